This is an optimization exercise on Yosys and OpenROAD, whose aim is small area, a short achievable clock period and few clock cycles per item, not a production implementation.
Only simulation tests tie the RTL to the original design; equivalence was not proved.
The runs stand in the order in which they began. Some may have run side by side, so a run need not build on the results above it, and the first need not be the original design.
Some runs may be left out. An edit can pass the tests and still lose a function that they never use.
Power figures rest on the tool's default switching activity, not on a simulated workload.

**flow/config.mk**
```make
export PLATFORM = sky130hd
export DESIGN_NAME = bitwriter_unit
export DESIGN_NICKNAME = bitwriter_unit
export VERILOG_FILES = /design/flow/design.v
export SDC_FILE = /design/flow/constraint.sdc
export NUM_CORES = 4
export LEC_CHECK = 0
export CAP_MARGIN = 20
export CORE_MARGIN = 2
export CORE_UTILIZATION = 40
export SLEW_MARGIN = 20
```
**flow/constraint.sdc**
```tcl
create_clock -name core_clock -period 5.0 [get_ports {clk}]
set_input_delay 1.0000 -clock core_clock [delete_from_list [all_inputs] [get_ports {clk}]]
set_output_delay 1.0000 -clock core_clock [all_outputs]
set_load 0.01 [all_outputs]
```
**flow/run.sh**
```bash
#!/bin/bash
# synth_recipe.tcl (not shown) runs the flow's synth.tcl, then flattens the netlist and writes it again
# the make line also repeats each setting of config.mk as NAME=value (left out here)
make -C /OpenROAD-flow-scripts/flow DESIGN_CONFIG=/design/flow/config.mk WORK_HOME=/design/flow/orfs CLKGATE_MAP_FILE= SYNTH_SCRIPT=/design/flow/synth_recipe.tcl finish
```
**flow/design.v**
```verilog
module bitwriter_unit (
  input             clk,
  input             rst,
  input             cmd_valid,
  output            cmd_ready,
  input      [7:0]  cmd_op,
  input      [63:0] cmd_arg0,
  input      [31:0] cmd_arg1,
  output            m_valid,
  output     [7:0]  m_data,
  input             m_ready,
  input      [1:0]  m_resp,
  input      [63:0] m_pos,
  input      [63:0] m_len,
  input             m_seekable,
  output reg        m_close,
  output            l_valid,
  output     [7:0]  l_data,
  input             l_ready,
  input      [1:0]  l_resp,
  input      [63:0] l_pos,
  input      [63:0] l_len,
  input             l_seekable,
  output reg        l_close,
  output reg        rsp_valid,
  output reg [3:0]  rsp_status,
  output reg [63:0] rsp_res
);
  localparam ST_OK       = 4'd0;
  localparam ST_EOS      = 4'd1;
  localparam ST_INVALID  = 4'd3;
  localparam ST_ILLSTATE = 4'd4;
  localparam ST_IOERR    = 4'd6;
  localparam ST_ILLCMD   = 4'd7;
  localparam ST_NOTSUPP  = 4'd8;
  localparam FN_OPEN = 4'd0, FN_BIT = 4'd1, FN_BITS32 = 4'd2, FN_BITS64 = 4'd3, FN_REP = 4'd4,
             FN_GETPOS = 4'd5, FN_LEN = 4'd6, FN_FLUSH = 4'd7, FN_CLOSE = 4'd8;
  localparam S_IDLE = 2'd0;
  localparam S_EXEC = 2'd1;
  localparam S_BITS = 2'd2;
  localparam S_EMIT = 2'd3;
  reg        att_m, att_l;
  reg [7:0]  buf_m, buf_l;
  reg [3:0]  cur_m, cur_l;
  reg [1:0]  state;
  reg [7:0]  op;
  reg [63:0] arg0;
  reg [31:0] arg1;
  reg [31:0] cnt;         
  reg        rep;         
  reg        flushing;    
  reg        closing;
  wire        unit_l   = (op[7:4] == 4'h5);
  wire        unit_ok  = (op[7:4] == 4'h3) || unit_l;
  wire [3:0]  fn       = op[3:0];
  wire        op_ok    = unit_ok && (fn <= FN_CLOSE);
  wire        att      = unit_l ? att_l : att_m;
  wire [7:0]  bbuf     = unit_l ? buf_l : buf_m;
  wire [3:0]  cur      = unit_l ? cur_l : cur_m;
  wire [63:0] dev_pos  = unit_l ? l_pos : m_pos;
  wire [63:0] dev_len  = unit_l ? l_len : m_len;
  wire        dev_seek = unit_l ? l_seekable : m_seekable;
  wire        dev_rdy  = unit_l ? l_ready : m_ready;
  wire [1:0]  dev_resp = unit_l ? l_resp : m_resp;
  wire signed [31:0] n = arg1;
  wire       next_bit = rep ? arg0[0] : arg0[cnt - 32'd1];
  reg [7:0]  buf_next;
  always @* begin
    buf_next = bbuf;
    if (unit_l) buf_next[cur[2:0]]        = next_bit;
    else        buf_next[3'd7 - cur[2:0]] = next_bit;
  end
  assign cmd_ready = (state == S_IDLE);
  assign m_valid   = (state == S_EMIT) && !unit_l;
  assign l_valid   = (state == S_EMIT) && unit_l;
  assign m_data    = buf_m;
  assign l_data    = buf_l;
  task set_unit(input [7:0] b, input [3:0] c);
    begin
      if (unit_l) begin buf_l <= b; cur_l <= c; end
      else        begin buf_m <= b; cur_m <= c; end
    end
  endtask
  task finish(input [3:0] st);
    begin
      rsp_valid  <= 1'b1;
      rsp_status <= st;
      state      <= S_IDLE;
    end
  endtask
  task start_write(input [31:0] cnt_in, input rep_in);
    begin
      if (cnt_in == 32'd0) finish(ST_OK);
      else if (cur == 4'd8) finish(ST_ILLSTATE);
      else begin
        cnt   <= cnt_in;
        rep   <= rep_in;
        state <= S_BITS;
      end
    end
  endtask
  always @(posedge clk) begin
    if (rst) begin
      state     <= S_IDLE;
      rsp_valid <= 1'b0;
      m_close   <= 1'b0;
      l_close   <= 1'b0;
      att_m <= 1'b0; buf_m <= 8'd0; cur_m <= 4'd0;
      att_l <= 1'b0; buf_l <= 8'd0; cur_l <= 4'd0;
    end else begin
      rsp_valid <= 1'b0;
      m_close   <= 1'b0;
      l_close   <= 1'b0;
      case (state)
        S_IDLE: begin
          if (cmd_valid) begin
            op    <= cmd_op;
            arg0  <= cmd_arg0;
            arg1  <= cmd_arg1;
            state <= S_EXEC;
          end
        end
        S_EXEC: begin
          flushing <= 1'b0;
          closing  <= 1'b0;
          if (!op_ok) finish(ST_ILLCMD);
          else if (fn == FN_OPEN) begin
            if (unit_l) att_l <= 1'b1; else att_m <= 1'b1;
            set_unit(8'd0, 4'd0);
            finish(ST_OK);
          end else if (!att) finish(ST_ILLSTATE);
          else begin
            case (fn)
              FN_BIT: start_write(32'd1, 1'b1);
              FN_BITS32: begin
                if (n < 0 || n > 31) finish(ST_INVALID);
                else start_write(n, 1'b0);
              end
              FN_BITS64: begin
                if (n < 0 || n > 63) finish(ST_INVALID);
                else start_write(n, 1'b0);
              end
              FN_REP: begin
                if (n < 0) finish(ST_INVALID);
                else start_write(n, 1'b1);
              end
              FN_GETPOS, FN_LEN: begin
                if (!dev_seek) finish(ST_NOTSUPP);
                else begin
                  rsp_res <= {(fn == FN_GETPOS ? dev_pos[60:0] : dev_len[60:0]), 3'b000}
                             + {60'd0, cur};
                  finish(ST_OK);
                end
              end
              default: begin   
                if (cur != 4'd0) begin
                  flushing <= 1'b1;
                  closing  <= (fn == FN_CLOSE);
                  state    <= S_EMIT;
                end else begin
                  if (unit_l) att_l <= 1'b0; else att_m <= 1'b0;
                  if (fn == FN_CLOSE) begin
                    if (unit_l) l_close <= 1'b1; else m_close <= 1'b1;
                  end
                  finish(ST_OK);
                end
              end
            endcase
          end
        end
        S_BITS: begin
          set_unit(buf_next, cur + 4'd1);
          cnt <= cnt - 32'd1;
          if (cur == 4'd7) state <= S_EMIT;
          else if (cnt == 32'd1) finish(ST_OK);
        end
        S_EMIT: begin
          if (dev_rdy) begin
            if (dev_resp != 2'd0) begin
              finish(dev_resp[1] ? ST_IOERR : ST_EOS);
            end else begin
              set_unit(8'd0, 4'd0);
              if (flushing) begin
                if (unit_l) att_l <= 1'b0; else att_m <= 1'b0;
                if (closing) begin
                  if (unit_l) l_close <= 1'b1; else m_close <= 1'b1;
                end
                finish(ST_OK);
              end else if (cnt == 32'd0) finish(ST_OK);
              else state <= S_BITS;
            end
          end
        end
      endcase
    end
  end
endmodule
```
==> flow_metrics.py, run 1 <==
metrics = {
    "outcome": {
        "status": "complete, no violations",
    },
    "timing": {
        "tns_ps": 0,
        "rsz0062_at_grt": "false",
        "setup_viol": 0,
        "max_freq_mhz": 242,
        "finalCritPeriodShare_pct": 82.6,
        "finClkSkew_ps": 11.6,
        "slew_headroom_pct": 42.2,
        "timing.final.crit_period_ps": 4130,
        "hold_viol_final": 0,
        "tightestPinTransition_ps": 864,
        "slew_violations": 0,
    },
    "setup_path": {
        "worstSetupPathType": "flip-flop to flip-flop",
        "cp_slowest_stage_delay_ps": 630,
        "arrival_ps": 4410,
        "worstPathRequired_ps": 5280,
        "endpoint_kind": "flip-flop",
        "critPathTopFamily": "simple AND/OR/NAND/NOR gates",
        "cp_max_fo": 43,
        "path_cells": "nand4bb_4 > buf_4 > buf_4 > mux4_1 > and3_1 > and3_1 > nand4_1 > nor4_1 > xor2_1",
        "worstSetupStartpointType": "flip-flop",
        "cp.buffers_inverters": 2,
        "slowest_stage": "buf_4",
    },
    "route": {
        "drc": 0,
        "firstDrtPassIters": 5,
        "vias_per_cell": 5.46,
        "drt_wl_total_um": 46300,
        "ant_nets": 0,
        "vias": 11100,
        "wire_per_inst_um": 22.7,
        "drtIter0Drc": 727,
    },
    "logic_synthesis": {
        "synthCells": 1134,
        "synth_seq_cells": 238,
        "yosys.area_share.simple_pct": 15.7,
        "muxShareOfSynthArea_pct": 16.2,
        "ys_seq_area_share_pct": 49.8,
        "synthesis.area_sq_um": 13700,
        "synth.top_cells.by_area": "edfxtp_1 (45%), mux4_2 (8.0%), mux2i_1 (5.0%)",
        "synth_top_area_cell": "edfxtp_1",
        "synth_fp_nets": 1521,
        "synthXorXnorAreaFrac_pct": 5.98,
        "ys_types": 81,
        "syn_area_per_cell_sq_um": 12.1,
        "synthTopCellsByCount": "edfxtp_1 (207), nand2_1 (107), mux2i_1 (68)",
        "synth_comb_area_leader": "multiplexers",
        "synth_edf_count": 207,
        "synth_fa_ha_area_share_pct": 1.46,
        "synthFlopType": "edfxtp_1",
        "async_flop_share_pct": 0,
        "synth_top_area_share_pct": 45.3,
        "ys_warn_count": 1,
        "synth_compound_area_share_pct": 7.37,
        "post-synth-top-count-cell": "edfxtp_1",
    },
    "floorplan": {
        "io_pins": 461,
        "dieWidth_um": 189,
        "floorplan.initialDensity_pct": 40.8,
        "die_h_um": 189,
        "dieArea_sq_um": 35800,
        "core_area_sq_um": 33700,
        "rows": 67,
    },
    "pwr": {
        "max-vdd-ir-drop_v": 0.000344,
        "p_leak_nw": 6.79,
        "power_density_nw_per_um2": 243,
    },
    "clock_network": {
        "htreeDepth": 1,
        "postCtsSetupRepairBufs": 0,
        "cts_hold_buffers": 0,
        "cts_tree": "built",
        "cts.reportedPaths.clkPinSlew_ps": 60,
        "cts_root_buf": "clkbuf_16",
        "numCtsBuffers": 27,
        "clkLatencyLatePin_ps": 550,
        "clock_path_buffers": 3,
        "clock_sinks": 238,
        "ctsResizeCount": 0,
    },
    "placement": {
        "gp_routability_congestion": 0.927,
        "dpl.hpwl_um": 36200,
        "io_buffers": 448,
        "dp.cells": 1982,
    },
    "grt": {
        "grt_pass1_vias": 11400,
        "grt_overflow": 0,
        "grt_use_total_pct": 25.4,
        "grt_max_degree": 61,
        "antenna_found_initial": 7,
        "grt_pass1_wl_um": 68800,
    },
    "cells_and_area": {
        "num-fill-cells": 2870,
        "drive_gt1_share_pct": 8.65,
        "final_net_count": 1950,
        "stdcell_count": 2037,
        "area_delta_synth_final_pct": 42.1,
    },
    "worst_hold_path": {
        "min_path_type": "flip-flop to flip-flop",
    },
    "flow_run": {
        "maxCapViolations": 0,
    },
}
## per-stage QoR
stage	setup slack (ps)	area (sq um)	total power, mW	hold slack (ps)	utilization (%)
floorplan	26.5	13800	2.49	436	-
global placement	1080	18600	2.86	442	55.3
detailed placement	936	18600	2.87	448	55.3
CTS	906	19500	4.79	456	57.9
global route	582	19500	4.91	471	57.9
finish	870	19500	4.74	454	57.9
## cells in the final DEF, fill, tap and decap left out, types with 36 or more instances in the layout
master,netlist,routed
xnor2_1,62,62
nand4_1,43,43
o21ai_0,60,60
nand2_1,107,107
clkdlybuf4s50_1,0,448
mux2i_1,68,68
edfxtp_1,207,207
mux4_2,49,49
nor2_1,51,50
nand3_1,36,36
## where the power goes
group	internal, mW	total (mW)	leakage, nW	switching, mW
combinational	0.365	0.601	4.23	0.236
clock	1.10	1.91	0.416	0.809
sequential	2.21	2.23	2.15	0.0194
## worst paths after layout
kind                            startpoint          end  slack, ps  cells after the start
worst max register to register       op[1]  rsp_res[50]        870                      9
worst max-delay path                 op[1]  rsp_res[50]        870                      9
worst min-delay path              cur_l[2]     cur_l[2]        450                      2
worst min register to register    cur_l[2]     cur_l[2]        450                      2
## cells by family after synthesis
kind of cell | Yosys count
buffers and inverters | 90
XOR/XNOR | 92
adder cells (fa/ha/maj) | 16
AND/OR/NAND/NOR | 400
AO/OA/AOI/OAI | 162
flip-flops | 238
multiplexers | 136
## flip-flops by register name, indices dropped and copies added (netlist names), 2 cells and up
| name | count |
|---|---|
| cur_l | 4 |
| state | 2 |
| arg0 | 64 |
| cur_m | 4 |
| cnt | 32 |
| arg1 | 32 |
| rsp_res | 64 |
| buf_l | 8 |
| op | 8 |
| rsp_status | 4 |
| buf_m | 8 |
## layout make-up
cell class / count / area [sq um] / area share, %
Clock inverter: 12 / 113 / 0.577
Inverter: 21 / 78.8 / 0.404
Timing Repair Buffer: 469 / 4670 / 23.9
Multi-Input combinational cell: 806 / 6500 / 33.3
Tap cell: 448 / 561 / 2.87
Sequential cell: 238 / 6840 / 35.0
Antenna cell: 6 / 15.0 / 0.0769
Clock buffer: 37 / 743 / 3.81
## worst reg2reg max path, cell delays in order (launching register included)
cell	delay [ps]
edfxtp_1	590
nand4bb_4	210
buf_4	470
buf_4	640
mux4_1	400
and3_1	240
and3_1	430
nand4_1	330
nor4_1	430
xor2_1	120
## layer usage
layer / GRT usage (%) / up-vias / part of all wire (%) / routed length [um]
met4: 8.65 / 2 / 3.4 / 1570
met2: 43.5 / 453 / 48 / 22100
met1: 31.3 / 5324 / 41 / 18800
li1: - / 5259 / - / -
met3: 6.17 / 78 / 8.1 / 3770
met5: 0 / - / 0.028 / 13
Testbench counts, summed over its fixed seeds: cycles 59,705, items 4,000.
==> run 2, diff against run 1 <==
==> flow/design.v (replaced) <==
module bitwriter_unit (
  input             clk,
  input             rst,
  input             cmd_valid,
  output            cmd_ready,
  input      [7:0]  cmd_op,
  input      [63:0] cmd_arg0,
  input      [31:0] cmd_arg1,
  output            m_valid,
  output     [7:0]  m_data,
  input             m_ready,
  input      [1:0]  m_resp,
  input      [63:0] m_pos,
  input      [63:0] m_len,
  input             m_seekable,
  output reg        m_close,
  output            l_valid,
  output     [7:0]  l_data,
  input             l_ready,
  input      [1:0]  l_resp,
  input      [63:0] l_pos,
  input      [63:0] l_len,
  input             l_seekable,
  output reg        l_close,
  output            rsp_valid,
  output     [3:0]  rsp_status,
  output     [63:0] rsp_res
);
  localparam ST_OK       = 4'd0;
  localparam ST_EOS      = 4'd1;
  localparam ST_INVALID  = 4'd3;
  localparam ST_ILLSTATE = 4'd4;
  localparam ST_IOERR    = 4'd6;
  localparam ST_ILLCMD   = 4'd7;
  localparam ST_NOTSUPP  = 4'd8;
  reg        att_m, att_l;
  reg [7:0]  buf_m, buf_l;
  reg [3:0]  cur_m, cur_l;
  reg        busy;        
  reg        e_l;         
  reg [28:0] e_cnt;       
  reg [63:0] e_dat;       
  reg [7:0]  e_head;      
  reg [3:0]  e_cur;       
  reg        e_first;     
  reg        e_flush;     
  reg        e_close;     
  reg        r_valid;
  reg [3:0]  r_status;
  reg        r_l;         
  reg        r_len;       
  wire       e_rdy  = e_l ? l_ready : m_ready;
  wire [1:0] e_resp = e_l ? l_resp  : m_resp;
  wire       e_last = (e_cnt == 29'd1);
  reg [7:0] e_byte;
  always @* begin
    case (e_cnt[2:0])
      3'd1: e_byte = e_dat[7:0];
      3'd2: e_byte = e_dat[15:8];
      3'd3: e_byte = e_dat[23:16];
      3'd4: e_byte = e_dat[31:24];
      3'd5: e_byte = e_dat[39:32];
      3'd6: e_byte = e_dat[47:40];
      3'd7: e_byte = e_dat[55:48];
      default: e_byte = e_dat[63:56];
    endcase
  end
  wire [7:0] e_low  = e_flush ? 8'h00 : (8'hFF >> e_cur);
  wire [7:0] x_byte = e_first ? (e_head | (e_byte & e_low)) : e_byte;
  wire e_go   = busy && e_rdy;
  wire e_fail = e_go && (e_resp != 2'd0);
  wire e_done = e_go && (e_resp == 2'd0) && e_last;
  assign m_valid = busy && !e_l;
  assign l_valid = busy && e_l;
  assign m_data  = x_byte;
  assign l_data  = {x_byte[0], x_byte[1], x_byte[2], x_byte[3],
                    x_byte[4], x_byte[5], x_byte[6], x_byte[7]};
  assign cmd_ready = !busy || (e_done && !e_close);
  wire   acc       = cmd_valid && cmd_ready;
  wire        u      = (cmd_op[7:4] == 4'h5);
  wire [3:0]  fn     = cmd_op[3:0];
  wire        op_ok  = ((cmd_op[7:4] == 4'h3) || u) && (fn <= 4'd8);
  wire        att    = u ? att_l : att_m;
  wire [7:0]  wbuf   = u ? buf_l : buf_m;
  wire [3:0]  wcur   = u ? cur_l : cur_m;
  wire        seek   = u ? l_seekable : m_seekable;
  wire        f_open  = (fn == 4'd0);
  wire        f_bit   = (fn == 4'd1);
  wire        f_b32   = (fn == 4'd2);
  wire        f_b64   = (fn == 4'd3);
  wire        f_rep   = (fn == 4'd4);
  wire        f_pos   = (fn == 4'd5) || (fn == 4'd6);
  wire        f_write = f_bit || f_b32 || f_b64 || f_rep;
  wire        f_fl    = (fn == 4'd7) || (fn == 4'd8);
  wire        neg     = cmd_arg1[31];
  wire        bad     = (f_b32 && (neg || (cmd_arg1[30:5] != 26'd0))) ||
                        (f_b64 && (neg || (cmd_arg1[30:6] != 25'd0))) ||
                        (f_rep && neg);
  wire        zero    = !f_bit && (cmd_arg1 == 32'd0);
  wire        rep     = f_bit || f_rep;
  wire        v       = cmd_arg0[0];
  wire [2:0]  nl      = f_bit ? 3'd1 : cmd_arg1[2:0];
  wire [27:0] nh      = f_bit ? 28'd0 : cmd_arg1[30:3];
  wire [3:0]  s       = {1'b0, wcur[2:0]} + {1'b0, nl};
  wire [2:0]  r       = s[2:0];
  wire        k0      = !s[3] && (nh == 28'd0);
  wire [28:0] k       = {1'b0, nh} + {28'd0, s[3]};
  wire        w_go    = op_ok && att && f_write && !bad && !zero && !wcur[3];
  wire        fl_go   = op_ok && att && f_fl;
  wire        emit    = (w_go && !k0) || (fl_go && (wcur != 4'd0));
  wire [7:0]  topr    = ~(8'hFF >> r);
  wire [7:0]  topc    = ~(8'hFF >> wcur[2:0]);
  wire [7:0]  tbits   = rep ? {8{v}} : (cmd_arg0[7:0] << (4'd8 - {1'b0, r}));
  wire [7:0]  nbuf    = k0 ? (wbuf | (tbits & topr & ~topc)) : (tbits & topr);
  reg [3:0] st;
  always @* begin
    if (!op_ok)               st = ST_ILLCMD;
    else if (f_open)          st = ST_OK;
    else if (!att)            st = ST_ILLSTATE;
    else if (f_write) begin
      if (bad)                st = ST_INVALID;
      else if (zero)          st = ST_OK;
      else if (wcur[3])       st = ST_ILLSTATE;
      else                    st = ST_OK;
    end
    else if (f_pos && !seek)  st = ST_NOTSUPP;
    else                      st = ST_OK;
  end
  wire        e_res = e_fail || (e_done && !e_close);
  assign rsp_valid  = r_valid || e_res;
  assign rsp_status = e_res ? (e_fail ? (e_resp[1] ? ST_IOERR : ST_EOS) : ST_OK) : r_status;
  wire [63:0] rp    = r_l ? (r_len ? l_len : l_pos) : (r_len ? m_len : m_pos);
  wire [3:0]  rcur  = r_l ? cur_l : cur_m;
  assign rsp_res    = {rp[60:0] + {60'd0, rcur[3]}, rcur[2:0]};
  always @(posedge clk) begin
    if (rst) begin
      att_m <= 1'b0; buf_m <= 8'd0; cur_m <= 4'd0;
      att_l <= 1'b0; buf_l <= 8'd0; cur_l <= 4'd0;
      busy    <= 1'b0;
      r_valid <= 1'b0;
      m_close <= 1'b0;
      l_close <= 1'b0;
    end else begin
      r_valid <= 1'b0;
      m_close <= 1'b0;
      l_close <= 1'b0;
      if (e_go) begin
        e_first <= 1'b0;
        e_cnt   <= e_cnt - 29'd1;
        if (e_fail || e_last) busy <= 1'b0;
        if (e_fail) begin
          if (e_l) begin att_l <= 1'b1; buf_l <= x_byte; cur_l <= e_flush ? e_cur : 4'd8; end
          else     begin att_m <= 1'b1; buf_m <= x_byte; cur_m <= e_flush ? e_cur : 4'd8; end
        end else if (e_last && e_close) begin
          r_valid  <= 1'b1;
          r_status <= ST_OK;
          if (e_l) l_close <= 1'b1; else m_close <= 1'b1;
        end
      end
      if (acc) begin
        r_valid  <= !emit;
        r_status <= st;
        r_l      <= u;
        r_len    <= fn[1];
        if (emit) begin
          busy    <= 1'b1;
          e_l     <= u;
          e_cnt   <= fl_go ? 29'd1 : k;
          e_dat   <= rep ? {64{v}} : (cmd_arg0 >> r);
          e_head  <= wbuf;
          e_cur   <= wcur;
          e_first <= 1'b1;
          e_flush <= fl_go;
          e_close <= fn[3];
        end
        if (op_ok) begin
          if (f_open) begin
            if (u) begin att_l <= 1'b1; buf_l <= 8'd0; cur_l <= 4'd0; end
            else   begin att_m <= 1'b1; buf_m <= 8'd0; cur_m <= 4'd0; end
          end else if (w_go) begin
            if (u) begin buf_l <= nbuf; cur_l <= {1'b0, r}; end
            else   begin buf_m <= nbuf; cur_m <= {1'b0, r}; end
          end else if (fl_go) begin
            if (u) begin att_l <= 1'b0; buf_l <= 8'd0; cur_l <= 4'd0; end
            else   begin att_m <= 1'b0; buf_m <= 8'd0; cur_m <= 4'd0; end
            if (wcur == 4'd0 && fn[3]) begin
              if (u) l_close <= 1'b1; else m_close <= 1'b1;
            end
          end
        end
      end
    end
  end
endmodule
==> flow_metrics.py, run 2 <==
metrics = {
    "logic_synthesis": {
        "post-synth-top-count-cell": "nand2_1",
        "synthTopCellsByCount": "nand2_1 (228), edfxtp_1 (114), mux4_2 (114)",
        "synth.top_cells.by_area": "edfxtp_1 (25%), mux4_2 (19%), nand2_1 (6.3%)",
        "synth_top_area_cell": "edfxtp_1",
        "synthesis.area_sq_um": 13600,
        "synth_seq_cells": 144,
        "synth_edf_count": 114,
        "synth_top_area_share_pct": 25.3,
        "synth_fp_nets": 1796,
        "syn_area_per_cell_sq_um": 9.62,
        "ys_types": 85,
        "ys_seq_area_share_pct": 29.7,
        "synthFlopType": "edfxtp_1",
        "async_flop_share_pct": 0,
        "synthCells": 1409,
        "ys_warn_count": 1,
    },
    "placement": {
        "io_buffers": 448,
        "dpl.hpwl_um": 43700,
        "gp_routability_congestion": 0.926,
    },
    "grt": {
        "grt_use_total_pct": 29.7,
        "grt_pass1_vias": 13300,
        "grt_pass1_wl_um": 80100,
        "antenna_found_initial": 6,
        "grt_max_degree": 65,
        "grt_overflow": 0,
    },
    "timing": {
        "hold_viol_final": 0,
        "slew_violations": 0,
        "timing.final.crit_period_ps": 5060,
        "slew_headroom_pct": 36.6,
        "rsz0062_at_grt": "true",
        "tightestPinTransition_ps": 943,
        "tns_ps": -106,
        "finalCritPeriodShare_pct": 101,
        "max_freq_mhz": 198,
        "setup_viol": 2,
        "timing.final.ws_setup_ps": -61.4,
        "finClkSkew_ps": 11.5,
    },
    "route": {
        "vias_per_cell": 5.83,
        "vias": 13700,
        "ant_nets": 0,
        "drc": 0,
        "drtIter0Drc": 1118,
        "wire_per_inst_um": 22.9,
        "firstDrtPassIters": 7,
        "drt_wl_total_um": 54100,
    },
    "clock_network": {
        "clock_sinks": 144,
        "htreeDepth": 4,
        "cts_root_buf": "clkbuf_16",
        "clkLatencyLatePin_ps": 430,
        "cts_hold_buffers": 0,
        "cts_tree": "built",
        "numCtsBuffers": 17,
        "clock_path_buffers": 2,
        "cts.reportedPaths.clkPinSlew_ps": 60,
    },
    "cells_and_area": {
        "drive_gt1_share_pct": 17.6,
        "final_net_count": 2281,
        "largest_reg_flops": 64,
        "area_delta_synth_final_pct": 46.5,
        "max_flop_register": "e_dat",
        "layout_common_cells": "clkdlybuf4s50_1 (431), nand2_1 (226), buf_4 (117)",
        "largestRegisters": "e_dat (64), e_cnt (29)",
        "layout_commonest_cell": "clkdlybuf4s50_1",
    },
    "pwr": {
        "power_density_nw_per_um2": 191,
        "max-vdd-ir-drop_v": 0.000295,
        "p_leak_nw": 7.07,
        "power.total_mw": 3.80,
    },
    "flow_run": {
        "maxCapViolations": 0,
    },
    "floorplan": {
        "io_pins": 461,
        "floorplan.initialDensity_pct": 40.5,
        "dieArea_sq_um": 35400,
        "rows": 67,
        "core_area_sq_um": 33400,
        "dieWidth_um": 188,
        "die_h_um": 188,
    },
    "setup_path": {
        "worstSetupPathType": "input port to output pin",
        "cp_max_fo": 6,
        "endpoint_kind": "output pin",
        "worstSetupStartpointType": "input port",
        "worstPathRequired_ps": 4000,
        "arrival_ps": 4060,
    },
    "outcome": {
        "status": "failed layout checks",
        "so.violations": "negative setup slack",
    },
    "worst_hold_path": {
        "min_path_type": "flip-flop to flip-flop",
    },
}
run 2: critical path, cell delays in order:
cell and delay, ps:
clkdlybuf4s50_1 480, mux4_2 280, nand4_1 190, nor4_4 340, and3_4 260, or4b_4 550
nor3_2 220, xor2_1 180, clkdlybuf4s50_1 560
run 2: cell families after synthesis:
kind of cell               share of synthesized area [%]
and+or+nand+nor                                     20.1
AOI/OAI and AO/OA                                   13.4
muxes                                               23.1
buffers and inverters                               4.74
DFF                                                 29.7
xor gates and xnor gates                            7.50
adders and majority gates                           1.48
run 2: per-stage QoR:
stage	cells	worst slack (ps)	hold WS, ps	instance area, sq um	util (%)
after global placement	2320	-240	488	19200	57.3
final	2357	-61.4	518	19900	59.4
after global routing	2355	-142	537	19900	59.3
after detailed placement	2320	-242	499	19200	57.3
after floorplan	1409	5.63	469	13600	-
after CTS	2353	1.17	512	19800	59.1
run 2: metal layers:
metal | wire [um] | global-route usage, % | vias to the layer above
li1 | - | - | 6388
met1 | 23500 | 41.5 | 6697
met2 | 24100 | 45.1 | 575
met3 | 4860 | 7.67 | 74
met4 | 1560 | 9.51 | 6
met5 | 41 | 0 | -
run 2: area by class of cell:
cell class / count / area (sq um)
Clock buffer: 18 / 429
Clock inverter: 14 / 140
Multi-Input combinational cell: 1116 / 8990
Fill cell: 2869 / 13600
Inverter: 43 / 161
Sequential cell: 144 / 4020
Antenna cell: 2 / 5.00
Tap cell: 448 / 561
Timing Repair Buffer: 572 / 5550
run 2: power breakdown:
part	switching, mW	internal (mW)	total [mW]	leakage (nW)
Combinational	0.537	0.666	1.20	5.50
Sequential	0.0148	1.32	1.34	1.30
Clock	0.553	0.701	1.25	0.277
run 2: path summary, 6_finish.rpt:
check / from / endpoint / slack [ps] / cells after the start
worst max-delay path: m_len[19] / rsp_res[63] / -60 / 9
worst min-delay path: att_m / att_m / 520 / 1
worst max register to register: e_cnt[6] / buf_m[2] / 1150 / 7
worst min register to register: att_m / att_m / 520 / 1
run 2: timing repair:
action                                  CTS  global route
setup buffers                             1             2
gates resized for setup                   9            22
pin swaps                                 1             0
endpoints found under the setup margin   19            30
gates cloned                              0             0
Testbench counts for the RTL of run 2, summed over its fixed seeds: cycles 7,958, items 4,000.
==> run 3, diff against run 2 <==
--- a/flow/design.v
+++ b/flow/design.v
@@ -40,3 +40,6 @@
   reg        e_l;         
-  reg [28:0] e_cnt;       
+  reg        e_rep;       
+  reg        e_x;         
+  reg [2:0]  e_m;         
+  reg [2:0]  e_r;         
   reg [63:0] e_dat;       
@@ -53,16 +56,8 @@
   wire [1:0] e_resp = e_l ? l_resp  : m_resp;
-  wire       e_last = (e_cnt == 29'd1);
-  reg [7:0] e_byte;
-  always @* begin
-    case (e_cnt[2:0])
-      3'd1: e_byte = e_dat[7:0];
-      3'd2: e_byte = e_dat[15:8];
-      3'd3: e_byte = e_dat[23:16];
-      3'd4: e_byte = e_dat[31:24];
-      3'd5: e_byte = e_dat[39:32];
-      3'd6: e_byte = e_dat[47:40];
-      3'd7: e_byte = e_dat[55:48];
-      default: e_byte = e_dat[63:56];
-    endcase
-  end
+  wire [27:0] e_q   = e_dat[27:0];
+  wire       e_last = e_rep ? (e_x ? (e_q == 28'd0) : (e_q == 28'd1)) : (e_m == 3'd0);
+  wire [71:0] e_ext = {8'd0, e_dat};
+  wire [15:0] e_win = e_ext[{e_m, 3'b000} +: 16];
+  wire [15:0] e_sh  = e_win >> e_r;
+  wire [7:0] e_byte = e_rep ? {8{e_dat[28]}} : e_sh[7:0];
   wire [7:0] e_low  = e_flush ? 8'h00 : (8'hFF >> e_cur);
@@ -106,3 +101,2 @@
   wire        k0      = !s[3] && (nh == 28'd0);
-  wire [28:0] k       = {1'b0, nh} + {28'd0, s[3]};
   wire        w_go    = op_ok && att && f_write && !bad && !zero && !wcur[3];
@@ -148,3 +142,5 @@
         e_first <= 1'b0;
-        e_cnt   <= e_cnt - 29'd1;
+        e_m     <= e_m - 3'd1;
+        e_x     <= 1'b0;
+        if (e_rep && !e_x) e_dat[27:0] <= e_q - 28'd1;
         if (e_fail || e_last) busy <= 1'b0;
@@ -167,4 +163,7 @@
           e_l     <= u;
-          e_cnt   <= fl_go ? 29'd1 : k;
-          e_dat   <= rep ? {64{v}} : (cmd_arg0 >> r);
+          e_rep   <= rep && !fl_go;
+          e_x     <= s[3];
+          e_m     <= fl_go ? 3'd0 : (nh[2:0] - {2'd0, !s[3]});
+          e_r     <= r;
+          e_dat   <= (rep && !fl_go) ? {cmd_arg0[63:29], v, nh} : cmd_arg0;
           e_head  <= wbuf;
==> flow/flow/run.sh (new file) <==
#!/bin/bash
# Standard ORFS layout, with the port buffers made from buf_1 cells instead of the
# default choice; the full make output goes to standard.log.
set -euo pipefail
export BUFFER_PORTS_ARGS="-buffer_cell sky130_fd_sc_hd__buf_1"
bash standard.sh > standard.log 2>&1
==> flow/standard.sh (new file) <==
#!/bin/bash
# synth_recipe.tcl (not shown) runs the flow's synth.tcl, then flattens the netlist and writes it again
# the make line also repeats each setting of config.mk as NAME=value (left out here)
make -C /OpenROAD-flow-scripts/flow DESIGN_CONFIG=/design/flow/config.mk WORK_HOME=/design/flow/orfs CLKGATE_MAP_FILE= SYNTH_SCRIPT=/design/flow/synth_recipe.tcl "${@:-finish}"
removed: flow/run.sh
==> flow_metrics.py, run 3 <==
metrics = {
    "logic_synthesis": {
        "synthTopCellsByCount": "nand2_1 (134), nor2_1 (106), edfxtp_1 (93)",
        "synthCells": 1193,
        "synth_top_area_share_pct": 24.6,
        "ys_types": 84,
        "synthesis.area_sq_um": 11400,
        "post-synth-top-count-cell": "nand2_1",
        "synth_top_area_cell": "edfxtp_1",
        "synth_fp_nets": 1580,
        "async_flop_share_pct": 0,
        "synthFlopType": "edfxtp_1",
        "ys_warn_count": 1,
        "synth_edf_count": 93,
        "syn_area_per_cell_sq_um": 9.52,
        "synth_seq_cells": 123,
        "ys_seq_area_share_pct": 29.9,
        "synth.top_cells.by_area": "edfxtp_1 (25%), mux4_2 (15%), dfxtp_1 (5.3%)",
    },
    "grt": {
        "antenna_found_initial": 10,
        "grt_pass1_vias": 10800,
        "busiest_layer": "met1",
        "met3_usage_pct": 9.64,
        "grt_use_met2_pct": 44.3,
        "grt_overflow": 0,
        "met1_usage_pct": 44.8,
        "grt_pass1_wl_um": 67400,
        "grt_use_total_pct": 31.1,
        "grt_max_degree": 68,
    },
    "pwr": {
        "max-vdd-ir-drop_v": 0.000201,
        "power.total_mw": 3.21,
        "p_leak_nw": 4.90,
        "power_density_nw_per_um2": 226,
    },
    "timing": {
        "fin_hold_ws_ps": 512,
        "tightestPinTransition_ps": 1070,
        "slew_headroom_pct": 27.9,
        "timing.final.crit_period_ps": 4760,
        "slew_violations": 0,
        "finClkSkew_ps": 11.5,
        "finalCritPeriodShare_pct": 95.3,
        "max_freq_mhz": 210,
        "setup_viol": 0,
        "hold_viol_final": 0,
    },
    "worst_hold_path": {
        "min_path_type": "flip-flop to flip-flop",
    },
    "cells_and_area": {
        "max_flop_register": "e_dat",
        "stdcell_count": 2026,
        "layout_common_cells": "buf_1 (448), nand2_1 (134), nor2_1 (105)",
        "final_net_count": 2016,
        "layout_commonest_cell": "buf_1",
        "final_area_sq_um": 14200,
        "final_util_pct": 51.0,
        "drive_gt1_share_pct": 12.7,
        "area_delta_synth_final_pct": 25.1,
        "largest_reg_flops": 64,
    },
    "route": {
        "drc": 0,
        "wire_per_inst_um": 23.7,
        "firstDrtPassIters": 5,
        "vias_per_cell": 5.82,
        "drt_wl_total_um": 48000,
        "vias": 11800,
        "ant_nets": 0,
        "drtIter0Drc": 1150,
    },
    "floorplan": {
        "dieWidth_um": 172,
        "die_h_um": 172,
        "rows": 61,
        "core_area_sq_um": 27900,
        "dieArea_sq_um": 29700,
        "io_pins": 461,
        "floorplan.initialDensity_pct": 40.8,
    },
    "placement": {
        "gp_routability_congestion": 0.892,
        "io_buffers": 448,
        "dpl.hpwl_um": 38400,
        "dp.cells": 1987,
        "placed_area_sq_um": 13600,
    },
    "setup_path": {
        "worstSetupStartpointType": "flip-flop",
        "endpoint_kind": "output pin",
        "cp_max_fo": 31,
        "worstPathRequired_ps": 4000,
        "worstSetupPathType": "flip-flop to output pin",
        "arrival_ps": 3760,
        "ff2ff_setup_slack_ps": 1420,
    },
    "clock_network": {
        "clock_sinks": 123,
        "htreeDepth": 4,
        "cts_hold_buffers": 0,
        "cts_tree": "built",
        "clkLatencyLatePin_ps": 430,
        "numCtsBuffers": 17,
        "cts.reportedPaths.clkPinSlew_ps": 60,
        "cts_root_buf": "clkbuf_16",
        "clock_path_buffers": 2,
    },
    "flow_run": {
        "maxCapViolations": 0,
    },
    "outcome": {
        "status": "complete, no violations",
    },
}
run 3: path summary, 6_finish.rpt:
| check | cells past startpoint | startpoint | to |
|---|---|---|---|
| setup / recovery | 10 | r_len | rsp_res[63] |
| hold reg to reg | 2 | buf_l[0] | buf_l[0] |
| setup reg to reg | 9 | e_m[0] | buf_l[4] |
| hold / removal | 2 | buf_l[0] | buf_l[0] |
run 3: worst max-delay path: stages (launching register included):
cell and delay [ps]:
edfxtp_1 380, buf_12 230, buf_4 420, mux4_2 370, and3_1 210, and3_1 300
and3_1 490, nand2_2 240, nor4_2 280, xor2_1 200, buf_1 170
run 3: cell families after synthesis:
kind of cell | after synthesis | synth area share, %
AO/OA/AOI/OAI | 225 | 13.1
XOR/XNOR | 93 | 7.17
adder cells (fa/ha/maj) | 16 | 1.76
buffers and inverters | 113 | 4.76
flip-flops | 123 | 29.9
multiplexers | 159 | 22.7
AND/OR/NAND/NOR | 464 | 20.6
run 3: what timing repair did:
item / CTS / global route
resized for setup: 0 / 2
setup buffers: 0 / 0
endpoints found under the setup margin: 0 / 3
run 3: final cells by class:
| cell class | instances | area, sq um |
|---|---|---|
| Clock inverter | 15 | 173 |
| Tap cell | 378 | 473 |
| Multi-Input combinational cell | 957 | 7450 |
| Clock buffer | 17 | 425 |
| Antenna cell | 6 | 15.0 |
| Sequential cell | 123 | 3390 |
| Fill cell | 2700 | 13700 |
| Timing Repair Buffer | 499 | 2160 |
| Inverter | 31 | 116 |
run 3: per-layer routing:
layer | routed length, um | up-vias
met5 | 42 | -
met4 | 1100 | 6
met3 | 4840 | 75
met2 | 20500 | 619
met1 | 21600 | 5695
li1 | - | 5397
run 3: per-stage QoR:
step	setup WS (ps)	TNS, ps
floorplan	141	0
global placement	347	0
detailed placement	355	0
CTS	181	0
global route	-6.99	-13.2
finish	237	0
run 3: where the power goes:
part	switching, mW	leakage [nW]	internal (mW)	total, mW
clock	0.491	0.282	0.782	1.27
combinational	0.451	3.50	0.341	0.791
sequential	0.0326	1.12	1.12	1.15
Testbench counts for the RTL of run 3, summed over its fixed seeds: cycles 7,958, items 4,000.
==> run 4, diff against run 3 <==
==> flow/run.sh (new file) <==
#!/bin/bash
# synth_recipe.tcl (not shown) runs the flow's synth.tcl, then flattens the netlist and writes it again
# the make line also repeats each setting of config.mk as NAME=value (left out here)
make -C /OpenROAD-flow-scripts/flow DESIGN_CONFIG=/design/flow/config.mk WORK_HOME=/design/flow/orfs CLKGATE_MAP_FILE= SYNTH_SCRIPT=/design/flow/synth_recipe.tcl finish
removed: flow/flow/run.sh
removed: flow/standard.sh
==> flow_metrics.py, run 4 <==
metrics = {
    "logic_synthesis": {
        "synth_seq_cells": 123,
        "synthTopCellsByCount": "nand2_1 (134), nor2_1 (106), edfxtp_1 (93)",
        "post-synth-top-count-cell": "nand2_1",
        "synthFlopType": "edfxtp_1",
        "ys_warn_count": 1,
        "synth.top_cells.by_area": "edfxtp_1 (25%), mux4_2 (15%), dfxtp_1 (5.3%)",
        "async_flop_share_pct": 0,
        "synthCells": 1193,
        "synth_edf_count": 93,
        "syn_area_per_cell_sq_um": 9.52,
        "synth_top_area_cell": "edfxtp_1",
        "synth_fp_nets": 1580,
        "ys_seq_area_share_pct": 29.9,
        "ys_types": 84,
        "synthesis.area_sq_um": 11400,
        "synth_top_area_share_pct": 24.6,
    },
    "floorplan": {
        "die_h_um": 172,
        "core_area_sq_um": 27900,
        "rows": 61,
        "dieWidth_um": 172,
        "dieArea_sq_um": 29700,
        "floorplan.initialDensity_pct": 40.8,
        "io_pins": 461,
    },
    "timing": {
        "rsz0062_at_grt": "true",
        "finClkSkew_ps": 9.61,
        "hold_viol_final": 0,
        "timing.final.crit_period_ps": 4930,
        "max_freq_mhz": 203,
        "setup_viol": 0,
        "slew_headroom_pct": 29.4,
        "finalCritPeriodShare_pct": 98.6,
        "tightestPinTransition_ps": 1060,
        "slew_violations": 0,
        "fin_hold_ws_ps": 531,
    },
    "outcome": {
        "status": "complete, no violations",
    },
    "cells_and_area": {
        "largest_reg_flops": 64,
        "final_net_count": 2043,
        "final_area_sq_um": 17300,
        "seq_area_sq_um": 3390,
        "multiInputGateArea_sq_um": 7510,
        "area_delta_synth_final_pct": 52.7,
        "stdcell_count": 2050,
        "layout_common_cells": "clkdlybuf4s50_1 (428), nand2_1 (134), nor2_1 (105)",
        "layout_commonest_cell": "clkdlybuf4s50_1",
        "drive_gt1_share_pct": 14.9,
        "max_flop_register": "e_dat",
        "num-fill-cells": 2393,
    },
    "placement": {
        "placed_area_sq_um": 16600,
        "dp.cells": 2015,
        "gp_routability_congestion": 0.951,
        "dpl.hpwl_um": 40100,
        "io_buffers": 448,
    },
    "worst_hold_path": {
        "min_path_type": "flip-flop to flip-flop",
    },
    "setup_path": {
        "cp_max_fo": 5,
        "endpoint_kind": "output pin",
        "cp-startpoint": "l_len[19]",
        "reg2reg_from": "e_dat[14]",
        "worstPathRequired_ps": 4000,
        "r2r_cells": 7,
        "arrival_ps": 3930,
        "ff2ff_setup_slack_ps": 1610,
        "worstSetupStartpointType": "input port",
        "crit_end": "rsp_res[35]",
        "worstSetupPathType": "input port to output pin",
        "timing.rr.end": "r_status[2]",
    },
    "route": {
        "vias_per_cell": 5.81,
        "wire_per_inst_um": 23.9,
        "firstDrtPassIters": 5,
        "drc": 0,
        "drtIter0Drc": 1215,
        "drt_wl_total_um": 49100,
        "vias": 11900,
        "ant_nets": 0,
    },
    "grt": {
        "grt_overflow": 0,
        "grt_use_total_pct": 31.6,
        "antenna_found_initial": 9,
        "grt_max_degree": 56,
        "grt_pass1_wl_um": 69000,
        "grt_pass1_vias": 11300,
    },
    "clock_network": {
        "clkLatencyLatePin_ps": 420,
        "htreeDepth": 4,
        "cts_hold_buffers": 0,
        "numCtsBuffers": 17,
        "postCtsSetupRepairBufs": 0,
        "cts_root_buf": "clkbuf_16",
        "clock_path_buffers": 2,
        "cts.reportedPaths.clkPinSlew_ps": 60,
        "clock_sinks": 123,
        "cts_tree": "built",
    },
    "pwr": {
        "power_density_nw_per_um2": 206,
        "max-vdd-ir-drop_v": 0.000218,
        "p_leak_nw": 6.47,
        "power.total_mw": 3.58,
    },
    "flow_run": {
        "maxCapViolations": 0,
    },
}
-- run 4: cell counts after synthesis --
Identical to the previous run, type by type.
-- run 4: worst min path at each step --
stage,from,end,slack [ps],cells after the start
2_1_floorplan,buf_l[0],buf_l[0],480,2
3_3_place_gp,buf_l[0],buf_l[0],490,2
3_5_place_dp,buf_l[0],buf_l[0],520,2
4_1_cts,buf_l[0],buf_l[0],530,2
5_1_grt,buf_l[0],buf_l[0],540,2
6_report,buf_l[0],buf_l[0],530,2
-- run 4: cells by family (layout without fill, tap and decap cells) --
kind of cell | count (synthesis) | in the layout | share of synthesized area (%)
buffers and inverters | 113 | 589 | 4.76
DFF | 123 | 123 | 29.9
xor gates and xnor gates | 93 | 93 | 7.17
adders and majority gates | 16 | 16 | 1.76
other | 0 | 3 | 0
and+or+nand+nor | 464 | 464 | 20.6
AOI/OAI and AO/OA | 225 | 225 | 13.1
muxes | 159 | 159 | 22.7
-- run 4: where the power goes --
part           leakage (nW)  switching (mW)  total (mW)  internal (mW)
logic                  5.05           0.460        1.07          0.606
registers              1.12          0.0278        1.14           1.12
clock network         0.303           0.483        1.37          0.884
total                  6.47           0.970        3.58           2.61
-- run 4: layout make-up --
type	count	area share [%]
multi-input combinational	957	43.3
inverter	31	0.671
antenna	3	0.0433
clock buffer	17	2.45
sequential	123	19.6
tap	378	2.73
timing repair buffer	526	29.9
clock inverter	15	1.29
-- run 4: routing by layer --
| metal | vias up | part of all wire, % | GRT usage [%] |
|---|---|---|---|
| met5 | - | 0.065 | 0 |
| met4 | 6 | 1.0 | 6.50 |
| met3 | 42 | 11 | 9.27 |
| met2 | 622 | 43 | 45.9 |
| met1 | 5800 | 44 | 46.3 |
| li1 | 5441 | - | - |
-- run 4: what timing repair did --
action	4_1_cts	5_1_grt
endpoints found under the setup margin	5	36
gates resized for setup	4	35
pin swaps	0	1
-- run 4: per-stage QoR --
stage / worst slack [ps] / util, % / setup TNS, ps
CTS: -5.41 / 61.8 / -5.41
floorplan: 141 / - / 0
finish: 72.0 / 62.2 / 0
detailed placement: -1.74 / 59.4 / -1.74
global placement: -102 / 59.4 / -842
global route: -15.3 / 62.2 / -15.3
-- run 4: worst max-delay path, stage by stage --
cell	delay, ps
clkdlybuf4s50_1	490
mux4_2	540
and3_1	230
nand4_1	140
nor4_2	50
buf_4	140
and3_2	250
and2_2	240
buf_4	140
xnor2_1	140
clkdlybuf4s50_1	570
==> run 5, diff against run 4 <==
==> flow/flow/run.sh (new file) <==
#!/bin/bash
# Standard ORFS layout, with the port buffers made from buf_1 cells instead of the
# default choice; the full make output goes to standard.log.
set -euo pipefail
export BUFFER_PORTS_ARGS="-buffer_cell sky130_fd_sc_hd__buf_1"
bash standard.sh > standard.log 2>&1
==> flow/standard.sh (new file) <==
#!/bin/bash
# synth_recipe.tcl (not shown) runs the flow's synth.tcl, then flattens the netlist and writes it again
# the make line also repeats each setting of config.mk as NAME=value (left out here)
make -C /OpenROAD-flow-scripts/flow DESIGN_CONFIG=/design/flow/config.mk WORK_HOME=/design/flow/orfs CLKGATE_MAP_FILE= SYNTH_SCRIPT=/design/flow/synth_recipe.tcl "${@:-finish}"
--- a/flow/config.mk
+++ b/flow/config.mk
@@ -10,2 +10,3 @@
 export CORE_UTILIZATION = 40
+export SETUP_SLACK_MARGIN = 1.5
 export SLEW_MARGIN = 20
removed: flow/run.sh
==> flow_metrics.py, run 5 <==
metrics = {
    "logic_synthesis": {
        "async_flop_share_pct": 0,
        "ys_types": 84,
        "synth_edf_count": 93,
        "synthFlopType": "edfxtp_1",
        "synth_top_area_cell": "edfxtp_1",
        "synth_top_area_share_pct": 24.6,
        "syn_area_per_cell_sq_um": 9.52,
        "synthTopCellsByCount": "nand2_1 (134), nor2_1 (106), edfxtp_1 (93)",
        "synth_fp_nets": 1580,
        "synth.top_cells.by_area": "edfxtp_1 (25%), mux4_2 (15%), dfxtp_1 (5.3%)",
        "ys_warn_count": 1,
        "post-synth-top-count-cell": "nand2_1",
        "synthesis.area_sq_um": 11400,
        "ys_seq_area_share_pct": 29.9,
        "synthCells": 1193,
        "synth_seq_cells": 123,
    },
    "timing": {
        "finClkSkew_ps": 12.9,
        "finalCritPeriodShare_pct": 89.3,
        "tns_ps": 0,
        "tightestPinTransition_ps": 940,
        "timing.final.crit_period_ps": 4470,
        "hold_viol_final": 0,
        "max_freq_mhz": 224,
        "rsz0062_at_grt": "true",
        "setup_viol": 0,
        "slew_violations": 0,
        "slew_headroom_pct": 37.2,
    },
    "setup_path": {
        "cp_max_fo": 5,
        "worstSetupPathType": "input port to output pin",
        "worstPathRequired_ps": 4000,
        "endpoint_kind": "output pin",
        "arrival_ps": 3470,
        "worstSetupStartpointType": "input port",
    },
    "placement": {
        "gp_routability_congestion": 0.918,
        "dp.cells": 1980,
        "dpl.hpwl_um": 39500,
        "io_buffers": 448,
    },
    "floorplan": {
        "floorplan.initialDensity_pct": 40.8,
        "core_area_sq_um": 27900,
        "dieWidth_um": 172,
        "rows": 61,
        "die_h_um": 172,
        "dieArea_sq_um": 29700,
        "io_pins": 461,
    },
    "route": {
        "drt_wl_total_um": 56600,
        "vias_per_cell": 6.03,
        "drc": 0,
        "vias": 13200,
        "drtIter0Drc": 1414,
        "firstDrtPassIters": 6,
        "wire_per_inst_um": 25.9,
        "ant_nets": 0,
    },
    "pwr": {
        "power_density_nw_per_um2": 194,
        "max-vdd-ir-drop_v": 0.000192,
        "p_leak_nw": 6.64,
    },
    "cells_and_area": {
        "stdcell_count": 2184,
        "max_flop_register": "e_dat",
        "largest_reg_flops": 64,
        "layout_common_cells": "buf_1 (364), buf_4 (139), nand2_1 (113)",
        "layout_commonest_cell": "buf_1",
        "final_util_pct": 64.4,
        "area_delta_synth_final_pct": 58.0,
        "drive_gt1_share_pct": 37.7,
        "num-fill-cells": 2304,
        "final_net_count": 2165,
    },
    "grt": {
        "grt_overflow": 0,
        "grt_pass1_vias": 11900,
        "grt_max_degree": 68,
        "grt_use_total_pct": 33.9,
        "antenna_found_initial": 22,
        "grt_pass1_wl_um": 72900,
    },
    "clock_network": {
        "cts.reportedPaths.clkPinSlew_ps": 70,
        "cts_tree": "built",
        "clkLatencyLatePin_ps": 430,
        "numCtsBuffers": 17,
        "cts_root_buf": "clkbuf_16",
        "clock_path_buffers": 2,
        "clock_sinks": 123,
        "htreeDepth": 4,
    },
    "outcome": {
        "status": "complete, no violations",
    },
    "flow_run": {
        "maxCapViolations": 0,
    },
    "worst_hold_path": {
        "min_path_type": "flip-flop to flip-flop",
    },
}
[run 5: power by group]
group	leakage [nW]	internal (mW)	switching, mW
Clock	0.286	0.693	0.548
Sequential	1.12	1.12	0.0262
Combinational	5.24	0.517	0.576
[run 5: per-stage QoR]
step	hold slack, ps	instance area (sq um)	setup WS (ps)	total power [mW]
6_report	513	17900	533	3.48
5_1_grt	549	17900	495	3.56
4_1_cts	513	16300	721	3.35
3_5_place_dp	504	14200	345	1.98
3_3_place_gp	498	14200	371	1.98
2_1_floorplan	482	12200	694	1.67
[run 5: logic make-up after synthesis]
kind of cell / Yosys count / share of synthesized area, %
xor+xnor: 93 / 7.17
flops: 123 / 29.9
compound gates: 225 / 13.1
fa+ha+maj: 16 / 1.76
simple gates: 464 / 20.6
mux: 159 / 22.7
buf+inv: 113 / 4.76
[run 5: worst paths after layout]
path | startpoint | to | slack, ps | cells past startpoint
max | m_len[11] | rsp_res[51] | 530 | 11
max reg2reg | e_dat[6] | e_dat[50] | 1460 | 14
min reg2reg | buf_l[0] | buf_l[0] | 510 | 2
min | buf_l[0] | buf_l[0] | 510 | 2
[run 5: per-layer routing]
layer,track usage (%),part of all wire (%),vias to the layer above
met3,11.2,12,159
li1,-,-,5716
met1,43.6,38,6416
met2,51.1,46,872
met4,16.1,3.7,12
met5,4.17,0.29,-
[run 5: area by class of cell]
cell class / count / area, sq um / share of cell area (%)
multi-input combinational: 957 / 9210 / 51.4
clock inverter: 12 / 98.8 / 0.551
timing repair buffer: 648 / 4130 / 23.0
clock buffer: 20 / 468 / 2.61
tap: 378 / 473 / 2.64
sequential: 123 / 3390 / 18.9
inverter: 31 / 121 / 0.677
antenna: 15 / 37.5 / 0.209
[run 5: worst max-delay path, stage by stage]
cell and delay, ps:
buf_1 170, mux4_2 300, nand4_1 150, nand4b_1 350
nor4_4 360, and3_4 310, buf_4 130, buf_8 130
nand4_1 160, xnor2_2 230, buf_2 170
[run 5: what timing repair did]
item | CTS | global route
gates resized for setup | 221 | 195
cloned | 5 | 17
pin swaps | 60 | 74
setup endpoints to repair | 183 | 157
setup buffers | 87 | 48
hold buffers | 0 | 0
==> run 6, diff against run 5 <==
--- a/flow/config.mk
+++ b/flow/config.mk
@@ -10,3 +10,3 @@
 export CORE_UTILIZATION = 40
-export SETUP_SLACK_MARGIN = 1.5
+export SETUP_SLACK_MARGIN = 2.5
 export SLEW_MARGIN = 20
==> flow_metrics.py, run 6 <==
metrics = {
    "logic_synthesis": {
        "post-synth-top-count-cell": "nand2_1",
        "synthTopCellsByCount": "nand2_1 (134), nor2_1 (106), edfxtp_1 (93)",
        "synthCells": 1193,
        "ys_types": 84,
        "synth_seq_cells": 123,
        "async_flop_share_pct": 0,
        "ys_seq_area_share_pct": 29.9,
        "synth.top_cells.by_area": "edfxtp_1 (25%), mux4_2 (15%), dfxtp_1 (5.3%)",
        "synth_top_area_cell": "edfxtp_1",
        "synth_edf_count": 93,
        "syn_area_per_cell_sq_um": 9.52,
        "synth_top_area_share_pct": 24.6,
        "synth_fp_nets": 1580,
        "synthesis.area_sq_um": 11400,
        "synthFlopType": "edfxtp_1",
        "ys_warn_count": 1,
    },
    "route": {
        "drtIter0Drc": 1339,
        "vias_per_cell": 6.09,
        "drc": 0,
        "vias": 13500,
        "drt_wl_total_um": 57700,
        "wire_per_inst_um": 25.9,
        "firstDrtPassIters": 5,
        "ant_nets": 0,
    },
    "setup_path": {
        "path_cells": "buf_6 > buf_16 > mux4_2 > and3_4 > nand4_1 > nor4_4 > and3_4 > buf_6 > nand4_1 > xnor2_2 > buf_2",
        "worstPathRequired_ps": 4000,
        "ff2ff_setup_slack_ps": 1470,
        "timing.rr.end": "e_dat[50]",
        "reg2reg_from": "e_dat[16]",
        "slowest_stage": "edfxtp_1",
        "worstSetupStartpointType": "flip-flop",
        "cp_slowest_stage_delay_ps": 440,
        "endpoint_kind": "output pin",
        "r2r_cells": 14,
        "worstSetupPathType": "flip-flop to output pin",
        "arrival_ps": 3360,
        "cp_max_fo": 7,
    },
    "flow_run": {
        "maxCapViolations": 0,
    },
    "placement": {
        "io_buffers": 448,
        "dpl.hpwl_um": 37900,
        "gp_routability_congestion": 0.948,
    },
    "timing": {
        "slew_headroom_pct": 34.6,
        "timing.final.crit_period_ps": 4360,
        "tightestPinTransition_ps": 981,
        "slew_violations": 0,
        "hold_viol_final": 0,
        "finClkSkew_ps": 14.4,
        "tns_ps": 0,
        "rsz0062_at_grt": "true",
        "finalCritPeriodShare_pct": 87.3,
        "setup_viol": 0,
        "max_freq_mhz": 229,
    },
    "pwr": {
        "power.internal_mw": 2.41,
        "power_frac_clock_pct": 35.0,
        "power_density_nw_per_um2": 185,
        "swShare_pct": 32.0,
        "seqPwrFrac_pct": 32.2,
        "max-vdd-ir-drop_v": 0.000216,
        "power.total_mw": 3.55,
        "p_leak_nw": 7.12,
        "power.switching_mw": 1.14,
        "p_comb_share_pct": 32.7,
    },
    "cells_and_area": {
        "largest_reg_flops": 64,
        "layout_commonest_cell": "buf_1",
        "area_delta_synth_final_pct": 69.1,
        "final_util_pct": 68.9,
        "final_net_count": 2215,
        "drive_gt1_share_pct": 44.2,
        "max_flop_register": "e_dat",
        "layout_common_cells": "buf_1 (373), buf_4 (142), nand2_1 (101)",
    },
    "clock_network": {
        "clkLatencyLatePin_ps": 440,
        "numCtsBuffers": 17,
        "cts_hold_buffers": 0,
        "clock_path_buffers": 2,
        "htreeDepth": 4,
        "cts_root_buf": "clkbuf_16",
        "cts_tree": "built",
        "cts.reportedPaths.clkPinSlew_ps": 70,
        "clock_sinks": 123,
    },
    "floorplan": {
        "core_area_sq_um": 27900,
        "floorplan.initialDensity_pct": 40.8,
        "dieWidth_um": 172,
        "die_h_um": 172,
        "rows": 61,
        "dieArea_sq_um": 29700,
        "io_pins": 461,
    },
    "grt": {
        "grt_overflow": 0,
        "grt_use_total_pct": 35.3,
        "grt_pass1_wl_um": 76800,
        "grt_max_degree": 34,
        "grt_pass1_vias": 12400,
        "antenna_found_initial": 10,
    },
    "worst_hold_path": {
        "min_path_type": "flip-flop to flip-flop",
        "hp-start": "buf_m[1]",
        "whs_path_depth": 2,
        "whs_endpoint": "buf_m[1]",
    },
    "outcome": {
        "status": "complete, no violations",
    },
}
==> run 6: routing by layer <==
metal | routed length, um | GRT usage (%)
met5 | 94 | 0
met4 | 2980 | 15.9
met3 | 6550 | 11.6
met2 | 26100 | 54.4
met1 | 21900 | 45.1
==> run 6: what timing repair did <==
action                     in CTS  in global routing
gates resized for setup       380                137
setup endpoints to repair     214                215
gates cloned                   20                  3
pin swaps                     114                 86
setup buffers                 125                 63
==> run 6: area by class of cell <==
| type | count | area (sq um) |
|---|---|---|
| Tap cell | 378 | 473 |
| Fill cell | 2050 | 8650 |
| Clock inverter | 12 | 111 |
| Antenna cell | 5 | 12.5 |
| Sequential cell | 123 | 3390 |
| Timing Repair Buffer | 696 | 4730 |
| Multi-Input combinational cell | 959 | 9860 |
| Clock buffer | 20 | 479 |
| Inverter | 31 | 141 |
==> run 6: worst max-delay path by stage <==
stage               from     endpoint  slack (ps)  depth (start not counted)
2_1_floorplan  cmd_op[7]      e_close         700                         12
3_3_place_gp   m_len[11]  rsp_res[60]         330                         10
3_5_place_dp   m_len[11]  rsp_res[41]         290                         11
4_1_cts            r_len  rsp_res[58]         680                         12
5_1_grt            r_len  rsp_res[58]         530                         11
6_report           r_len  rsp_res[51]         640                         11
==> run 6: critical path: cells and delay by family (launching register included) <==
kind / cells / cell delay, ps
multiplexers: 1 / 360
AND/OR/NAND/NOR: 5 / 1230
flip-flops: 1 / 440
XOR/XNOR: 1 / 220
buffers and inverters: 4 / 660
==> run 6: through the flow <==
step                hold slack, ps  worst slack (ps)  cell area [sq um]  instances
global placement               500               329              14500       1976
global route                   567               530              19200       2222
CTS                            509               681              18000       2153
floorplan                      482               696              12700       1193
detailed placement             501               292              14500       1976
finish                         538               637              19200       2224
==> run 6: power groups by stage <==
stage               clock (mW)  combinational, mW  sequential [mW]
floorplan                    0              0.550             1.15
global placement             0              0.817             1.17
global route              1.29               1.21             1.15
finish                    1.24               1.16             1.14
detailed placement           0              0.818             1.17
CTS                       1.24               1.03             1.14
==> run 6: logic make-up after synthesis <==
group,count (synthesis),share of synthesized area (%)
xor+xnor,93,7.17
fa+ha+maj,16,1.76
compound gates,225,13.1
buf+inv,113,4.76
mux,159,22.7
flops,123,29.9
simple gates,464,20.6
==> run 7, diff against run 6 <==
--- a/flow/design.v
+++ b/flow/design.v
@@ -38,4 +38,5 @@
   reg [3:0]  cur_m, cur_l;
-  reg        busy;        
+  reg        busy;
   reg        e_l;         
+  reg        e_last;      
   reg        e_rep;       
@@ -50,21 +51,44 @@
   reg        e_close;     
+  reg        e_pm;        
+  reg        e_ph;        
   reg        r_valid;
   reg [3:0]  r_status;
-  reg        r_l;         
-  reg        r_len;       
+  reg [4:0]  r_sel;       
+  reg [2:0]  r_cur;
   wire       e_rdy  = e_l ? l_ready : m_ready;
   wire [1:0] e_resp = e_l ? l_resp  : m_resp;
-  wire [27:0] e_q   = e_dat[27:0];
-  wire       e_last = e_rep ? (e_x ? (e_q == 28'd0) : (e_q == 28'd1)) : (e_m == 3'd0);
-  wire [71:0] e_ext = {8'd0, e_dat};
-  wire [15:0] e_win = e_ext[{e_m, 3'b000} +: 16];
-  wire [15:0] e_sh  = e_win >> e_r;
-  wire [7:0] e_byte = e_rep ? {8{e_dat[28]}} : e_sh[7:0];
-  wire [7:0] e_low  = e_flush ? 8'h00 : (8'hFF >> e_cur);
-  wire [7:0] x_byte = e_first ? (e_head | (e_byte & e_low)) : e_byte;
-  wire e_go   = busy && e_rdy;
+  reg [14:0] e_win;
+  always @* begin
+    case (e_m)
+      3'd0: e_win = e_dat[14:0];
+      3'd1: e_win = e_dat[22:8];
+      3'd2: e_win = e_dat[30:16];
+      3'd3: e_win = e_dat[38:24];
+      3'd4: e_win = e_dat[46:32];
+      3'd5: e_win = e_dat[54:40];
+      3'd6: e_win = e_dat[62:48];
+      default: e_win = {7'd0, e_dat[63:56]};
+    endcase
+  end
+  reg [7:0] e_byte;
+  always @* begin
+    case (e_r)
+      3'd0: e_byte = e_win[7:0];
+      3'd1: e_byte = e_win[8:1];
+      3'd2: e_byte = e_win[9:2];
+      3'd3: e_byte = e_win[10:3];
+      3'd4: e_byte = e_win[11:4];
+      3'd5: e_byte = e_win[12:5];
+      3'd6: e_byte = e_win[13:6];
+      default: e_byte = e_win[14:7];
+    endcase
+  end
+  wire [7:0] e_keep = !e_first ? 8'hFF : (e_flush ? 8'h00 : (8'hFF >> e_cur));
+  wire [7:0] e_hd   = e_first ? e_head : 8'h00;
+  wire [7:0] x_byte = (e_byte & e_keep) | e_hd;
+  wire e_go   = busy && !e_pm && e_rdy;
   wire e_fail = e_go && (e_resp != 2'd0);
   wire e_done = e_go && (e_resp == 2'd0) && e_last;
-  assign m_valid = busy && !e_l;
-  assign l_valid = busy && e_l;
+  assign m_valid = busy && !e_pm && !e_l;
+  assign l_valid = busy && !e_pm && e_l;
   assign m_data  = x_byte;
@@ -98,7 +122,10 @@
   wire [27:0] nh      = f_bit ? 28'd0 : cmd_arg1[30:3];
+  wire        nh0     = (nh[27:1] == 27'd0);
   wire [3:0]  s       = {1'b0, wcur[2:0]} + {1'b0, nl};
   wire [2:0]  r       = s[2:0];
-  wire        k0      = !s[3] && (nh == 28'd0);
+  wire        k0      = !s[3] && nh0 && !nh[0];              
+  wire        k1      = s[3] ? (nh0 && !nh[0]) : (nh0 && nh[0]);   
   wire        w_go    = op_ok && att && f_write && !bad && !zero && !wcur[3];
   wire        fl_go   = op_ok && att && f_fl;
+  wire        p8_go   = op_ok && att && f_pos && seek && wcur[3];
   wire        emit    = (w_go && !k0) || (fl_go && (wcur != 4'd0));
@@ -125,5 +152,6 @@
   assign rsp_status = e_res ? (e_fail ? (e_resp[1] ? ST_IOERR : ST_EOS) : ST_OK) : r_status;
-  wire [63:0] rp    = r_l ? (r_len ? l_len : l_pos) : (r_len ? m_len : m_pos);
-  wire [3:0]  rcur  = r_l ? cur_l : cur_m;
-  assign rsp_res    = {rp[60:0] + {60'd0, rcur[3]}, rcur[2:0]};
+  wire [60:0] rp    = ({61{r_sel[0]}} & m_pos[60:0]) | ({61{r_sel[1]}} & m_len[60:0]) |
+                      ({61{r_sel[2]}} & l_pos[60:0]) | ({61{r_sel[3]}} & l_len[60:0]);
+  assign rsp_res    = {rp | ({61{r_sel[4]}} & e_dat[60:0]), r_cur};
+  wire [60:0] e_inc = e_dat[60:0] + 61'd1;
   always @(posedge clk) begin
@@ -140,7 +168,23 @@
       l_close <= 1'b0;
+      if (busy && e_pm) begin
+        e_ph <= 1'b1;
+        if (!e_ph) e_dat[60:0] <= rp;
+        else begin
+          e_dat[60:0] <= e_inc;
+          r_sel    <= 5'b10000;
+          r_valid  <= 1'b1;
+          r_status <= ST_OK;
+          busy     <= 1'b0;
+        end
+      end
       if (e_go) begin
         e_first <= 1'b0;
-        e_m     <= e_m - 3'd1;
-        e_x     <= 1'b0;
-        if (e_rep && !e_x) e_dat[27:0] <= e_q - 28'd1;
+        if (e_rep) begin
+          e_x <= 1'b0;
+          if (!e_x) e_dat[27:0] <= e_inc[27:0];
+          e_last <= e_x ? (e_dat[27:0] == 28'hFFFFFFE) : (e_dat[27:0] == 28'hFFFFFFD);
+        end else begin
+          e_m    <= e_m - 3'd1;
+          e_last <= (e_m == 3'd1);
+        end
         if (e_fail || e_last) busy <= 1'b0;
@@ -156,14 +200,17 @@
       if (acc) begin
-        r_valid  <= !emit;
+        r_valid  <= !emit && !p8_go;
         r_status <= st;
-        r_l      <= u;
-        r_len    <= fn[1];
+        r_sel    <= {1'b0, u && fn[1], u && !fn[1], !u && fn[1], !u && !fn[1]};
+        r_cur    <= wcur[3] ? 3'd0 : wcur[2:0];
+        e_pm     <= p8_go;
+        e_ph     <= 1'b0;
+        if (emit || p8_go) busy <= 1'b1;
         if (emit) begin
-          busy    <= 1'b1;
           e_l     <= u;
-          e_rep   <= rep && !fl_go;
+          e_rep   <= rep;
           e_x     <= s[3];
-          e_m     <= fl_go ? 3'd0 : (nh[2:0] - {2'd0, !s[3]});
+          e_m     <= fl_go ? 3'd0 : rep ? 3'd6 : (nh[2:0] - {2'd0, !s[3]});
+          e_last  <= fl_go || k1;
           e_r     <= r;
-          e_dat   <= (rep && !fl_go) ? {cmd_arg0[63:29], v, nh} : cmd_arg0;
+          e_dat   <= rep ? {{16{v}}, cmd_arg0[47:28], ~nh} : cmd_arg0;
           e_head  <= wbuf;
--- a/flow/config.mk
+++ b/flow/config.mk
@@ -10,3 +10,3 @@
 export CORE_UTILIZATION = 40
-export SETUP_SLACK_MARGIN = 2.5
+export SETUP_SLACK_MARGIN = 2.0
 export SLEW_MARGIN = 20
==> flow_metrics.py, run 7 <==
metrics = {
    "outcome": {
        "status": "complete, no violations",
    },
    "floorplan": {
        "core_area_sq_um": 32600,
        "dieArea_sq_um": 34700,
        "rows": 66,
        "io_pins": 461,
        "dieWidth_um": 186,
        "die_h_um": 186,
        "floorplan.initialDensity_pct": 40.7,
    },
    "route": {
        "ant_nets": 0,
        "vias": 17900,
        "vias_per_cell": 6.52,
        "drc": 0,
        "wire_per_inst_um": 26.9,
        "drt_wl_total_um": 73600,
        "firstDrtPassIters": 6,
        "drtIter0Drc": 2560,
    },
    "cells_and_area": {
        "largest_reg_flops": 64,
        "area_delta_synth_final_pct": 54.2,
        "final_area_sq_um": 20500,
        "layout_common_cells": "buf_1 (383), buf_4 (183), nand2_1 (181)",
        "max_flop_register": "e_dat",
        "stdcell_count": 2740,
        "layout_commonest_cell": "buf_1",
        "final_net_count": 2671,
        "drive_gt1_share_pct": 30.3,
    },
    "clock_network": {
        "clock_path_buffers": 2,
        "htreeDepth": 4,
        "cts_root_buf": "clkbuf_16",
        "cts.reportedPaths.clkPinSlew_ps": 70,
        "numCtsBuffers": 17,
        "cts_hold_buffers": 0,
        "clock_sinks": 133,
        "clkLatencyLatePin_ps": 440,
        "cts_tree": "built",
    },
    "placement": {
        "dp.cells": 2470,
        "io_buffers": 448,
        "gp_routability_congestion": 0.970,
        "dpl.hpwl_um": 50900,
        "placed_area_sq_um": 15600,
    },
    "setup_path": {
        "worstPathRequired_ps": 4000,
        "worstSetupStartpointType": "flip-flop",
        "worstSetupPathType": "flip-flop to output pin",
        "cp_max_fo": 6,
        "endpoint_kind": "output pin",
        "arrival_ps": 2920,
        "reg2reg_from": "e_dat[14]",
        "cp-startpoint": "e_m[1]",
    },
    "timing": {
        "hold_viol_final": 0,
        "fin_hold_ws_ps": 516,
        "max_freq_mhz": 255,
        "timing.final.crit_period_ps": 3920,
        "rsz0062_at_grt": "true",
        "tightestPinTransition_ps": 1170,
        "finalCritPeriodShare_pct": 78.4,
        "slew_headroom_pct": 22.0,
        "slew_violations": 0,
        "setup_viol": 0,
        "finClkSkew_ps": 20.0,
        "tns_ps": 0,
    },
    "logic_synthesis": {
        "post-synth-top-count-cell": "nand2_1",
        "synthFlopType": "edfxtp_1",
        "async_flop_share_pct": 0,
        "synth.top_cells.by_area": "edfxtp_1 (23%), a22oi_1 (7.7%), nand2_1 (6.3%)",
        "synthesis.area_sq_um": 13300,
        "synthTopCellsByCount": "nand2_1 (222), a22oi_1 (136), nor2_1 (134)",
        "synth_top_area_cell": "edfxtp_1",
        "synthCells": 1700,
        "ys_types": 85,
        "synth_seq_cells": 133,
        "synth_fp_nets": 2087,
        "ys_warn_count": 1,
        "synth_top_area_share_pct": 23.3,
        "syn_area_per_cell_sq_um": 7.81,
        "synth_edf_count": 103,
        "ys_seq_area_share_pct": 27.8,
    },
    "pwr": {
        "power.total_mw": 3.85,
        "power.switching_mw": 1.36,
        "p_comb_share_pct": 31.4,
        "seqPwrFrac_pct": 34.2,
        "power.internal_mw": 2.50,
        "p_leak_nw": 7.65,
        "swShare_pct": 35.2,
        "max-vdd-ir-drop_v": 0.000276,
        "power_density_nw_per_um2": 188,
        "power_frac_clock_pct": 34.4,
    },
    "grt": {
        "antenna_found_initial": 0,
        "grt_max_degree": 87,
        "grt_use_total_pct": 39.8,
        "grt_pass1_vias": 16300,
        "grt_pass1_wl_um": 102000,
        "grt_overflow": 0,
    },
    "flow_run": {
        "maxCapViolations": 0,
    },
    "worst_hold_path": {
        "min_path_type": "flip-flop to flip-flop",
        "hp-start": "buf_l[4]",
    },
}
[run 7: cell types whose count changed in the layout (fill, tap and decap cells not counted), moves of 34 or more]
cell | before | now
o22ai_1 | 4 | 45
buf_4 | 142 | 183
a22oi_1 | 4 | 89
a22oi_2 | 11 | 47
mux4_2 | 76 | 3
nor2_1 | 55 | 121
nand2_1 | 101 | 181
xnor2_2 | 35 | 1
a21o_1 | 4 | 53
nand3_1 | 21 | 64
a21oi_1 | 48 | 82
[run 7: power groups by stage]
stage	combinational (mW)	sequential [mW]	clock (mW)
6_report	1.21	1.32	1.32
3_5_place_dp	0.833	1.34	0
2_1_floorplan	0.531	1.28	0
5_1_grt	1.27	1.32	1.36
4_1_cts	1.06	1.31	1.33
3_3_place_gp	0.828	1.34	0
[run 7: layout make-up]
type,instances,area [sq um]
antenna,1,2.50
clock buffer,19,447
sequential,133,3690
multi-input combinational,1369,10600
clock inverter,13,135
timing repair buffer,727,4880
fill,2850,12100
tap,442,553
inverter,36,163
[run 7: critical path, cell delays in order (launching register included)]
cell and delay [ps]:
edfxtp_1 430, buf_6 160, ha_4 170, buf_6 110
buf_12 130, buf_8 130, a22o_1 210, a211oi_4 270
o31ai_4 130, a221oi_2 280, o22ai_2 110, or2_4 250
buf_6 120
[run 7: what timing repair did]
item	in CTS	in global routing
cloned	9	8
hold endpoints to repair	0	0
setup buffers	164	56
setup endpoints to repair	196	199
resized for setup	295	214
pin swaps	112	102
[run 7: path summary, 6_finish.rpt]
kind	cells after the start	slack (ps)	end
setup / recovery	12	1080	l_data[6]
hold / removal	2	520	buf_l[4]
setup reg to reg	7	1710	e_dat[51]
hold reg to reg	2	520	buf_l[4]
[run 7: metrics by stage]
step / utilization [%] / setup slack (ps)
after detailed placement: 47.9 / 356
after floorplan: - / 787
after global placement: 47.9 / 469
after CTS: 58.3 / 1140
after global routing: 62.8 / 999
final: 62.8 / 1080
[run 7: routing by layer]
metal	share of wire, %	global-route usage (%)	vias to the layer above	routed length [um]
met5	0	1.43	-	0
met4	5.1	16.0	0	3740
met3	13	10.9	224	9710
met2	44	63.1	1367	32200
met1	38	51.2	8483	27900
li1	-	-	7786	-
[run 7: logic make-up (layout without fill, tap and decap cells)]
group                      after synthesis  count (layout)  share of synthesized area, %
muxes                                   90              90                          7.79
buffers and inverters                  199             795                          6.17
adders and majority gates               16              16                          1.56
xor gates and xnor gates                 7               7                         0.462
DFF                                    133             133                          27.8
AOI/OAI and AO/OA                      652             653                          34.9
and+or+nand+nor                        603             603                          21.3
other                                    0               1                             0
Testbench counts for the RTL of run 7, summed over its fixed seeds: cycles 7,958, items 4,000.
==> run 8, diff against run 7 <==
--- a/flow/config.mk
+++ b/flow/config.mk
@@ -10,3 +10,2 @@
 export CORE_UTILIZATION = 40
-export SETUP_SLACK_MARGIN = 2.0
 export SLEW_MARGIN = 20
==> flow_metrics.py, run 8 <==
metrics = {
    "outcome": {
        "status": "complete, no violations",
    },
    "pwr": {
        "power_frac_clock_pct": 37.9,
        "power.total_mw": 3.46,
        "power.internal_mw": 2.25,
        "p_leak_nw": 5.67,
        "power_density_nw_per_um2": 218,
        "swShare_pct": 34.8,
        "power.switching_mw": 1.21,
        "p_comb_share_pct": 24.0,
        "max-vdd-ir-drop_v": 0.000258,
        "seqPwrFrac_pct": 38.2,
    },
    "timing": {
        "tightestPinTransition_ps": 1130,
        "rsz0062_at_grt": "false",
        "timing.final.crit_period_ps": 4660,
        "max_freq_mhz": 215,
        "slew_violations": 0,
        "fin_hold_ws_ps": 484,
        "timing.final.ws_setup_ps": 342,
        "slew_headroom_pct": 24.1,
        "finalCritPeriodShare_pct": 93.2,
        "tns_ps": 0,
        "setup_viol": 0,
        "hold_viol_final": 0,
        "finClkSkew_ps": 18.4,
    },
    "clock_network": {
        "cts.reportedPaths.clkPinSlew_ps": 70,
        "clkLatencyLatePin_ps": 460,
        "clock_path_buffers": 2,
        "cts_root_buf": "clkbuf_16",
        "htreeDepth": 4,
        "numCtsBuffers": 17,
        "clock_sinks": 133,
        "cts_tree": "built",
    },
    "logic_synthesis": {
        "synth_top_area_share_pct": 23.3,
        "synthCells": 1700,
        "async_flop_share_pct": 0,
        "synth.top_cells.by_area": "edfxtp_1 (23%), a22oi_1 (7.7%), nand2_1 (6.3%)",
        "synth_edf_count": 103,
        "ys_seq_area_share_pct": 27.8,
        "syn_area_per_cell_sq_um": 7.81,
        "synthTopCellsByCount": "nand2_1 (222), a22oi_1 (136), nor2_1 (134)",
        "synth_seq_cells": 133,
        "synth_fp_nets": 2087,
        "synthFlopType": "edfxtp_1",
        "synthesis.area_sq_um": 13300,
        "ys_types": 85,
        "post-synth-top-count-cell": "nand2_1",
        "synth_top_area_cell": "edfxtp_1",
        "ys_warn_count": 1,
    },
    "grt": {
        "grt_pass1_vias": 15200,
        "grt_max_degree": 95,
        "antenna_found_initial": 2,
        "grt_use_total_pct": 36.9,
        "grt_overflow": 0,
        "grt_pass1_wl_um": 94900,
    },
    "route": {
        "vias_per_cell": 6.58,
        "drtIter0Drc": 2404,
        "drc": 0,
        "firstDrtPassIters": 7,
        "ant_nets": 0,
        "drt_wl_total_um": 65600,
        "vias": 16500,
        "wire_per_inst_um": 26.1,
    },
    "cells_and_area": {
        "max_flop_register": "e_dat",
        "seq_area_sq_um": 3690,
        "num-fill-cells": 3344,
        "area_delta_synth_final_pct": 19.5,
        "layout_commonest_cell": "buf_1",
        "final_area_sq_um": 15900,
        "final_net_count": 2445,
        "layout_common_cells": "buf_1 (448), nand2_1 (222), a22oi_1 (136)",
        "final_util_pct": 48.7,
        "multiInputGateArea_sq_um": 8800,
        "largest_reg_flops": 64,
        "stdcell_count": 2514,
        "drive_gt1_share_pct": 6.76,
    },
    "setup_path": {
        "worstSetupPathType": "flip-flop to output pin",
        "arrival_ps": 3660,
        "path_common_cell": "inv_1",
        "path_cells": "inv_1 > ha_1 > buf_4 > nor3_1 > a22oi_1 > a211oi_1 > a221oi_1 > nor2_1 > o21ai_0 > inv_1 > buf_1",
        "worstSetupStartpointType": "flip-flop",
        "worstPathRequired_ps": 4000,
        "cp_slowest_stage_delay_ps": 530,
        "endpoint_kind": "output pin",
        "slowest_stage": "a211oi_1",
        "cp_max_fo": 18,
    },
    "placement": {
        "placed_area_sq_um": 15300,
        "io_buffers": 448,
        "place_ws_ps": 313,
        "gp_routability_congestion": 0.988,
        "dp.cells": 2481,
        "dpl.hpwl_um": 51100,
    },
    "floorplan": {
        "core_area_sq_um": 32600,
        "io_pins": 461,
        "dieWidth_um": 186,
        "dieArea_sq_um": 34700,
        "rows": 66,
        "die_h_um": 186,
        "floorplan.initialDensity_pct": 40.7,
    },
    "worst_hold_path": {
        "min_path_type": "flip-flop to flip-flop",
    },
    "flow_run": {
        "maxCapViolations": 0,
    },
}
run 8: cell counts after synthesis:
No cell type changed its count.
run 8: timing repair:
action / in CTS / in global routing
setup buffers: 0 / 0
resized for setup: 0 / 1
hold buffers: 0 / 0
setup endpoints to repair: 0 / 3
run 8: layout make-up:
cell class,count,area share (%)
diodes,1,0.0158
clock buffers,17,2.68
clock inverters,15,1.03
inverters,36,0.851
multi-input cells,1368,55.4
flip-flops and latches,133,23.3
well taps,442,3.48
repair buffers,502,13.2
run 8: layer usage:
| layer | global-route usage (%) | up-vias | part of all wire [%] |
|---|---|---|---|
| met1 | 50.0 | 7908 | 40 |
| met4 | 14.0 | 0 | 3.8 |
| met5 | 0 | - | 0 |
| met3 | 9.19 | 150 | 13 |
| met2 | 56.7 | 1165 | 44 |
| li1 | - | 7325 | - |
run 8: cells by family (layout without fill, tap and decap cells):
logic type | Yosys count | after routing | share of synthesized area (%)
fa+ha+maj | 16 | 16 | 1.56
flops | 133 | 133 | 27.8
xor+xnor | 7 | 7 | 0.462
buf+inv | 199 | 570 | 6.17
mux | 90 | 90 | 7.79
simple gates | 603 | 603 | 21.3
other cells | 0 | 1 | 0
compound gates | 652 | 652 | 34.9
run 8: power by group through the flow:
stage	Combinational, mW	Clock, mW	Sequential, mW
after detailed placement	0.807	0	1.34
final	0.830	1.31	1.32
after floorplan	0.480	0	1.28
after global routing	0.891	1.35	1.32
after CTS	0.812	1.31	1.31
after global placement	0.804	0	1.34
run 8: path summary, 6_finish.rpt:
kind | from | end | slack, ps | depth (start not counted)
max | e_m[0] | m_data[0] | 340 | 11
min | cur_l[3] | cur_l[3] | 480 | 2
max reg2reg | cur_m[0] | buf_l[5] | 1480 | 15
min reg2reg | cur_l[3] | cur_l[3] | 480 | 2
run 8: critical path: cells and delay by family, from the launching register on:
| family | cells | cell delay [ps] |
|---|---|---|
| adder cells (fa/ha/maj) | 1 | 230 |
| flip-flops | 1 | 380 |
| AND/OR/NAND/NOR | 2 | 740 |
| AO/OA/AOI/OAI | 4 | 1230 |
| buffers and inverters | 4 | 610 |
==> run 9, diff against run 8 <==
--- a/flow/design.v
+++ b/flow/design.v
@@ -43,4 +43,4 @@
   reg        e_x;         
-  reg [2:0]  e_m;         
-  reg [2:0]  e_r;         
+  reg [7:0]  e_m;         
+  reg [7:0]  e_r;         
   reg [63:0] e_dat;       
@@ -59,27 +59,13 @@
   wire [1:0] e_resp = e_l ? l_resp  : m_resp;
-  reg [14:0] e_win;
+  wire [70:0] e_ext = {7'd0, e_dat};
+  reg  [14:0] e_win;
+  reg  [7:0]  e_byte;
+  integer i;
   always @* begin
-    case (e_m)
-      3'd0: e_win = e_dat[14:0];
-      3'd1: e_win = e_dat[22:8];
-      3'd2: e_win = e_dat[30:16];
-      3'd3: e_win = e_dat[38:24];
-      3'd4: e_win = e_dat[46:32];
-      3'd5: e_win = e_dat[54:40];
-      3'd6: e_win = e_dat[62:48];
-      default: e_win = {7'd0, e_dat[63:56]};
-    endcase
-  end
-  reg [7:0] e_byte;
-  always @* begin
-    case (e_r)
-      3'd0: e_byte = e_win[7:0];
-      3'd1: e_byte = e_win[8:1];
-      3'd2: e_byte = e_win[9:2];
-      3'd3: e_byte = e_win[10:3];
-      3'd4: e_byte = e_win[11:4];
-      3'd5: e_byte = e_win[12:5];
-      3'd6: e_byte = e_win[13:6];
-      default: e_byte = e_win[14:7];
-    endcase
+    e_win = 15'd0;
+    for (i = 0; i < 8; i = i + 1)
+      e_win = e_win | ({15{e_m[i]}} & e_ext[8*i +: 15]);
+    e_byte = 8'd0;
+    for (i = 0; i < 8; i = i + 1)
+      e_byte = e_byte | ({8{e_r[i]}} & e_win[i +: 8]);
   end
@@ -184,6 +170,6 @@
           if (!e_x) e_dat[27:0] <= e_inc[27:0];
-          e_last <= e_x ? (e_dat[27:0] == 28'hFFFFFFE) : (e_dat[27:0] == 28'hFFFFFFD);
+        e_last  <= e_x ? (e_dat[27:0] == 28'hFFFFFFE) : (e_dat[27:0] == 28'hFFFFFFD);
         end else begin
-          e_m    <= e_m - 3'd1;
-          e_last <= (e_m == 3'd1);
+        e_m     <= {1'b0, e_m[7:1]};
+        e_last  <= e_m[1];
         end
@@ -199,4 +185,3 @@
       end
-      if (acc) begin
-        r_valid  <= !emit && !p8_go;
+      if (cmd_ready) begin
         r_status <= st;
@@ -206,17 +191,18 @@
         e_ph     <= 1'b0;
+        e_l      <= u;
+        e_rep    <= rep;
+        e_x      <= s[3];
+        e_m      <= fl_go ? 8'd1 : rep ? 8'b0100_0000 : (8'd1 << (nh[2:0] - {2'd0, !s[3]}));
+        e_last   <= fl_go || k1;
+        e_r      <= 8'd1 << r;
+        e_dat    <= rep ? {{16{v}}, cmd_arg0[47:28], ~nh} : cmd_arg0;
+        e_head   <= wbuf;
+        e_cur    <= wcur;
+        e_first  <= 1'b1;
+        e_flush  <= fl_go;
+        e_close  <= fn[3];
+      end
+      if (acc) begin
+        r_valid  <= !emit && !p8_go;
         if (emit || p8_go) busy <= 1'b1;
-        if (emit) begin
-          e_l     <= u;
-          e_rep   <= rep;
-          e_x     <= s[3];
-          e_m     <= fl_go ? 3'd0 : rep ? 3'd6 : (nh[2:0] - {2'd0, !s[3]});
-          e_last  <= fl_go || k1;
-          e_r     <= r;
-          e_dat   <= rep ? {{16{v}}, cmd_arg0[47:28], ~nh} : cmd_arg0;
-          e_head  <= wbuf;
-          e_cur   <= wcur;
-          e_first <= 1'b1;
-          e_flush <= fl_go;
-          e_close <= fn[3];
-        end
         if (op_ok) begin
--- a/flow/config.mk
+++ b/flow/config.mk
@@ -10,2 +10,3 @@
 export CORE_UTILIZATION = 40
+export SETUP_SLACK_MARGIN = 1.0
 export SLEW_MARGIN = 20
==> flow_metrics.py, run 9 <==
metrics = {
    "logic_synthesis": {
        "synth_top_area_share_pct": 26.5,
        "synth_top_area_cell": "edfxtp_1",
        "synth.top_cells.by_area": "edfxtp_1 (27%), a22oi_1 (7.6%), nand2_1 (6.0%)",
        "synth_fp_nets": 1939,
        "synthesis.area_sq_um": 12800,
        "synthCells": 1555,
        "ys_warn_count": 1,
        "ys_seq_area_share_pct": 31.2,
        "synth_fa_ha_area_share_pct": 1.33,
        "post-synth-top-count-cell": "nand2_1",
        "muxShareOfSynthArea_pct": 2.94,
        "synth_edf_count": 113,
        "syn_area_per_cell_sq_um": 8.22,
        "synth_seq_cells": 143,
        "synth_compound_area_share_pct": 33.3,
        "synthXorXnorAreaFrac_pct": 3.21,
        "async_flop_share_pct": 0,
        "synthTopCellsByCount": "nand2_1 (204), a22oi_1 (129), clkbuf_1 (113), edfxtp_1 (113), nor2_1 (77)",
        "ys_types": 88,
        "synthFlopType": "edfxtp_1",
        "yosys.area_share.simple_pct": 21.3,
        "synth_comb_area_leader": "compound AO/OA/AOI/OAI gates",
    },
    "cells_and_area": {
        "area_delta_synth_final_pct": 22.6,
        "layout_commonest_cell": "buf_1",
        "max_flop_register": "e_dat",
        "stdcell_count": 2362,
        "largest_reg_flops": 64,
        "layout_common_cells": "buf_1 (446), nand2_1 (202), a22oi_1 (129)",
        "drive_gt1_share_pct": 9.72,
        "final_net_count": 2326,
    },
    "timing": {
        "tns_ps": 0,
        "setup_viol": 0,
        "rsz0062_at_grt": "false",
        "timing.final.crit_period_ps": 3890,
        "hold_viol_final": 0,
        "finClkSkew_ps": 12.9,
        "max_freq_mhz": 257,
        "slew_violations": 0,
        "finalCritPeriodShare_pct": 77.9,
        "tightestPinTransition_ps": 1160,
        "slew_headroom_pct": 22.9,
    },
    "route": {
        "wire_per_inst_um": 25.5,
        "drt_wl_total_um": 60200,
        "vias": 15200,
        "drc": 0,
        "firstDrtPassIters": 8,
        "ant_nets": 0,
        "vias_per_cell": 6.43,
        "drtIter0Drc": 1937,
    },
    "setup_path": {
        "worstSetupPathType": "input port to flip-flop",
        "endpoint_kind": "flip-flop",
        "worstSetupStartpointType": "input port",
        "cp_max_fo": 8,
        "worstPathRequired_ps": 5370,
        "arrival_ps": 4270,
    },
    "placement": {
        "io_buffers": 448,
        "dp.cells": 2299,
        "dpl.hpwl_um": 46900,
        "gp_routability_congestion": 1.02,
    },
    "worst_hold_path": {
        "min_path_type": "flip-flop to flip-flop",
    },
    "floorplan": {
        "die_h_um": 183,
        "dieArea_sq_um": 33400,
        "core_area_sq_um": 31600,
        "rows": 65,
        "dieWidth_um": 183,
        "floorplan.initialDensity_pct": 40.5,
        "io_pins": 461,
    },
    "grt": {
        "grt_pass1_wl_um": 88400,
        "grt_max_degree": 52,
        "antenna_found_initial": 7,
        "grt_pass1_vias": 14200,
        "grt_use_total_pct": 34.9,
        "grt_overflow": 0,
    },
    "pwr": {
        "power_density_nw_per_um2": 240,
        "power_frac_clock_pct": 33.7,
        "p_comb_share_pct": 25.2,
        "power.internal_mw": 2.45,
        "max-vdd-ir-drop_v": 0.000202,
        "p_leak_nw": 5.62,
        "power.switching_mw": 1.32,
        "seqPwrFrac_pct": 41.1,
        "swShare_pct": 34.9,
    },
    "clock_network": {
        "cts_hold_buffers": 0,
        "numCtsBuffers": 17,
        "cts.reportedPaths.clkPinSlew_ps": 60,
        "cts_root_buf": "clkbuf_16",
        "clkLatencyLatePin_ps": 450,
        "cts_tree": "built",
        "clock_path_buffers": 2,
        "clock_sinks": 143,
        "htreeDepth": 4,
    },
    "outcome": {
        "status": "complete, no violations",
    },
    "flow_run": {
        "maxCapViolations": 0,
    },
}
## run 9: cell count changes after synthesis, moves of 27 or more
cell	change
a21o_1	-39
xor2_1	+27
nor2_1	-57
a22o_1	+30
a221oi_1	+37
mux2i_1	-40
a211oi_1	-34
## run 9: area by class of cell
| type | instances | area, sq um |
|---|---|---|
| Clock inverter | 11 | 93.8 |
| Clock buffer | 21 | 472 |
| Timing Repair Buffer | 529 | 2320 |
| Multi-Input combinational cell | 1211 | 8130 |
| Inverter | 40 | 158 |
| Tap cell | 402 | 503 |
| Antenna cell | 5 | 12.5 |
| Sequential cell | 143 | 3990 |
| Fill cell | 3220 | 15900 |
## run 9: path summary, 6_finish.rpt
path                            startpoint        to  slack [ps]  cells after the start
worst min-delay path              cur_m[3]  cur_m[3]         510                      2
worst max register to register    cur_l[0]  buf_m[6]        1800                     12
worst max-delay path             cmd_op[7]  buf_m[6]        1110                     16
worst min register to register    cur_m[3]  cur_m[3]         510                      2
## run 9: repair_timing
action	in CTS	in global routing
setup buffers	4	22
gates resized for setup	2	12
setup endpoints to repair	5	10
pin swaps	1	2
## run 9: logic make-up (layout without fill, tap and decap cells)
kind of cell / Yosys count / in the layout
xor gates and xnor gates: 46 / 46
AOI/OAI and AO/OA: 584 / 584
DFF: 143 / 143
muxes: 33 / 33
buffers and inverters: 201 / 601
other: 0 / 5
adders and majority gates: 13 / 13
and+or+nand+nor: 535 / 535
## run 9: through the flow
step	util [%]	hold WS [ps]	area, sq um	setup WS, ps	power [mW]
5_1_grt	49.7	547	15700	905	3.90
4_1_cts	48.9	515	15400	1030	3.72
6_report	49.7	506	15700	1110	3.77
3_5_place_dp	47.0	506	14800	421	2.46
3_3_place_gp	47.0	487	14800	504	2.45
2_1_floorplan	-	476	13000	637	2.04
## run 9: routing by layer
metal	vias up	track usage, %	wire length (um)
li1	6855	-	-
met1	7255	45.1	24000
met2	931	54.9	27400
met3	145	7.88	5910
met4	2	17.5	2910
met5	-	0	13
## run 9: power by group through the flow
stage                     sequential (mW)  combinational [mW]  clock, mW
after CTS                            1.55               0.891       1.28
after detailed placement             1.57               0.885          0
after global routing                 1.56                1.02       1.32
after floorplan                      1.44               0.607          0
final                                1.55               0.950       1.27
after global placement               1.57               0.880          0
## run 9: worst max-delay path, cell delays in order
cell and delay (ps):
buf_6 100, nor2b_4 140, nand3b_4 130, inv_8 110, mux2_4 330, ha_4 170
inv_2 50, fa_2 480, inv_2 120, ha_4 240, mux2i_4 200, mux4_2 480
a221o_1 330, a31oi_2 170, o2111ai_1 120, o21ai_1 90
Testbench counts for the RTL of run 9, summed over its fixed seeds: cycles 7,958, items 4,000.
==> run 10, diff against run 9 <==
--- a/flow/config.mk
+++ b/flow/config.mk
@@ -10,3 +10,2 @@
 export CORE_UTILIZATION = 40
-export SETUP_SLACK_MARGIN = 1.0
 export SLEW_MARGIN = 20
==> flow_metrics.py, run 10 <==
metrics = {
    "pwr": {
        "p_leak_nw": 5.42,
        "power_density_nw_per_um2": 243,
        "power.total_mw": 3.71,
        "max-vdd-ir-drop_v": 0.000243,
    },
    "placement": {
        "dp.cells": 2297,
        "dpl.hpwl_um": 46000,
        "io_buffers": 448,
        "placed_area_sq_um": 14700,
        "gp_routability_congestion": 1.03,
    },
    "floorplan": {
        "io_pins": 461,
        "core_area_sq_um": 31600,
        "die_h_um": 183,
        "dieWidth_um": 183,
        "dieArea_sq_um": 33400,
        "rows": 65,
        "floorplan.initialDensity_pct": 40.5,
    },
    "route": {
        "drt_wl_total_um": 59200,
        "vias": 15100,
        "vias_per_cell": 6.48,
        "firstDrtPassIters": 6,
        "drc": 0,
        "ant_nets": 0,
        "wire_per_inst_um": 25.4,
        "drtIter0Drc": 1918,
    },
    "grt": {
        "antenna_found_initial": 1,
        "grt_pass1_vias": 14100,
        "grt_overflow": 0,
        "grt_use_total_pct": 34.3,
        "grt_pass1_wl_um": 87100,
        "grt_max_degree": 62,
    },
    "cells_and_area": {
        "multiInputGateArea_sq_um": 7970,
        "largest_reg_flops": 64,
        "seq_area_sq_um": 3990,
        "max_flop_register": "e_dat",
        "final_net_count": 2298,
        "stdcell_count": 2331,
        "area_delta_synth_final_pct": 19.3,
        "num-fill-cells": 3198,
        "final_util_pct": 48.4,
        "drive_gt1_share_pct": 7.27,
        "layout_commonest_cell": "buf_1",
        "final_area_sq_um": 15300,
        "layout_common_cells": "buf_1 (448), nand2_1 (203), a22oi_1 (129)",
    },
    "setup_path": {
        "worstSetupPathType": "input port to flip-flop",
        "endpoint_kind": "flip-flop",
        "worstPathRequired_ps": 5370,
        "cp_max_fo": 8,
        "arrival_ps": 4820,
        "worstSetupStartpointType": "input port",
    },
    "clock_network": {
        "cts.reportedPaths.clkPinSlew_ps": 70,
        "clock_path_buffers": 2,
        "postCtsSetupRepairBufs": 0,
        "cts_tree": "built",
        "clock_sinks": 143,
        "clkLatencyLatePin_ps": 450,
        "numCtsBuffers": 17,
        "cts_hold_buffers": 0,
        "cts_root_buf": "clkbuf_16",
        "htreeDepth": 4,
        "ctsResizeCount": 0,
    },
    "logic_synthesis": {
        "synth_top_area_cell": "edfxtp_1",
        "async_flop_share_pct": 0,
        "synthFlopType": "edfxtp_1",
        "synthTopCellsByCount": "nand2_1 (204), a22oi_1 (129), clkbuf_1 (113), edfxtp_1 (113), nor2_1 (77)",
        "syn_area_per_cell_sq_um": 8.22,
        "ys_seq_area_share_pct": 31.2,
        "synth_top_area_share_pct": 26.5,
        "synth.top_cells.by_area": "edfxtp_1 (27%), a22oi_1 (7.6%), nand2_1 (6.0%)",
        "synthesis.area_sq_um": 12800,
        "post-synth-top-count-cell": "nand2_1",
        "synth_seq_cells": 143,
        "synthCells": 1555,
        "ys_types": 88,
        "ys_warn_count": 1,
        "synth_edf_count": 113,
        "synth_fp_nets": 1939,
    },
    "timing": {
        "finClkSkew_ps": 14.3,
        "max_freq_mhz": 225,
        "rsz0062_at_grt": "false",
        "slew_violations": 0,
        "slew_headroom_pct": 31.0,
        "tightestPinTransition_ps": 1010,
        "timing.final.crit_period_ps": 4440,
        "tns_ps": 0,
        "hold_viol_final": 0,
        "setup_viol": 0,
        "finalCritPeriodShare_pct": 88.9,
    },
    "outcome": {
        "status": "complete, no violations",
    },
    "flow_run": {
        "maxCapViolations": 0,
    },
    "worst_hold_path": {
        "min_path_type": "flip-flop to flip-flop",
    },
}
-- run 10: cell counts after synthesis --
No cell type changed its count.
-- run 10: power breakdown --
group	internal (mW)	leakage, nW	switching (mW)
Clock	0.655	0.273	0.603
Combinational	0.357	3.80	0.539
Sequential	1.37	1.35	0.185
Total	2.38	5.42	1.33
-- run 10: area by class of cell --
cell class	instances	area share [%]
Multi-Input combinational cell	1211	52.3
Antenna cell	2	0.0328
Clock inverter	14	0.820
Sequential cell	143	26.2
Inverter	40	0.984
Timing Repair Buffer	501	13.6
Clock buffer	18	2.81
Tap cell	402	3.30
-- run 10: path summary, 6_finish.rpt --
path | end | from | cells after the start | slack, ps
worst max register to register | buf_m[6] | cur_l[0] | 12 | 1380
worst max-delay path | buf_m[6] | cmd_op[1] | 14 | 560
worst min-delay path | cur_m[3] | cur_m[3] | 2 | 520
worst min register to register | cur_m[3] | cur_m[3] | 2 | 520
-- run 10: cell families (layout without fill, tap and decap cells) --
logic type,Yosys count,in the layout,share of synthesized area (%)
XOR/XNOR,46,46,3.21
flip-flops,143,143,31.2
other,0,2,0
AND/OR/NAND/NOR,535,535,21.3
AO/OA/AOI/OAI,584,584,33.3
buffers and inverters,201,573,6.73
adder cells (fa/ha/maj),13,13,1.33
multiplexers,33,33,2.94
-- run 10: routing by layer --
layer  wire (um)  vias up  global-route usage, %
li1            -     6794                      -
met1       23900     7277                   45.4
met2       27500      922                   55.5
met3        5610      120                   6.24
met4        2240        0                   13.9
met5           0        -                      0
-- run 10: through the flow --
step                      hold WS, ps  setup WS [ps]
after CTS                         519            615
after floorplan                   476           63.9
final                             523            555
after global routing              555            336
after detailed placement          510            159
after global placement            488            241
-- run 10: critical path, cell delays in order --
cell,delay [ps]
buf_1,110
nor4b_1,540
or2_2,210
ha_1,160
inv_1,60
fa_1,630
inv_1,80
ha_1,500
mux2i_1,160
mux4_2,490
a221o_1,360
a31oi_1,260
o2111ai_1,160
o21ai_0,80
==> run 11, diff against run 10 <==
--- a/flow/design.v
+++ b/flow/design.v
@@ -141,3 +141,3 @@
   assign rsp_res    = {rp | ({61{r_sel[4]}} & e_dat[60:0]), r_cur};
-  wire [60:0] e_inc = e_dat[60:0] + 61'd1;
+  wire [27:0] e_inc = e_dat[27:0] + 28'd1;
   always @(posedge clk) begin
@@ -156,9 +156,16 @@
         e_ph <= 1'b1;
-        if (!e_ph) e_dat[60:0] <= rp;
-        else begin
-          e_dat[60:0] <= e_inc;
-          r_sel    <= 5'b10000;
-          r_valid  <= 1'b1;
-          r_status <= ST_OK;
-          busy     <= 1'b0;
+        if (!e_ph) begin
+          e_dat[60:0] <= rp;
+          e_x <= 1'b1;
+          e_m <= 8'd1;
+        end else begin
+          e_dat <= {e_x ? e_inc[15:0] : e_dat[15:0], e_dat[63:16]};
+          e_x   <= e_x && (e_dat[15:0] == 16'hFFFF);
+          e_m   <= {e_m[6:0], 1'b0};
+          if (e_m[3]) begin
+            r_sel    <= 5'b10000;
+            r_valid  <= 1'b1;
+            r_status <= ST_OK;
+            busy     <= 1'b0;
+          end
         end
--- a/flow/config.mk
+++ b/flow/config.mk
@@ -10,2 +10,3 @@
 export CORE_UTILIZATION = 40
+export SETUP_SLACK_MARGIN = 2.0
 export SLEW_MARGIN = 20
==> flow_metrics.py, run 11 <==
metrics = {
    "outcome": {
        "status": "complete, no violations",
    },
    "setup_path": {
        "cp_slowest_stage_delay_ps": 580,
        "worstSetupPathType": "input port to flip-flop",
        "worstSetupStartpointType": "input port",
        "timing.rr.end": "buf_m[7]",
        "cp-startpoint": "cmd_op[2]",
        "slowest_stage": "or4b_4",
        "path_cells": "buf_12 > or4b_4 > nand2b_4 > ha_4 > inv_2 > fa_2 > buf_6 > inv_4 > ha_4 > mux4_2 > nand2_2 > o211ai_1 > a32o_2 > nand3_2 > o21ai_1",
        "r2r_cells": 14,
        "cp_max_fo": 6,
        "path_common_cell": "ha_4",
        "endpoint_kind": "flip-flop",
        "crit_end": "buf_m[7]",
        "arrival_ps": 4090,
        "worstPathRequired_ps": 5330,
        "reg2reg_from": "cur_l[0]",
        "ff2ff_setup_slack_ps": 1980,
    },
    "floorplan": {
        "die_h_um": 179,
        "floorplan.initialDensity_pct": 40.4,
        "io_pins": 461,
        "core_area_sq_um": 30400,
        "dieWidth_um": 179,
        "dieArea_sq_um": 32200,
        "rows": 64,
    },
    "logic_synthesis": {
        "yosys.area_share.simple_pct": 18.2,
        "async_flop_share_pct": 0,
        "synth_fa_ha_area_share_pct": 1.38,
        "post-synth-top-count-cell": "nand2_1",
        "synthXorXnorAreaFrac_pct": 1.14,
        "synth_fp_nets": 1914,
        "synth_compound_area_share_pct": 35.8,
        "synthFlopType": "edfxtp_1",
        "synth_top_area_cell": "edfxtp_1",
        "synth_seq_cells": 143,
        "synth_comb_area_leader": "compound AO/OA/AOI/OAI gates",
        "ys_warn_count": 1,
        "synth.top_cells.by_area": "edfxtp_1 (28%), a22oi_1 (9.6%), a21oi_1 (6.1%)",
        "synth_edf_count": 113,
        "synthCells": 1530,
        "ys_types": 80,
        "muxShareOfSynthArea_pct": 4.79,
        "syn_area_per_cell_sq_um": 8.04,
        "synth_top_area_share_pct": 27.6,
        "ys_seq_area_share_pct": 32.5,
        "synthesis.area_sq_um": 12300,
        "synthTopCellsByCount": "nand2_1 (192), a22oi_1 (158), a21oi_1 (149)",
    },
    "clock_network": {
        "numCtsBuffers": 17,
        "cts_root_buf": "clkbuf_16",
        "cts_hold_buffers": 0,
        "cts.reportedPaths.clkPinSlew_ps": 80,
        "htreeDepth": 4,
        "clkLatencyLatePin_ps": 450,
        "clock_path_buffers": 2,
        "clock_sinks": 143,
        "cts_tree": "built",
    },
    "placement": {
        "dp.cells": 2258,
        "gp_routability_congestion": 0.977,
        "io_buffers": 448,
        "dpl.hpwl_um": 48000,
    },
    "worst_hold_path": {
        "hp-start": "cur_m[3]",
        "min_path_type": "flip-flop to flip-flop",
    },
    "pwr": {
        "power_density_nw_per_um2": 236,
        "power.total_mw": 4.31,
        "max-vdd-ir-drop_v": 0.000228,
        "p_leak_nw": 6.80,
    },
    "grt": {
        "grt_use_met2_pct": 63.0,
        "antenna_found_initial": 2,
        "grt_max_degree": 61,
        "grt_use_total_pct": 40.2,
        "met3_usage_pct": 8.55,
        "grt_overflow": 0,
        "grt_pass1_vias": 14500,
        "met1_usage_pct": 53.0,
        "busiest_layer": "met2",
        "grt_pass1_wl_um": 94300,
    },
    "route": {
        "firstDrtPassIters": 8,
        "vias": 16200,
        "drt_wl_total_um": 69100,
        "drtIter0Drc": 2133,
        "wire_per_inst_um": 27.9,
        "ant_nets": 0,
        "vias_per_cell": 6.54,
        "drc": 0,
    },
    "timing": {
        "setup_viol": 0,
        "rsz0062_at_grt": "true",
        "timing.final.crit_period_ps": 3750,
        "tns_ps": 0,
        "max_freq_mhz": 266,
        "slew_violations": 0,
        "slew_headroom_pct": 28.8,
        "tightestPinTransition_ps": 1060,
        "fin_hold_ws_ps": 534,
        "hold_viol_final": 0,
        "finClkSkew_ps": 19.7,
        "finalCritPeriodShare_pct": 75.1,
    },
    "cells_and_area": {
        "final_net_count": 2447,
        "layout_commonest_cell": "buf_1",
        "drive_gt1_share_pct": 26.6,
        "area_delta_synth_final_pct": 48.7,
        "num-fill-cells": 2793,
        "multiInputGateArea_sq_um": 8860,
        "stdcell_count": 2473,
        "seq_area_sq_um": 4000,
        "largest_reg_flops": 64,
        "max_flop_register": "e_dat",
        "layout_common_cells": "buf_1 (397), buf_4 (165), nand2_1 (163)",
    },
    "flow_run": {
        "maxCapViolations": 0,
    },
}
==> run 11: cell types whose count changed in the layout (fill, tap and decap cells not counted), sizes merged, moves of 27 or more <==
cell,delta
a21oi,+74
a221oi,-35
a22oi,+29
buf,+158
mux2i,+27
nor2,+31
==> run 11: worst max-delay path: cells and delay by family <==
| kind | cells | cell delay, ps |
|---|---|---|
| AO/OA/AOI/OAI | 3 | 470 |
| AND/OR/NAND/NOR | 4 | 810 |
| multiplexers | 1 | 510 |
| adder cells (fa/ha/maj) | 3 | 1000 |
| buffers and inverters | 4 | 290 |
==> run 11: layer usage <==
layer	wire, um	up-vias
li1	-	7014
met1	26500	7744
met2	30800	1208
met3	8110	212
met4	3720	2
met5	13	-
==> run 11: logic make-up after synthesis <==
| family | count (synthesis) |
|---|---|
| simple gates | 476 |
| compound gates | 634 |
| mux | 55 |
| xor+xnor | 16 |
| buf+inv | 193 |
| flops | 143 |
| fa+ha+maj | 13 |
==> run 11: final cells by class <==
class | instances | area share, %
Tap cell | 396 | 2.71
Clock buffer | 17 | 2.33
Inverter | 32 | 0.718
Sequential cell | 143 | 21.8
Antenna cell | 1 | 0.0137
Clock inverter | 15 | 1.05
Multi-Input combinational cell | 1196 | 48.5
Timing Repair Buffer | 673 | 22.9
==> run 11: through the flow <==
step	worst slack, ps	cell area [sq um]	utilization (%)
after floorplan	672	12600	-
after global placement	453	14400	47.3
after detailed placement	397	14400	47.3
after CTS	1230	17100	56.3
after global routing	1140	18300	60.1
final	1250	18300	60.1
==> run 11: power breakdown <==
part,switching [mW],internal (mW),total [mW]
Sequential,0.145,1.37,1.51
Clock,0.668,0.680,1.35
Combinational,0.812,0.642,1.45
Total,1.63,2.69,4.31
==> run 11: worst min-delay path by stage <==
stage	end	slack (ps)	depth (start not counted)
final	cur_m[3]	530	2
after floorplan	att_l	460	2
after global placement	att_l	480	2
after global routing	cur_m[3]	560	2
after detailed placement	att_l	490	2
after CTS	att_l	530	2
==> run 11: repair_timing <==
item / in CTS / in global routing
pin swaps: 83 / 99
setup endpoints to repair: 211 / 159
resized for setup: 195 / 199
hold endpoints to repair: 0 / 0
cloned: 9 / 4
setup buffers: 130 / 39
Testbench counts for the RTL of run 11, summed over its fixed seeds: cycles 7,958, items 4,000.
==> run 12, diff against run 11 <==
--- a/flow/config.mk
+++ b/flow/config.mk
@@ -10,3 +10,3 @@
 export CORE_UTILIZATION = 40
-export SETUP_SLACK_MARGIN = 2.0
+export SETUP_SLACK_MARGIN = 1.5
 export SLEW_MARGIN = 20
==> flow_metrics.py, run 12 <==
metrics = {
    "route": {
        "drt_wl_total_um": 63300,
        "drtIter0Drc": 1828,
        "vias_per_cell": 6.42,
        "drc": 0,
        "wire_per_inst_um": 26.4,
        "firstDrtPassIters": 14,
        "vias": 15400,
        "ant_nets": 0,
    },
    "logic_synthesis": {
        "synth_top_area_share_pct": 27.6,
        "synth_top_area_cell": "edfxtp_1",
        "ys_seq_area_share_pct": 32.5,
        "async_flop_share_pct": 0,
        "synthTopCellsByCount": "nand2_1 (192), a22oi_1 (158), a21oi_1 (149)",
        "synthFlopType": "edfxtp_1",
        "synth_edf_count": 113,
        "ys_warn_count": 1,
        "ys_types": 80,
        "synthesis.area_sq_um": 12300,
        "synth.top_cells.by_area": "edfxtp_1 (28%), a22oi_1 (9.6%), a21oi_1 (6.1%)",
        "syn_area_per_cell_sq_um": 8.04,
        "synthCells": 1530,
        "synth_fp_nets": 1914,
        "synth_seq_cells": 143,
        "post-synth-top-count-cell": "nand2_1",
    },
    "floorplan": {
        "dieWidth_um": 179,
        "core_area_sq_um": 30400,
        "die_h_um": 179,
        "rows": 64,
        "dieArea_sq_um": 32200,
        "floorplan.initialDensity_pct": 40.4,
        "io_pins": 461,
    },
    "setup_path": {
        "arrival_ps": 4110,
        "worstSetupStartpointType": "input port",
        "reg2reg_from": "e_dat[0]",
        "path_cells": "buf_12 > or4b_4 > nand2b_4 > ha_4 > inv_2 > fa_2 > buf_6 > inv_4 > ha_4 > mux4_2 > nand2_1 > o211ai_1 > a32o_2 > nand3_1 > o21ai_1",
        "cp_max_fo": 6,
        "worstSetupPathType": "input port to flip-flop",
        "r2r_cells": 9,
        "slowest_stage": "fa_2",
        "worstPathRequired_ps": 5340,
        "path_common_cell": "ha_4",
        "ff2ff_setup_slack_ps": 1750,
        "critPathTopFamily": "adder cells",
        "cp-startpoint": "cmd_op[2]",
        "cp.buffers_inverters": 4,
        "cp_slowest_stage_delay_ps": 570,
        "endpoint_kind": "flip-flop",
        "timing.rr.end": "e_dat[26]",
        "cp.depth": 15,
    },
    "clock_network": {
        "clock_sinks": 143,
        "numCtsBuffers": 17,
        "cts_root_buf": "clkbuf_16",
        "cts.reportedPaths.clkPinSlew_ps": 80,
        "htreeDepth": 4,
        "clock_path_buffers": 2,
        "cts_tree": "built",
        "clkLatencyLatePin_ps": 450,
    },
    "timing": {
        "max_freq_mhz": 265,
        "slew_violations": 0,
        "finalCritPeriodShare_pct": 75.4,
        "slew_headroom_pct": 29.2,
        "rsz0062_at_grt": "true",
        "finClkSkew_ps": 19.5,
        "tightestPinTransition_ps": 1050,
        "tns_ps": 0,
        "timing.final.crit_period_ps": 3770,
        "hold_viol_final": 0,
        "setup_viol": 0,
    },
    "pwr": {
        "power.total_mw": 4.05,
        "power_density_nw_per_um2": 247,
        "max-vdd-ir-drop_v": 0.000235,
        "p_leak_nw": 5.98,
    },
    "placement": {
        "dpl.hpwl_um": 46600,
        "io_buffers": 448,
        "gp_routability_congestion": 1.01,
    },
    "worst_hold_path": {
        "whs_path_depth": 2,
        "hp-start": "cur_l[3]",
        "whs_endpoint": "cur_l[3]",
        "min_path_type": "flip-flop to flip-flop",
    },
    "cells_and_area": {
        "num-fill-cells": 2963,
        "largest_reg_flops": 64,
        "max_flop_register": "e_dat",
        "final_util_pct": 53.9,
        "area_delta_synth_final_pct": 33.4,
        "drive_gt1_share_pct": 16.0,
        "final_net_count": 2366,
        "layout_commonest_cell": "buf_1",
        "layout_common_cells": "buf_1 (431), nand2_1 (186), a21oi_1 (147)",
    },
    "grt": {
        "grt_overflow": 0,
        "grt_use_total_pct": 37.9,
        "antenna_found_initial": 2,
        "grt_pass1_wl_um": 89000,
        "grt_max_degree": 84,
        "grt_pass1_vias": 14100,
    },
    "flow_run": {
        "maxCapViolations": 0,
    },
    "outcome": {
        "status": "complete, no violations",
    },
}
-- run 12: worst reg2reg max path, cell delays in order, from the launching register on --
cell	delay, ps
edfxtp_1	620
ha_1	380
nand3_1	210
nor3_1	210
buf_4	180
nand2_1	70
nor3_1	790
nand4_1	160
a31oi_1	300
a31oi_1	70
-- run 12: how the worst max path moves through the flow --
| stage | end | slack [ps] |
|---|---|---|
| global route | buf_l[3] | 1170 |
| CTS | buf_m[7] | 1240 |
| global placement | buf_l[4] | 470 |
| finish | buf_m[7] | 1230 |
| floorplan | buf_m[7] | 670 |
| detailed placement | buf_l[4] | 410 |
-- run 12: layout make-up --
| type | count | area (sq um) | area share (%) |
|---|---|---|---|
| antenna | 1 | 2.50 | 0.0153 |
| clock buffer | 17 | 425 | 2.59 |
| clock inverter | 15 | 185 | 1.13 |
| inverter | 32 | 126 | 0.770 |
| multi-input combinational | 1194 | 8140 | 49.6 |
| sequential | 143 | 3990 | 24.3 |
| tap | 396 | 495 | 3.02 |
| timing repair buffer | 594 | 3040 | 18.5 |
-- run 12: logic make-up (layout without fill, tap and decap cells) --
group / after synthesis / in the layout / share of synthesized area (%)
AOI/OAI and AO/OA: 634 / 634 / 35.8
xor gates and xnor gates: 16 / 16 / 1.14
DFF: 143 / 143 / 32.5
other: 0 / 1 / 0
adders and majority gates: 13 / 13 / 1.38
muxes: 55 / 55 / 4.79
and+or+nand+nor: 476 / 476 / 18.2
buffers and inverters: 193 / 658 / 6.23
-- run 12: stage by stage --
step,hold WS [ps],setup slack [ps],area (sq um),cells
2_1_floorplan,463,672,12400,1530
6_report,506,1230,16400,2392
4_1_cts,511,1240,15900,2371
3_5_place_dp,499,411,14400,2262
3_3_place_gp,481,466,14300,2262
5_1_grt,518,1170,16400,2392
-- run 12: repair_timing --
action,4_1_cts,5_1_grt
gates cloned,2,0
hold endpoints to repair,0,0
resized for setup,73,87
pin swaps,40,50
endpoints found under the setup margin,47,43
hold buffers,0,0
setup buffers,75,20
-- run 12: routing by layer --
layer / vias up / wire length [um] / global-route usage [%]
met2: 1051 / 28200 / 59.6
met1: 7270 / 24200 / 48.3
met5: - / 16 / 0
met3: 204 / 6790 / 7.93
li1: 6833 / - / -
met4: 2 / 4080 / 21.6
-- run 12: power breakdown --
| part | switching [mW] | internal [mW] | total (mW) |
|---|---|---|---|
| Sequential | 0.148 | 1.37 | 1.51 |
| Clock | 0.667 | 0.679 | 1.35 |
| Combinational | 0.704 | 0.490 | 1.19 |
| Total | 1.52 | 2.53 | 4.05 |
==> run 13, diff against run 12 <==
--- a/flow/design.v
+++ b/flow/design.v
@@ -109,3 +109,9 @@
   wire        nh0     = (nh[27:1] == 27'd0);
-  wire [3:0]  s       = {1'b0, wcur[2:0]} + {1'b0, nl};
+  reg  [3:0]  s;
+  integer j;
+  always @* begin
+    s = 4'd0;
+    for (j = 0; j < 8; j = j + 1)
+      if (nl == j) s = (u ? {1'b0, cur_l[2:0]} : {1'b0, cur_m[2:0]}) + j;
+  end
   wire [2:0]  r       = s[2:0];
@@ -119,3 +125,16 @@
   wire [7:0]  topc    = ~(8'hFF >> wcur[2:0]);
-  wire [7:0]  tbits   = rep ? {8{v}} : (cmd_arg0[7:0] << (4'd8 - {1'b0, r}));
+  reg  [7:0]  tbits;
+  always @* begin
+    case (r)
+      3'd1: tbits = {cmd_arg0[0],   7'd0};
+      3'd2: tbits = {cmd_arg0[1:0], 6'd0};
+      3'd3: tbits = {cmd_arg0[2:0], 5'd0};
+      3'd4: tbits = {cmd_arg0[3:0], 4'd0};
+      3'd5: tbits = {cmd_arg0[4:0], 3'd0};
+      3'd6: tbits = {cmd_arg0[5:0], 2'd0};
+      3'd7: tbits = {cmd_arg0[6:0], 1'd0};
+      default: tbits = 8'd0;
+    endcase
+    if (rep) tbits = {8{v}};
+  end
   wire [7:0]  nbuf    = k0 ? (wbuf | (tbits & topr & ~topc)) : (tbits & topr);
@@ -201,3 +220,4 @@
         e_x      <= s[3];
-        e_m      <= fl_go ? 8'd1 : rep ? 8'b0100_0000 : (8'd1 << (nh[2:0] - {2'd0, !s[3]}));
+        e_m      <= fl_go ? 8'd1 : rep ? 8'b0100_0000 :
+                    (s[3] ? (8'd1 << nh[2:0]) : ((8'd1 << nh[2:0]) >> 1));
         e_last   <= fl_go || k1;
==> flow_metrics.py, run 13 <==
metrics = {
    "grt": {
        "grt_overflow": 0,
        "antenna_found_initial": 3,
        "grt_use_total_pct": 37.3,
        "grt_max_degree": 68,
        "grt_pass1_vias": 14500,
        "grt_pass1_wl_um": 92500,
    },
    "route": {
        "wire_per_inst_um": 25.9,
        "ant_nets": 0,
        "vias_per_cell": 6.44,
        "firstDrtPassIters": 9,
        "drc": 0,
        "vias": 16000,
        "drt_wl_total_um": 64700,
        "drtIter0Drc": 2105,
    },
    "timing": {
        "slew_headroom_pct": 30.8,
        "timing.final.ws_setup_ps": 1430,
        "finalCritPeriodShare_pct": 71.5,
        "tns_ps": 0,
        "max_freq_mhz": 280,
        "finClkSkew_ps": 15.1,
        "setup_viol": 0,
        "timing.final.crit_period_ps": 3570,
        "slew_violations": 0,
        "rsz0062_at_grt": "true",
        "tightestPinTransition_ps": 1030,
        "hold_viol_final": 0,
    },
    "floorplan": {
        "dieWidth_um": 183,
        "floorplan.initialDensity_pct": 40.5,
        "rows": 65,
        "io_pins": 461,
        "dieArea_sq_um": 33300,
        "core_area_sq_um": 31500,
        "die_h_um": 183,
    },
    "worst_hold_path": {
        "min_path_type": "flip-flop to flip-flop",
        "hp-start": "att_l",
    },
    "clock_network": {
        "cts_hold_buffers": 0,
        "clock_sinks": 143,
        "htreeDepth": 4,
        "clkLatencyLatePin_ps": 440,
        "cts_tree": "built",
        "numCtsBuffers": 17,
        "cts.reportedPaths.clkPinSlew_ps": 70,
        "clock_path_buffers": 2,
        "cts_root_buf": "clkbuf_16",
    },
    "cells_and_area": {
        "layout_commonest_cell": "buf_1",
        "largest_reg_flops": 64,
        "layout_common_cells": "buf_1 (433), nand2_1 (222), a22oi_1 (157)",
        "area_delta_synth_final_pct": 29.6,
        "drive_gt1_share_pct": 13.5,
        "final_area_sq_um": 16500,
        "max_flop_register": "e_dat",
        "final_net_count": 2457,
    },
    "pwr": {
        "p_leak_nw": 6.16,
        "power.switching_mw": 1.39,
        "power.internal_mw": 2.55,
        "power.total_mw": 3.94,
        "max-vdd-ir-drop_v": 0.000244,
        "p_comb_share_pct": 28.3,
        "power_frac_clock_pct": 33.1,
        "seqPwrFrac_pct": 38.6,
        "power_density_nw_per_um2": 238,
        "swShare_pct": 35.2,
    },
    "flow_run": {
        "maxCapViolations": 0,
    },
    "placement": {
        "dpl.hpwl_um": 48700,
        "place_ws_ps": 535,
        "placed_area_sq_um": 14700,
        "io_buffers": 448,
        "gp_routability_congestion": 1.02,
    },
    "logic_synthesis": {
        "synth.top_cells.by_area": "edfxtp_1 (27%), a22oi_1 (9.8%), nand2_1 (6.5%)",
        "syn_area_per_cell_sq_um": 7.80,
        "synth_fp_nets": 2017,
        "ys_types": 83,
        "ys_warn_count": 1,
        "synth_top_area_share_pct": 26.6,
        "synthTopCellsByCount": "nand2_1 (222), a22oi_1 (167), nor2_1 (150)",
        "async_flop_share_pct": 0,
        "synthFlopType": "edfxtp_1",
        "synth_top_area_cell": "edfxtp_1",
        "post-synth-top-count-cell": "nand2_1",
        "synthesis.area_sq_um": 12800,
        "synthCells": 1636,
        "synth_seq_cells": 143,
        "synth_edf_count": 113,
        "ys_seq_area_share_pct": 31.3,
    },
    "setup_path": {
        "worstPathRequired_ps": 4000,
        "worstSetupStartpointType": "flip-flop",
        "cp-startpoint": "e_m[5]",
        "endpoint_kind": "output pin",
        "arrival_ps": 2570,
        "worstSetupPathType": "flip-flop to output pin",
        "cp_max_fo": 6,
        "reg2reg_from": "e_dat[0]",
    },
    "outcome": {
        "status": "complete, no violations",
    },
}
## run 13: cell count changes in the layout (fill, tap and decap cells not counted), sizes merged, moves of 6 or more
cell,previous run,this run
a21oi,150,132
a22oi,158,167
a41oi,6,0
and2,12,6
clkbuf,19,31
nand2,194,222
nand4,19,28
nor2,107,150
o21ai,73,98
or3,5,14
## run 13: per-layer routing
layer,GRT usage [%],routed length [um],vias up
met4,20.1,3770,0
met1,48.8,25400,7558
met5,0,0,-
li1,-,-,7156
met2,57.6,28700,1133
met3,7.84,6830,202
## run 13: path summary, 6_finish.rpt
check	end	slack, ps	depth (start not counted)
min reg2reg	att_l	490	1
max	m_data[0]	1430	8
max reg2reg	e_dat[24]	1800	10
min	att_l	490	1
## run 13: cells by family (layout without fill, tap and decap cells)
| family | Yosys count | after routing | share of synthesized area (%) |
|---|---|---|---|
| AOI/OAI and AO/OA | 644 | 644 | 35.3 |
| xor gates and xnor gates | 18 | 18 | 1.29 |
| adders and majority gates | 10 | 10 | 0.981 |
| buffers and inverters | 204 | 657 | 6.54 |
| DFF | 143 | 143 | 31.3 |
| muxes | 45 | 45 | 3.82 |
| other | 0 | 3 | 0 |
| and+or+nand+nor | 572 | 572 | 20.8 |
## run 13: what timing repair did
item | CTS | global route
setup endpoints to repair | 46 | 57
pin swaps | 35 | 49
gates resized for setup | 46 | 61
setup buffers | 64 | 32
## run 13: metrics by stage
stage,instances,util (%),hold slack (ps)
2_1_floorplan,1636,-,452
3_3_place_gp,2363,46.8,465
3_5_place_dp,2363,46.8,478
4_1_cts,2459,50.8,495
5_1_grt,2493,52.5,514
6_report,2494,52.5,487
## run 13: area by class of cell
type | instances | area, sq um
fillers | 3162 | 14900
multi-input cells | 1289 | 8370
flip-flops and latches | 143 | 3990
repair buffers | 597 | 2960
clock buffers | 23 | 512
well taps | 402 | 503
inverters | 28 | 115
clock inverters | 9 | 71.3
diodes | 3 | 7.51
## run 13: critical path, cell delays in order, from the launching register on
cell and delay, ps:
edfxtp_1 500, buf_4 180, buf_4 130, a22oi_1 180, nand4_1 280, a22oi_1 260, nand4_1 200, a22o_4 290
buf_1 130
## run 13: power by group through the flow
stage | combinational, mW | clock (mW) | sequential, mW
after floorplan | 0.598 | 0 | 1.43
after global placement | 0.904 | 0 | 1.56
after detailed placement | 0.911 | 0 | 1.56
after CTS | 1.03 | 1.31 | 1.51
after global routing | 1.19 | 1.35 | 1.52
final | 1.11 | 1.30 | 1.52
Testbench counts for the RTL of run 13, summed over its fixed seeds: cycles 7,958, items 4,000.
==> run 14, diff against run 13 <==
--- a/flow/design.v
+++ b/flow/design.v
@@ -46,2 +46,3 @@
   reg [63:0] e_dat;       
+  reg [14:0] e_win;       
   reg [7:0]  e_head;      
@@ -60,3 +61,3 @@
   wire [70:0] e_ext = {7'd0, e_dat};
-  reg  [14:0] e_win;
+  reg  [14:0] e_wn;
   reg  [7:0]  e_byte;
@@ -64,5 +65,5 @@
   always @* begin
-    e_win = 15'd0;
-    for (i = 0; i < 8; i = i + 1)
-      e_win = e_win | ({15{e_m[i]}} & e_ext[8*i +: 15]);
+    e_wn = 15'd0;
+    for (i = 0; i < 7; i = i + 1)
+      e_wn = e_wn | ({15{e_m[i+1]}} & e_ext[8*i +: 15]);
     e_byte = 8'd0;
@@ -109,9 +110,14 @@
   wire        nh0     = (nh[27:1] == 27'd0);
-  reg  [3:0]  s;
+  reg  [3:0]  s_m, s_l;
   integer j;
   always @* begin
-    s = 4'd0;
+    s_m = 4'd0;
+    s_l = 4'd0;
     for (j = 0; j < 8; j = j + 1)
-      if (nl == j) s = (u ? {1'b0, cur_l[2:0]} : {1'b0, cur_m[2:0]}) + j;
-  end
+      if (nl == j) begin
+        s_m = {1'b0, cur_m[2:0]} + j;
+        s_l = {1'b0, cur_l[2:0]} + j;
+      end
+  end
+  wire [3:0]  s       = u ? s_l : s_m;
   wire [2:0]  r       = s[2:0];
@@ -123,19 +129,28 @@
   wire        emit    = (w_go && !k0) || (fl_go && (wcur != 4'd0));
-  wire [7:0]  topr    = ~(8'hFF >> r);
-  wire [7:0]  topc    = ~(8'hFF >> wcur[2:0]);
-  reg  [7:0]  tbits;
-  always @* begin
-    case (r)
-      3'd1: tbits = {cmd_arg0[0],   7'd0};
-      3'd2: tbits = {cmd_arg0[1:0], 6'd0};
-      3'd3: tbits = {cmd_arg0[2:0], 5'd0};
-      3'd4: tbits = {cmd_arg0[3:0], 4'd0};
-      3'd5: tbits = {cmd_arg0[4:0], 3'd0};
-      3'd6: tbits = {cmd_arg0[5:0], 2'd0};
-      3'd7: tbits = {cmd_arg0[6:0], 1'd0};
-      default: tbits = 8'd0;
+  function [7:0] tail(input [7:0] a, input [2:0] rr);    
+    case (rr)
+      3'd1: tail = {a[0],   7'd0};
+      3'd2: tail = {a[1:0], 6'd0};
+      3'd3: tail = {a[2:0], 5'd0};
+      3'd4: tail = {a[3:0], 4'd0};
+      3'd5: tail = {a[4:0], 3'd0};
+      3'd6: tail = {a[5:0], 2'd0};
+      3'd7: tail = {a[6:0], 1'd0};
+      default: tail = 8'd0;
     endcase
-    if (rep) tbits = {8{v}};
-  end
-  wire [7:0]  nbuf    = k0 ? (wbuf | (tbits & topr & ~topc)) : (tbits & topr);
+  endfunction
+  wire        nhz     = nh0 && !nh[0];
+  wire [7:0]  td      = rep ? {8{v}} : cmd_arg0[7:0];
+  wire [7:0]  tb_m    = tail(td, s_m[2:0]);
+  wire [7:0]  tb_l    = tail(td, s_l[2:0]);
+  wire [7:0]  nbuf_m  = (!s_m[3] && nhz) ? (buf_m | (tb_m & (8'hFF >> cur_m[2:0]))) : tb_m;
+  wire [7:0]  nbuf_l  = (!s_l[3] && nhz) ? (buf_l | (tb_l & (8'hFF >> cur_l[2:0]))) : tb_l;
+  wire [7:0]  m1      = s[3] ? (8'd1 << nh[2:0]) : ((8'd1 << nh[2:0]) >> 1);
+  wire [70:0] a_ext   = {7'd0, cmd_arg0};
+  reg  [14:0] a_win;
+  always @* begin
+    a_win = 15'd0;
+    for (i = 0; i < 8; i = i + 1)
+      a_win = a_win | ({15{m1[i]}} & a_ext[8*i +: 15]);
+  end
   reg [3:0] st;
@@ -196,6 +211,7 @@
           if (!e_x) e_dat[27:0] <= e_inc[27:0];
-        e_last  <= e_x ? (e_dat[27:0] == 28'hFFFFFFE) : (e_dat[27:0] == 28'hFFFFFFD);
+          e_last <= e_x ? (e_dat[27:0] == 28'hFFFFFFE) : (e_dat[27:0] == 28'hFFFFFFD);
         end else begin
-        e_m     <= {1'b0, e_m[7:1]};
-        e_last  <= e_m[1];
+          e_m    <= {1'b0, e_m[7:1]};
+          e_win  <= e_wn;
+          e_last <= e_m[1];
         end
@@ -220,7 +236,7 @@
         e_x      <= s[3];
-        e_m      <= fl_go ? 8'd1 : rep ? 8'b0100_0000 :
-                    (s[3] ? (8'd1 << nh[2:0]) : ((8'd1 << nh[2:0]) >> 1));
+        e_m      <= fl_go ? 8'd1 : m1;
+        e_win    <= rep ? {15{v}} : a_win;
         e_last   <= fl_go || k1;
         e_r      <= 8'd1 << r;
-        e_dat    <= rep ? {{16{v}}, cmd_arg0[47:28], ~nh} : cmd_arg0;
+        e_dat    <= rep ? {cmd_arg0[63:28], ~nh} : cmd_arg0;
         e_head   <= wbuf;
@@ -239,4 +255,4 @@
           end else if (w_go) begin
-            if (u) begin buf_l <= nbuf; cur_l <= {1'b0, r}; end
-            else   begin buf_m <= nbuf; cur_m <= {1'b0, r}; end
+            if (u) begin buf_l <= nbuf_l; cur_l <= {1'b0, s_l[2:0]}; end
+            else   begin buf_m <= nbuf_m; cur_m <= {1'b0, s_m[2:0]}; end
           end else if (fl_go) begin
--- a/flow/config.mk
+++ b/flow/config.mk
@@ -10,3 +10,3 @@
 export CORE_UTILIZATION = 40
-export SETUP_SLACK_MARGIN = 1.5
+export SETUP_SLACK_MARGIN = 2.0
 export SLEW_MARGIN = 20
==> flow_metrics.py, run 14 <==
metrics = {
    "outcome": {
        "status": "complete, no violations",
    },
    "setup_path": {
        "slowest_stage": "or4b_4",
        "worstSetupStartpointType": "input port",
        "worstPathRequired_ps": 5390,
        "path_cells": "buf_6 > or4b_4 > buf_6 > nand3_4 > nor4_4 > or2_4 > or4b_4 > nor3_4 > o21a_1 > o21ai_1 > a21oi_1",
        "cp_max_fo": 10,
        "cp_slowest_stage_delay_ps": 570,
        "timing.rr.end": "e_win[12]",
        "endpoint_kind": "flip-flop",
        "worstSetupPathType": "input port to flip-flop",
        "arrival_ps": 3620,
        "r2r_cells": 10,
        "ff2ff_setup_slack_ps": 1930,
        "reg2reg_from": "cur_m[2]",
    },
    "placement": {
        "io_buffers": 448,
        "placed_area_sq_um": 16900,
        "dpl.hpwl_um": 58600,
        "gp_routability_congestion": 0.970,
    },
    "cells_and_area": {
        "layout_common_cells": "buf_1 (418), nand2_1 (301), buf_4 (165)",
        "final_net_count": 2788,
        "num-fill-cells": 3514,
        "diodes": 0,
        "drive_gt1_share_pct": 20.4,
        "seq_area_sq_um": 4450,
        "area_delta_synth_final_pct": 36.4,
        "largest_reg_flops": 64,
        "largestRegisters": "e_dat (64), e_win (15)",
        "layout_commonest_cell": "buf_1",
        "final_area_sq_um": 20100,
        "multiInputGateArea_sq_um": 10600,
        "max_flop_register": "e_dat",
        "final_util_pct": 55.1,
    },
    "logic_synthesis": {
        "synth.top_cells.by_area": "edfxtp_1 (26%), a22oi_1 (8.8%), nand2_1 (8.0%)",
        "synthFlopType": "edfxtp_1",
        "syn_area_per_cell_sq_um": 7.68,
        "synth_seq_cells": 158,
        "synth_edf_count": 128,
        "ys_seq_area_share_pct": 30.2,
        "post-synth-top-count-cell": "nand2_1",
        "ys_types": 91,
        "synth_top_area_cell": "edfxtp_1",
        "ys_warn_count": 1,
        "synth_fp_nets": 2306,
        "synthTopCellsByCount": "nand2_1 (313), a22oi_1 (172), nor2_1 (160)",
        "synthesis.area_sq_um": 14700,
        "async_flop_share_pct": 0,
        "synth_top_area_share_pct": 26.1,
        "synthCells": 1914,
    },
    "worst_hold_path": {
        "whs_path_depth": 1,
        "min_path_type": "flip-flop to flip-flop",
        "whs_endpoint": "buf_m[6]",
        "hp-start": "buf_m[6]",
    },
    "timing": {
        "hold_viol_final": 0,
        "timing.final.crit_period_ps": 3230,
        "slew_headroom_pct": 32.5,
        "tns_ps": 0,
        "rsz0062_at_grt": "true",
        "fin_hold_ws_ps": 476,
        "finClkSkew_ps": 16.0,
        "tightestPinTransition_ps": 1010,
        "max_freq_mhz": 310,
        "setup_viol": 0,
        "finalCritPeriodShare_pct": 64.5,
        "slew_violations": 0,
    },
    "floorplan": {
        "dieWidth_um": 196,
        "core_area_sq_um": 36400,
        "dieArea_sq_um": 38300,
        "die_h_um": 196,
        "floorplan.initialDensity_pct": 40.4,
        "rows": 70,
        "io_pins": 461,
    },
    "clock_network": {
        "cts_root_buf": "clkbuf_16",
        "clkLatencyLatePin_ps": 450,
        "clock_sinks": 158,
        "cts_tree": "built",
        "cts_hold_buffers": 0,
        "numCtsBuffers": 17,
        "htreeDepth": 4,
        "clock_path_buffers": 2,
        "cts.reportedPaths.clkPinSlew_ps": 70,
    },
    "flow_run": {
        "maxCapViolations": 0,
    },
    "route": {
        "vias": 18900,
        "firstDrtPassIters": 7,
        "wire_per_inst_um": 27.7,
        "wl_met3_um": 10700,
        "vias_per_cell": 6.57,
        "drt_wl_total_um": 79700,
        "top_layer": "met4",
        "wl_met1_um": 34100,
        "ant_nets": 0,
        "route.met2.wl_um": 33100,
        "drc": 0,
        "drtIter0Drc": 2831,
    },
    "pwr": {
        "power_density_nw_per_um2": 213,
        "p_leak_nw": 7.58,
        "max-vdd-ir-drop_v": 0.000225,
        "power.total_mw": 4.27,
    },
    "grt": {
        "grt_max_degree": 62,
        "grt_use_total_pct": 39.5,
        "grt_pass1_wl_um": 112000,
        "antenna_found_initial": 0,
        "grt_pass1_vias": 17000,
        "grt_overflow": 0,
    },
}
[run 14: cell count changes after synthesis, moves of 17 or more]
cell	change
nand2_1	+91
o21ai_0	+36
a31oi_1	+25
a2111oi_0	-19
o211ai_1	+17
[run 14: per-layer routing]
layer / track usage, % / vias up
li1: - / 8264
met1: 58.6 / 9179
met2: 56.0 / 1338
met3: 11.9 / 128
met4: 8.47 / 0
met5: 0 / -
[run 14: stage by stage]
step / setup slack (ps) / instances
after floorplan: 1510 / 1914
after global placement: 459 / 2694
after detailed placement: 443 / 2694
after CTS: 1840 / 2793
after global routing: 1750 / 2877
final: 1770 / 2877
[run 14: worst max path at each step]
stage | start | endpoint | slack (ps) | cells past startpoint
after floorplan | cmd_op[2] | e_win[0] | 1510 | 13
after global placement | cmd_op[0] | e_win[14] | 460 | 11
after detailed placement | cmd_op[0] | e_win[14] | 440 | 11
after CTS | cmd_op[2] | buf_l[0] | 1840 | 11
after global routing | cmd_arg1[9] | buf_l[0] | 1750 | 11
final | cmd_op[3] | buf_l[0] | 1770 | 11
[run 14: cells by family (layout without fill, tap and decap cells)]
kind of cell    after synthesis  in the layout  synth area share, %
fa+ha+maj                    21             21                 1.79
mux                          59             60                 4.19
xor+xnor                     26             26                 1.60
flops                       158            158                 30.2
compound gates              745            745                 35.0
buf+inv                     236            729                 6.75
simple gates                669            670                 20.5
[run 14: report_power, final]
group          switching, mW  internal, mW
combinational          0.754         0.510
clock                  0.590         0.756
sequential             0.150          1.51
total                   1.49          2.77
[run 14: area by class of cell]
type                            count  area share [%]
Clock buffer                       26            2.71
Clock inverter                      6           0.212
Inverter                           45           0.892
Multi-Input combinational cell   1522            52.6
Sequential cell                   158            22.2
Tap cell                          468            2.92
Timing Repair Buffer              652            18.4
[run 14: timing repair]
item	4_1_cts	5_1_grt
setup buffers	63	78
endpoints found under the setup margin	189	127
gates resized for setup	151	163
gates cloned	4	6
pin swaps	37	80
[run 14: critical path: cells and delay by family]
| kind | cells | cell delay (ps) |
|---|---|---|
| AND/OR/NAND/NOR | 6 | 1910 |
| AO/OA/AOI/OAI | 3 | 390 |
| buffers and inverters | 2 | 300 |
Testbench counts for the RTL of run 14, summed over its fixed seeds: cycles 7,958, items 4,000.
==> run 15, diff against run 14 <==
--- a/flow/design.v
+++ b/flow/design.v
@@ -46,3 +46,2 @@
   reg [63:0] e_dat;       
-  reg [14:0] e_win;       
   reg [7:0]  e_head;      
@@ -61,3 +60,3 @@
   wire [70:0] e_ext = {7'd0, e_dat};
-  reg  [14:0] e_wn;
+  reg  [14:0] e_win;
   reg  [7:0]  e_byte;
@@ -65,5 +64,5 @@
   always @* begin
-    e_wn = 15'd0;
-    for (i = 0; i < 7; i = i + 1)
-      e_wn = e_wn | ({15{e_m[i+1]}} & e_ext[8*i +: 15]);
+    e_win = 15'd0;
+    for (i = 0; i < 8; i = i + 1)
+      e_win = e_win | ({15{e_m[i]}} & e_ext[8*i +: 15]);
     e_byte = 8'd0;
@@ -110,14 +109,9 @@
   wire        nh0     = (nh[27:1] == 27'd0);
-  reg  [3:0]  s_m, s_l;
+  reg  [3:0]  s;
   integer j;
   always @* begin
-    s_m = 4'd0;
-    s_l = 4'd0;
+    s = 4'd0;
     for (j = 0; j < 8; j = j + 1)
-      if (nl == j) begin
-        s_m = {1'b0, cur_m[2:0]} + j;
-        s_l = {1'b0, cur_l[2:0]} + j;
-      end
-  end
-  wire [3:0]  s       = u ? s_l : s_m;
+      if (nl == j) s = (u ? {1'b0, cur_l[2:0]} : {1'b0, cur_m[2:0]}) + j;
+  end
   wire [2:0]  r       = s[2:0];
@@ -129,28 +123,19 @@
   wire        emit    = (w_go && !k0) || (fl_go && (wcur != 4'd0));
-  function [7:0] tail(input [7:0] a, input [2:0] rr);    
-    case (rr)
-      3'd1: tail = {a[0],   7'd0};
-      3'd2: tail = {a[1:0], 6'd0};
-      3'd3: tail = {a[2:0], 5'd0};
-      3'd4: tail = {a[3:0], 4'd0};
-      3'd5: tail = {a[4:0], 3'd0};
-      3'd6: tail = {a[5:0], 2'd0};
-      3'd7: tail = {a[6:0], 1'd0};
-      default: tail = 8'd0;
+  wire [7:0]  topr    = ~(8'hFF >> r);
+  wire [7:0]  topc    = ~(8'hFF >> wcur[2:0]);
+  reg  [7:0]  tbits;
+  always @* begin
+    case (r)
+      3'd1: tbits = {cmd_arg0[0],   7'd0};
+      3'd2: tbits = {cmd_arg0[1:0], 6'd0};
+      3'd3: tbits = {cmd_arg0[2:0], 5'd0};
+      3'd4: tbits = {cmd_arg0[3:0], 4'd0};
+      3'd5: tbits = {cmd_arg0[4:0], 3'd0};
+      3'd6: tbits = {cmd_arg0[5:0], 2'd0};
+      3'd7: tbits = {cmd_arg0[6:0], 1'd0};
+      default: tbits = 8'd0;
     endcase
-  endfunction
-  wire        nhz     = nh0 && !nh[0];
-  wire [7:0]  td      = rep ? {8{v}} : cmd_arg0[7:0];
-  wire [7:0]  tb_m    = tail(td, s_m[2:0]);
-  wire [7:0]  tb_l    = tail(td, s_l[2:0]);
-  wire [7:0]  nbuf_m  = (!s_m[3] && nhz) ? (buf_m | (tb_m & (8'hFF >> cur_m[2:0]))) : tb_m;
-  wire [7:0]  nbuf_l  = (!s_l[3] && nhz) ? (buf_l | (tb_l & (8'hFF >> cur_l[2:0]))) : tb_l;
-  wire [7:0]  m1      = s[3] ? (8'd1 << nh[2:0]) : ((8'd1 << nh[2:0]) >> 1);
-  wire [70:0] a_ext   = {7'd0, cmd_arg0};
-  reg  [14:0] a_win;
-  always @* begin
-    a_win = 15'd0;
-    for (i = 0; i < 8; i = i + 1)
-      a_win = a_win | ({15{m1[i]}} & a_ext[8*i +: 15]);
-  end
+    if (rep) tbits = {8{v}};
+  end
+  wire [7:0]  nbuf    = k0 ? (wbuf | (tbits & topr & ~topc)) : (tbits & topr);
   reg [3:0] st;
@@ -214,3 +199,2 @@
           e_m    <= {1'b0, e_m[7:1]};
-          e_win  <= e_wn;
           e_last <= e_m[1];
@@ -236,7 +220,7 @@
         e_x      <= s[3];
-        e_m      <= fl_go ? 8'd1 : m1;
-        e_win    <= rep ? {15{v}} : a_win;
+        e_m      <= fl_go ? 8'd1 : rep ? 8'b0100_0000 :
+                    (s[3] ? (8'd1 << nh[2:0]) : ((8'd1 << nh[2:0]) >> 1));
         e_last   <= fl_go || k1;
         e_r      <= 8'd1 << r;
-        e_dat    <= rep ? {cmd_arg0[63:28], ~nh} : cmd_arg0;
+        e_dat    <= rep ? {{16{v}}, cmd_arg0[47:28], ~nh} : cmd_arg0;
         e_head   <= wbuf;
@@ -255,4 +239,4 @@
           end else if (w_go) begin
-            if (u) begin buf_l <= nbuf_l; cur_l <= {1'b0, s_l[2:0]}; end
-            else   begin buf_m <= nbuf_m; cur_m <= {1'b0, s_m[2:0]}; end
+            if (u) begin buf_l <= nbuf; cur_l <= {1'b0, r}; end
+            else   begin buf_m <= nbuf; cur_m <= {1'b0, r}; end
           end else if (fl_go) begin
--- a/flow/config.mk
+++ b/flow/config.mk
@@ -10,3 +10,3 @@
 export CORE_UTILIZATION = 40
-export SETUP_SLACK_MARGIN = 2.0
+export SETUP_SLACK_MARGIN = 1.0
 export SLEW_MARGIN = 20
==> flow_metrics.py, run 15 <==
metrics = {
    "floorplan": {
        "floorplan.initialDensity_pct": 40.5,
        "die_h_um": 183,
        "dieArea_sq_um": 33300,
        "core_area_sq_um": 31500,
        "rows": 65,
        "dieWidth_um": 183,
        "io_pins": 461,
    },
    "logic_synthesis": {
        "synth_fa_ha_area_share_pct": 0.981,
        "synthTopCellsByCount": "nand2_1 (222), a22oi_1 (167), nor2_1 (150)",
        "muxShareOfSynthArea_pct": 3.82,
        "post-synth-top-count-cell": "nand2_1",
        "ys_seq_area_share_pct": 31.3,
        "synth_compound_area_share_pct": 35.3,
        "ys_types": 83,
        "synth_edf_count": 113,
        "synth_top_area_share_pct": 26.6,
        "synthXorXnorAreaFrac_pct": 1.29,
        "synthCells": 1636,
        "synth_fp_nets": 2017,
        "async_flop_share_pct": 0,
        "synth.top_cells.by_area": "edfxtp_1 (27%), a22oi_1 (9.8%), nand2_1 (6.5%)",
        "synthFlopType": "edfxtp_1",
        "syn_area_per_cell_sq_um": 7.80,
        "synth_top_area_cell": "edfxtp_1",
        "ys_warn_count": 1,
        "yosys.area_share.simple_pct": 20.8,
        "synthesis.area_sq_um": 12800,
        "synth_comb_area_leader": "compound AO/OA/AOI/OAI gates",
        "synth_seq_cells": 143,
    },
    "clock_network": {
        "cts_tree": "built",
        "cts_root_buf": "clkbuf_16",
        "numCtsBuffers": 17,
        "htreeDepth": 4,
        "clock_sinks": 143,
        "cts.reportedPaths.clkPinSlew_ps": 70,
        "clock_path_buffers": 2,
        "cts_hold_buffers": 0,
        "clkLatencyLatePin_ps": 450,
    },
    "cells_and_area": {
        "final_util_pct": 49.1,
        "drive_gt1_share_pct": 7.33,
        "area_delta_synth_final_pct": 21.3,
        "largest_reg_flops": 64,
        "layout_common_cells": "buf_1 (447), nand2_1 (222), a22oi_1 (166)",
        "max_flop_register": "e_dat",
        "layout_commonest_cell": "buf_1",
        "stdcell_count": 2424,
        "num-fill-cells": 3236,
        "final_net_count": 2386,
        "final_area_sq_um": 15500,
    },
    "grt": {
        "met1_usage_pct": 49.4,
        "antenna_found_initial": 6,
        "grt_pass1_wl_um": 92300,
        "grt_pass1_vias": 14600,
        "grt_max_degree": 74,
        "grt_use_total_pct": 36.9,
        "grt_use_met2_pct": 58.3,
        "met3_usage_pct": 7.18,
        "grt_overflow": 0,
        "busiest_layer": "met2",
    },
    "route": {
        "drtIter0Drc": 2040,
        "vias_per_cell": 6.45,
        "vias": 15600,
        "drc": 0,
        "wire_per_inst_um": 26.3,
        "firstDrtPassIters": 6,
        "drt_wl_total_um": 63900,
        "ant_nets": 0,
    },
    "timing": {
        "finClkSkew_ps": 15.5,
        "fin_hold_ws_ps": 481,
        "slew_violations": 0,
        "timing.final.ws_setup_ps": 1120,
        "tightestPinTransition_ps": 1100,
        "timing.final.crit_period_ps": 3880,
        "max_freq_mhz": 258,
        "setup_viol": 0,
        "hold_viol_final": 0,
        "rsz0062_at_grt": "false",
        "finalCritPeriodShare_pct": 77.5,
        "slew_headroom_pct": 26.3,
        "tns_ps": 0,
    },
    "placement": {
        "placed_area_sq_um": 14700,
        "dpl.hpwl_um": 49600,
        "place_ws_ps": 458,
        "io_buffers": 448,
        "dp.cells": 2366,
        "gp_routability_congestion": 0.999,
    },
    "setup_path": {
        "worstSetupStartpointType": "flip-flop",
        "path_cells": "a222oi_1 > nand3_2 > a22o_1 > a221oi_1 > nand3_1 > a22oi_2 > inv_1 > buf_1",
        "slowest_stage": "edfxtp_1",
        "arrival_ps": 2880,
        "worstPathRequired_ps": 4000,
        "ff2ff_setup_slack_ps": 1260,
        "worstSetupPathType": "flip-flop to output pin",
        "endpoint_kind": "output pin",
        "cp_max_fo": 7,
        "cp_slowest_stage_delay_ps": 550,
    },
    "pwr": {
        "max-vdd-ir-drop_v": 0.000218,
        "power.total_mw": 3.79,
        "power_density_nw_per_um2": 245,
        "p_leak_nw": 5.67,
    },
    "outcome": {
        "status": "complete, no violations",
    },
    "flow_run": {
        "maxCapViolations": 0,
    },
    "worst_hold_path": {
        "min_path_type": "flip-flop to flip-flop",
    },
}
[run 15: changes by cell type after synthesis, moves of 17 or more]
| cell | delta |
|---|---|
| o21ai_0 | -36 |
| nand2_1 | -91 |
| o211ai_1 | -17 |
| a31oi_1 | -25 |
| a2111oi_0 | +19 |
[run 15: final cells by class]
cell class / instances / area (sq um) / area share (%)
clock buffer: 17 / 425 / 2.75
inverter: 28 / 108 / 0.696
antenna: 4 / 10.0 / 0.0647
timing repair buffer: 525 / 2280 / 14.7
tap: 402 / 503 / 3.25
multi-input combinational: 1290 / 8000 / 51.7
clock inverter: 15 / 146 / 0.947
sequential: 143 / 3990 / 25.8
[run 15: logic make-up after synthesis]
| logic type | after synthesis |
|---|---|
| AO/OA/AOI/OAI | 644 |
| XOR/XNOR | 18 |
| adder cells (fa/ha/maj) | 10 |
| buffers and inverters | 204 |
| flip-flops | 143 |
| multiplexers | 45 |
| AND/OR/NAND/NOR | 572 |
[run 15: where the power goes]
part	switching, mW	internal [mW]	total (mW)	leakage, nW
clock	0.615	0.663	1.28	0.281
combinational	0.605	0.374	0.978	4.04
sequential	0.171	1.37	1.54	1.35
[run 15: final timing paths]
path,startpoint,to,cells past startpoint
max,e_dat[25],l_data[2],8
min,att_l,att_l,1
max reg2reg,e_l,e_dat[6],6
min reg2reg,att_l,att_l,1
[run 15: routing by layer]
| layer | routed length, um | part of all wire [%] |
|---|---|---|
| met4 | 2600 | 4.1 |
| met2 | 28600 | 45 |
| met3 | 6530 | 10 |
| met5 | 13 | 0.020 |
| met1 | 26100 | 41 |
[run 15: worst max-delay path: cells and delay by family, from the launching register on]
| kind | cells | cell delay (ps) |
|---|---|---|
| AO/OA/AOI/OAI | 4 | 1250 |
| AND/OR/NAND/NOR | 2 | 410 |
| buffers and inverters | 2 | 230 |
| flip-flops | 1 | 550 |
[run 15: what timing repair did]
| action | in CTS | in global routing |
|---|---|---|
| pin swaps | 0 | 2 |
| resized for setup | 2 | 7 |
| setup buffers | 6 | 14 |
| gates cloned | 0 | 1 |
| endpoints found under the setup margin | 6 | 20 |
| endpoints found under the hold margin | 0 | 0 |
Testbench counts for the RTL of run 15, summed over its fixed seeds: cycles 7,958, items 4,000.
==> run 16, diff against run 15 <==
--- a/flow/design.v
+++ b/flow/design.v
@@ -51,8 +51,6 @@
   reg        e_close;     
-  reg        e_pm;        
-  reg        e_ph;        
   reg        r_valid;
   reg [3:0]  r_status;
-  reg [4:0]  r_sel;       
-  reg [2:0]  r_cur;
+  reg [3:0]  r_sel;       
+  reg [3:0]  r_cur;
   wire       e_rdy  = e_l ? l_ready : m_ready;
@@ -74,7 +72,7 @@
   wire [7:0] x_byte = (e_byte & e_keep) | e_hd;
-  wire e_go   = busy && !e_pm && e_rdy;
+  wire e_go   = busy && e_rdy;
   wire e_fail = e_go && (e_resp != 2'd0);
   wire e_done = e_go && (e_resp == 2'd0) && e_last;
-  assign m_valid = busy && !e_pm && !e_l;
-  assign l_valid = busy && !e_pm && e_l;
+  assign m_valid = busy && !e_l;
+  assign l_valid = busy && e_l;
   assign m_data  = x_byte;
@@ -121,3 +119,2 @@
   wire        fl_go   = op_ok && att && f_fl;
-  wire        p8_go   = op_ok && att && f_pos && seek && wcur[3];
   wire        emit    = (w_go && !k0) || (fl_go && (wcur != 4'd0));
@@ -159,3 +156,3 @@
                       ({61{r_sel[2]}} & l_pos[60:0]) | ({61{r_sel[3]}} & l_len[60:0]);
-  assign rsp_res    = {rp | ({61{r_sel[4]}} & e_dat[60:0]), r_cur};
+  assign rsp_res    = {rp + {60'd0, r_cur[3]}, r_cur[2:0]};
   wire [27:0] e_inc = e_dat[27:0] + 28'd1;
@@ -173,20 +170,2 @@
       l_close <= 1'b0;
-      if (busy && e_pm) begin
-        e_ph <= 1'b1;
-        if (!e_ph) begin
-          e_dat[60:0] <= rp;
-          e_x <= 1'b1;
-          e_m <= 8'd1;
-        end else begin
-          e_dat <= {e_x ? e_inc[15:0] : e_dat[15:0], e_dat[63:16]};
-          e_x   <= e_x && (e_dat[15:0] == 16'hFFFF);
-          e_m   <= {e_m[6:0], 1'b0};
-          if (e_m[3]) begin
-            r_sel    <= 5'b10000;
-            r_valid  <= 1'b1;
-            r_status <= ST_OK;
-            busy     <= 1'b0;
-          end
-        end
-      end
       if (e_go) begin
@@ -213,6 +192,4 @@
         r_status <= st;
-        r_sel    <= {1'b0, u && fn[1], u && !fn[1], !u && fn[1], !u && !fn[1]};
-        r_cur    <= wcur[3] ? 3'd0 : wcur[2:0];
-        e_pm     <= p8_go;
-        e_ph     <= 1'b0;
+        r_sel    <= {u && fn[1], u && !fn[1], !u && fn[1], !u && !fn[1]};
+        r_cur    <= wcur;
         e_l      <= u;
@@ -232,4 +209,4 @@
       if (acc) begin
-        r_valid  <= !emit && !p8_go;
-        if (emit || p8_go) busy <= 1'b1;
+        r_valid  <= !emit;
+        if (emit) busy <= 1'b1;
         if (op_ok) begin
--- a/flow/config.mk
+++ b/flow/config.mk
@@ -10,3 +10,3 @@
 export CORE_UTILIZATION = 40
-export SETUP_SLACK_MARGIN = 1.0
+export SETUP_SLACK_MARGIN = 1.5
 export SLEW_MARGIN = 20
==> flow_metrics.py, run 16 <==
metrics = {
    "logic_synthesis": {
        "synth_fp_nets": 1766,
        "synth_edf_count": 106,
        "syn_area_per_cell_sq_um": 8.66,
        "synthFlopType": "edfxtp_1",
        "synthCells": 1382,
        "synthTopCellsByCount": "a22oi_1 (171), nand2_1 (155), nor2_1 (123)",
        "synthXorXnorAreaFrac_pct": 6.60,
        "yosys.area_share.simple_pct": 21.2,
        "synthesis.area_sq_um": 12000,
        "synth_top_area_cell": "edfxtp_1",
        "synth_comb_area_leader": "compound AO/OA/AOI/OAI gates",
        "ys_warn_count": 1,
        "post-synth-top-count-cell": "a22oi_1",
        "synth_compound_area_share_pct": 29.9,
        "async_flop_share_pct": 0,
        "synth_top_area_share_pct": 26.6,
        "synth.top_cells.by_area": "edfxtp_1 (27%), a22oi_1 (11%), dfxtp_1 (5.0%)",
        "muxShareOfSynthArea_pct": 2.04,
        "ys_seq_area_share_pct": 31.6,
        "synth_fa_ha_area_share_pct": 1.36,
        "ys_types": 103,
        "synth_seq_cells": 136,
    },
    "placement": {
        "dpl.hpwl_um": 38700,
        "dp.cells": 2145,
        "gp_routability_congestion": 0.946,
        "io_buffers": 448,
    },
    "setup_path": {
        "cp_slowest_stage_delay_ps": 430,
        "timing.rr.end": "buf_l[7]",
        "crit_end": "rsp_res[63]",
        "cp_max_fo": 4,
        "r2r_cells": 16,
        "reg2reg_from": "cur_m[0]",
        "worstSetupStartpointType": "input port",
        "path_common_cell": "nand4b_4",
        "worstSetupPathType": "input port to output pin",
        "path_cells": "buf_1 > a22oi_1 > a22o_1 > nand4b_4 > or3b_4 > nand4b_4 > or2_4 > nor4b_4 > xnor2_2 > buf_2",
        "cp-startpoint": "m_len[7]",
        "slowest_stage": "or3b_4",
        "worstPathRequired_ps": 4000,
        "endpoint_kind": "output pin",
        "ff2ff_setup_slack_ps": 1900,
        "arrival_ps": 3290,
    },
    "route": {
        "drc": 0,
        "drt_wl_total_um": 54000,
        "drtIter0Drc": 1653,
        "vias_per_cell": 6.02,
        "ant_nets": 0,
        "wire_per_inst_um": 23.0,
        "firstDrtPassIters": 6,
        "vias": 14200,
    },
    "pwr": {
        "power_density_nw_per_um2": 217,
        "swShare_pct": 33.6,
        "power.switching_mw": 1.31,
        "seqPwrFrac_pct": 35.2,
        "power.internal_mw": 2.59,
        "p_leak_nw": 6.73,
        "p_comb_share_pct": 34.1,
        "power_frac_clock_pct": 30.7,
        "max-vdd-ir-drop_v": 0.000219,
    },
    "cells_and_area": {
        "max_flop_register": "e_dat",
        "layout_common_cells": "buf_1 (375), buf_4 (157), a22oi_1 (140)",
        "largest_reg_flops": 64,
        "area_delta_synth_final_pct": 49.7,
        "final_net_count": 2330,
        "layout_commonest_cell": "buf_1",
        "stdcell_count": 2352,
        "drive_gt1_share_pct": 30.1,
    },
    "floorplan": {
        "floorplan.initialDensity_pct": 40.5,
        "core_area_sq_um": 29600,
        "dieArea_sq_um": 31300,
        "dieWidth_um": 177,
        "io_pins": 461,
        "rows": 63,
        "die_h_um": 177,
    },
    "clock_network": {
        "numCtsBuffers": 17,
        "htreeDepth": 4,
        "clock_sinks": 136,
        "cts_tree": "built",
        "cts_root_buf": "clkbuf_16",
        "cts.reportedPaths.clkPinSlew_ps": 60,
        "cts_hold_buffers": 0,
        "clock_path_buffers": 2,
        "clkLatencyLatePin_ps": 440,
    },
    "worst_hold_path": {
        "min_path_type": "flip-flop to flip-flop",
    },
    "timing": {
        "tightestPinTransition_ps": 981,
        "finClkSkew_ps": 7.71,
        "max_freq_mhz": 233,
        "timing.final.crit_period_ps": 4290,
        "slew_violations": 0,
        "rsz0062_at_grt": "true",
        "hold_viol_final": 0,
        "tns_ps": 0,
        "slew_headroom_pct": 34.4,
        "setup_viol": 0,
        "finalCritPeriodShare_pct": 85.7,
    },
    "grt": {
        "antenna_found_initial": 5,
        "grt_pass1_wl_um": 75500,
        "grt_max_degree": 56,
        "grt_pass1_vias": 12900,
        "grt_use_total_pct": 31.9,
        "grt_overflow": 0,
    },
    "flow_run": {
        "maxCapViolations": 0,
    },
    "outcome": {
        "status": "complete, no violations",
    },
}
## run 16: per-stage QoR
| stage | worst slack [ps] | power, mW | instance area (sq um) | utilization [%] | hold slack (ps) |
|---|---|---|---|---|---|
| 2_1_floorplan | 505 | 1.99 | 12600 | - | 463 |
| 3_3_place_gp | 255 | 2.33 | 14300 | 48.4 | 493 |
| 3_5_place_dp | 198 | 2.34 | 14300 | 48.4 | 494 |
| 4_1_cts | 693 | 3.74 | 16700 | 56.5 | 516 |
| 5_1_grt | 610 | 4.02 | 17900 | 60.6 | 550 |
| 6_report | 714 | 3.90 | 17900 | 60.6 | 522 |
## run 16: routing by layer
metal | track usage [%] | share of wire (%) | vias up
met5 | 0 | 0.052 | -
met4 | 13.0 | 4.5 | 4
met3 | 5.58 | 8.3 | 134
met2 | 53.3 | 49 | 802
met1 | 40.7 | 39 | 6746
li1 | - | - | 6471
## run 16: cell type report
type	count	area (sq um)
clock buffer	17	425
tap	390	488
multi-input combinational	1095	8870
antenna	3	7.51
timing repair buffer	666	4070
fill	2594	11600
inverter	30	139
sequential	136	3780
clock inverter	15	128
## run 16: power by group through the flow
stage / sequential [mW] / clock, mW / combinational (mW)
after global routing: 1.38 / 1.25 / 1.40
after floorplan: 1.34 / 0 / 0.647
after detailed placement: 1.40 / 0 / 0.935
final: 1.37 / 1.20 / 1.33
after CTS: 1.36 / 1.20 / 1.17
after global placement: 1.40 / 0 / 0.925
## run 16: timing repair
action	CTS	global route
setup buffers	111	55
pin swaps	99	82
cloned	3	3
setup endpoints to repair	111	111
resized for setup	241	171
## run 16: how the worst min path moves through the flow
| stage | startpoint | slack (ps) | end | depth (start not counted) |
|---|---|---|---|---|
| 2_1_floorplan | att_m | 460 | att_m | 2 |
| 3_3_place_gp | cur_m[3] | 490 | cur_m[3] | 2 |
| 3_5_place_dp | cur_m[3] | 490 | cur_m[3] | 2 |
| 4_1_cts | cur_m[3] | 520 | cur_m[3] | 2 |
| 5_1_grt | buf_m[4] | 550 | buf_m[4] | 2 |
| 6_report | buf_m[4] | 520 | buf_m[4] | 2 |
## run 16: critical path: cells and delay by family
family / cells / cell delay (ps)
and+or+nand+nor: 5 / 1480
buffers and inverters: 2 / 260
xor gates and xnor gates: 1 / 140
AOI/OAI and AO/OA: 2 / 400
## run 16: cells by family after synthesis
group / Yosys count
buffers and inverters: 152
flip-flops: 136
AND/OR/NAND/NOR: 497
adder cells (fa/ha/maj): 13
XOR/XNOR: 88
multiplexers: 22
AO/OA/AOI/OAI: 474
Testbench counts for the RTL of run 16, summed over its fixed seeds: cycles 7,958, items 4,000.
==> run 17, diff against run 16 <==
--- a/flow/config.mk
+++ b/flow/config.mk
@@ -10,3 +10,3 @@
 export CORE_UTILIZATION = 40
-export SETUP_SLACK_MARGIN = 1.5
+export SETUP_SLACK_MARGIN = 2.0
 export SLEW_MARGIN = 20
==> flow_metrics.py, run 17 <==
metrics = {
    "logic_synthesis": {
        "synthTopCellsByCount": "a22oi_1 (171), nand2_1 (155), nor2_1 (123)",
        "synth_fp_nets": 1766,
        "synth_edf_count": 106,
        "ys_seq_area_share_pct": 31.6,
        "synthFlopType": "edfxtp_1",
        "synth_top_area_share_pct": 26.6,
        "synth_top_area_cell": "edfxtp_1",
        "async_flop_share_pct": 0,
        "post-synth-top-count-cell": "a22oi_1",
        "synth.top_cells.by_area": "edfxtp_1 (27%), a22oi_1 (11%), dfxtp_1 (5.0%)",
        "synthesis.area_sq_um": 12000,
        "ys_types": 103,
        "syn_area_per_cell_sq_um": 8.66,
        "ys_warn_count": 1,
        "synth_seq_cells": 136,
        "synthCells": 1382,
    },
    "placement": {
        "io_buffers": 448,
        "gp_routability_congestion": 0.941,
        "dpl.hpwl_um": 38700,
    },
    "floorplan": {
        "die_h_um": 177,
        "io_pins": 461,
        "floorplan.initialDensity_pct": 40.5,
        "dieArea_sq_um": 31300,
        "rows": 63,
        "dieWidth_um": 177,
        "core_area_sq_um": 29600,
    },
    "grt": {
        "grt_pass1_vias": 13000,
        "grt_pass1_wl_um": 75700,
        "grt_use_total_pct": 31.8,
        "antenna_found_initial": 6,
        "grt_overflow": 0,
        "grt_max_degree": 43,
    },
    "cells_and_area": {
        "final_util_pct": 63.9,
        "drive_gt1_share_pct": 34.3,
        "area_delta_synth_final_pct": 57.8,
        "layout_common_cells": "buf_1 (361), buf_4 (170), a22oi_1 (138)",
        "num-fill-cells": 2485,
        "largest_reg_flops": 64,
        "final_net_count": 2383,
        "layout_commonest_cell": "buf_1",
        "max_flop_register": "e_dat",
    },
    "clock_network": {
        "cts.reportedPaths.clkPinSlew_ps": 60,
        "htreeDepth": 4,
        "cts_hold_buffers": 0,
        "clkLatencyLatePin_ps": 430,
        "numCtsBuffers": 17,
        "cts_tree": "built",
        "clock_path_buffers": 2,
        "cts_root_buf": "clkbuf_16",
        "clock_sinks": 136,
    },
    "route": {
        "drtIter0Drc": 1618,
        "firstDrtPassIters": 7,
        "drt_wl_total_um": 54300,
        "ant_nets": 0,
        "vias_per_cell": 5.95,
        "wire_per_inst_um": 22.6,
        "drc": 0,
        "vias": 14300,
    },
    "setup_path": {
        "endpoint_kind": "output pin",
        "worstPathRequired_ps": 4000,
        "cp_slowest_stage_delay_ps": 440,
        "arrival_ps": 3330,
        "cp_max_fo": 5,
        "path_cells": "buf_4 > buf_6 > buf_12 > a22oi_2 > nand2_2 > ha_4 > ha_4 > nand4_1 > or3b_4 > nand4b_4 > or2_4 > nor4b_4 > xnor2_2 > buf_2",
        "path_common_cell": "ha_4",
        "worstSetupStartpointType": "flip-flop",
        "slowest_stage": "or3b_4",
        "worstSetupPathType": "flip-flop to output pin",
    },
    "pwr": {
        "p_leak_nw": 7.23,
        "power_density_nw_per_um2": 210,
        "max-vdd-ir-drop_v": 0.000247,
    },
    "timing": {
        "timing.final.crit_period_ps": 4330,
        "tightestPinTransition_ps": 1000,
        "tns_ps": 0,
        "setup_viol": 0,
        "max_freq_mhz": 231,
        "slew_violations": 0,
        "rsz0062_at_grt": "true",
        "hold_viol_final": 0,
        "slew_headroom_pct": 32.9,
        "finClkSkew_ps": 9.81,
        "finalCritPeriodShare_pct": 86.7,
    },
    "flow_run": {
        "maxCapViolations": 0,
    },
    "outcome": {
        "status": "complete, no violations",
    },
    "worst_hold_path": {
        "min_path_type": "flip-flop to flip-flop",
    },
}
==> run 17: cell types whose count changed in the layout (fill, tap and decap cells not counted), sizes merged <==
cell and change:
a21boi +1, clkinvlp +3, buf +43, clkinv -2
bufbuf +6, diode +2, clkbuf +4, inv -2
==> run 17: power breakdown <==
group	switching, mW	total, mW	leakage [nW]	internal, mW
Combinational	0.731	1.40	5.68	0.668
Sequential	0.0786	1.37	1.29	1.29
Clock	0.513	1.20	0.263	0.685
Total	1.32	3.97	7.23	2.64
==> run 17: repair_timing <==
action	in CTS	in global routing
setup endpoints to repair	165	184
pin swaps	107	118
setup buffers	137	80
resized for setup	292	206
cloned	8	4
hold endpoints to repair	0	0
==> run 17: cell type report <==
class | count | area, sq um | area share, %
multi-input cells | 1096 | 9120 | 48.3
repair buffers | 718 | 4770 | 25.3
flip-flops and latches | 136 | 3780 | 20.0
well taps | 390 | 488 | 2.59
clock buffers | 18 | 429 | 2.27
inverters | 30 | 144 | 0.762
clock inverters | 14 | 123 | 0.650
diodes | 5 | 12.5 | 0.0663
==> run 17: path summary, 6_finish.rpt <==
| path | startpoint | slack, ps | cells after the start | to |
|---|---|---|---|---|
| max | r_sel[0] | 670 | 14 | rsp_res[63] |
| min reg2reg | buf_l[4] | 540 | 2 | buf_l[4] |
| max reg2reg | e_l | 2020 | 9 | buf_m[7] |
| min | buf_l[4] | 540 | 2 | buf_l[4] |
==> run 17: per-layer routing <==
metal,wire (um),track usage (%)
met1,21200,40.8
met2,25900,51.8
met3,4860,6.70
met4,2280,13.7
met5,13,0
==> run 17: stage by stage <==
stage | total power [mW] | worst slack, ps | hold slack [ps] | area [sq um] | std cells
CTS | 3.78 | 644 | 535 | 17300 | 2318
detailed placement | 2.34 | 185 | 497 | 14400 | 2141
global placement | 2.33 | 220 | 488 | 14400 | 2141
finish | 3.97 | 667 | 541 | 18900 | 2407
global route | 4.09 | 566 | 577 | 18900 | 2407
floorplan | 2.00 | 505 | 463 | 12700 | 1382
==> run 17: logic make-up after synthesis <==
kind of cell | share of synthesized area [%]
flip-flops | 31.6
AND/OR/NAND/NOR | 21.2
adder cells (fa/ha/maj) | 1.36
buffers and inverters | 7.30
AO/OA/AOI/OAI | 29.9
XOR/XNOR | 6.60
multiplexers | 2.04
==> run 17: worst max-delay path: cells and delay by family, from the launching register on <==
family	cells	cell delay, ps
xor gates and xnor gates	1	160
adders and majority gates	2	280
buffers and inverters	4	550
and+or+nand+nor	6	1480
DFF	1	360
AOI/OAI and AO/OA	1	70
==> run 18, diff against run 17 <==
--- a/flow/design.v
+++ b/flow/design.v
@@ -51,6 +51,8 @@
   reg        e_close;     
+  reg        e_pm;        
+  reg        e_ph;        
   reg        r_valid;
   reg [3:0]  r_status;
-  reg [3:0]  r_sel;       
-  reg [3:0]  r_cur;
+  reg [4:0]  r_sel;       
+  reg [2:0]  r_cur;
   wire       e_rdy  = e_l ? l_ready : m_ready;
@@ -72,7 +74,7 @@
   wire [7:0] x_byte = (e_byte & e_keep) | e_hd;
-  wire e_go   = busy && e_rdy;
+  wire e_go   = busy && !e_pm && e_rdy;
   wire e_fail = e_go && (e_resp != 2'd0);
   wire e_done = e_go && (e_resp == 2'd0) && e_last;
-  assign m_valid = busy && !e_l;
-  assign l_valid = busy && e_l;
+  assign m_valid = busy && !e_pm && !e_l;
+  assign l_valid = busy && !e_pm && e_l;
   assign m_data  = x_byte;
@@ -119,2 +121,3 @@
   wire        fl_go   = op_ok && att && f_fl;
+  wire        p8_go   = op_ok && att && f_pos && seek && wcur[3];
   wire        emit    = (w_go && !k0) || (fl_go && (wcur != 4'd0));
@@ -156,3 +159,3 @@
                       ({61{r_sel[2]}} & l_pos[60:0]) | ({61{r_sel[3]}} & l_len[60:0]);
-  assign rsp_res    = {rp + {60'd0, r_cur[3]}, r_cur[2:0]};
+  assign rsp_res    = {rp | ({61{r_sel[4]}} & e_dat[60:0]), r_cur};
   wire [27:0] e_inc = e_dat[27:0] + 28'd1;
@@ -170,2 +173,20 @@
       l_close <= 1'b0;
+      if (busy && e_pm) begin
+        e_ph <= 1'b1;
+        if (!e_ph) begin
+          e_dat[60:0] <= rp;
+          e_x <= 1'b1;
+          e_m <= 8'd1;
+        end else begin
+          e_dat <= {e_x ? e_inc[15:0] : e_dat[15:0], e_dat[63:16]};
+          e_x   <= e_x && (e_dat[15:0] == 16'hFFFF);
+          e_m   <= {e_m[6:0], 1'b0};
+          if (e_m[3]) begin
+            r_sel    <= 5'b10000;
+            r_valid  <= 1'b1;
+            r_status <= ST_OK;
+            busy     <= 1'b0;
+          end
+        end
+      end
       if (e_go) begin
@@ -192,4 +213,6 @@
         r_status <= st;
-        r_sel    <= {u && fn[1], u && !fn[1], !u && fn[1], !u && !fn[1]};
-        r_cur    <= wcur;
+        r_sel    <= {1'b0, u && fn[1], u && !fn[1], !u && fn[1], !u && !fn[1]};
+        r_cur    <= wcur[3] ? 3'd0 : wcur[2:0];
+        e_pm     <= p8_go;
+        e_ph     <= 1'b0;
         e_l      <= u;
@@ -209,4 +232,4 @@
       if (acc) begin
-        r_valid  <= !emit;
-        if (emit) busy <= 1'b1;
+        r_valid  <= !emit && !p8_go;
+        if (emit || p8_go) busy <= 1'b1;
         if (op_ok) begin
==> flow/flow/run.sh (replaced) <==
#!/bin/bash
# Standard ORFS synthesis, then the combinational logic re-mapped for area by
# flow/remap.tcl (registers untouched), then the standard layout with the
# port buffers made from buf_1 cells. Each tool's output goes to its own log.
set -euo pipefail
export BUFFER_PORTS_ARGS="-buffer_cell sky130_fd_sc_hd__buf_1"
R=$PWD/orfs/results/$FLOW_PLATFORM/bitwriter_unit/base
bash standard.sh $R/1_2_yosys.v > standard_synth.log 2>&1
cp $R/1_2_yosys.v std_synth.v
LIB=$FLOW_HOME/platforms/$FLOW_PLATFORM/lib/sky130_fd_sc_hd__tt_025C_1v80.lib \
IN=$PWD/std_synth.v OUT=$R/1_2_yosys.v yosys -c flow/remap.tcl > remap.log 2>&1
bash standard.sh > standard.log 2>&1
==> flow/flow/area.abc (new file) <==
&get -n
&st
&dch
&nf
&put
buffer -c
topo
stime -c
upsize -c
dnsize -c
==> flow/flow/remap.tcl (new file) <==
# Re-map the combinational logic of the standard synthesis netlist for area.
# The registers, their cell types and instance names are kept as they are.
# env: LIB, IN, OUT
yosys read_liberty -ignore_miss_func $::env(LIB)
yosys read_verilog $::env(IN)
yosys hierarchy -top $::env(FLOW_TOP)
set seq {}
foreach c [split [exec grep -o {sky130_fd_sc_hd__[a-z0-9_]*} $::env(IN)] "\n"] {
  if {[regexp {__(e?dfxtp|dfrtp|dfstp|dfxbp|dfbbp|dfrbp|dfsbp|sdf|edf|dl)} $c]} { lappend seq $c }
}
set seq [lsort -unique $seq]
yosys setattr -mod -set keep_hierarchy 1 {*}$seq
yosys flatten
yosys opt_clean
set du {}
foreach d {sky130_fd_sc_hd__lpflow_bleeder_1 sky130_fd_sc_hd__lpflow_clkbufkapwr_1 sky130_fd_sc_hd__lpflow_clkbufkapwr_16 sky130_fd_sc_hd__lpflow_clkbufkapwr_2 sky130_fd_sc_hd__lpflow_clkbufkapwr_4 sky130_fd_sc_hd__lpflow_clkbufkapwr_8 sky130_fd_sc_hd__lpflow_clkinvkapwr_1 sky130_fd_sc_hd__lpflow_clkinvkapwr_16 sky130_fd_sc_hd__lpflow_clkinvkapwr_2 sky130_fd_sc_hd__lpflow_clkinvkapwr_4 sky130_fd_sc_hd__lpflow_clkinvkapwr_8 sky130_fd_sc_hd__lpflow_decapkapwr_12 sky130_fd_sc_hd__lpflow_decapkapwr_3 sky130_fd_sc_hd__lpflow_decapkapwr_4 sky130_fd_sc_hd__lpflow_decapkapwr_6 sky130_fd_sc_hd__lpflow_decapkapwr_8 sky130_fd_sc_hd__lpflow_inputiso0n_1 sky130_fd_sc_hd__lpflow_inputiso0p_1 sky130_fd_sc_hd__lpflow_inputiso1n_1 sky130_fd_sc_hd__lpflow_inputiso1p_1 sky130_fd_sc_hd__lpflow_inputisolatch_1 sky130_fd_sc_hd__lpflow_isobufsrc_1 sky130_fd_sc_hd__lpflow_isobufsrc_16 sky130_fd_sc_hd__lpflow_isobufsrc_2 sky130_fd_sc_hd__lpflow_isobufsrc_4 sky130_fd_sc_hd__lpflow_isobufsrc_8 sky130_fd_sc_hd__lpflow_isobufsrckapwr_16 sky130_fd_sc_hd__lpflow_lsbuf_lh_hl_isowell_tap_1 sky130_fd_sc_hd__lpflow_lsbuf_lh_hl_isowell_tap_2 sky130_fd_sc_hd__lpflow_lsbuf_lh_hl_isowell_tap_4 sky130_fd_sc_hd__lpflow_lsbuf_lh_isowell_4 sky130_fd_sc_hd__lpflow_lsbuf_lh_isowell_tap_1 sky130_fd_sc_hd__lpflow_lsbuf_lh_isowell_tap_2 sky130_fd_sc_hd__lpflow_lsbuf_lh_isowell_tap_4 sky130_fd_sc_hd__probe_p_8 sky130_fd_sc_hd__probec_p_8 } { lappend du -dont_use $d }
yosys abc -liberty $::env(LIB) {*}$du -script [file dirname [info script]]/area.abc
yosys splitnets
yosys opt_clean -purge
yosys hilomap -singleton -hicell sky130_fd_sc_hd__conb_1 HI -locell sky130_fd_sc_hd__conb_1 LO
yosys insbuf -buf sky130_fd_sc_hd__buf_4 A X
yosys setattr -mod -unset keep_hierarchy
yosys stat -liberty $::env(LIB)
yosys select $::env(FLOW_TOP)
yosys write_verilog -noattr -nohex -nodec -selected $::env(OUT)
--- a/flow/config.mk
+++ b/flow/config.mk
@@ -10,3 +10,3 @@
 export CORE_UTILIZATION = 40
-export SETUP_SLACK_MARGIN = 2.0
+export SETUP_SLACK_MARGIN = 1.5
 export SLEW_MARGIN = 20
==> flow_metrics.py, run 18 <==
metrics = {
    "pwr": {
        "p_leak_nw": 5.87,
        "max-vdd-ir-drop_v": 0.000222,
        "power_density_nw_per_um2": 243,
    },
    "timing": {
        "timing.final.ws_setup_ps": 1150,
        "tightestPinTransition_ps": 897,
        "finClkSkew_ps": 18.0,
        "finalCritPeriodShare_pct": 77.0,
        "rsz0062_at_grt": "true",
        "timing.final.crit_period_ps": 3850,
        "slew_violations": 0,
        "hold_viol_final": 0,
        "max_freq_mhz": 260,
        "tns_ps": 0,
        "setup_viol": 0,
        "slew_headroom_pct": 40.0,
    },
    "placement": {
        "place_ws_ps": 772,
        "io_buffers": 448,
        "gp_routability_congestion": 0.973,
        "placed_area_sq_um": 13800,
        "dpl.hpwl_um": 42900,
    },
    "floorplan": {
        "rows": 62,
        "dieWidth_um": 174,
        "dieArea_sq_um": 30200,
        "core_area_sq_um": 28500,
        "die_h_um": 174,
        "floorplan.initialDensity_pct": 40.4,
        "io_pins": 461,
    },
    "grt": {
        "grt_pass1_wl_um": 86900,
        "grt_pass1_vias": 14100,
        "grt_max_degree": 68,
        "antenna_found_initial": 1,
        "grt_use_total_pct": 37.7,
        "grt_overflow": 0,
    },
    "cells_and_area": {
        "largest_reg_flops": 64,
        "area_delta_synth_final_pct": 36.2,
        "max_flop_register": "e_dat",
        "num-fill-cells": 2821,
        "layout_commonest_cell": "buf_1",
        "final_net_count": 2364,
        "layout_common_cells": "buf_1 (433), nand2_1 (256), nor2_1 (158)",
        "drive_gt1_share_pct": 13.5,
        "final_area_sq_um": 15700,
        "diodes": 0,
    },
    "route": {
        "firstDrtPassIters": 13,
        "wire_per_inst_um": 24.9,
        "vias_per_cell": 6.43,
        "drc": 0,
        "ant_nets": 0,
        "vias": 15400,
        "drt_wl_total_um": 59500,
        "drtIter0Drc": 2507,
    },
    "clock_network": {
        "cts.reportedPaths.clkPinSlew_ps": 60,
        "clkLatencyLatePin_ps": 440,
        "cts_root_buf": "clkbuf_16",
        "clock_path_buffers": 2,
        "numCtsBuffers": 17,
        "htreeDepth": 4,
        "cts_tree": "built",
        "clock_sinks": 143,
    },
    "setup_path": {
        "worstPathRequired_ps": 4000,
        "cp.depth": 8,
        "worstSetupPathType": "flip-flop to output pin",
        "arrival_ps": 2850,
        "path_common_cell": "buf_6",
        "cp_slowest_stage_delay_ps": 450,
        "worstSetupStartpointType": "flip-flop",
        "cp_max_fo": 8,
        "endpoint_kind": "output pin",
        "slowest_stage": "a222oi_1",
        "r2r_cells": 10,
        "path_cells": "buf_6 > buf_6 > a222oi_1 > nand3_1 > a222oi_1 > nand3_1 > a32o_2 > buf_6",
        "critPathTopFamily": "compound AO/OA/AOI/OAI gates",
        "cp.buffers_inverters": 3,
    },
    "outcome": {
        "status": "complete, no violations",
    },
    "logic_synthesis": {
        "synthesis.area_sq_um": 11500,
        "synthCells": 1437,
        "syn_area_per_cell_sq_um": 8.02,
        "synth_fp_nets": 1808,
        "ys_warn_count": 1,
    },
    "worst_hold_path": {
        "whs_path_depth": 2,
        "min_path_type": "flip-flop to flip-flop",
    },
    "flow_run": {
        "maxCapViolations": 0,
    },
}
==> run 18: path summary, 6_finish.rpt <==
check | startpoint | endpoint | slack (ps)
worst min register to register | buf_m[4] | buf_m[4] | 480
worst max register to register | e_dat[2] | e_dat[19] | 1540
worst max-delay path | e_m[0] | l_data[0] | 1150
worst min-delay path | buf_m[4] | buf_m[4] | 480
==> run 18: worst reg2reg max path: stages (launching register included) <==
cell      delay [ps]
edfxtp_1         620
and4_1           410
nor2b_1          180
buf_4            200
and3_1           350
and2_1           290
nand3_1          250
nor3_4           300
nand4_1          180
o21a_1           220
a22o_1           220
==> run 18: layer usage <==
metal  routed length [um]  track usage (%)  vias up
met3                 7780             10.2      158
met5                   13                0        -
met2                26000             58.4     1167
met4                 2570             15.0        2
met1                23200             50.0     7187
li1                     -                -     6843
==> run 18: final cells by class <==
class                           count  area [sq um]  share of cell area (%)
Inverter                           21          98.8                   0.630
Clock buffer                       25           593                    3.78
Multi-Input combinational cell   1213          7460                    47.6
Timing Repair inverter              1          8.76                  0.0558
Sequential cell                   143          3990                    25.4
Tap cell                          384           480                    3.06
Clock inverter                      7          53.8                   0.343
Timing Repair Buffer              596          3000                    19.1
==> run 18: power by group <==
group	switching [mW]	leakage [nW]	internal, mW
Combinational	0.570	4.19	0.403
Sequential	0.102	1.36	1.35
Clock	0.562	0.321	0.833
==> run 18: repair_timing <==
item | CTS | global route
gates resized for setup | 62 | 52
cloned | 0 | 1
endpoints found under the setup margin | 61 | 56
setup buffers | 74 | 31
pin swaps | 32 | 27
hold buffers | 0 | 0
==> run 18: through the flow <==
step | total power, mW | hold slack (ps) | instances | util (%)
2_1_floorplan | 1.88 | 440 | 1437 | -
3_3_place_gp | 2.27 | 454 | 2252 | 48.2
3_5_place_dp | 2.27 | 472 | 2252 | 48.2
4_1_cts | 3.74 | 481 | 2358 | 53.4
5_1_grt | 3.92 | 514 | 2390 | 55.0
6_report | 3.82 | 481 | 2390 | 55.0
Testbench counts for the RTL of run 18, summed over its fixed seeds: cycles 7,958, items 4,000.
==> run 19, diff against run 18 <==
==> flow/flow/area.abc (replaced) <==
&get -n
&st
&dch
&nf -a
&put
topo
stime -c
==> flow_metrics.py, run 19 <==
metrics = {
    "outcome": {
        "status": "complete, no violations",
    },
    "timing": {
        "tns_ps": 0,
        "tightestPinTransition_ps": 1150,
        "finClkSkew_ps": 14.6,
        "hold_viol_final": 0,
        "max_freq_mhz": 260,
        "finalCritPeriodShare_pct": 76.9,
        "slew_headroom_pct": 23.0,
        "rsz0062_at_grt": "true",
        "setup_viol": 0,
        "timing.final.crit_period_ps": 3850,
        "timing.final.ws_setup_ps": 1150,
        "slew_violations": 0,
    },
    "grt": {
        "antenna_found_initial": 1,
        "grt_use_met2_pct": 61.2,
        "grt_max_degree": 68,
        "met1_usage_pct": 50.6,
        "grt_pass1_wl_um": 86100,
        "grt_use_total_pct": 39.5,
        "grt_overflow": 0,
        "met3_usage_pct": 8.97,
        "busiest_layer": "met2",
        "grt_pass1_vias": 14000,
    },
    "worst_hold_path": {
        "hp-start": "att_l",
        "whs_path_depth": 2,
        "min_path_type": "flip-flop to flip-flop",
        "whs_endpoint": "att_l",
    },
    "setup_path": {
        "cp_max_fo": 6,
        "worstSetupPathType": "flip-flop to output pin",
        "ff2ff_setup_slack_ps": 1600,
        "arrival_ps": 2850,
        "reg2reg_from": "e_l",
        "r2r_cells": 10,
        "worstPathRequired_ps": 4000,
        "endpoint_kind": "output pin",
        "worstSetupStartpointType": "flip-flop",
        "timing.rr.end": "e_dat[19]",
    },
    "cells_and_area": {
        "drive_gt1_share_pct": 11.3,
        "max_flop_register": "e_dat",
        "stdcell_count": 2359,
        "layout_common_cells": "buf_1 (438), nand2_1 (255), nor2_1 (158)",
        "largest_reg_flops": 64,
        "area_delta_synth_final_pct": 36.4,
        "final_net_count": 2338,
        "layout_commonest_cell": "buf_1",
        "final_area_sq_um": 15300,
    },
    "route": {
        "wire_per_inst_um": 25.2,
        "firstDrtPassIters": 9,
        "drt_wl_total_um": 59500,
        "drtIter0Drc": 2349,
        "drc": 0,
        "ant_nets": 0,
        "vias": 15300,
        "vias_per_cell": 6.48,
    },
    "clock_network": {
        "cts_root_buf": "clkbuf_16",
        "cts_hold_buffers": 0,
        "clkLatencyLatePin_ps": 450,
        "htreeDepth": 4,
        "clock_sinks": 143,
        "numCtsBuffers": 17,
        "cts_tree": "built",
        "clock_path_buffers": 2,
        "cts.reportedPaths.clkPinSlew_ps": 60,
    },
    "placement": {
        "gp_routability_congestion": 0.987,
        "place_ws_ps": 488,
        "placed_area_sq_um": 13800,
        "dp.cells": 2247,
        "io_buffers": 448,
        "dpl.hpwl_um": 43400,
    },
    "floorplan": {
        "rows": 61,
        "io_pins": 461,
        "floorplan.initialDensity_pct": 40.5,
        "core_area_sq_um": 27600,
        "dieArea_sq_um": 29300,
        "dieWidth_um": 171,
        "die_h_um": 171,
    },
    "logic_synthesis": {
        "synthesis.area_sq_um": 11200,
        "synthCells": 1385,
        "syn_area_per_cell_sq_um": 8.08,
        "ys_warn_count": 1,
        "synth_fp_nets": 1756,
    },
    "pwr": {
        "power_density_nw_per_um2": 243,
        "p_leak_nw": 5.50,
        "max-vdd-ir-drop_v": 0.000178,
    },
    "flow_run": {
        "maxCapViolations": 0,
    },
}
==> run 19: layout make-up <==
type | instances | area, sq um
fill | 2747 | 12400
clock buffer | 19 | 443
timing repair inverter | 1 | 8.76
multi-input combinational | 1213 | 7390
inverter | 21 | 120
timing repair buffer | 570 | 2690
clock inverter | 13 | 139
sequential | 143 | 3990
antenna | 1 | 2.50
tap | 378 | 473
==> run 19: worst max-delay path by stage <==
stage	slack, ps	end	start
final	1150	l_data[7]	e_m[4]
after floorplan	1470	buf_l[2]	cmd_op[5]
after global placement	580	buf_m[4]	cmd_op[5]
after global routing	1020	m_data[4]	e_m[4]
after CTS	1220	l_data[1]	e_m[4]
after detailed placement	490	buf_m[4]	cmd_op[5]
==> run 19: power breakdown <==
| group | leakage, nW | internal [mW] | switching (mW) | total, mW |
|---|---|---|---|---|
| clock network | 0.273 | 0.748 | 0.569 | 1.32 |
| logic | 3.87 | 0.378 | 0.566 | 0.944 |
| registers | 1.36 | 1.35 | 0.0968 | 1.45 |
| total | 5.50 | 2.48 | 1.23 | 3.71 |
==> run 19: what timing repair did <==
| action | 4_1_cts | 5_1_grt |
|---|---|---|
| hold endpoints to repair | 0 | 0 |
| setup endpoints to repair | 59 | 39 |
| pin swaps | 31 | 18 |
| gates cloned | 1 | 0 |
| setup buffers | 63 | 15 |
| gates resized for setup | 37 | 28 |
==> run 19: stage by stage <==
step           hold slack, ps  total power [mW]  utilization [%]
6_report                  473              3.71             55.2
5_1_grt                   481              3.81             55.2
4_1_cts                   474              3.63             54.4
3_3_place_gp              449              2.27             50.0
2_1_floorplan             435              1.87                -
3_5_place_dp              462              2.28             50.1
==> run 19: worst max-delay path: stages (launching register included) <==
cell and delay [ps]:
edfxtp_1 540, buf_4 230, a222oi_1 350, nand3_2 250, a222oi_1 390, nand4_1 220, a22o_4 300, buf_6 130
==> run 19: layer usage <==
metal | wire length, um | part of all wire [%]
met4 | 3650 | 6.1
met3 | 6760 | 11
met1 | 22900 | 38
met2 | 26200 | 44
met5 | 0 | 0
==> run 20, diff against run 19 <==
--- a/flow/design.v
+++ b/flow/design.v
@@ -52,6 +52,6 @@
   reg        e_pm;        
-  reg        e_ph;        
   reg        r_valid;
   reg [3:0]  r_status;
-  reg [4:0]  r_sel;       
+  reg [3:0]  r_sel;       
+  reg        r_inc;       
   reg [2:0]  r_cur;
@@ -159,3 +159,13 @@
                       ({61{r_sel[2]}} & l_pos[60:0]) | ({61{r_sel[3]}} & l_len[60:0]);
-  assign rsp_res    = {rp | ({61{r_sel[4]}} & e_dat[60:0]), r_cur};
+  reg  [60:0] r_flip;
+  reg  [5:0]  rp_ones;
+  integer q;
+  always @* begin
+    for (q = 0; q < 61; q = q + 1)
+      r_flip[q] = r_inc && (q <= e_dat[5:0]);
+    rp_ones = 6'd61;
+    for (q = 60; q >= 0; q = q - 1)
+      if (!rp[q]) rp_ones = q;
+  end
+  assign rsp_res    = {rp ^ r_flip, r_cur};
   wire [27:0] e_inc = e_dat[27:0] + 28'd1;
@@ -174,18 +184,7 @@
       if (busy && e_pm) begin
-        e_ph <= 1'b1;
-        if (!e_ph) begin
-          e_dat[60:0] <= rp;
-          e_x <= 1'b1;
-          e_m <= 8'd1;
-        end else begin
-          e_dat <= {e_x ? e_inc[15:0] : e_dat[15:0], e_dat[63:16]};
-          e_x   <= e_x && (e_dat[15:0] == 16'hFFFF);
-          e_m   <= {e_m[6:0], 1'b0};
-          if (e_m[3]) begin
-            r_sel    <= 5'b10000;
-            r_valid  <= 1'b1;
-            r_status <= ST_OK;
-            busy     <= 1'b0;
-          end
-        end
+        e_dat[5:0] <= rp_ones;
+        r_inc    <= 1'b1;
+        r_valid  <= 1'b1;
+        r_status <= ST_OK;
+        busy     <= 1'b0;
       end
@@ -213,6 +212,6 @@
         r_status <= st;
-        r_sel    <= {1'b0, u && fn[1], u && !fn[1], !u && fn[1], !u && !fn[1]};
+        r_sel    <= {u && fn[1], u && !fn[1], !u && fn[1], !u && !fn[1]};
+        r_inc    <= 1'b0;
         r_cur    <= wcur[3] ? 3'd0 : wcur[2:0];
         e_pm     <= p8_go;
-        e_ph     <= 1'b0;
         e_l      <= u;
==> flow/flow/run.sh (replaced) <==
#!/bin/bash
# Standard ORFS layout, with the port buffers made from buf_1 cells instead of the
# default choice; the full make output goes to standard.log.
set -euo pipefail
export BUFFER_PORTS_ARGS="-buffer_cell sky130_fd_sc_hd__buf_1"
bash standard.sh > standard.log 2>&1
--- a/flow/config.mk
+++ b/flow/config.mk
@@ -7,6 +7,7 @@
 export LEC_CHECK = 0
-export CAP_MARGIN = 20
+export CAP_MARGIN = 10
 export CORE_MARGIN = 2
 export CORE_UTILIZATION = 40
+export CTS_BUF_LIST = sky130_fd_sc_hd__clkbuf_4 sky130_fd_sc_hd__clkbuf_8
 export SETUP_SLACK_MARGIN = 1.5
-export SLEW_MARGIN = 20
+export SLEW_MARGIN = 10
removed: flow/flow/area.abc
removed: flow/flow/remap.tcl
==> flow_metrics.py, run 20 <==
metrics = {
    "outcome": {
        "status": "complete, no violations",
    },
    "setup_path": {
        "endpoint_kind": "output pin",
        "reg2reg_from": "r_sel[2]",
        "worstSetupStartpointType": "flip-flop",
        "path_cells": "buf_6 > a222oi_1 > nand3_1 > buf_4 > a22oi_2 > nand4_1 > a22oi_2 > inv_1 > buf_2",
        "cp.buffers_inverters": 4,
        "slowest_stage": "edfxtp_1",
        "path_common_cell": "a22oi_2",
        "ff2ff_setup_slack_ps": 1670,
        "worstPathRequired_ps": 4000,
        "critPathTopFamily": "compound AO/OA/AOI/OAI gates",
        "cp-startpoint": "e_m[1]",
        "worstSetupPathType": "flip-flop to output pin",
        "cp_slowest_stage_delay_ps": 430,
        "cp_max_fo": 7,
        "arrival_ps": 2740,
    },
    "timing": {
        "timing.final.crit_period_ps": 3740,
        "slew_headroom_pct": 28.7,
        "tns_ps": 0,
        "rsz0062_at_grt": "true",
        "finalCritPeriodShare_pct": 74.9,
        "hold_viol_final": 0,
        "tightestPinTransition_ps": 1040,
        "fin_hold_ws_ps": 516,
        "slew_violations": 0,
        "max_freq_mhz": 267,
        "setup_viol": 0,
        "finClkSkew_ps": 17.4,
    },
    "floorplan": {
        "floorplan.initialDensity_pct": 40.4,
        "dieArea_sq_um": 32200,
        "dieWidth_um": 179,
        "io_pins": 461,
        "rows": 64,
        "die_h_um": 179,
        "core_area_sq_um": 30400,
    },
    "route": {
        "firstDrtPassIters": 8,
        "drc": 0,
        "wire_per_inst_um": 25.8,
        "drt_wl_total_um": 61000,
        "vias": 14800,
        "vias_per_cell": 6.24,
        "drtIter0Drc": 1804,
        "ant_nets": 0,
    },
    "grt": {
        "antenna_found_initial": 6,
        "grt_use_total_pct": 36.5,
        "grt_pass1_wl_um": 85400,
        "grt_max_degree": 62,
        "grt_pass1_vias": 13300,
        "grt_overflow": 0,
    },
    "cells_and_area": {
        "seq_area_sq_um": 3960,
        "layout_common_cells": "buf_1 (435), a22oi_1 (172), nand2_1 (166)",
        "multiInputGateArea_sq_um": 8320,
        "stdcell_count": 2366,
        "drive_gt1_share_pct": 15.4,
        "max_flop_register": "e_dat",
        "area_delta_synth_final_pct": 30.6,
        "largest_reg_flops": 64,
        "final_net_count": 2336,
        "layout_commonest_cell": "buf_1",
        "num-fill-cells": 3059,
    },
    "logic_synthesis": {
        "post-synth-top-count-cell": "a22oi_1",
        "ys_warn_count": 1,
        "ys_seq_area_share_pct": 32.2,
        "syn_area_per_cell_sq_um": 8.23,
        "synthCells": 1493,
        "synth.top_cells.by_area": "edfxtp_1 (27%), a22oi_1 (12%), nand2_1 (5.2%)",
        "ys_types": 88,
        "synthTopCellsByCount": "a22oi_1 (192), nand2_1 (170), nor2_1 (121)",
        "async_flop_share_pct": 0,
        "synth_top_area_share_pct": 27.4,
        "synth_fp_nets": 1877,
        "synthFlopType": "edfxtp_1",
        "synth_top_area_cell": "edfxtp_1",
        "synthesis.area_sq_um": 12300,
        "synth_edf_count": 112,
        "synth_seq_cells": 142,
    },
    "pwr": {
        "p_leak_nw": 5.78,
        "power_density_nw_per_um2": 225,
        "max-vdd-ir-drop_v": 0.000158,
        "power.total_mw": 3.61,
    },
    "placement": {
        "gp_routability_congestion": 0.976,
        "io_buffers": 448,
        "dpl.hpwl_um": 47300,
        "dp.cells": 2245,
    },
    "clock_network": {
        "cts.reportedPaths.clkPinSlew_ps": 80,
        "cts_root_buf": "clkbuf_8",
        "htreeDepth": 4,
        "clock_sinks": 142,
        "cts_tree": "built",
        "clock_path_buffers": 2,
        "clkLatencyLatePin_ps": 480,
        "numCtsBuffers": 17,
    },
    "worst_hold_path": {
        "min_path_type": "flip-flop to flip-flop",
        "hp-start": "cur_m[3]",
    },
    "flow_run": {
        "maxCapViolations": 0,
    },
}
==> run 20: cell type report <==
type,instances,share of cell area (%)
Clock inverter,11,0.810
Timing Repair Buffer,567,16.9
Multi-Input combinational cell,1187,51.8
Sequential cell,142,24.7
Clock buffer,21,1.68
Antenna cell,5,0.0779
Inverter,37,0.998
Tap cell,396,3.09
==> run 20: final timing paths <==
kind | endpoint | cells past startpoint
setup / recovery | l_data[3] | 9
hold / removal | cur_m[3] | 2
hold reg to reg | cur_m[3] | 2
setup reg to reg | e_dat[0] | 10
==> run 20: worst register-to-register path: cells and delay by family, from the launching register on <==
| kind | cells | cell delay (ps) |
|---|---|---|
| simple gates | 4 | 610 |
| flops | 1 | 450 |
| buf+inv | 2 | 400 |
| compound gates | 4 | 1720 |
==> run 20: metal layers <==
layer	routed length, um	vias to the layer above	global-route usage (%)
met2	27500	924	55.7
li1	-	6661	-
met5	14	-	0
met4	4250	2	25.6
met1	23600	7040	46.5
met3	5570	148	6.91
==> run 20: what timing repair did <==
item / in CTS / in global routing
setup endpoints to repair: 106 / 86
resized for setup: 50 / 99
pin swaps: 24 / 34
hold buffers: 0 / 0
gates cloned: 0 / 0
setup buffers: 61 / 23
==> run 20: report_power, final <==
group          switching, mW  internal (mW)  leakage (nW)
combinational          0.771          0.449          4.22
clock                  0.509          0.480         0.210
sequential            0.0663           1.34          1.35
==> run 20: cell families (layout without fill, tap and decap cells) <==
| group | Yosys count | in the layout | share of synthesized area (%) |
|---|---|---|---|
| xor gates and xnor gates | 89 | 89 | 6.40 |
| buffers and inverters | 164 | 636 | 5.60 |
| adders and majority gates | 13 | 13 | 1.32 |
| DFF | 142 | 142 | 32.2 |
| and+or+nand+nor | 516 | 516 | 20.3 |
| AOI/OAI and AO/OA | 543 | 543 | 31.8 |
| muxes | 26 | 26 | 2.36 |
| other | 0 | 5 | 0 |
==> run 20: through the flow <==
stage / utilization, % / setup WS, ps / instance area, sq um
floorplan: - / 1280 / 12400
global placement: 47.0 / 521 / 14300
detailed placement: 47.0 / 490 / 14300
CTS: 50.7 / 1270 / 15400
global route: 52.8 / 1130 / 16100
finish: 52.8 / 1260 / 16100
Testbench counts for the RTL of run 20, summed over its fixed seeds: cycles 7,958, items 4,000.
==> run 21, diff against run 20 <==
--- a/flow/config.mk
+++ b/flow/config.mk
@@ -7,7 +7,6 @@
 export LEC_CHECK = 0
-export CAP_MARGIN = 10
+export CAP_MARGIN = 20
 export CORE_MARGIN = 2
 export CORE_UTILIZATION = 40
-export CTS_BUF_LIST = sky130_fd_sc_hd__clkbuf_4 sky130_fd_sc_hd__clkbuf_8
 export SETUP_SLACK_MARGIN = 1.5
-export SLEW_MARGIN = 10
+export SLEW_MARGIN = 20
==> flow_metrics.py, run 21 <==
metrics = {
    "clock_network": {
        "htreeDepth": 4,
        "clkLatencyLatePin_ps": 440,
        "cts.reportedPaths.clkPinSlew_ps": 60,
        "clock_sinks": 142,
        "clock_path_buffers": 2,
        "cts_root_buf": "clkbuf_16",
        "cts_tree": "built",
        "cts_hold_buffers": 0,
        "numCtsBuffers": 17,
    },
    "timing": {
        "tns_ps": 0,
        "slew_violations": 0,
        "rsz0062_at_grt": "true",
        "timing.final.ws_setup_ps": 1360,
        "finalCritPeriodShare_pct": 72.8,
        "fin_hold_ws_ps": 501,
        "finClkSkew_ps": 15.3,
        "max_freq_mhz": 275,
        "hold_viol_final": 0,
        "slew_headroom_pct": 27.8,
        "timing.final.crit_period_ps": 3640,
        "setup_viol": 0,
        "tightestPinTransition_ps": 1060,
    },
    "worst_hold_path": {
        "min_path_type": "flip-flop to flip-flop",
    },
    "placement": {
        "gp_routability_congestion": 0.976,
        "dpl.hpwl_um": 47300,
        "dp.cells": 2245,
        "io_buffers": 448,
        "placed_area_sq_um": 14300,
        "place_ws_ps": 490,
    },
    "setup_path": {
        "worstSetupStartpointType": "flip-flop",
        "endpoint_kind": "output pin",
        "r2r_cells": 10,
        "crit_end": "m_data[3]",
        "cp-startpoint": "e_m[1]",
        "reg2reg_from": "r_sel[2]",
        "cp_max_fo": 7,
        "worstSetupPathType": "flip-flop to output pin",
        "arrival_ps": 2640,
        "ff2ff_setup_slack_ps": 1740,
        "timing.rr.end": "e_dat[0]",
        "worstPathRequired_ps": 4000,
    },
    "logic_synthesis": {
        "ys_warn_count": 1,
        "synthCells": 1493,
        "synth_fp_nets": 1877,
        "syn_area_per_cell_sq_um": 8.23,
        "synth_top_area_cell": "edfxtp_1",
        "post-synth-top-count-cell": "a22oi_1",
        "synth_edf_count": 112,
        "synthesis.area_sq_um": 12300,
        "ys_types": 88,
        "async_flop_share_pct": 0,
        "synth_top_area_share_pct": 27.4,
        "synthFlopType": "edfxtp_1",
        "synth_seq_cells": 142,
        "synthTopCellsByCount": "a22oi_1 (192), nand2_1 (170), nor2_1 (121)",
        "ys_seq_area_share_pct": 32.2,
        "synth.top_cells.by_area": "edfxtp_1 (27%), a22oi_1 (12%), nand2_1 (5.2%)",
    },
    "pwr": {
        "power.total_mw": 3.88,
        "p_leak_nw": 5.84,
        "power_density_nw_per_um2": 238,
        "max-vdd-ir-drop_v": 0.000261,
    },
    "grt": {
        "grt_use_total_pct": 36.5,
        "grt_pass1_vias": 13300,
        "antenna_found_initial": 7,
        "grt_pass1_wl_um": 85400,
        "grt_max_degree": 62,
        "grt_overflow": 0,
    },
    "floorplan": {
        "dieArea_sq_um": 32200,
        "rows": 64,
        "core_area_sq_um": 30400,
        "io_pins": 461,
        "dieWidth_um": 179,
        "die_h_um": 179,
        "floorplan.initialDensity_pct": 40.4,
    },
    "cells_and_area": {
        "largest_reg_flops": 64,
        "area_delta_synth_final_pct": 32.7,
        "num-fill-cells": 3008,
        "drive_gt1_share_pct": 15.6,
        "multiInputGateArea_sq_um": 8370,
        "final_net_count": 2341,
        "seq_area_sq_um": 3960,
        "stdcell_count": 2371,
        "max_flop_register": "e_dat",
        "layout_common_cells": "buf_1 (436), nand2_1 (168), a22oi_1 (166)",
        "final_area_sq_um": 16300,
        "final_util_pct": 53.6,
        "layout_commonest_cell": "buf_1",
    },
    "route": {
        "top_layer": "met5",
        "drtIter0Drc": 1717,
        "drc": 0,
        "wl_met3_um": 5490,
        "wire_per_inst_um": 25.7,
        "firstDrtPassIters": 6,
        "route.met2.wl_um": 27700,
        "drt_wl_total_um": 61000,
        "ant_nets": 0,
        "wl_met1_um": 23700,
        "vias_per_cell": 6.24,
        "vias": 14800,
    },
    "flow_run": {
        "maxCapViolations": 0,
    },
    "outcome": {
        "status": "complete, no violations",
    },
}
-- run 21: power by group --
part | internal, mW | total [mW] | switching (mW)
combinational | 0.446 | 1.21 | 0.766
sequential | 1.34 | 1.41 | 0.0680
clock | 0.715 | 1.26 | 0.547
total | 2.50 | 3.88 | 1.38
-- run 21: repair_timing --
action	4_1_cts	5_1_grt
pin swaps	23	58
setup buffers	57	32
gates resized for setup	39	125
setup endpoints to repair	106	73
-- run 21: layer usage --
layer | global-route usage (%) | vias up
li1 | - | 6683
met1 | 46.5 | 7075
met2 | 56.1 | 892
met3 | 6.55 | 145
met4 | 25.3 | 2
met5 | 0 | -
-- run 21: worst max-delay path: stages, from the launching register on --
cell,delay [ps]
edfxtp_1,420
buf_6,170
a222oi_1,490
buf_4,210
a31oi_2,100
a2111oi_4,290
a32oi_2,160
a21oi_2,190
inv_2,70
buf_6,120
-- run 21: cells by family after synthesis --
group	share of synthesized area [%]
compound gates	31.8
buf+inv	5.60
xor+xnor	6.40
fa+ha+maj	1.32
simple gates	20.3
flops	32.2
mux	2.36
-- run 21: worst min path at each step --
stage	startpoint	endpoint	slack, ps	cells after the start
2_1_floorplan	cur_m[3]	cur_m[3]	480	2
3_3_place_gp	cur_l[3]	cur_l[3]	490	2
3_5_place_dp	cur_m[3]	cur_m[3]	490	2
4_1_cts	cur_m[3]	cur_m[3]	500	2
5_1_grt	cur_m[3]	cur_m[3]	520	2
6_report	cur_m[3]	cur_m[3]	500	2
-- run 21: area by class of cell --
class                           count  share of cell area [%]
Antenna cell                        5                  0.0767
Timing Repair Buffer              572                    16.8
Inverter                           37                   0.982
Multi-Input combinational cell   1187                    51.3
Clock inverter                      9                   0.429
Sequential cell                   142                    24.3
Tap cell                          396                    3.04
Clock buffer                       23                    3.07
==> run 22, diff against run 21 <==
==> flow/flow/run.sh (replaced) <==
#!/bin/bash
# Standard ORFS synthesis, then the combinational logic re-mapped for area by
# flow/remap.tcl (registers untouched), then the standard layout with the
# port buffers made from buf_1 cells. Each tool's output goes to its own log.
set -euo pipefail
export BUFFER_PORTS_ARGS="-buffer_cell sky130_fd_sc_hd__buf_1"
R=$PWD/orfs/results/$FLOW_PLATFORM/bitwriter_unit/base
bash standard.sh $R/1_2_yosys.v > standard_synth.log 2>&1
cp $R/1_2_yosys.v std_synth.v
LIB=$FLOW_HOME/platforms/$FLOW_PLATFORM/lib/sky130_fd_sc_hd__tt_025C_1v80.lib \
IN=$PWD/std_synth.v OUT=$R/1_2_yosys.v yosys -c flow/remap.tcl > remap.log 2>&1
bash standard.sh > standard.log 2>&1
==> flow/flow/area.abc (new file) <==
&get -n
&st
&dch
&nf -a
&put
topo
stime -c
==> flow/flow/remap.tcl: back to that of run 18 <==
==> flow_metrics.py, run 22 <==
metrics = {
    "outcome": {
        "status": "complete, no violations",
    },
    "setup_path": {
        "worstSetupPathType": "flip-flop to output pin",
        "reg2reg_from": "r_sel[3]",
        "cp_max_fo": 5,
        "cp_slowest_stage_delay_ps": 510,
        "arrival_ps": 2900,
        "endpoint_kind": "output pin",
        "cp.buffers_inverters": 3,
        "timing.rr.end": "e_dat[0]",
        "critPathTopFamily": "compound AO/OA/AOI/OAI gates",
        "worstPathRequired_ps": 4000,
        "r2r_cells": 12,
        "slowest_stage": "edfxtp_1",
        "ff2ff_setup_slack_ps": 1660,
        "path_cells": "buf_4 > a22o_1 > a221oi_2 > nand3_2 > a222oi_1 > nand4_1 > a22oi_2 > inv_2 > buf_1",
        "worstSetupStartpointType": "flip-flop",
    },
    "pwr": {
        "power.internal_mw": 2.56,
        "power_density_nw_per_um2": 261,
        "power_frac_clock_pct": 31.8,
        "power.switching_mw": 1.49,
        "p_comb_share_pct": 32.4,
        "max-vdd-ir-drop_v": 0.000266,
        "power.total_mw": 4.05,
        "seqPwrFrac_pct": 35.8,
        "swShare_pct": 36.7,
        "p_leak_nw": 5.60,
    },
    "timing": {
        "timing.final.crit_period_ps": 3900,
        "finalCritPeriodShare_pct": 78.0,
        "max_freq_mhz": 257,
        "tns_ps": 0,
        "tightestPinTransition_ps": 872,
        "timing.final.ws_setup_ps": 1100,
        "finClkSkew_ps": 9.90,
        "rsz0062_at_grt": "true",
        "slew_violations": 0,
        "hold_viol_final": 0,
        "setup_viol": 0,
        "slew_headroom_pct": 41.3,
    },
    "logic_synthesis": {
        "ys_warn_count": 1,
        "syn_area_per_cell_sq_um": 8.26,
        "synthesis.area_sq_um": 11000,
        "synth_fp_nets": 1705,
        "synthCells": 1334,
    },
    "route": {
        "vias": 14400,
        "drt_wl_total_um": 56800,
        "firstDrtPassIters": 9,
        "ant_nets": 0,
        "drtIter0Drc": 1983,
        "drc": 0,
        "vias_per_cell": 6.26,
        "wire_per_inst_um": 24.8,
    },
    "worst_hold_path": {
        "min_path_type": "flip-flop to flip-flop",
        "whs_endpoint": "cur_l[3]",
        "whs_path_depth": 1,
        "hp-start": "cur_l[3]",
    },
    "placement": {
        "dp.cells": 2151,
        "dpl.hpwl_um": 42800,
        "io_buffers": 448,
        "place_ws_ps": 775,
        "gp_routability_congestion": 0.991,
    },
    "clock_network": {
        "cts_tree": "built",
        "numCtsBuffers": 17,
        "cts_root_buf": "clkbuf_16",
        "clock_sinks": 142,
        "cts_hold_buffers": 0,
        "cts.reportedPaths.clkPinSlew_ps": 70,
        "clkLatencyLatePin_ps": 440,
        "clock_path_buffers": 2,
        "htreeDepth": 4,
    },
    "cells_and_area": {
        "max_flop_register": "e_dat",
        "layout_common_cells": "buf_1 (437), nand2_1 (257), nor2_1 (127)",
        "final_net_count": 2304,
        "largest_reg_flops": 64,
        "drive_gt1_share_pct": 14.7,
        "stdcell_count": 2293,
        "area_delta_synth_final_pct": 40.5,
        "layout_commonest_cell": "buf_1",
    },
    "flow_run": {
        "maxCapViolations": 0,
    },
    "grt": {
        "grt_pass1_vias": 13100,
        "grt_overflow": 0,
        "antenna_found_initial": 11,
        "grt_pass1_wl_um": 79000,
        "grt_use_total_pct": 37.1,
        "grt_max_degree": 62,
    },
    "floorplan": {
        "floorplan.initialDensity_pct": 40.8,
        "dieArea_sq_um": 28900,
        "io_pins": 461,
        "dieWidth_um": 170,
        "die_h_um": 170,
        "rows": 60,
        "core_area_sq_um": 27000,
    },
}
==> run 22: cell types whose count changed in the layout (fill, tap and decap cells not counted), moves of 15 or more <==
cell,delta
a22oi_1,-124
nand2_1,+89
a222oi_1,+81
inv_1,-28
a2111oi_0,-23
and2_0,+23
a22oi_2,-20
a21o_1,-16
clkinv_1,+16
o22a_1,+15
==> run 22: worst max-delay path by stage <==
| stage | start | to | slack (ps) | depth (start not counted) |
|---|---|---|---|---|
| 2_1_floorplan | cmd_op[5] | buf_m[7] | 1400 | 12 |
| 3_3_place_gp | cmd_op[5] | buf_m[7] | 830 | 13 |
| 3_5_place_dp | cmd_op[5] | buf_m[7] | 780 | 13 |
| 4_1_cts | e_m[4] | m_data[3] | 1160 | 10 |
| 5_1_grt | e_m[4] | m_data[3] | 1000 | 10 |
| 6_report | e_m[4] | m_data[2] | 1100 | 9 |
==> run 22: power by group through the flow <==
stage | Clock (mW) | Combinational, mW | Sequential, mW
CTS | 1.28 | 1.21 | 1.44
global route | 1.34 | 1.39 | 1.45
global placement | 0 | 1.06 | 1.50
floorplan | 0 | 0.579 | 1.48
finish | 1.29 | 1.31 | 1.45
detailed placement | 0 | 1.06 | 1.50
==> run 22: metal layers <==
layer / up-vias / track usage, % / part of all wire, %
li1: 6494 / - / -
met1: 6785 / 45.0 / 37
met2: 910 / 59.0 / 45
met3: 162 / 13.8 / 13
met4: 6 / 16.7 / 4.7
met5: - / 0 / 0.060
==> run 22: through the flow <==
stage / util (%) / hold WS [ps] / cell area (sq um)
floorplan: - / 473 / 11200
global placement: 50.2 / 487 / 13600
detailed placement: 50.2 / 486 / 13600
CTS: 55.3 / 502 / 14900
global route: 57.3 / 542 / 15500
finish: 57.3 / 501 / 15500
==> run 22: final cells by class <==
| cell class | instances | area, sq um |
|---|---|---|
| Fill cell | 2606 | 11500 |
| Clock inverter | 15 | 150 |
| Antenna cell | 6 | 15.0 |
| Multi-Input combinational cell | 1159 | 7550 |
| Timing Repair Buffer | 585 | 2840 |
| Inverter | 28 | 126 |
| Sequential cell | 142 | 3970 |
| Tap cell | 341 | 427 |
| Clock buffer | 17 | 425 |
==> run 22: what timing repair did <==
action	4_1_cts	5_1_grt
endpoints found under the setup margin	74	75
resized for setup	61	70
pin swaps	30	45
setup buffers	65	35
gates cloned	3	1
==> run 23, diff against run 22 <==
--- a/flow/design.v
+++ b/flow/design.v
@@ -52,6 +52,6 @@
   reg        e_pm;        
+  reg        e_ph;        
   reg        r_valid;
   reg [3:0]  r_status;
-  reg [3:0]  r_sel;       
-  reg        r_inc;       
+  reg [4:0]  r_sel;       
   reg [2:0]  r_cur;
@@ -159,13 +159,3 @@
                       ({61{r_sel[2]}} & l_pos[60:0]) | ({61{r_sel[3]}} & l_len[60:0]);
-  reg  [60:0] r_flip;
-  reg  [5:0]  rp_ones;
-  integer q;
-  always @* begin
-    for (q = 0; q < 61; q = q + 1)
-      r_flip[q] = r_inc && (q <= e_dat[5:0]);
-    rp_ones = 6'd61;
-    for (q = 60; q >= 0; q = q - 1)
-      if (!rp[q]) rp_ones = q;
-  end
-  assign rsp_res    = {rp ^ r_flip, r_cur};
+  assign rsp_res    = {rp | ({61{r_sel[4]}} & e_dat[60:0]), r_cur};
   wire [27:0] e_inc = e_dat[27:0] + 28'd1;
@@ -184,7 +174,18 @@
       if (busy && e_pm) begin
-        e_dat[5:0] <= rp_ones;
-        r_inc    <= 1'b1;
-        r_valid  <= 1'b1;
-        r_status <= ST_OK;
-        busy     <= 1'b0;
+        e_ph <= 1'b1;
+        if (!e_ph) begin
+          e_dat[60:0] <= rp;
+          e_x <= 1'b1;
+          e_m <= 8'd1;
+        end else begin
+          e_dat <= {e_x ? e_inc[15:0] : e_dat[15:0], e_dat[63:16]};
+          e_x   <= e_x && (e_dat[15:0] == 16'hFFFF);
+          e_m   <= {e_m[6:0], 1'b0};
+          if (e_m[3]) begin
+            r_sel    <= 5'b10000;
+            r_valid  <= 1'b1;
+            r_status <= ST_OK;
+            busy     <= 1'b0;
+          end
+        end
       end
@@ -212,6 +213,6 @@
         r_status <= st;
-        r_sel    <= {u && fn[1], u && !fn[1], !u && fn[1], !u && !fn[1]};
-        r_inc    <= 1'b0;
+        r_sel    <= {1'b0, u && fn[1], u && !fn[1], !u && fn[1], !u && !fn[1]};
         r_cur    <= wcur[3] ? 3'd0 : wcur[2:0];
         e_pm     <= p8_go;
+        e_ph     <= 1'b0;
         e_l      <= u;
--- a/flow/config.mk
+++ b/flow/config.mk
@@ -10,2 +10,3 @@
 export CORE_UTILIZATION = 40
+export PLACE_DENSITY = 0.75
 export SETUP_SLACK_MARGIN = 1.5
==> flow_metrics.py, run 23 <==
metrics = {
    "pwr": {
        "power_density_nw_per_um2": 246,
        "max-vdd-ir-drop_v": 0.000224,
        "power.switching_mw": 1.30,
        "power.total_mw": 3.77,
        "swShare_pct": 34.6,
        "seqPwrFrac_pct": 38.3,
        "power_frac_clock_pct": 36.3,
        "power.internal_mw": 2.47,
        "p_leak_nw": 5.54,
        "p_comb_share_pct": 25.4,
    },
    "logic_synthesis": {
        "syn_area_per_cell_sq_um": 8.08,
        "synth_fp_nets": 1756,
        "ys_warn_count": 1,
        "synthCells": 1385,
        "synthesis.area_sq_um": 11200,
    },
    "cells_and_area": {
        "area_delta_synth_final_pct": 37.0,
        "stdcell_count": 2366,
        "final_net_count": 2342,
        "layout_commonest_cell": "buf_1",
        "max_flop_register": "e_dat",
        "drive_gt1_share_pct": 11.6,
        "num-fill-cells": 2726,
        "multiInputGateArea_sq_um": 7410,
        "layout_common_cells": "buf_1 (439), nand2_1 (256), nor2_1 (156)",
        "seq_area_sq_um": 3990,
        "largest_reg_flops": 64,
        "final_area_sq_um": 15300,
    },
    "timing": {
        "hold_viol_final": 0,
        "slew_violations": 0,
        "tns_ps": 0,
        "finalCritPeriodShare_pct": 79.1,
        "setup_viol": 0,
        "finClkSkew_ps": 13.5,
        "tightestPinTransition_ps": 964,
        "max_freq_mhz": 253,
        "rsz0062_at_grt": "true",
        "timing.final.crit_period_ps": 3960,
        "slew_headroom_pct": 35.5,
    },
    "route": {
        "wl_met3_um": 7510,
        "wire_per_inst_um": 25.8,
        "drtIter0Drc": 2941,
        "firstDrtPassIters": 14,
        "drc": 0,
        "drt_wl_total_um": 61100,
        "vias_per_cell": 6.58,
        "vias": 15600,
        "top_layer": "met4",
        "route.met2.wl_um": 26500,
        "wl_met1_um": 22300,
        "ant_nets": 0,
    },
    "setup_path": {
        "worstSetupPathType": "flip-flop to output pin",
        "worstPathRequired_ps": 4000,
        "arrival_ps": 2960,
        "path_cells": "buf_6 > a222oi_1 > nand3_2 > a222oi_1 > nand4_1 > a32o_2 > buf_1",
        "critPathTopFamily": "compound AO/OA/AOI/OAI gates",
        "cp.buffers_inverters": 2,
        "endpoint_kind": "output pin",
        "cp_max_fo": 4,
        "path_common_cell": "a222oi_1",
        "slowest_stage": "edfxtp_1",
        "cp_slowest_stage_delay_ps": 540,
        "worstSetupStartpointType": "flip-flop",
    },
    "floorplan": {
        "floorplan.initialDensity_pct": 40.5,
        "dieArea_sq_um": 29300,
        "rows": 61,
        "core_area_sq_um": 27600,
        "io_pins": 461,
        "die_h_um": 171,
        "dieWidth_um": 171,
    },
    "clock_network": {
        "htreeDepth": 4,
        "cts_root_buf": "clkbuf_16",
        "cts_hold_buffers": 0,
        "cts_tree": "built",
        "clock_sinks": 143,
        "cts.reportedPaths.clkPinSlew_ps": 70,
        "clock_path_buffers": 2,
        "clkLatencyLatePin_ps": 450,
        "numCtsBuffers": 17,
    },
    "grt": {
        "antenna_found_initial": 3,
        "grt_max_degree": 82,
        "grt_pass1_wl_um": 86700,
        "grt_overflow": 0,
        "grt_use_total_pct": 40.0,
        "grt_pass1_vias": 14100,
    },
    "placement": {
        "gp_routability_congestion": 0.987,
        "dpl.hpwl_um": 44700,
        "dp.cells": 2248,
        "io_buffers": 448,
        "placed_area_sq_um": 13800,
    },
    "flow_run": {
        "maxCapViolations": 0,
    },
    "outcome": {
        "status": "complete, no violations",
    },
    "worst_hold_path": {
        "min_path_type": "flip-flop to flip-flop",
    },
}
run 23: power groups by stage:
stage | registers, mW | clock network (mW) | logic, mW
after floorplan | 1.46 | 0 | 0.412
after global placement | 1.49 | 0 | 0.785
after detailed placement | 1.49 | 0 | 0.795
after CTS | 1.44 | 1.36 | 0.899
after global routing | 1.45 | 1.41 | 1.01
final | 1.44 | 1.37 | 0.958
run 23: final cells by class:
type                    count  share of cell area [%]
clock buffers              18                    2.94
clock inverters            14                    1.02
inverters                  21                   0.776
repair buffers            574                    17.6
multi-input cells        1213                    48.4
well taps                 378                    3.09
flip-flops and latches    143                    26.1
diodes                      4                  0.0653
repair inverters            1                  0.0572
run 23: worst paths after layout:
check	cells after the start	to	start	slack [ps]
setup / recovery	7	l_data[5]	e_m[2]	1040
hold / removal	2	att_l	att_l	470
setup reg to reg	9	e_dat[19]	e_dat[2]	1570
hold reg to reg	2	att_l	att_l	470
run 23: per-stage QoR:
stage	util, %	hold WS (ps)	setup slack [ps]
2_1_floorplan	-	435	1470
3_3_place_gp	50.0	451	675
3_5_place_dp	50.1	462	531
4_1_cts	54.6	473	1130
5_1_grt	55.4	498	991
6_report	55.5	471	1040
run 23: worst reg2reg max path, cell delays in order (launching register included):
cell and delay (ps):
edfxtp_1 560, and4_1 420, nor2b_1 240, and3_1 260, and2_0 340, nand3_1 270, nor3_2 470, nand4_1 200
o21a_1 210, a22o_1 220
run 23: per-layer routing:
layer	track usage [%]	vias to the layer above
li1	-	6799
met1	51.4	7321
met2	61.2	1246
met3	7.41	201
met4	27.5	0
met5	0	-
run 23: timing repair:
item | CTS | global route
resized for setup | 26 | 36
cloned | 1 | 0
setup buffers | 65 | 16
setup endpoints to repair | 75 | 49
pin swaps | 23 | 16
Testbench counts for the RTL of run 23, summed over its fixed seeds: cycles 7,958, items 4,000.
==> run 24, diff against run 23 <==
--- a/flow/design.v
+++ b/flow/design.v
@@ -52,6 +52,6 @@
   reg        e_pm;        
-  reg        e_ph;        
   reg        r_valid;
   reg [3:0]  r_status;
-  reg [4:0]  r_sel;       
+  reg [3:0]  r_sel;       
+  reg        r_inc;       
   reg [2:0]  r_cur;
@@ -159,3 +159,13 @@
                       ({61{r_sel[2]}} & l_pos[60:0]) | ({61{r_sel[3]}} & l_len[60:0]);
-  assign rsp_res    = {rp | ({61{r_sel[4]}} & e_dat[60:0]), r_cur};
+  reg  [60:0] r_flip;
+  reg  [5:0]  rp_ones;
+  integer q;
+  always @* begin
+    for (q = 0; q < 61; q = q + 1)
+      r_flip[q] = r_inc && (q <= e_dat[5:0]);
+    rp_ones = 6'd61;
+    for (q = 60; q >= 0; q = q - 1)
+      if (!rp[q]) rp_ones = q;
+  end
+  assign rsp_res    = {rp ^ r_flip, r_cur};
   wire [27:0] e_inc = e_dat[27:0] + 28'd1;
@@ -174,18 +184,7 @@
       if (busy && e_pm) begin
-        e_ph <= 1'b1;
-        if (!e_ph) begin
-          e_dat[60:0] <= rp;
-          e_x <= 1'b1;
-          e_m <= 8'd1;
-        end else begin
-          e_dat <= {e_x ? e_inc[15:0] : e_dat[15:0], e_dat[63:16]};
-          e_x   <= e_x && (e_dat[15:0] == 16'hFFFF);
-          e_m   <= {e_m[6:0], 1'b0};
-          if (e_m[3]) begin
-            r_sel    <= 5'b10000;
-            r_valid  <= 1'b1;
-            r_status <= ST_OK;
-            busy     <= 1'b0;
-          end
-        end
+        e_dat[5:0] <= rp_ones;
+        r_inc    <= 1'b1;
+        r_valid  <= 1'b1;
+        r_status <= ST_OK;
+        busy     <= 1'b0;
       end
@@ -213,6 +212,6 @@
         r_status <= st;
-        r_sel    <= {1'b0, u && fn[1], u && !fn[1], !u && fn[1], !u && !fn[1]};
+        r_sel    <= {u && fn[1], u && !fn[1], !u && fn[1], !u && !fn[1]};
+        r_inc    <= 1'b0;
         r_cur    <= wcur[3] ? 3'd0 : wcur[2:0];
         e_pm     <= p8_go;
-        e_ph     <= 1'b0;
         e_l      <= u;
==> flow/flow/run.sh (replaced) <==
#!/bin/bash
# Standard ORFS layout, with the port buffers made from buf_1 cells instead of the
# default choice; the full make output goes to standard.log.
set -euo pipefail
export BUFFER_PORTS_ARGS="-buffer_cell sky130_fd_sc_hd__buf_1"
bash standard.sh > standard.log 2>&1
removed: flow/flow/area.abc
removed: flow/flow/remap.tcl
==> flow_metrics.py, run 24 <==
metrics = {
    "route": {
        "drc": 0,
        "drtIter0Drc": 1876,
        "vias_per_cell": 6.35,
        "drt_wl_total_um": 60900,
        "wl_met1_um": 22700,
        "wl_met3_um": 5940,
        "top_layer": "met5",
        "wire_per_inst_um": 25.5,
        "vias": 15100,
        "route.met2.wl_um": 27800,
        "firstDrtPassIters": 8,
        "ant_nets": 0,
    },
    "setup_path": {
        "path_cells": "buf_6 > buf_6 > a222oi_1 > nand3_1 > a22oi_1 > nand4_1 > a22oi_2 > inv_2 > buf_6",
        "cp_max_fo": 5,
        "arrival_ps": 2630,
        "worstPathRequired_ps": 4000,
        "endpoint_kind": "output pin",
        "timing.rr.end": "e_dat[25]",
        "cp-startpoint": "e_m[1]",
        "reg2reg_from": "e_l",
        "worstSetupPathType": "flip-flop to output pin",
        "r2r_cells": 6,
        "cp_slowest_stage_delay_ps": 490,
        "slowest_stage": "edfxtp_1",
        "ff2ff_setup_slack_ps": 1510,
        "path_common_cell": "buf_6",
        "worstSetupStartpointType": "flip-flop",
        "crit_end": "l_data[0]",
    },
    "cells_and_area": {
        "layout_common_cells": "buf_1 (434), a22oi_1 (174), nand2_1 (169)",
        "layout_commonest_cell": "buf_1",
        "final_net_count": 2351,
        "drive_gt1_share_pct": 15.6,
        "area_delta_synth_final_pct": 33.7,
        "num-fill-cells": 2824,
        "final_area_sq_um": 16400,
        "max_flop_register": "e_dat",
        "largest_reg_flops": 64,
    },
    "pwr": {
        "power.total_mw": 3.98,
        "max-vdd-ir-drop_v": 0.000198,
        "p_comb_share_pct": 30.6,
        "power_density_nw_per_um2": 242,
        "power_frac_clock_pct": 34.0,
        "swShare_pct": 35.0,
        "power.switching_mw": 1.39,
        "seqPwrFrac_pct": 35.4,
        "p_leak_nw": 5.93,
        "power.internal_mw": 2.59,
    },
    "logic_synthesis": {
        "synthesis.area_sq_um": 12300,
        "ys_seq_area_share_pct": 32.2,
        "synth_seq_cells": 142,
        "synth_compound_area_share_pct": 31.8,
        "synthFlopType": "edfxtp_1",
        "synth_top_area_share_pct": 27.4,
        "yosys.area_share.simple_pct": 20.3,
        "synth_comb_area_leader": "compound AO/OA/AOI/OAI gates",
        "ys_warn_count": 1,
        "synthXorXnorAreaFrac_pct": 6.40,
        "synthTopCellsByCount": "a22oi_1 (192), nand2_1 (170), nor2_1 (121)",
        "muxShareOfSynthArea_pct": 2.36,
        "synth_top_area_cell": "edfxtp_1",
        "post-synth-top-count-cell": "a22oi_1",
        "syn_area_per_cell_sq_um": 8.23,
        "async_flop_share_pct": 0,
        "synth_fp_nets": 1877,
        "ys_types": 88,
        "synth_edf_count": 112,
        "synth_fa_ha_area_share_pct": 1.32,
        "synth.top_cells.by_area": "edfxtp_1 (27%), a22oi_1 (12%), nand2_1 (5.2%)",
        "synthCells": 1493,
    },
    "clock_network": {
        "cts_root_buf": "clkbuf_16",
        "cts.reportedPaths.clkPinSlew_ps": 60,
        "clock_sinks": 142,
        "clock_path_buffers": 2,
        "numCtsBuffers": 17,
        "htreeDepth": 4,
        "clkLatencyLatePin_ps": 420,
        "cts_tree": "built",
    },
    "grt": {
        "grt_overflow": 0,
        "grt_max_degree": 62,
        "grt_pass1_vias": 13600,
        "grt_pass1_wl_um": 85300,
        "antenna_found_initial": 10,
        "grt_use_total_pct": 36.2,
    },
    "floorplan": {
        "dieWidth_um": 179,
        "io_pins": 461,
        "dieArea_sq_um": 32200,
        "floorplan.initialDensity_pct": 40.4,
        "core_area_sq_um": 30400,
        "die_h_um": 179,
        "rows": 64,
    },
    "timing": {
        "finalCritPeriodShare_pct": 72.6,
        "slew_violations": 0,
        "timing.final.crit_period_ps": 3630,
        "slew_headroom_pct": 23.9,
        "timing.final.ws_setup_ps": 1370,
        "rsz0062_at_grt": "true",
        "hold_viol_final": 0,
        "max_freq_mhz": 275,
        "tns_ps": 0,
        "tightestPinTransition_ps": 1110,
        "setup_viol": 0,
        "finClkSkew_ps": 9.21,
    },
    "flow_run": {
        "maxCapViolations": 0,
    },
    "placement": {
        "placed_area_sq_um": 14300,
        "dpl.hpwl_um": 45900,
        "place_ws_ps": 618,
        "gp_routability_congestion": 1.00,
        "io_buffers": 448,
    },
    "worst_hold_path": {
        "min_path_type": "flip-flop to flip-flop",
    },
    "outcome": {
        "status": "complete, no violations",
    },
}
run 24: layout make-up:
class,count,area (sq um),share of cell area [%]
diodes,9,22.5,0.137
clock buffers,17,425,2.59
clock inverters,15,183,1.11
inverters,37,158,0.959
multi-input cells,1187,8290,50.4
flip-flops and latches,142,3960,24.1
well taps,396,495,3.01
repair buffers,582,2910,17.7
run 24: logic make-up after synthesis:
kind of cell / count (synthesis)
muxes: 26
buffers and inverters: 164
and+or+nand+nor: 516
DFF: 142
adders and majority gates: 13
xor gates and xnor gates: 89
AOI/OAI and AO/OA: 543
run 24: per-layer routing:
metal  vias up  global-route usage (%)
met5         -                       0
met4         2                    24.4
met3       189                    7.04
met2      1095                    57.2
met1      7149                    44.7
li1       6705                       -
run 24: worst min path at each step:
stage / to / cells after the start / from / slack (ps)
final: cur_l[3] / 2 / cur_l[3] / 500
after global routing: cur_m[3] / 2 / cur_m[3] / 520
after CTS: cur_m[3] / 2 / cur_m[3] / 500
after detailed placement: cur_m[3] / 2 / cur_m[3] / 500
after global placement: cur_m[3] / 2 / cur_m[3] / 490
after floorplan: cur_m[3] / 2 / cur_m[3] / 480
run 24: worst max-delay path, delay by kind of cell (launching register included):
family	cells	cell delay, ps
compound gates	3	760
flops	1	490
buf+inv	4	490
simple gates	2	470
run 24: repair_timing:
action	4_1_cts	5_1_grt
cloned	0	1
setup buffers	66	34
endpoints found under the setup margin	100	79
gates resized for setup	46	109
pin swaps	28	50
hold buffers	0	0
run 24: power by group through the flow:
stage / registers, mW / clock network [mW] / logic, mW
3_5_place_dp: 1.46 / 0 / 0.990
3_3_place_gp: 1.46 / 0 / 0.981
2_1_floorplan: 1.39 / 0 / 0.600
4_1_cts: 1.41 / 1.35 / 1.10
6_report: 1.41 / 1.35 / 1.22
5_1_grt: 1.41 / 1.40 / 1.29
run 24: through the flow:
step                      utilization [%]  hold slack, ps  std cells
after floorplan                         -             477       1493
after global placement               47.0             488       2243
after detailed placement             47.0             496       2243
after CTS                            51.4             505       2341
after global routing                 54.0             520       2381
final                                54.0             504       2385
Testbench counts for the RTL of run 24, summed over its fixed seeds: cycles 7,958, items 4,000.

-- what the ideal ports hide --
In the flow no input, the clock included, has a driving cell. The finished layouts below were timed again as built, in two steps.
Step 1 (the two cells are an assumption about what drives the block):
set clk [get_ports {clk}]
set_driving_cell -lib_cell sky130_fd_sc_hd__clkbuf_16 $clk
set_driving_cell -lib_cell sky130_fd_sc_hd__buf_2 [delete_from_list [all_inputs] $clk]
Step 2 also shifts input and output timing later by t, the mid clock arrival at the registers, as if the neighbouring blocks saw the same clock.
Three values: no drivers, after step 1, after step 2; two values: the first two.
| run | shift t [ns] | slack for setup (ns) | worst setup path after step 2 | worst register clock-pin slew, ns |
|---|---|---|---|---|
| run 1 | 0.595 | 0.870 / 0.870 / 0.870 | register to register | 0.06 / 0.06 |
| run 2 | 0.462 | -0.061 / -0.091 / -0.246 | input to register | 0.07 / 0.07 |
| run 3 | 0.466 | 0.237 / 0.191 / 0.339 | input to register | 0.06 / 0.06 |
| run 4 | 0.460 | 0.072 / -0.024 / -0.024 | input to output | 0.06 / 0.06 |
| run 5 | 0.478 | 0.533 / 0.496 / 0.496 | input to output | 0.07 / 0.07 |
| run 6 | 0.484 | 0.637 / 0.584 / 0.616 | input to output | 0.07 / 0.07 |
| run 7 | 0.483 | 1.079 / 1.027 / 0.724 | input to register | 0.08 / 0.08 |
| run 8 | 0.500 | 0.342 / 0.290 / 0.229 | input to register | 0.08 / 0.08 |
| run 9 | 0.492 | 1.105 / 1.086 / 0.621 | input to register | 0.07 / 0.07 |
| run 10 | 0.492 | 0.555 / 0.583 / 0.091 | input to register | 0.08 / 0.08 |
| run 11 | 0.493 | 1.247 / 1.250 / 0.757 | input to register | 0.08 / 0.08 |
| run 12 | 0.492 | 1.232 / 1.234 / 0.742 | input to register | 0.08 / 0.08 |
| run 13 | 0.484 | 1.427 / 1.377 / 1.033 | input to register | 0.07 / 0.07 |
| run 14 | 0.493 | 1.773 / 1.763 / 1.270 | input to register | 0.07 / 0.07 |
| run 15 | 0.488 | 1.124 / 1.074 / 0.734 | input to register | 0.08 / 0.08 |
| run 16 | 0.479 | 0.714 / 0.677 / 0.470 | input to register | 0.06 / 0.06 |
| run 17 | 0.473 | 0.667 / 0.622 / 0.623 | input to register | 0.06 / 0.06 |
| run 18 | 0.477 | 1.151 / 1.102 / 1.157 | input to register | 0.07 / 0.07 |
| run 19 | 0.489 | 1.154 / 1.103 / 1.092 | input to register | 0.07 / 0.07 |
| run 20 | 0.515 | 1.256 / 1.212 / 1.039 | input to register | 0.09 / 0.09 |
| run 21 | 0.480 | 1.358 / 1.310 / 1.039 | input to register | 0.07 / 0.07 |
| run 22 | 0.479 | 1.102 / 1.056 / 1.087 | input to register | 0.07 / 0.07 |
| run 23 | 0.487 | 1.044 / 0.997 / 1.114 | input to register | 0.08 / 0.08 |
| run 24 | 0.471 | 1.369 / 1.318 / 0.990 | input to register | 0.07 / 0.07 |
With both steps, setup timing fails in run 4, where it was met with ideal ports. For run 14, which loses most, drivers alone change the setup slack by -0.010 ns; drivers and shift together by -0.503 ns.
